Context: an optimization exercise on an open-source flow, tuned for small area, a short achievable clock period and few clock cycles per item. The choices shown serve that exercise and are no tape-out recipe.
The RTL was checked by simulation tests, not by an equivalence proof against the original design.
Order is by start time. A run may have started before the one above it ended, and the first run may already hold edits.
Not every run is shown, and edits may drop behaviour that the tests do not exercise.

$ cat flow/run.sh
#!/bin/bash
# synth_recipe.tcl (not shown) runs the flow's synth.tcl, then flattens the netlist and writes it again
# the make line also repeats each setting of config.mk as NAME=value (left out here)
make -C /OpenROAD-flow-scripts/flow DESIGN_CONFIG=/design/flow/config.mk WORK_HOME=/design/flow/orfs CLKGATE_MAP_FILE= SYNTH_SCRIPT=/design/flow/synth_recipe.tcl finish
$ cat flow/design.v
module ina3221_rcu #(
    parameter [6:0] DEV_ADDR = 7'h40
) (
    input  wire        clk,
    input  wire        rst,
    input  wire        cmd_valid,
    output wire        cmd_ready,
    input  wire [47:0] cmd,
    output wire        rsp_valid,
    input  wire        rsp_ready,
    output wire [79:0] rsp,
    output wire        tr_req_valid,
    output wire        tr_req_write,
    output wire [6:0]  tr_req_dev,
    output wire [7:0]  tr_req_reg,
    output wire [15:0] tr_req_wdata,
    input  wire        tr_ans_valid,
    input  wire        tr_ans_ok,
    input  wire [15:0] tr_ans_rdata,
    input  wire [7:0]  tr_ans_err,
    input  wire        pin_pv,
    input  wire        pin_crit,
    input  wire        pin_warn,
    input  wire        pin_tc,
    input  wire [15:0] shunt_r_mohm,
    output wire        inited_o,
    output wire [15:0] cfg_cache_o
);
    localparam [7:0] OP_RDW      = 8'h01, OP_WRW      = 8'h02,
                     OP_RAWBUS   = 8'h10, OP_RAWSHUNT = 8'h11,
                     OP_BUSV     = 8'h20, OP_SHUNTV   = 8'h21, OP_CURR    = 8'h22,
                     OP_GETCRIT  = 8'h23, OP_GETWARN  = 8'h24, OP_GETSUM  = 8'h25,
                     OP_GETSUMLIM= 8'h26, OP_GETPVU   = 8'h27, OP_GETPVL  = 8'h28,
                     OP_SETCRIT  = 8'h30, OP_SETWARN  = 8'h31, OP_SETSUMLIM = 8'h32,
                     OP_SETPVU   = 8'h33, OP_SETPVL   = 8'h34,
                     OP_INIT     = 8'h40, OP_INITW    = 8'h41, OP_GETCFG  = 8'h42,
                     OP_SETCFG   = 8'h43, OP_RESET    = 8'h44, OP_PWRDN   = 8'h45,
                     OP_DESCCFG  = 8'h46, OP_ENCCFG   = 8'h47,
                     OP_GETME    = 8'h50, OP_SETME    = 8'h51, OP_PVFLAG  = 8'h52,
                     OP_TCFLAG   = 8'h53, OP_CRITFLAG = 8'h54, OP_WARNFLAG= 8'h55,
                     OP_PINPV    = 8'h60, OP_PINCRIT  = 8'h61, OP_PINWARN = 8'h62,
                     OP_PINTC    = 8'h63;
    localparam [7:0] REG_CONFIG      = 8'h00, REG_SHUNT_BASE = 8'h01,
                     REG_BUS_BASE    = 8'h02, REG_CRIT_BASE  = 8'h07,
                     REG_WARN_BASE   = 8'h08, REG_SHUNT_SUM  = 8'h0D,
                     REG_SUM_LIMIT   = 8'h0E, REG_MASK_ENABLE= 8'h0F,
                     REG_PV_UPPER    = 8'h10, REG_PV_LOWER   = 8'h11;
    localparam [7:0] ST_OK = 8'h00, ST_CHANNEL = 8'h01, ST_TRANSPORT = 8'h02,
                     ST_ILLEGAL = 8'h03, ST_NOINIT = 8'h04;
    localparam [2:0] S_IDLE = 3'd0, S_DECODE = 3'd1, S_DIV_SET = 3'd2,
                     S_XFER = 3'd3, S_DIV_CURR = 3'd4, S_RESP = 3'd5;
    reg  [2:0]  state;
    reg  [47:0] cmd_q;
    reg  [7:0]  rsp_status;
    reg  [7:0]  rsp_info;
    reg  [63:0] rsp_data;
    reg         inited;
    reg  [15:0] cfg_cache;
    reg         req_write;
    reg  [7:0]  req_reg;
    reg  [15:0] req_wdata;
    wire [7:0]  op   = cmd_q[47:40];
    wire [7:0]  sel  = cmd_q[39:32];
    wire [31:0] arg  = cmd_q[31:0];
    wire [15:0] word = cmd_q[15:0];
    wire        ch_ok = (sel == 8'd1) || (sel == 8'd2) || (sel == 8'd3);
    wire [7:0]  ch_off = {sel[6:0], 1'b0} - 8'd2;    
    reg op_legal, op_needs_init, op_chan, op_local, op_setter, op_write;
    always @(*) begin
        op_legal      = 1'b1;
        op_needs_init = 1'b1;
        op_chan       = 1'b0;
        op_local      = 1'b0;    
        op_setter     = 1'b0;    
        op_write      = 1'b0;
        case (op)
            OP_RDW, OP_GETSUM, OP_GETSUMLIM, OP_GETPVU, OP_GETPVL,
            OP_GETCFG, OP_GETME, OP_PVFLAG, OP_TCFLAG: ;
            OP_RAWBUS, OP_RAWSHUNT, OP_BUSV, OP_SHUNTV, OP_CURR,
            OP_GETCRIT, OP_GETWARN, OP_CRITFLAG, OP_WARNFLAG:
                op_chan = 1'b1;
            OP_WRW, OP_SETCFG, OP_RESET, OP_PWRDN, OP_SETME:
                op_write = 1'b1;
            OP_SETCRIT, OP_SETWARN: begin
                op_chan = 1'b1; op_setter = 1'b1; op_write = 1'b1;
            end
            OP_SETSUMLIM, OP_SETPVU, OP_SETPVL: begin
                op_setter = 1'b1; op_write = 1'b1;
            end
            OP_INIT:  op_needs_init = 1'b0;
            OP_INITW: begin op_needs_init = 1'b0; op_write = 1'b1; end
            OP_DESCCFG, OP_ENCCFG, OP_PINPV, OP_PINCRIT, OP_PINWARN, OP_PINTC: begin
                op_needs_init = 1'b0; op_local = 1'b1;
            end
            default: op_legal = 1'b0;
        endcase
    end
    reg [7:0] op_reg;
    always @(*) begin
        case (op)
            OP_RDW, OP_WRW:                 op_reg = sel;
            OP_RAWBUS, OP_BUSV:             op_reg = REG_BUS_BASE + ch_off;
            OP_RAWSHUNT, OP_SHUNTV, OP_CURR:op_reg = REG_SHUNT_BASE + ch_off;
            OP_GETCRIT, OP_SETCRIT:         op_reg = REG_CRIT_BASE + ch_off;
            OP_GETWARN, OP_SETWARN:         op_reg = REG_WARN_BASE + ch_off;
            OP_GETSUM:                      op_reg = REG_SHUNT_SUM;
            OP_GETSUMLIM, OP_SETSUMLIM:     op_reg = REG_SUM_LIMIT;
            OP_GETPVU, OP_SETPVU:           op_reg = REG_PV_UPPER;
            OP_GETPVL, OP_SETPVL:           op_reg = REG_PV_LOWER;
            OP_GETME, OP_SETME, OP_PVFLAG, OP_TCFLAG,
            OP_CRITFLAG, OP_WARNFLAG:       op_reg = REG_MASK_ENABLE;
            default:                        op_reg = REG_CONFIG;
        endcase
    end
    reg [15:0] op_wword;
    always @(*) begin
        case (op)
            OP_RESET: op_wword = 16'h8000;
            OP_PWRDN: op_wword = 16'h0004;
            default:  op_wword = word;
        endcase
    end
    function [10:0] avg_lut(input [2:0] i);
        case (i)
            3'd0: avg_lut = 11'd1;    3'd1: avg_lut = 11'd4;
            3'd2: avg_lut = 11'd16;   3'd3: avg_lut = 11'd64;
            3'd4: avg_lut = 11'd128;  3'd5: avg_lut = 11'd256;
            3'd6: avg_lut = 11'd512;  default: avg_lut = 11'd1024;
        endcase
    endfunction
    function [13:0] ct_lut(input [2:0] i);
        case (i)
            3'd0: ct_lut = 14'd140;   3'd1: ct_lut = 14'd204;
            3'd2: ct_lut = 14'd332;   3'd3: ct_lut = 14'd588;
            3'd4: ct_lut = 14'd1100;  3'd5: ct_lut = 14'd2116;
            3'd6: ct_lut = 14'd4156;  default: ct_lut = 14'd8244;
        endcase
    endfunction
    wire [2:0] d_mode  = word[2:0];
    wire       m_shunt = d_mode[0];
    wire       m_bus   = d_mode[1];
    wire       m_pd    = ~(m_shunt | m_bus);
    wire       m_cont  = d_mode[2] & ~m_pd;
    wire [63:0] desc_data = {5'd0, m_pd, m_cont, m_bus, m_shunt,
                             ct_lut(word[5:3]), ct_lut(word[8:6]), avg_lut(word[11:9]),
                             word[2:0], word[5:3], word[8:6], word[11:9],
                             word[12], word[13], word[14], word[15]};
    wire [15:0] enc_word = {word[0], word[1], word[2], word[3], word[6:4],
                            word[9:7], word[12:10], word[15:13]};
    reg  [31:0] div_q;        
    reg  [16:0] div_r;        
    reg  [15:0] div_d;        
    reg  [5:0]  div_cnt;
    reg         div_neg;      
    wire [16:0] div_shift = {div_r[15:0], div_q[31]};
    wire [17:0] div_diff  = {1'b0, div_shift} - {2'b00, div_d};
    wire        div_ge    = ~div_diff[17];
    wire        set_neg  = arg[31];
    wire [31:0] set_mag  = set_neg ? (~arg + 32'd1) : arg;
    wire [15:0] set_div  = (op == OP_SETPVU || op == OP_SETPVL) ? 16'd8 : 16'd40;
    wire [31:0] quot_s   = div_neg ? (~div_q + 32'd1) : div_q;
    wire [15:0] set_word = (op == OP_SETSUMLIM) ? {quot_s[14:0], 1'b0}
                                                : {quot_s[12:0], 3'b000};
    wire [15:0] rd_log   = {tr_ans_rdata[7:0], tr_ans_rdata[15:8]};
    wire [31:0] rd_sext  = {{16{rd_log[15]}}, rd_log};
    wire [31:0] rd_x5    = (rd_sext << 2) + rd_sext;
    wire [15:0] rd_mag   = rd_log[15] ? (~rd_log + 16'd1) : rd_log;   
    wire [31:0] curr_dvd = {16'd0, rd_mag} * 32'd5000;
    reg rd_flag;
    always @(*) begin
        case (op)
            OP_PVFLAG:   rd_flag = rd_log[2];
            OP_TCFLAG:   rd_flag = rd_log[1];
            OP_CRITFLAG: rd_flag = (sel == 8'd1) ? rd_log[9] : (sel == 8'd2) ? rd_log[8] : rd_log[7];
            default:     rd_flag = (sel == 8'd1) ? rd_log[5] : (sel == 8'd2) ? rd_log[4] : rd_log[3];
        endcase
    end
    reg [63:0] rd_result;
    always @(*) begin
        case (op)
            OP_RAWBUS, OP_RAWSHUNT, OP_BUSV, OP_GETPVU, OP_GETPVL:
                rd_result = {{32{rd_sext[31]}}, rd_sext};
            OP_SHUNTV, OP_GETCRIT, OP_GETWARN, OP_GETSUM, OP_GETSUMLIM:
                rd_result = {{32{rd_x5[31]}}, rd_x5};
            OP_PVFLAG, OP_TCFLAG, OP_CRITFLAG, OP_WARNFLAG:
                rd_result = {63'd0, rd_flag};
            default:
                rd_result = {48'd0, rd_log};
        endcase
    end
    reg local_pin;
    always @(*) begin
        case (op)
            OP_PINPV:   local_pin = pin_pv;
            OP_PINCRIT: local_pin = pin_crit;
            OP_PINWARN: local_pin = pin_warn;
            default:    local_pin = pin_tc;
        endcase
    end
    always @(posedge clk) begin
        if (rst) begin
            state     <= S_IDLE;
            inited    <= 1'b0;
        end else begin
            case (state)
            S_IDLE:
                if (cmd_valid) begin
                    cmd_q <= cmd;
                    state <= S_DECODE;
                end
            S_DECODE: begin
                rsp_status <= ST_OK;
                rsp_info   <= 8'h00;
                rsp_data   <= 64'd0;
                req_write  <= op_write;
                req_reg    <= op_reg;
                req_wdata  <= {op_wword[7:0], op_wword[15:8]};
                if (!op_legal) begin
                    rsp_status <= ST_ILLEGAL;
                    rsp_info   <= op;
                    state      <= S_RESP;
                end else if (op_needs_init && !inited) begin
                    rsp_status <= ST_NOINIT;
                    state      <= S_RESP;
                end else if (op_chan && !ch_ok) begin
                    rsp_status <= ST_CHANNEL;
                    rsp_info   <= sel;
                    state      <= S_RESP;
                end else if (op_local) begin
                    case (op)
                        OP_DESCCFG: rsp_data <= desc_data;
                        OP_ENCCFG:  rsp_data <= {48'd0, enc_word};
                        default:    rsp_data <= {63'd0, local_pin};
                    endcase
                    state <= S_RESP;
                end else if (op_setter) begin
                    div_q   <= set_mag;
                    div_r   <= 17'd0;
                    div_d   <= set_div;
                    div_cnt <= 6'd32;
                    div_neg <= set_neg;
                    state   <= S_DIV_SET;
                end else begin
                    rsp_data <= {48'd0, op_wword};
                    state    <= S_XFER;
                end
            end
            S_DIV_SET, S_DIV_CURR: begin
                if (div_cnt != 6'd0) begin
                    div_r   <= div_ge ? div_diff[16:0] : div_shift;
                    div_q   <= {div_q[30:0], div_ge};
                    div_cnt <= div_cnt - 6'd1;
                end else if (state == S_DIV_SET) begin
                    req_wdata <= {set_word[7:0], set_word[15:8]};
                    rsp_data  <= {48'd0, set_word};
                    state     <= S_XFER;
                end else begin
                    rsp_data <= {{32{quot_s[31]}}, quot_s};
                    state    <= S_RESP;
                end
            end
            S_XFER:
                if (tr_ans_valid) begin
                    if (!tr_ans_ok) begin
                        rsp_status <= ST_TRANSPORT;
                        rsp_info   <= tr_ans_err;
                        rsp_data   <= 64'd0;
                        state      <= S_RESP;
                    end else begin
                        if (!req_write)
                            rsp_data <= rd_result;
                        case (op)
                            OP_INIT:  begin inited <= 1'b1; cfg_cache <= rd_log; end
                            OP_INITW: begin inited <= 1'b1; cfg_cache <= word;   end
                            OP_GETCFG: cfg_cache <= rd_log;
                            OP_SETCFG: cfg_cache <= word;
                            OP_RESET:  cfg_cache <= 16'h8000;
                            OP_PWRDN:  cfg_cache <= 16'h0004;
                            default: ;
                        endcase
                        if (op == OP_CURR) begin
                            div_q   <= curr_dvd;
                            div_r   <= 17'd0;
                            div_d   <= shunt_r_mohm;
                            div_cnt <= 6'd32;
                            div_neg <= rd_log[15];
                            state   <= S_DIV_CURR;
                        end else begin
                            state <= S_RESP;
                        end
                    end
                end
            S_RESP:
                if (rsp_ready)
                    state <= S_IDLE;
            default: state <= S_IDLE;
            endcase
        end
    end
    assign cmd_ready    = (state == S_IDLE);
    assign rsp_valid    = (state == S_RESP);
    assign rsp          = {rsp_status, rsp_info, rsp_data};
    assign tr_req_valid = (state == S_XFER);
    assign tr_req_write = req_write;
    assign tr_req_dev   = DEV_ADDR;
    assign tr_req_reg   = req_reg;
    assign tr_req_wdata = req_wdata;
    assign inited_o     = inited;
    assign cfg_cache_o  = cfg_cache;
endmodule
$ cat flow/config.mk
export PLATFORM = sky130hd
export DESIGN_NAME = ina3221_rcu
export DESIGN_NICKNAME = ina3221_rcu
export VERILOG_FILES = /design/flow/design.v
export SDC_FILE = /design/flow/constraint.sdc
export NUM_CORES = 4
export LEC_CHECK = 0
export CAP_MARGIN = 20
export CORE_MARGIN = 2
export CORE_UTILIZATION = 40
export PLACE_DENSITY = 0.6
export SLEW_MARGIN = 20
$ cat flow/constraint.sdc
create_clock -name core_clock -period 9.0 [get_ports {clk}]
set_input_delay 1.8000 -clock core_clock [delete_from_list [all_inputs] [get_ports {clk}]]
set_output_delay 1.8000 -clock core_clock [all_outputs]
set_load 0.01 [all_outputs]
==> results of run 1 <==
## cell families after synthesis
kind of cell | share of synthesized area
AOI/OAI and AO/OA | 0.188
xor gates and xnor gates | 0.0604
adders and majority gates | 0.125
buffers and inverters | 0.0590
DFF | 0.394
muxes | 0.0238
other | 0.000421
and+or+nand+nor | 0.150
## cell usage after synthesis (39+ instances only)
master    count
xnor2_1      61
nor2_1      125
ha_1        120
o21ai_0     140
nand2_1     163
edfxtp_1    227
nor3_1       41
a21oi_1      81
clkbuf_1     79
xor2_1       62
a22oi_1      39
inv_1       129
## routing by layer
metal | vias to the layer above | GRT usage | share of wire
met5 | - | 0 | 0
met4 | 0 | 0.0864 | 0.033
met3 | 113 | 0.0379 | 0.081
met2 | 736 | 0.393 | 0.45
met1 | 7541 | 0.352 | 0.44
li1 | 7104 | - | -
## worst register-to-register path, stage by stage, from the launching register on
cell      delay, ns
edfxtp_1       0.57
inv_1          0.19
ha_1           0.41
nor3_1         0.12
o41ai_2        0.57
nand3_1        0.67
nor3b_1        0.94
nand3_1        0.19
o21ai_0        0.54
## worst max path at each step
| stage | start | endpoint | slack, ns | cells after the start |
|---|---|---|---|---|
| final | tr_ans_rdata[12] | div_q[25] | 0.92 | 24 |
| after global routing | tr_ans_rdata[12] | div_q[25] | 0.30 | 24 |
| after CTS | tr_ans_rdata[12] | div_q[25] | 0.96 | 24 |
| after detailed placement | tr_ans_rdata[12] | div_q[25] | 0.39 | 24 |
| after global placement | tr_ans_rdata[12] | div_q[25] | 0.62 | 24 |
| after floorplan | tr_ans_rdata[10] | div_q[25] | 1.43 | 25 |
## stage by stage
step	cells	hold slack, ns	area [um^2]
global route	2626	0.564	21500
global placement	2572	0.521	20500
finish	2627	0.524	21500
CTS	2626	0.528	21500
detailed placement	2572	0.518	20500
floorplan	1846	0.494	17900
## layout make-up
cell class              instances  area [um^2]  area share
diodes                          1         2.50    0.000116
clock buffers                  34          787      0.0366
inverters                     129          484      0.0225
well taps                     592          741      0.0344
flip-flops and latches        237         7020       0.326
repair buffers                249         2410       0.112
multi-input cells            1365         9840       0.457
clock inverters                20          223      0.0104
==> impl_metrics.tcl, run 1 <==
set metrics [dict create \
    r2r_cells 8 \
    drc 0 \
    cts_setup_buffers 0 \
    relSlewSlack 0.217 \
    synthTopCellsByArea "edfxtp_1 (38%), ha_1 (8.4%), fa_1 (4.0%)" \
    cts_tree "built" \
    syn_area_um2 17800 \
    fin_ws_ns 0.921 \
    endpoint_kind "register" \
    hold_depth 1 \
    cts_buffers 30 \
    grt_pass1_vias 15200 \
    path_buf_inv 4 \
    async_flop_share 0 \
    setup_violations 0 \
    cts_root_buf "clkbuf_16" \
    path_delay_family "adder cells" \
    drt-vias-per-instance 5.90 \
    die_w_um 215 \
    cp-start-kind "primary input" \
    yosys.area.top_type "edfxtp_1" \
    drt-initial-drc-count 1614 \
    crit_path_cell_trace "clkdlybuf4s50_1 -> nor3_1 -> nand2b_1 -> nor3_1 -> nand2_1 -> or4_1 -> o21ai_0 -> xor2_1 -> fa_1 -> inv_1 -> ha_1 -> inv_1 -> fa_1 -> inv_1 -> ha_1 -> ha_1 -> ha_1 -> a21oi_1 -> nand2_1 -> a221oi_1 -> or2b_2 -> a21oi_1 -> nor4b_1 -> a211o_1" \
    tightest_slew_ns 1.17 \
    grt_pass1_wl_um 90800 \
    fin_crit_sh 0.898 \
    finalCoreUtilization 0.487 \
    drive_gt1_frac 0.0610 \
    ctsHoldBuffers 0 \
    worst_ep_arrival_time_ns 8.40 \
    die_area_um2 46300 \
    cp.required_ns 9.32 \
    largest_register "rsp_data" \
    fin_nets 2266 \
    clk_pin_slew_ns 0.06 \
    synth_edf_count 227 \
    synth_cells 1836 \
    seq_area_frac_synth 0.394 \
    worstSkewPairLatency_ns 0.58 \
    die_y_um 215 \
    grt_usage 0.250 \
    gp_congestion 0.950 \
    ys_warn_count 1 \
    syn-mean-instance-area_um2 9.71 \
    cp_slowest_stage_delay_ns 0.58 \
    status "timing/DRC/antenna clean" \
    final_common_cell "edfxtp_1" \
    cts_buffer_depth 3 \
    grt_max_degree 57 \
    setup_tns_ns 0 \
    fmax_ghz 0.124 \
    rrSetupSlack_ns 4.54 \
    start_util 0.404 \
    n_fill_cell 4251 \
    routedWlPerCell_um 22.3 \
    synth.top_cell.area_share 0.382 \
    num_vias 15500 \
    place_ws_ns 0.386 \
    largest_register_ffs 56 \
    row_count 77 \
    hold_end "req_write" \
    grt-ovfl-total 0 \
    final_cell_mix "edfxtp_1 (227), clkdlybuf4s50_1 (217), nand2_1 (163), o21ai_0 (139), inv_1 (128)" \
    wl_um 58600 \
    hp-class "reg -> reg" \
    crit_fanout 9 \
    fin_crit_ns 8.08 \
    area_growth_pct 20.6 \
    crit-reg2reg-capture "rsp_data[22]" \
    antenna_found_initial 0 \
    core_um2 44100 \
    synth_seq_cells 237 \
    worstSetupPathType "in -> reg" \
    clock-sinks 237 \
    top_regs "rsp_data (56), cmd_q (48), div_q (32)" \
    rsz0062_at_grt "false" \
    cts_resized 0 \
    hold_viol_final 0 \
    ios 230 \
    drtAntennaViolNets 0 \
    reg2reg_from "cmd_q[32]" \
    drt_pass1_iterations 6 \
    skew_ns 0.0196 \
    h-tree-depth 1 \
    maxSlewViolCount 0 \
    maxCapViolCount 0 \
    yosysUniqueCellTypes 90 \
    synth_top_flop_cell "edfxtp_1" \
    dp_hpwl_um 44200 \
    timing.critical_path.mode_cell "ha_1" \
    io_buffers 217 \
    slowest_stage "clkdlybuf4s50_1" \
]
Testbench counts, summed over its fixed seeds: cycles 46,065, ops 3,200.
Power of run 1 is not shown: the default activity estimate is doubtful for this run.
==> run 2, diff against run 1 <==
==> flow/design.v (replaced) <==
module ina3221_rcu #(
    parameter [6:0] DEV_ADDR = 7'h40
) (
    input  wire        clk,
    input  wire        rst,
    input  wire        cmd_valid,
    output wire        cmd_ready,
    input  wire [47:0] cmd,
    output wire        rsp_valid,
    input  wire        rsp_ready,
    output wire [79:0] rsp,
    output wire        tr_req_valid,
    output wire        tr_req_write,
    output wire [6:0]  tr_req_dev,
    output wire [7:0]  tr_req_reg,
    output wire [15:0] tr_req_wdata,
    input  wire        tr_ans_valid,
    input  wire        tr_ans_ok,
    input  wire [15:0] tr_ans_rdata,
    input  wire [7:0]  tr_ans_err,
    input  wire        pin_pv,
    input  wire        pin_crit,
    input  wire        pin_warn,
    input  wire        pin_tc,
    input  wire [15:0] shunt_r_mohm,
    output wire        inited_o,
    output wire [15:0] cfg_cache_o
);
    wire [7:0]  c_op   = cmd[47:40];
    wire [7:0]  c_sel  = cmd[39:32];
    wire [31:0] c_arg  = cmd[31:0];
    wire [15:0] c_word = cmd[15:0];
    wire c_ch_ok = (c_sel == 8'd1) || (c_sel == 8'd2) || (c_sel == 8'd3);
    localparam [1:0] K_WORD = 2'd0, K_S16 = 2'd1, K_X5 = 2'd2, K_FLAG = 2'd3;
    reg       d_legal, d_init, d_chan, d_local, d_write, d_curr;
    reg       d_set, d_set40, d_sum;
    reg       d_desc, d_enc, d_cfgl, d_cfgw, d_iset;
    reg [1:0] d_kind;
    reg [3:0] d_fbit;           
    reg [7:0] d_reg;            
    reg [1:0] d_wsrc;           
    always @(*) begin
        d_legal = 1'b1; d_init = 1'b1; d_chan = 1'b0; d_local = 1'b0;
        d_write = 1'b0; d_curr = 1'b0; d_set = 1'b0; d_set40 = 1'b0; d_sum = 1'b0;
        d_desc = 1'b0; d_enc = 1'b0; d_cfgl = 1'b0; d_cfgw = 1'b0; d_iset = 1'b0;
        d_kind = K_WORD; d_fbit = 4'd0; d_reg = 8'h00; d_wsrc = 2'd0;
        case (c_op)
            8'h01: begin d_reg = c_sel; end
            8'h02: begin d_reg = c_sel; d_write = 1'b1; end
            8'h10, 8'h20: begin d_chan = 1'b1; d_kind = K_S16; d_reg = {5'd0, c_sel[1:0], 1'b0}; end
            8'h11: begin d_chan = 1'b1; d_kind = K_S16; d_reg = {5'd0, c_sel[1:0], 1'b0} - 8'd1; end
            8'h21: begin d_chan = 1'b1; d_kind = K_X5;  d_reg = {5'd0, c_sel[1:0], 1'b0} - 8'd1; end
            8'h22: begin d_chan = 1'b1; d_curr = 1'b1; d_kind = K_S16; d_reg = {5'd0, c_sel[1:0], 1'b0} - 8'd1; end
            8'h23: begin d_chan = 1'b1; d_kind = K_X5;  d_reg = {5'd0, c_sel[1:0], 1'b0} + 8'd5; end
            8'h24: begin d_chan = 1'b1; d_kind = K_X5;  d_reg = {5'd0, c_sel[1:0], 1'b0} + 8'd6; end
            8'h25: begin d_kind = K_X5; d_reg = 8'h0D; end
            8'h26: begin d_kind = K_X5; d_reg = 8'h0E; end
            8'h27: begin d_kind = K_S16; d_reg = 8'h10; end
            8'h28: begin d_kind = K_S16; d_reg = 8'h11; end
            8'h30: begin d_chan = 1'b1; d_write = 1'b1; d_set = 1'b1; d_set40 = 1'b1;
                         d_reg = {5'd0, c_sel[1:0], 1'b0} + 8'd5; end
            8'h31: begin d_chan = 1'b1; d_write = 1'b1; d_set = 1'b1; d_set40 = 1'b1;
                         d_reg = {5'd0, c_sel[1:0], 1'b0} + 8'd6; end
            8'h32: begin d_write = 1'b1; d_set = 1'b1; d_set40 = 1'b1; d_sum = 1'b1; d_reg = 8'h0E; end
            8'h33: begin d_write = 1'b1; d_set = 1'b1; d_reg = 8'h10; end
            8'h34: begin d_write = 1'b1; d_set = 1'b1; d_reg = 8'h11; end
            8'h40: begin d_init = 1'b0; d_iset = 1'b1; d_cfgl = 1'b1; end
            8'h41: begin d_init = 1'b0; d_iset = 1'b1; d_cfgw = 1'b1; d_write = 1'b1; end
            8'h42: begin d_cfgl = 1'b1; end
            8'h43: begin d_cfgw = 1'b1; d_write = 1'b1; end
            8'h44: begin d_cfgw = 1'b1; d_write = 1'b1; d_wsrc = 2'd1; end
            8'h45: begin d_cfgw = 1'b1; d_write = 1'b1; d_wsrc = 2'd2; end
            8'h46: begin d_init = 1'b0; d_local = 1'b1; d_desc = 1'b1; end
            8'h47: begin d_init = 1'b0; d_local = 1'b1; d_enc = 1'b1; end
            8'h50: begin d_reg = 8'h0F; end
            8'h51: begin d_reg = 8'h0F; d_write = 1'b1; end
            8'h52: begin d_reg = 8'h0F; d_kind = K_FLAG; d_fbit = 4'd2; end
            8'h53: begin d_reg = 8'h0F; d_kind = K_FLAG; d_fbit = 4'd1; end
            8'h54: begin d_chan = 1'b1; d_reg = 8'h0F; d_kind = K_FLAG; d_fbit = 4'd10 - {2'd0, c_sel[1:0]}; end
            8'h55: begin d_chan = 1'b1; d_reg = 8'h0F; d_kind = K_FLAG; d_fbit = 4'd6 - {2'd0, c_sel[1:0]}; end
            8'h60, 8'h61, 8'h62, 8'h63: begin d_init = 1'b0; d_local = 1'b1; end
            default: d_legal = 1'b0;
        endcase
    end
    function [10:0] avg_lut(input [2:0] i);
        case (i)
            3'd0: avg_lut = 11'd1;    3'd1: avg_lut = 11'd4;
            3'd2: avg_lut = 11'd16;   3'd3: avg_lut = 11'd64;
            3'd4: avg_lut = 11'd128;  3'd5: avg_lut = 11'd256;
            3'd6: avg_lut = 11'd512;  default: avg_lut = 11'd1024;
        endcase
    endfunction
    function [13:0] ct_lut(input [2:0] i);
        case (i)
            3'd0: ct_lut = 14'd140;   3'd1: ct_lut = 14'd204;
            3'd2: ct_lut = 14'd332;   3'd3: ct_lut = 14'd588;
            3'd4: ct_lut = 14'd1100;  3'd5: ct_lut = 14'd2116;
            3'd6: ct_lut = 14'd4156;  default: ct_lut = 14'd8244;
        endcase
    endfunction
    function [58:0] desc(input [15:0] w);
        reg m_pd;
        begin
            m_pd = ~(w[0] | w[1]);
            desc = {m_pd, w[2] & ~m_pd, w[1], w[0],
                    ct_lut(w[5:3]), ct_lut(w[8:6]), avg_lut(w[11:9]),
                    w[2:0], w[5:3], w[8:6], w[11:9], w[12], w[13], w[14], w[15]};
        end
    endfunction
    reg        s_idle, s_xfer, s_resp, s_x5, s_abs, s_div, s_neg, s_sdiv, s_sfix;
    reg        inited;
    reg [15:0] cfg_cache;
    reg        req_write;
    reg [7:0]  req_reg;
    reg [15:0] w;               
    reg [2:0]  status;
    reg [7:0]  info;
    reg [27:0] acc;             
    reg        sx;              
    reg        dmode;           
    reg [15:0] rem;             
    reg [4:0]  cnt;
    reg        neg;
    reg [15:0] rsh, rn;
    reg [3:0]  rz;
    reg        q_curr, q_x5, q_set40, q_sum, q_cfgl, q_cfgw, q_iset;
    reg [1:0]  q_kind;
    reg [3:0]  q_fbit;
    reg [15:0] nz_v;
    reg [3:0]  nz_z;
    always @(*) begin
        nz_v = rsh;
        nz_z[3] = (nz_v[15:8] == 8'd0); if (nz_z[3]) nz_v = {nz_v[7:0], 8'd0};
        nz_z[2] = (nz_v[15:12] == 4'd0); if (nz_z[2]) nz_v = {nz_v[11:0], 4'd0};
        nz_z[1] = (nz_v[15:14] == 2'd0); if (nz_z[1]) nz_v = {nz_v[13:0], 2'd0};
        nz_z[0] = ~nz_v[15];             if (nz_z[0]) nz_v = {nz_v[14:0], 1'b0};
    end
    wire [15:0] a_L    = {tr_ans_rdata[7:0], tr_ans_rdata[15:8]};
    wire [27:0] a_s16  = {{12{a_L[15]}}, a_L};
    reg [27:0] a_data;
    always @(*) begin
        case (q_kind)
            K_WORD: a_data = {12'd0, a_L};
            K_S16, K_X5: a_data = a_s16;
            default: a_data = {27'd0, a_L[q_fbit]};
        endcase
    end
    wire [25:0] x5 = {acc[23:0], 2'b00} + acc[25:0];
    wire [16:0] d_sh = {rem, acc[27]};
    wire [17:0] d_df = {1'b0, d_sh} - {2'b00, rn};
    wire        d_ge = ~d_df[17];
    wire [15:0] d_r  = d_ge ? d_df[15:0] : d_sh[15:0];
    reg [2:0]  s5_r;
    reg [6:0]  s5_q;
    integer i;
    always @(*) begin
        s5_r = rem[2:0];
        for (i = 6; i >= 0; i = i - 1) begin
            s5_q[i] = (s5_r >= 3'd3) || (s5_r == 3'd2 && acc[21 + i]);
            case ({s5_r, acc[21 + i]})
                4'b000_0: s5_r = 3'd0; 4'b000_1: s5_r = 3'd1;
                4'b001_0: s5_r = 3'd2; 4'b001_1: s5_r = 3'd3;
                4'b010_0: s5_r = 3'd4; 4'b010_1: s5_r = 3'd0;
                4'b011_0: s5_r = 3'd1; 4'b011_1: s5_r = 3'd2;
                4'b100_0: s5_r = 3'd3; default:  s5_r = 3'd4;
            endcase
        end
    end
    wire        fx_c   = s_sfix && (w[2:0] == ~{3{neg}}) && (!q_set40 || rem[2:0] == 3'd4);
    wire [28:0] fx_t   = ({1'b0, acc} ^ {29{neg}}) + {28'd0, neg & ~fx_c};
    wire [15:0] fx_w   = q_sum ? {fx_t[14:0], 1'b0} : {fx_t[12:0], 3'b000};
    always @(posedge clk) begin
        rsh <= shunt_r_mohm;
        rn  <= nz_v;
        rz  <= nz_z;
        if (rst) begin
            s_idle <= 1'b1; s_xfer <= 1'b0; s_resp <= 1'b0; s_x5 <= 1'b0;
            s_abs <= 1'b0; s_div <= 1'b0; s_neg <= 1'b0; s_sdiv <= 1'b0; s_sfix <= 1'b0;
            inited <= 1'b0;
        end else begin
            if (s_idle && cmd_valid) begin
                s_idle    <= 1'b0;
                req_write <= d_write;
                req_reg   <= d_reg;
                w         <= (d_wsrc == 2'd1) ? 16'h8000 : (d_wsrc == 2'd2) ? 16'h0004 : c_word;
                q_curr <= d_curr; q_x5 <= (d_kind == K_X5); q_set40 <= d_set40; q_sum <= d_sum;
                q_cfgl <= d_cfgl; q_cfgw <= d_cfgw; q_iset <= d_iset;
                q_kind <= d_kind; q_fbit <= d_fbit;
                status <= 3'd0;
                info   <= 8'd0;
                sx     <= 1'b0;
                dmode  <= 1'b0;
                neg    <= c_arg[31];
                rem    <= 16'd0;
                cnt    <= 5'd0;
                acc    <= {12'd0, (d_wsrc == 2'd1) ? 16'h8000 : (d_wsrc == 2'd2) ? 16'h0004 : c_word};
                if (!d_legal) begin
                    status <= 3'd3; info <= c_op; s_resp <= 1'b1;
                end else if (d_init && !inited) begin
                    status <= 3'd4; s_resp <= 1'b1;
                end else if (d_chan && !c_ch_ok) begin
                    status <= 3'd1; info <= c_sel; s_resp <= 1'b1;
                end else if (d_local) begin
                    s_resp <= 1'b1;
                    if (d_desc) begin
                        acc <= desc(c_word);
                        dmode <= 1'b1;
                    end else if (d_enc)
                        acc <= {12'd0, c_word[0], c_word[1], c_word[2], c_word[3], c_word[6:4],
                                c_word[9:7], c_word[12:10], c_word[15:13]};
                    else
                        acc <= {27'd0, c_op[1] ? (c_op[0] ? pin_tc : pin_warn)
                                               : (c_op[0] ? pin_crit : pin_pv)};
                end else if (d_set) begin
                    acc <= c_arg[30:3] ^ {28{c_arg[31]}};
                    if (d_set40) s_sdiv <= 1'b1;
                    else         s_sfix <= 1'b1;
                end else begin
                    s_xfer <= 1'b1;
                end
            end
            if (s_sdiv) begin
                acc <= {acc[20:0], s5_q};
                rem <= {13'd0, s5_r};
                cnt <= cnt + 5'd1;
                if (cnt[1:0] == 2'd3) begin s_sdiv <= 1'b0; s_sfix <= 1'b1; end
            end
            if (s_sfix) begin
                w      <= fx_w;
                acc    <= {12'd0, fx_w};
                s_sfix <= 1'b0;
                s_xfer <= 1'b1;
            end
            if (s_xfer && tr_ans_valid) begin
                s_xfer <= 1'b0;
                if (!tr_ans_ok) begin
                    status <= 3'd2;
                    info   <= tr_ans_err;
                    s_resp <= 1'b1;
                end else begin
                    if (q_iset) inited <= 1'b1;
                    if (q_cfgl) cfg_cache <= a_L;
                    if (q_cfgw) cfg_cache <= w;
                    if (!req_write) begin
                        acc <= a_data;
                        sx  <= a_data[27];
                    end
                    neg <= a_L[15];
                    if (q_curr || q_x5) s_x5 <= 1'b1;
                    else                s_resp <= 1'b1;
                end
            end
            if (s_x5) begin
                acc <= {{2{x5[25]}}, x5};
                cnt <= cnt + 5'd1;
                if (!q_curr || cnt[1:0] == 2'd3) begin
                    s_x5 <= 1'b0;
                    if (q_curr) s_abs  <= 1'b1;
                    else        s_resp <= 1'b1;
                end
            end
            if (s_abs) begin
                rem   <= {1'b0, fx_t[24:10]};
                acc   <= {fx_t[9:0], 18'd0};
                cnt   <= {1'b0, rz} + 5'd13;
                s_abs <= 1'b0;
                s_div <= 1'b1;
            end
            if (s_div) begin
                rem <= d_r;
                acc <= {acc[26:0], d_ge};
                cnt <= cnt - 5'd1;
                if (cnt == 5'd1) begin s_div <= 1'b0; s_neg <= 1'b1; end
            end
            if (s_neg) begin
                acc    <= fx_t[27:0];
                sx     <= fx_t[28];
                s_neg  <= 1'b0;
                s_resp <= 1'b1;
            end
            if (s_resp && rsp_ready) begin
                s_resp <= 1'b0;
                s_idle <= 1'b1;
            end
        end
    end
    wire [58:0] dh = desc(w);
    assign cmd_ready    = s_idle;
    assign rsp_valid    = s_resp;
    assign rsp          = {5'd0, status, info, {5{sx}}, dmode ? dh[58:28] : {31{sx}}, acc};
    assign tr_req_valid = s_xfer;
    assign tr_req_write = req_write;
    assign tr_req_dev   = DEV_ADDR;
    assign tr_req_reg   = req_reg;
    assign tr_req_wdata = {w[7:0], w[15:8]};
    assign inited_o     = inited;
    assign cfg_cache_o  = cfg_cache;
endmodule
--- a/flow/config.mk
+++ b/flow/config.mk
@@ -5,6 +5,7 @@
 export SDC_FILE = /design/flow/constraint.sdc
 export NUM_CORES = 4
 export LEC_CHECK = 0
+export ABC_AREA = 1
 export CAP_MARGIN = 20
 export CORE_MARGIN = 2
 export CORE_UTILIZATION = 40
==> impl_metrics.tcl, run 2 <==
set metrics [dict create \
    async_flop_share 0 \
    drc 0 \
    grt-ovfl-total 0 \
    num_vias 14600 \
    status "timing/DRC/antenna clean" \
    synth_edf_count 117 \
    cts_root_buf "clkbuf_16" \
    dp_hpwl_um 44000 \
    drive_gt1_frac 0.0674 \
    hold_viol_final 0 \
    syn_area_um2 13800 \
    grt_pass1_vias 13600 \
    gp_congestion 1.00 \
    start_util 0.403 \
    die_area_um2 36100 \
    ios 230 \
    ctsHoldBuffers 0 \
    ys_warn_count 1 \
    clock-sinks 163 \
    cts_buffers 17 \
    grt_max_degree 44 \
    core_um2 34300 \
    cts_tree "built" \
    fin_crit_ns 5.71 \
    antenna_found_initial 2 \
    cp.required_ns 9.23 \
    synth_seq_cells 163 \
    maxCapViolCount 0 \
    wl_met1_um 23900 \
    seq_area_frac_synth 0.321 \
    synth_mux_area_frac 0.00380 \
    endpoint_kind "register" \
    hold_ws_ns 0.484 \
    synthTopCellsByArea "edfxtp_1 (25%), nand2_1 (11%), dfxtp_1 (6.7%)" \
    largest_register "acc" \
    worstSetupPathType "in -> reg" \
    worst_ep_arrival_time_ns 5.94 \
    diodes 0 \
    drtAntennaViolNets 0 \
    synth_comb_area_leader "simple AND/OR/NAND/NOR gates" \
    wl_met3_um 4220 \
    clk_pin_slew_ns 0.08 \
    die_w_um 190 \
    final_cells 2590 \
    slowest_stage "clkdlybuf4s50_1" \
    wl_um 56100 \
    drt-initial-drc-count 1514 \
    rsz0062_at_grt "false" \
    yosys.area_share.simple 0.241 \
    setup_tns_ns 0 \
    cp-start-kind "primary input" \
    final_cell_area_um2 16900 \
    yosys.area_share.adder 0.0499 \
    grt_usage 0.306 \
    yosysUniqueCellTypes 66 \
    dr_wl_met2_um 26000 \
    setup_violations 0 \
    skew_ns 0.0169 \
    worstSkewPairLatency_ns 0.47 \
    synth_most_common_cell "nand2_1" \
    cp_slowest_stage_delay_ns 0.89 \
    die_y_um 190 \
    yosys.area.top_type "edfxtp_1" \
    final_cell_mix "nand2_1 (391), inv_1 (232), clkdlybuf4s50_1 (217), o21ai_0 (178), nor2_1 (165)" \
    fin_crit_sh 0.634 \
    fmax_ghz 0.175 \
    syn-mean-instance-area_um2 7.09 \
    maxSlewViolCount 0 \
    drt-vias-per-instance 5.65 \
    cts_resized 0 \
    crit_path_cell_trace "clkdlybuf4s50_1 -> nand2_1 -> nor2_1 -> inv_1 -> nor2_1 -> nor2_1 -> nand4_1 -> nor3_1 -> nand3_1 -> nand2_2 -> nor2_4 -> inv_2 -> nand2_1 -> nand3_1 -> a31oi_1 -> o21ai_0 -> nand3_1 -> o211ai_1 -> nand2_1 -> nand2_1" \
    synth_cells 1950 \
    cts_setup_buffers 0 \
    fin_nets 2274 \
    timing.critical_path.mode_cell "nand2_1" \
    dpl.cell_count 2558 \
    routedWlPerCell_um 21.7 \
    largest_register_ffs 28 \
    place_area_um2 16300 \
    io_buffers 217 \
    hp-class "reg -> reg" \
    relSlewSlack 0.297 \
    synth_top_flop_cell "edfxtp_1" \
    synthTopCellsByCount "nand2_1 (391), inv_1 (233), o21ai_0 (178)" \
    row_count 68 \
    crit_fanout 18 \
    tightest_slew_ns 1.05 \
    synth-compound-area-share 0.220 \
    grt_pass1_wl_um 82800 \
    final_common_cell "nand2_1" \
    yosys.area_share.xor_xnor 0.0601 \
    cts_buffer_depth 2 \
    area_growth_pct 22.2 \
    synth.top_cell.area_share 0.254 \
    top_layer "met5" \
    drt_pass1_iterations 6 \
    h-tree-depth 4 \
]
run 2: changes by cell type after synthesis, sizes merged, moves of 34 or more:
cell and change:
fa -34, a21oi +69, inv +123, o21ai +59, nand3 +81, nor2 +57, dfxtp +36, nand2 +249
ha -68, edfxtp -110
run 2: worst max-delay path, delay by kind of cell:
kind | cells | cell delay (ns)
and+or+nand+nor | 14 | 2.51
buffers and inverters | 3 | 1.18
AOI/OAI and AO/OA | 3 | 0.43
run 2: path summary, 6_finish.rpt:
path            from  endpoint  slack [ns]  cells past startpoint
max          cmd[40]   acc[12]        3.29                     20
max reg2reg   rem[2]   acc[15]        4.63                     19
min           s_idle    s_idle        0.48                      2
min reg2reg   s_idle    s_idle        0.48                      2
run 2: per-layer routing:
metal  vias up  GRT usage
li1       6956          -
met4         4      0.112
met1      6873      0.403
met2       690      0.506
met3       115     0.0478
met5         -          0
run 2: layout make-up:
class                      count  area, um^2
tap                          455         569
inverter                     253         950
timing repair buffer         238        2330
clock inverter                14         169
sequential                   163        4430
fill                        3442       17400
clock buffer                  18         450
multi-input combinational   1449        8000
run 2: cells by family after synthesis:
logic type / count (synthesis)
compound gates: 518
buf+inv: 348
fa+ha+maj: 54
xor+xnor: 94
flops: 163
simple gates: 766
mux: 5
other cells: 2
run 2: stage by stage:
stage	util	worst slack [ns]
final	0.493	3.29
after global routing	0.493	2.91
after CTS	0.493	3.39
after detailed placement	0.475	2.90
after global placement	0.475	3.12
after floorplan	-	4.96
Testbench counts for the RTL of run 2, summed over its fixed seeds: cycles 30,378, ops 3,200.
Power of run 2 is not shown: the default activity estimate is doubtful for this run.
==> run 3, diff against run 2 <==
--- a/flow/config.mk
+++ b/flow/config.mk
@@ -10,4 +10,5 @@
 export CORE_MARGIN = 2
 export CORE_UTILIZATION = 40
 export PLACE_DENSITY = 0.6
+export SETUP_SLACK_MARGIN = 5
 export SLEW_MARGIN = 20
==> impl_metrics.tcl, run 3 <==
set metrics [dict create \
    clk_pin_slew_ns 0.08 \
    synth_seq_cells 163 \
    routedWlPerCell_um 21.5 \
    relSlewSlack 0.275 \
    synth_top_flop_cell "edfxtp_1" \
    setup_tns_ns 0 \
    io_buffers 217 \
    grt_max_degree 44 \
    hp-class "reg -> reg" \
    seq_area_frac_synth 0.321 \
    drt-initial-drc-count 1322 \
    grt_pass1_wl_um 83800 \
    final_cells 2652 \
    h-tree-depth 4 \
    rrSetupSlack_ns 5.20 \
    reg2reg_from "neg" \
    worstSkewPairLatency_ns 0.47 \
    wl_um 57000 \
    grt-ovfl-total 0 \
    dp_hpwl_um 43500 \
    maxSlewViolCount 0 \
    cp_slowest_stage_delay_ns 0.21 \
    die_w_um 190 \
    slowest_stage "nor2_4" \
    antenna_found_initial 1 \
    hold_depth 2 \
    synth_edf_count 117 \
    hold_ws_ns 0.474 \
    drtAntennaViolNets 0 \
    grt_pass1_vias 13800 \
    num_vias 14900 \
    cts_buffers 17 \
    largest_register_ffs 28 \
    cts_root_buf "clkbuf_16" \
    cp.required_ns 9.35 \
    fmax_ghz 0.247 \
    syn_area_um2 13800 \
    crit_fanout 8 \
    cp-start-kind "primary input" \
    synth_cells 1950 \
    die_area_um2 36100 \
    final_cell_mix "nand2_1 (382), inv_1 (214), clkdlybuf4s50_1 (187), o21ai_0 (167), a21oi_1 (146)" \
    synthTopCellsByCount "nand2_1 (391), inv_1 (233), o21ai_0 (178)" \
    crit-reg2reg-capture "acc[15]" \
    rsz0062_at_grt "true" \
    async_flop_share 0 \
    place_area_um2 16300 \
    maxCapViolCount 0 \
    area_growth_pct 30.5 \
    drt_pass1_iterations 5 \
    hold_end "s_idle" \
    diodes 0 \
    skew_ns 0.0161 \
    fin_nets 2336 \
    min_from "s_idle" \
    start_util 0.403 \
    dpl.cell_count 2557 \
    drt-vias-per-instance 5.62 \
    crit_path_cell_trace "buf_12 -> inv_6 -> nand3_4 -> buf_12 -> nor2_4 -> buf_4 -> nor2_2 -> nand3_2 -> o21ai_2 -> inv_2 -> nor2_4 -> nand2_4 -> buf_6 -> nor2_4 -> buf_12 -> o21ai_2 -> o211ai_1 -> o221ai_1 -> nand2_1 -> nand3_1 -> nand3_1 -> nand2_1 -> nand2_1" \
    synth_most_common_cell "nand2_1" \
    worst_ep_arrival_time_ns 4.40 \
    cts_tree "built" \
    core_um2 34300 \
    endpoint_kind "register" \
    drc 0 \
    setup_violations 0 \
    syn-mean-instance-area_um2 7.09 \
    ios 230 \
    status "timing/DRC/antenna clean" \
    die_y_um 190 \
    yosys.area.top_type "edfxtp_1" \
    fin_crit_sh 0.449 \
    synthTopCellsByArea "edfxtp_1 (25%), nand2_1 (11%), dfxtp_1 (6.7%)" \
    gp_congestion 0.993 \
    final_common_cell "nand2_1" \
    hold_viol_final 0 \
    worstSetupPathType "in -> reg" \
    fin_crit_ns 4.04 \
    row_count 68 \
    yosysUniqueCellTypes 66 \
    largest_register "acc" \
    tightest_slew_ns 1.09 \
    path_delay_family "simple AND/OR/NAND/NOR gates" \
    ys_warn_count 1 \
    n_fill_cell 3411 \
    r2r_cells 20 \
    synth.top_cell.area_share 0.254 \
    clock-sinks 163 \
    path_buf_inv 7 \
    cts_buffer_depth 2 \
    final_cell_area_um2 18000 \
    drive_gt1_frac 0.141 \
    grt_usage 0.309 \
]
-- run 3: cell count changes in the layout (fill, tap and decap cells not counted), moves of 11 or more --
cell | previous run | this run
dlymetal6s2s_1 | 0 | 16
nor2_1 | 165 | 144
buf_4 | 21 | 67
clkdlybuf4s50_1 | 217 | 187
inv_1 | 232 | 214
nor2_4 | 1 | 19
o21ai_0 | 178 | 167
nand3_1 | 95 | 83
-- run 3: repair_timing --
action | CTS | global route
setup endpoints to repair | 78 | 66
setup buffers | 24 | 35
cloned | 2 | 2
hold buffers | 0 | 0
pin swaps | 21 | 41
resized for setup | 130 | 127
-- run 3: area by class of cell --
class,count,area [um^2],share of cell area
multi-input cells,1449,8540,0.474
flip-flops and latches,163,4430,0.246
repair buffers,296,2910,0.161
inverters,253,996,0.0552
well taps,455,569,0.0316
clock buffers,19,443,0.0246
clock inverters,13,116,0.00645
repair inverters,4,30.0,0.00166
-- run 3: through the flow --
stage                     setup WS, ns  utilization
after global placement            2.98        0.475
final                             4.96        0.526
after CTS                         4.99        0.506
after floorplan                   5.00            -
after detailed placement          2.87        0.475
after global routing              4.83        0.526
-- run 3: how the worst max path moves through the flow --
stage | from | end | slack, ns | cells past startpoint
2_1_floorplan | rst | cfg_cache[0] | 5.00 | 3
3_3_place_gp | cmd[40] | acc[12] | 2.98 | 20
3_5_place_dp | cmd[40] | acc[12] | 2.87 | 20
4_1_cts | cmd[41] | acc[9] | 4.99 | 23
5_1_grt | cmd[41] | acc[2] | 4.83 | 25
6_report | cmd[44] | acc[9] | 4.96 | 23
-- run 3: cell families (layout without fill, tap and decap cells) --
group | Yosys count | in the layout | share of synthesized area
other | 2 | 12 | 0.000543
AND/OR/NAND/NOR | 766 | 766 | 0.241
multiplexers | 5 | 5 | 0.00380
adder cells (fa/ha/maj) | 54 | 54 | 0.0499
AO/OA/AOI/OAI | 518 | 518 | 0.220
XOR/XNOR | 94 | 94 | 0.0601
buffers and inverters | 348 | 585 | 0.104
flip-flops | 163 | 163 | 0.321
-- run 3: metal layers --
metal / part of all wire / vias to the layer above / wire, um / GRT usage
met5: 0.00023 / - / 13 / 0
met4: 0.036 / 2 / 2070 / 0.128
met3: 0.069 / 118 / 3920 / 0.0457
met2: 0.47 / 681 / 26800 / 0.507
met1: 0.42 / 7016 / 24100 / 0.407
li1: - / 7096 / - / -
-- run 3: tightest hold or removal path, stage by stage (launching register included) --
cell,delay [ns]
dfxtp_1,0.33
nand2_1,0.06
nand2_1,0.04
Power of run 3 is not shown: the default activity estimate is doubtful for this run.
==> run 4, diff against run 3 <==
--- a/flow/design.v
+++ b/flow/design.v
@@ -121,20 +121,11 @@
     reg [15:0] rem;             
     reg [4:0]  cnt;
     reg        neg;
-    reg [15:0] rsh, rn;
+    reg [15:0] rn;
     reg [3:0]  rz;
     reg        q_curr, q_x5, q_set40, q_sum, q_cfgl, q_cfgw, q_iset;
     reg [1:0]  q_kind;
     reg [3:0]  q_fbit;
-    reg [15:0] nz_v;
-    reg [3:0]  nz_z;
-    always @(*) begin
-        nz_v = rsh;
-        nz_z[3] = (nz_v[15:8] == 8'd0); if (nz_z[3]) nz_v = {nz_v[7:0], 8'd0};
-        nz_z[2] = (nz_v[15:12] == 4'd0); if (nz_z[2]) nz_v = {nz_v[11:0], 4'd0};
-        nz_z[1] = (nz_v[15:14] == 2'd0); if (nz_z[1]) nz_v = {nz_v[13:0], 2'd0};
-        nz_z[0] = ~nz_v[15];             if (nz_z[0]) nz_v = {nz_v[14:0], 1'b0};
-    end
     wire [15:0] a_L    = {tr_ans_rdata[7:0], tr_ans_rdata[15:8]};
     wire [27:0] a_s16  = {{12{a_L[15]}}, a_L};
     reg [27:0] a_data;
@@ -146,10 +137,14 @@
         endcase
     end
     wire [25:0] x5 = {acc[23:0], 2'b00} + acc[25:0];
-    wire [16:0] d_sh = {rem, acc[27]};
-    wire [17:0] d_df = {1'b0, d_sh} - {2'b00, rn};
-    wire        d_ge = ~d_df[17];
-    wire [15:0] d_r  = d_ge ? d_df[15:0] : d_sh[15:0];
+    wire [16:0] d1_sh = {rem, acc[27]};
+    wire [17:0] d1_df = {1'b0, d1_sh} - {2'b00, rn};
+    wire        d1_ge = ~d1_df[17];
+    wire [15:0] d1_r  = d1_ge ? d1_df[15:0] : d1_sh[15:0];
+    wire [16:0] d2_sh = {d1_r, acc[26]};
+    wire [17:0] d2_df = {1'b0, d2_sh} - {2'b00, rn};
+    wire        d2_ge = ~d2_df[17];
+    wire [15:0] d2_r  = d2_ge ? d2_df[15:0] : d2_sh[15:0];
     reg [2:0]  s5_r;
     reg [6:0]  s5_q;
     integer i;
@@ -170,9 +165,19 @@
     wire [28:0] fx_t   = ({1'b0, acc} ^ {29{neg}}) + {28'd0, neg & ~fx_c};
     wire [15:0] fx_w   = q_sum ? {fx_t[14:0], 1'b0} : {fx_t[12:0], 3'b000};
     always @(posedge clk) begin
-        rsh <= shunt_r_mohm;
-        rn  <= nz_v;
-        rz  <= nz_z;
+        if (s_idle && cmd_valid) begin
+            rn <= shunt_r_mohm;
+            rz <= 4'd0;
+        end else if (rn[15:8] == 8'd0) begin
+            rn <= {rn[7:0], 8'd0};
+            rz <= rz + 4'd8;
+        end else if (rn[15:12] == 4'd0) begin
+            rn <= {rn[11:0], 4'd0};
+            rz <= rz + 4'd4;
+        end else if (!rn[15]) begin
+            rn <= {rn[14:0], 1'b0};
+            rz <= rz + 4'd1;
+        end
         if (rst) begin
             s_idle <= 1'b1; s_xfer <= 1'b0; s_resp <= 1'b0; s_x5 <= 1'b0;
             s_abs <= 1'b0; s_div <= 1'b0; s_neg <= 1'b0; s_sdiv <= 1'b0; s_sfix <= 1'b0;
@@ -260,17 +265,22 @@
                 end
             end
             if (s_abs) begin
-                rem   <= {1'b0, fx_t[24:10]};
-                acc   <= {fx_t[9:0], 18'd0};
-                cnt   <= {1'b0, rz} + 5'd13;
+                if (rz[0]) begin
+                    rem <= {1'b0, fx_t[24:10]};
+                    acc <= {fx_t[9:0], 18'd0};
+                end else begin
+                    rem <= {2'b00, fx_t[24:11]};
+                    acc <= {fx_t[10:0], 17'd0};
+                end
+                cnt   <= 5'd0;
                 s_abs <= 1'b0;
                 s_div <= 1'b1;
             end
             if (s_div) begin
-                rem <= d_r;
-                acc <= {acc[26:0], d_ge};
-                cnt <= cnt - 5'd1;
-                if (cnt == 5'd1) begin s_div <= 1'b0; s_neg <= 1'b1; end
+                rem <= d2_r;
+                acc <= {acc[25:0], d1_ge, d2_ge};
+                cnt <= cnt + 5'd1;
+                if (cnt[3:0] == {1'b0, rz[3:1]} + 4'd6) begin s_div <= 1'b0; s_neg <= 1'b1; end
             end
             if (s_neg) begin
                 acc    <= fx_t[27:0];
==> impl_metrics.tcl, run 4 <==
set metrics [dict create \
    synth_edf_count 131 \
    maxCapViolCount 0 \
    rsz0062_at_grt "true" \
    hold_viol_final 0 \
    timing.critical_path.mode_cell "nand2_2" \
    cts_root_buf "clkbuf_16" \
    largest_register_ffs 28 \
    setup_violations 0 \
    synth_seq_cells 146 \
    area_growth_pct 38.9 \
    cts_buffers 17 \
    grt_usage 0.318 \
    largest_register "acc" \
    worstSkewPairLatency_ns 0.45 \
    synth_top_flop_cell "edfxtp_1" \
    yosys.area.top_type "edfxtp_1" \
    finalCoreUtilization 0.563 \
    worstSetupPathType "reg -> reg" \
    start_util 0.405 \
    yosysUniqueCellTypes 62 \
    synthTopCellsByCount "nand2_1 (412), inv_1 (231), o21ai_0 (188)" \
    drc 0 \
    drt-initial-drc-count 1456 \
    cts_tree "built" \
    final_common_cell "nand2_1" \
    routedWlPerCell_um 22.3 \
    worst_ep_arrival_time_ns 4.87 \
    ys_warn_count 1 \
    fin_nets 2489 \
    cts_buffer_depth 2 \
    syn_area_um2 14400 \
    synth.top_cell.area_share 0.273 \
    synthTopCellsByArea "edfxtp_1 (27%), nand2_1 (11%), o21ai_0 (6.5%)" \
    hp-class "reg -> reg" \
    crit_fanout 8 \
    die_area_um2 37500 \
    clock-sinks 146 \
    maxSlewViolCount 0 \
    wl_um 62300 \
    num_vias 16200 \
    h-tree-depth 4 \
    gp_congestion 0.993 \
    drt-vias-per-instance 5.79 \
    die_y_um 194 \
    dp_hpwl_um 44800 \
    relSlewSlack 0.228 \
    grt_pass1_vias 15800 \
    tightest_slew_ns 1.16 \
    fin_crit_sh 0.521 \
    grt_max_degree 49 \
    grt-ovfl-total 0 \
    fmax_ghz 0.213 \
    synth_cells 2002 \
    synth_most_common_cell "nand2_1" \
    endpoint_kind "register" \
    skew_ns 0.0129 \
    clk_pin_slew_ns 0.08 \
    slowest_stage "edfxtp_1" \
    row_count 69 \
    drt_pass1_iterations 6 \
    core_um2 35500 \
    status "timing/DRC/antenna clean" \
    final_cell_mix "nand2_1 (372), clkdlybuf4s50_1 (200), inv_1 (196), o21ai_0 (160), buf_4 (138)" \
    ios 230 \
    cp-start-kind "register" \
    syn-mean-instance-area_um2 7.19 \
    grt_pass1_wl_um 92500 \
    async_flop_share 0 \
    drtAntennaViolNets 0 \
    cp_slowest_stage_delay_ns 0.41 \
    setup_tns_ns 0 \
    cp.required_ns 9.18 \
    io_buffers 217 \
    seq_area_frac_synth 0.294 \
    die_w_um 194 \
    fin_crit_ns 4.69 \
    drive_gt1_frac 0.222 \
    antenna_found_initial 2 \
]
## run 4: cell count changes in the layout (fill, tap and decap cells not counted), sizes merged, moves of 9 or more
| cell | before | now |
|---|---|---|
| buf | 89 | 164 |
| nand2 | 412 | 448 |
| dfxtp | 46 | 15 |
| xor2 | 39 | 66 |
| nand3 | 103 | 78 |
| nor2 | 182 | 157 |
| o21ai | 201 | 221 |
| ha | 52 | 67 |
| edfxtp | 117 | 131 |
| clkdlybuf4s50 | 187 | 200 |
| dlymetal6s2s | 16 | 4 |
| o221ai | 18 | 28 |
| a21oi | 152 | 161 |
## run 4: final cells by class
type	count	area [um^2]
Fill cell	3331	15500
Timing Repair Buffer	372	3460
Inverter	251	1000
Tap cell	461	577
Clock inverter	15	179
Sequential cell	146	4230
Clock buffer	17	425
Timing Repair inverter	3	20.0
Multi-Input combinational cell	1530	10100
Antenna cell	2	5.00
## run 4: worst paths after layout
path	start	slack (ns)	depth (start not counted)	endpoint
worst max register to register	rn[6]	4.31	33	rem[6]
worst min-delay path	s_idle	0.48	2	s_idle
worst min register to register	s_idle	0.48	2	s_idle
worst max-delay path	rn[6]	4.31	33	rem[6]
## run 4: repair_timing
item	CTS	global route
resized for setup	244	150
hold buffers	0	0
cloned	7	3
pin swaps	80	91
setup buffers	97	43
setup endpoints to repair	83	69
## run 4: cells by family (layout without fill, tap and decap cells)
group | Yosys count | in the layout | share of synthesized area
other cells | 2 | 14 | 0.000522
buf+inv | 342 | 658 | 0.101
flops | 146 | 146 | 0.294
fa+ha+maj | 70 | 70 | 0.0624
xor+xnor | 118 | 118 | 0.0718
compound gates | 578 | 578 | 0.241
simple gates | 746 | 752 | 0.229
## run 4: through the flow
stage | cells | cell area [um^2] | setup slack (ns) | hold slack [ns]
2_1_floorplan | 2012 | 14500 | 4.59 | 0.471
3_3_place_gp | 2613 | 16900 | 3.24 | 0.459
3_5_place_dp | 2613 | 16900 | 3.15 | 0.469
4_1_cts | 2749 | 19000 | 4.39 | 0.485
5_1_grt | 2797 | 20000 | 4.11 | 0.502
6_report | 2797 | 20000 | 4.31 | 0.479
## run 4: per-layer routing
layer,vias up,GRT usage,part of all wire
met2,790,0.527,0.47
met5,-,0,0
met3,164,0.0616,0.075
li1,7543,-,-
met4,0,0.140,0.046
met1,7700,0.403,0.41
## run 4: critical path: cells and delay by family, from the launching register on
family                   cells  cell delay, ns
AND/OR/NAND/NOR             12            1.16
AO/OA/AOI/OAI               15            1.90
flip-flops                   1            0.41
buffers and inverters        4            0.45
adder cells (fa/ha/maj)      2            0.49
Testbench counts for the RTL of run 4, summed over its fixed seeds: cycles 24,742, ops 3,200.
Power of run 4 is not shown: the default activity estimate is doubtful for this run.
==> run 5, diff against run 4 <==
--- a/flow/design.v
+++ b/flow/design.v
@@ -50,7 +50,7 @@
             8'h10, 8'h20: begin d_chan = 1'b1; d_kind = K_S16; d_reg = {5'd0, c_sel[1:0], 1'b0}; end
             8'h11: begin d_chan = 1'b1; d_kind = K_S16; d_reg = {5'd0, c_sel[1:0], 1'b0} - 8'd1; end
             8'h21: begin d_chan = 1'b1; d_kind = K_X5;  d_reg = {5'd0, c_sel[1:0], 1'b0} - 8'd1; end
-            8'h22: begin d_chan = 1'b1; d_curr = 1'b1; d_kind = K_S16; d_reg = {5'd0, c_sel[1:0], 1'b0} - 8'd1; end
+            8'h22: begin d_chan = 1'b1; d_curr = 1'b1; d_kind = K_X5; d_reg = {5'd0, c_sel[1:0], 1'b0} - 8'd1; end
             8'h23: begin d_chan = 1'b1; d_kind = K_X5;  d_reg = {5'd0, c_sel[1:0], 1'b0} + 8'd5; end
             8'h24: begin d_chan = 1'b1; d_kind = K_X5;  d_reg = {5'd0, c_sel[1:0], 1'b0} + 8'd6; end
             8'h25: begin d_kind = K_X5; d_reg = 8'h0D; end
@@ -107,7 +107,7 @@
                     w[2:0], w[5:3], w[8:6], w[11:9], w[12], w[13], w[14], w[15]};
         end
     endfunction
-    reg        s_idle, s_xfer, s_resp, s_x5, s_abs, s_div, s_neg, s_sdiv, s_sfix;
+    reg        s_idle, s_xfer, s_resp, s_x5, s_abs, s_div, s_neg, s_sdiv;
     reg        inited;
     reg [15:0] cfg_cache;
     reg        req_write;
@@ -119,24 +119,27 @@
     reg        sx;              
     reg        dmode;           
     reg [15:0] rem;             
-    reg [4:0]  cnt;
+    reg [3:0]  cnt;
     reg        neg;
     reg [15:0] rn;
     reg [3:0]  rz;
-    reg        q_curr, q_x5, q_set40, q_sum, q_cfgl, q_cfgw, q_iset;
+    reg        q_curr, q_set40, q_sum, q_cfgl, q_cfgw, q_iset;
     reg [1:0]  q_kind;
     reg [3:0]  q_fbit;
     wire [15:0] a_L    = {tr_ans_rdata[7:0], tr_ans_rdata[15:8]};
     wire [27:0] a_s16  = {{12{a_L[15]}}, a_L};
+    wire [25:0] x5_in  = s_xfer ? a_s16[25:0] : acc[25:0];
+    wire [25:0] x5     = {x5_in[23:0], 2'b00} + x5_in;
+    wire [27:0] a_x5   = {{2{x5[25]}}, x5};
     reg [27:0] a_data;
     always @(*) begin
         case (q_kind)
-            K_WORD: a_data = {12'd0, a_L};
-            K_S16, K_X5: a_data = a_s16;
+            K_WORD:  a_data = {12'd0, a_L};
+            K_S16:   a_data = a_s16;
+            K_X5:    a_data = a_x5;
             default: a_data = {27'd0, a_L[q_fbit]};
         endcase
     end
-    wire [25:0] x5 = {acc[23:0], 2'b00} + acc[25:0];
     wire [16:0] d1_sh = {rem, acc[27]};
     wire [17:0] d1_df = {1'b0, d1_sh} - {2'b00, rn};
     wire        d1_ge = ~d1_df[17];
@@ -145,25 +148,35 @@
     wire [17:0] d2_df = {1'b0, d2_sh} - {2'b00, rn};
     wire        d2_ge = ~d2_df[17];
     wire [15:0] d2_r  = d2_ge ? d2_df[15:0] : d2_sh[15:0];
-    reg [2:0]  s5_r;
-    reg [6:0]  s5_q;
-    integer i;
-    always @(*) begin
-        s5_r = rem[2:0];
-        for (i = 6; i >= 0; i = i - 1) begin
-            s5_q[i] = (s5_r >= 3'd3) || (s5_r == 3'd2 && acc[21 + i]);
-            case ({s5_r, acc[21 + i]})
-                4'b000_0: s5_r = 3'd0; 4'b000_1: s5_r = 3'd1;
-                4'b001_0: s5_r = 3'd2; 4'b001_1: s5_r = 3'd3;
-                4'b010_0: s5_r = 3'd4; 4'b010_1: s5_r = 3'd0;
-                4'b011_0: s5_r = 3'd1; 4'b011_1: s5_r = 3'd2;
-                4'b100_0: s5_r = 3'd3; default:  s5_r = 3'd4;
-            endcase
+    wire [28:0] ng_t = {1'b1, ~acc} + 29'd1;
+    function [12:0] div5(input [2:0] r0, input [9:0] b, input integer n);
+        reg [2:0] r;
+        reg [9:0] q;
+        integer j;
+        begin
+            r = r0;
+            q = 10'd0;
+            for (j = 9; j >= 0; j = j - 1) begin
+                if (j < n) begin
+                    q[j] = (r >= 3'd3) || (r == 3'd2 && b[j]);
+                    case ({r, b[j]})
+                        4'b000_0: r = 3'd0; 4'b000_1: r = 3'd1;
+                        4'b001_0: r = 3'd2; 4'b001_1: r = 3'd3;
+                        4'b010_0: r = 3'd4; 4'b010_1: r = 3'd0;
+                        4'b011_0: r = 3'd1; 4'b011_1: r = 3'd2;
+                        4'b100_0: r = 3'd3; default:  r = 3'd4;
+                    endcase
+                end
+            end
+            div5 = {r, q};
         end
-    end
-    wire        fx_c   = s_sfix && (w[2:0] == ~{3{neg}}) && (!q_set40 || rem[2:0] == 3'd4);
-    wire [28:0] fx_t   = ({1'b0, acc} ^ {29{neg}}) + {28'd0, neg & ~fx_c};
-    wire [15:0] fx_w   = q_sum ? {fx_t[14:0], 1'b0} : {fx_t[12:0], 3'b000};
+    endfunction
+    wire [12:0] s5a = div5(rem[2:0], acc[27:18], 10);    
+    wire [12:0] s5b = div5(rem[2:0], {2'b00, acc[27:20]}, 8);   
+    wire [15:0] sf_q  = q_set40 ? {acc[7:0], s5b[7:0]} : acc[15:0];
+    wire        sf_c  = (w[2:0] == ~{3{neg}}) && (!q_set40 || s5b[12:10] == 3'd4);
+    wire [15:0] sf_t  = (sf_q ^ {16{neg}}) + {15'd0, neg & ~sf_c};
+    wire [15:0] sf_w  = q_sum ? {sf_t[14:0], 1'b0} : {sf_t[12:0], 3'b000};
     always @(posedge clk) begin
         if (s_idle && cmd_valid) begin
             rn <= shunt_r_mohm;
@@ -179,8 +192,8 @@
             rz <= rz + 4'd1;
         end
         if (rst) begin
-            s_idle <= 1'b1; s_xfer <= 1'b0; s_resp <= 1'b0; s_x5 <= 1'b0;
-            s_abs <= 1'b0; s_div <= 1'b0; s_neg <= 1'b0; s_sdiv <= 1'b0; s_sfix <= 1'b0;
+            s_idle <= 1'b1; s_xfer <= 1'b0; s_resp <= 1'b0; s_x5 <= 1'b0; s_abs <= 1'b0;
+            s_div <= 1'b0; s_neg <= 1'b0; s_sdiv <= 1'b0;
             inited <= 1'b0;
         end else begin
             if (s_idle && cmd_valid) begin
@@ -188,7 +201,7 @@
                 req_write <= d_write;
                 req_reg   <= d_reg;
                 w         <= (d_wsrc == 2'd1) ? 16'h8000 : (d_wsrc == 2'd2) ? 16'h0004 : c_word;
-                q_curr <= d_curr; q_x5 <= (d_kind == K_X5); q_set40 <= d_set40; q_sum <= d_sum;
+                q_curr <= d_curr; q_set40 <= d_set40; q_sum <= d_sum;
                 q_cfgl <= d_cfgl; q_cfgw <= d_cfgw; q_iset <= d_iset;
                 q_kind <= d_kind; q_fbit <= d_fbit;
                 status <= 3'd0;
@@ -197,7 +210,7 @@
                 dmode  <= 1'b0;
                 neg    <= c_arg[31];
                 rem    <= 16'd0;
-                cnt    <= 5'd0;
+                cnt    <= 4'd0;
                 acc    <= {12'd0, (d_wsrc == 2'd1) ? 16'h8000 : (d_wsrc == 2'd2) ? 16'h0004 : c_word};
                 if (!d_legal) begin
                     status <= 3'd3; info <= c_op; s_resp <= 1'b1;
@@ -218,23 +231,23 @@
                                                : (c_op[0] ? pin_crit : pin_pv)};
                 end else if (d_set) begin
                     acc <= c_arg[30:3] ^ {28{c_arg[31]}};
-                    if (d_set40) s_sdiv <= 1'b1;
-                    else         s_sfix <= 1'b1;
+                    cnt <= d_set40 ? 4'd0 : 4'd2;
+                    s_sdiv <= 1'b1;
                 end else begin
                     s_xfer <= 1'b1;
                 end
             end
             if (s_sdiv) begin
-                acc <= {acc[20:0], s5_q};
-                rem <= {13'd0, s5_r};
-                cnt <= cnt + 5'd1;
-                if (cnt[1:0] == 2'd3) begin s_sdiv <= 1'b0; s_sfix <= 1'b1; end
-            end
-            if (s_sfix) begin
-                w      <= fx_w;
-                acc    <= {12'd0, fx_w};
-                s_sfix <= 1'b0;
-                s_xfer <= 1'b1;
+                cnt <= cnt + 4'd1;
+                if (cnt[1]) begin
+                    w      <= sf_w;
+                    acc    <= {12'd0, sf_w};
+                    s_sdiv <= 1'b0;
+                    s_xfer <= 1'b1;
+                end else begin
+                    acc <= {acc[17:0], s5a[9:0]};
+                    rem <= {13'd0, s5a[12:10]};
+                end
             end
             if (s_xfer && tr_ans_valid) begin
                 s_xfer <= 1'b0;
@@ -251,40 +264,51 @@
                         sx  <= a_data[27];
                     end
                     neg <= a_L[15];
-                    if (q_curr || q_x5) s_x5 <= 1'b1;
-                    else                s_resp <= 1'b1;
+                    cnt <= 4'd0;
+                    if (q_curr) s_x5   <= 1'b1;
+                    else        s_resp <= 1'b1;
                 end
             end
             if (s_x5) begin
-                acc <= {{2{x5[25]}}, x5};
-                cnt <= cnt + 5'd1;
-                if (!q_curr || cnt[1:0] == 2'd3) begin
-                    s_x5 <= 1'b0;
-                    if (q_curr) s_abs  <= 1'b1;
-                    else        s_resp <= 1'b1;
-                end
+                acc <= a_x5;
+                cnt <= cnt + 4'd1;
+                if (cnt[1]) begin s_x5 <= 1'b0; s_abs <= 1'b1; end
             end
             if (s_abs) begin
                 if (rz[0]) begin
-                    rem <= {1'b0, fx_t[24:10]};
-                    acc <= {fx_t[9:0], 18'd0};
+                    rem <= {1'b0, ng_t[24:10]};
+                    acc <= {ng_t[9:0], 18'd0};
                 end else begin
-                    rem <= {2'b00, fx_t[24:11]};
-                    acc <= {fx_t[10:0], 17'd0};
+                    rem <= {2'b00, ng_t[24:11]};
+                    acc <= {ng_t[10:0], 17'd0};
                 end
-                cnt   <= 5'd0;
+                if (!neg) begin
+                    if (rz[0]) begin
+                        rem <= {1'b0, acc[24:10]};
+                        acc <= {acc[9:0], 18'd0};
+                    end else begin
+                        rem <= {2'b00, acc[24:11]};
+                        acc <= {acc[10:0], 17'd0};
+                    end
+                end
+                cnt   <= 4'd0;
+                sx    <= 1'b0;
                 s_abs <= 1'b0;
                 s_div <= 1'b1;
             end
             if (s_div) begin
                 rem <= d2_r;
                 acc <= {acc[25:0], d1_ge, d2_ge};
-                cnt <= cnt + 5'd1;
-                if (cnt[3:0] == {1'b0, rz[3:1]} + 4'd6) begin s_div <= 1'b0; s_neg <= 1'b1; end
+                cnt <= cnt + 4'd1;
+                if (cnt == {1'b0, rz[3:1]} + 4'd6) begin
+                    s_div <= 1'b0;
+                    if (neg) s_neg  <= 1'b1;
+                    else     s_resp <= 1'b1;
+                end
             end
             if (s_neg) begin
-                acc    <= fx_t[27:0];
-                sx     <= fx_t[28];
+                acc    <= ng_t[27:0];
+                sx     <= ng_t[28];
                 s_neg  <= 1'b0;
                 s_resp <= 1'b1;
             end
==> impl_metrics.tcl, run 5 <==
set metrics [dict create \
    rsz0062_at_grt "true" \
    area_growth_pct 49.5 \
    finalCoreUtilization 0.609 \
    clk_pin_slew_ns 0.07 \
    slowest_stage "edfxtp_1" \
    setup_tns_ns 0 \
    skew_ns 0.0186 \
    seq_area_frac_synth 0.268 \
    dp_hpwl_um 52100 \
    synthTopCellsByCount "nand2_1 (414), o21ai_0 (284), inv_1 (253)" \
    grt_pass1_vias 18400 \
    diodes 0 \
    routedWlPerCell_um 22.7 \
    fin_ws_ns 3.45 \
    reg2reg_from "rem[3]" \
    relSlewSlack 0.233 \
    cts_buffer_depth 2 \
    row_count 72 \
    place_ws_ns 2.63 \
    synth_top_flop_cell "edfxtp_1" \
    r2r_cells 43 \
    cp.required_ns 9.37 \
    syn_area_um2 15900 \
    rrSetupSlack_ns 3.45 \
    hold_ws_ns 0.470 \
    largest_register "acc" \
    synth_seq_cells 147 \
    die_area_um2 41300 \
    worstSetupPathType "reg -> reg" \
    async_flop_share 0 \
    cp-start-kind "register" \
    ys_warn_count 1 \
    num_vias 19700 \
    top_layer "met5" \
    wl_met3_um 7000 \
    core_um2 38900 \
    status "timing/DRC/antenna clean" \
    gp_congestion 0.979 \
    maxSlewViolCount 0 \
    clock-sinks 147 \
    grt-ovfl-total 0 \
    cts_tree "built" \
    die_w_um 203 \
    fmax_ghz 0.180 \
    drtAntennaViolNets 0 \
    antenna_found_initial 3 \
    crit_fanout 8 \
    synth.top_cell.area_share 0.246 \
    grt_max_degree 72 \
    cp_slowest_stage_delay_ns 0.50 \
    cts_buffers 17 \
    syn-mean-instance-area_um2 6.77 \
    h-tree-depth 4 \
    wl_met1_um 30600 \
    fin_crit_ns 5.55 \
    ctsHoldBuffers 0 \
    ios 230 \
    grt_pass1_wl_um 110000 \
    synth_edf_count 130 \
    yosys.area.top_type "edfxtp_1" \
    die_y_um 203 \
    maxCapViolCount 0 \
    start_util 0.408 \
    drt_pass1_iterations 6 \
    tightest_slew_ns 1.14 \
    endpoint_kind "register" \
    hold_viol_final 0 \
    grt_usage 0.347 \
    fin_nets 2939 \
    synth_most_common_cell "nand2_1" \
    io_buffers 217 \
    worstSkewPairLatency_ns 0.46 \
    hp-class "reg -> reg" \
    cts_root_buf "clkbuf_16" \
    timing.critical_path.mode_cell "o21ai_2" \
    worst_ep_arrival_time_ns 5.92 \
    fin_crit_sh 0.617 \
    final_cell_mix "nand2_1 (337), buf_4 (249), o21ai_0 (216), inv_1 (199), a21oi_1 (193)" \
    synthTopCellsByArea "edfxtp_1 (25%), nand2_1 (9.8%), o21ai_0 (9.0%)" \
    drc 0 \
    drive_gt1_frac 0.306 \
    final_common_cell "nand2_1" \
    setup_violations 0 \
    largest_register_ffs 28 \
    yosysUniqueCellTypes 69 \
    wl_um 75000 \
    drt-initial-drc-count 2293 \
    dr_wl_met2_um 33800 \
    synth_cells 2342 \
    crit_path_start "rem[3]" \
    drt-vias-per-instance 5.97 \
]
## run 5: worst max-delay path, delay by kind of cell (launching register included)
family,cells,cell delay [ns]
AND/OR/NAND/NOR,19,1.83
buffers and inverters,7,0.59
AO/OA/AOI/OAI,15,1.77
adder cells (fa/ha/maj),2,0.71
flip-flops,1,0.50
## run 5: final cells by class
class | instances | area, um^2
Fill cell | 3500 | 15200
Multi-Input combinational cell | 1784 | 12100
Timing Repair Buffer | 540 | 4960
Sequential cell | 147 | 4250
Inverter | 281 | 1170
Tap cell | 518 | 648
Clock buffer | 18 | 429
Clock inverter | 14 | 139
Timing Repair inverter | 2 | 15.0
## run 5: metrics by stage
step | area (um^2) | instances
floorplan | 16400 | 2352
global placement | 18700 | 2966
detailed placement | 18700 | 2966
CTS | 22100 | 3213
global route | 23700 | 3304
finish | 23700 | 3304
## run 5: worst min path at each step
stage / start / end / slack [ns] / depth (start not counted)
floorplan: q_iset / inited / 0.45 / 2
global placement: s_abs / s_abs / 0.44 / 1
detailed placement: s_abs / s_abs / 0.45 / 1
CTS: s_abs / s_abs / 0.46 / 1
global route: s_abs / s_abs / 0.49 / 1
finish: s_abs / s_abs / 0.47 / 1
## run 5: what timing repair did
item                                    4_1_cts  5_1_grt
cloned                                        3        1
pin swaps                                   172      182
endpoints found under the setup margin      118       77
setup buffers                               212       89
gates resized for setup                     426      222
## run 5: layer usage
| metal | global-route usage | vias to the layer above |
|---|---|---|
| met5 | 0 | - |
| met4 | 0.157 | 2 |
| met3 | 0.0658 | 224 |
| met2 | 0.542 | 1121 |
| met1 | 0.467 | 9429 |
| li1 | - | 8944 |
## run 5: kinds of logic after synthesis
group	after synthesis	synth area share
adders and majority gates	68	0.0550
xor gates and xnor gates	101	0.0567
AOI/OAI and AO/OA	772	0.284
other	2	0.000473
DFF	147	0.268
muxes	1	0.000631
and+or+nand+nor	829	0.229
buffers and inverters	422	0.107
Testbench counts for the RTL of run 5, summed over its fixed seeds: cycles 23,129, ops 3,200.
Power of run 5 is not shown: the default activity estimate is doubtful for this run.
==> run 6, diff against run 5 <==
==> flow/design.v: back to that of run 2 <==
==> flow/flow/run.sh (new file) <==
#!/bin/bash
# The standard layout with a tighter repair target: repair_timing aims
# for a setup slack of MARGIN ns at the design's clock period.
set -euo pipefail
MARGIN=6
sed "s/SETUP_SLACK_MARGIN=[0-9.]*/SETUP_SLACK_MARGIN=$MARGIN/" standard.sh > standard_margin.sh
bash standard_margin.sh > standard.log 2>&1
==> flow/standard.sh (new file) <==
#!/bin/bash
# synth_recipe.tcl (not shown) runs the flow's synth.tcl, then flattens the netlist and writes it again
# the make line also repeats each setting of config.mk as NAME=value (left out here)
make -C /OpenROAD-flow-scripts/flow DESIGN_CONFIG=/design/flow/config.mk WORK_HOME=/design/flow/orfs CLKGATE_MAP_FILE= SYNTH_SCRIPT=/design/flow/synth_recipe.tcl "${@:-finish}"
removed: flow/run.sh
==> impl_metrics.tcl, run 6 <==
set metrics [dict create \
    hold_ws_ns 0.510 \
    ios 230 \
    skew_ns 0.0186 \
    num_vias 16400 \
    crit_fanout 6 \
    timing.critical_path.mode_cell "nand2_1" \
    drt-initial-drc-count 1759 \
    largest_register "acc" \
    synth_top_flop_cell "edfxtp_1" \
    endpoint_kind "register" \
    die_w_um 190 \
    synth_seq_cells 163 \
    fmax_ghz 0.245 \
    area_growth_pct 55.0 \
    drt_pass1_iterations 7 \
    dpl.cell_count 2553 \
    final_cells 2875 \
    cp-start-kind "primary input" \
    grt_pass1_vias 15200 \
    seq_area_frac_synth 0.321 \
    rsz0062_at_grt "true" \
    ctsHoldBuffers 0 \
    yosys.area_share.adder 0.0499 \
    syn-mean-instance-area_um2 7.09 \
    synth.top_cell.area_share 0.254 \
    core_um2 34300 \
    grt_pass1_wl_um 89600 \
    drtAntennaViolNets 0 \
    cp.required_ns 9.22 \
    syn_area_um2 13800 \
    final_common_cell "nand2_1" \
    relSlewSlack 0.367 \
    gp_congestion 1.01 \
    synth_edf_count 117 \
    diodes 0 \
    synth_cells 1950 \
    synthTopCellsByCount "nand2_1 (391), inv_1 (233), o21ai_0 (178)" \
    cts_buffer_depth 2 \
    cts_buffers 17 \
    drc 0 \
    yosys.area.top_type "edfxtp_1" \
    async_flop_share 0 \
    synthTopCellsByArea "edfxtp_1 (25%), nand2_1 (11%), dfxtp_1 (6.7%)" \
    dp_hpwl_um 42800 \
    wl_um 64100 \
    hp-class "reg -> reg" \
    tightest_slew_ns 0.945 \
    fin_crit_ns 4.09 \
    yosysUniqueCellTypes 66 \
    die_y_um 190 \
    fin_crit_sh 0.454 \
    setup_violations 0 \
    synth-compound-area-share 0.220 \
    worst_ep_arrival_time_ns 4.31 \
    clk_pin_slew_ns 0.07 \
    fin_nets 2559 \
    drt-vias-per-instance 5.71 \
    row_count 68 \
    cts_root_buf "clkbuf_16" \
    antenna_found_initial 0 \
    crit_path_cell_trace "buf_8 -> nor2_4 -> nand3_4 -> nor4_4 -> nor2_2 -> nand2_2 -> nor3_2 -> nand3_2 -> nand2_4 -> nor2_4 -> o21ai_2 -> o21ai_2 -> o211ai_1 -> o221ai_1 -> nand2_1 -> nand3_1 -> nand3_1 -> nand2_1 -> nand2_1" \
    grt_usage 0.328 \
    h-tree-depth 4 \
    maxCapViolCount 0 \
    grt_max_degree 34 \
    status "timing/DRC/antenna clean" \
    ys_warn_count 1 \
    synth_most_common_cell "nand2_1" \
    worstSetupPathType "in -> reg" \
    die_area_um2 36100 \
    routedWlPerCell_um 22.3 \
    io_buffers 217 \
    cp_slowest_stage_delay_ns 0.39 \
    final_cell_mix "nand2_1 (325), inv_1 (199), buf_4 (180), a21oi_1 (131), buf_6 (127)" \
    yosys.area_share.simple 0.241 \
    clock-sinks 163 \
    yosys.area_share.xor_xnor 0.0601 \
    cts_tree "built" \
    slowest_stage "nor4_4" \
    largest_register_ffs 28 \
    synth_comb_area_leader "simple AND/OR/NAND/NOR gates" \
    synth_mux_area_frac 0.00380 \
    drive_gt1_frac 0.328 \
    path_buf_inv 1 \
    setup_tns_ns 0 \
    hold_viol_final 0 \
    grt-ovfl-total 0 \
    start_util 0.403 \
    path_delay_family "simple AND/OR/NAND/NOR gates" \
    worstSkewPairLatency_ns 0.47 \
    maxSlewViolCount 0 \
]
==> run 6: cell types whose count changed in the layout (fill, tap and decap cells not counted), sizes merged, moves of 29 or more <==
| cell | before | now |
|---|---|---|
| a21oi | 236 | 152 |
| clkdlybuf4s50 | 167 | 79 |
| dfxtp | 17 | 46 |
| nand2 | 456 | 414 |
| o21ai | 311 | 201 |
| xor2 | 71 | 39 |
==> run 6: cell families (layout without fill, tap and decap cells) <==
group | after synthesis | in the layout
fa+ha+maj | 54 | 54
xor+xnor | 94 | 94
mux | 5 | 5
buf+inv | 348 | 805
compound gates | 518 | 518
flops | 163 | 163
simple gates | 766 | 769
other cells | 2 | 12
==> run 6: worst paths after layout <==
kind,cells after the start,from,endpoint,slack [ns]
worst max-delay path,19,cmd[46],acc[9],4.91
worst min-delay path,2,q_iset,inited,0.51
worst max register to register,19,acc[0],acc[24],5.31
worst min register to register,2,q_iset,inited,0.51
==> run 6: metal layers <==
metal,global-route usage,part of all wire,vias up
li1,-,-,7574
met1,0.414,0.39,7751
met2,0.548,0.48,891
met3,0.0620,0.082,213
met4,0.142,0.050,0
met5,0,0,-
==> run 6: worst register-to-register path, cell delays in order, from the launching register on <==
cell and delay (ns):
edfxtp_1 0.50, ha_1 0.27, fa_1 0.40, nand3_1 0.11, nand2_1 0.09, nand2_1 0.08, nand2_1 0.08, a21boi_0 0.28
o21ai_0 0.23, a21oi_1 0.27, o21bai_1 0.14, a21boi_1 0.23, o21bai_1 0.11, a21oi_1 0.19, inv_1 0.06, nand2_1 0.05
nand3_1 0.09, nand2_1 0.10, nand2_1 0.05, a21boi_1 0.18
==> run 6: final cells by class <==
cell class                 count  area (um^2)
inverter                     253         1020
sequential                   163         4440
multi-input combinational   1452         9840
tap                          455          569
fill                        2995        12900
timing repair buffer         515         4890
timing repair inverter         5         38.8
clock buffer                  20          479
clock inverter                12          153
==> run 6: per-stage QoR <==
step	instance area [um^2]	worst slack, ns	util
final	21400	4.91	0.625
after global routing	21400	4.86	0.625
after CTS	19500	5.10	0.570
after detailed placement	16400	3.09	0.479
after global placement	16400	3.21	0.479
after floorplan	14100	5.09	-
==> run 6: repair_timing <==
action	4_1_cts	5_1_grt
gates resized for setup	717	316
pin swaps	91	115
cloned	7	1
setup endpoints to repair	353	189
setup buffers	172	109
Testbench counts for the RTL of run 6, summed over its fixed seeds: cycles 30,378, ops 3,200.
Power of run 6 is not shown: the default activity estimate is doubtful for this run.
==> run 7, diff against run 6 <==
--- a/flow/design.v
+++ b/flow/design.v
@@ -114,27 +114,17 @@
     reg [7:0]  req_reg;
     reg [15:0] w;               
     reg [2:0]  status;
-    reg [7:0]  info;
     reg [27:0] acc;             
     reg        sx;              
     reg        dmode;           
     reg [15:0] rem;             
     reg [4:0]  cnt;
     reg        neg;
-    reg [15:0] rsh, rn;
+    reg [15:0] rn;
     reg [3:0]  rz;
     reg        q_curr, q_x5, q_set40, q_sum, q_cfgl, q_cfgw, q_iset;
     reg [1:0]  q_kind;
     reg [3:0]  q_fbit;
-    reg [15:0] nz_v;
-    reg [3:0]  nz_z;
-    always @(*) begin
-        nz_v = rsh;
-        nz_z[3] = (nz_v[15:8] == 8'd0); if (nz_z[3]) nz_v = {nz_v[7:0], 8'd0};
-        nz_z[2] = (nz_v[15:12] == 4'd0); if (nz_z[2]) nz_v = {nz_v[11:0], 4'd0};
-        nz_z[1] = (nz_v[15:14] == 2'd0); if (nz_z[1]) nz_v = {nz_v[13:0], 2'd0};
-        nz_z[0] = ~nz_v[15];             if (nz_z[0]) nz_v = {nz_v[14:0], 1'b0};
-    end
     wire [15:0] a_L    = {tr_ans_rdata[7:0], tr_ans_rdata[15:8]};
     wire [27:0] a_s16  = {{12{a_L[15]}}, a_L};
     reg [27:0] a_data;
@@ -170,9 +160,19 @@
     wire [28:0] fx_t   = ({1'b0, acc} ^ {29{neg}}) + {28'd0, neg & ~fx_c};
     wire [15:0] fx_w   = q_sum ? {fx_t[14:0], 1'b0} : {fx_t[12:0], 3'b000};
     always @(posedge clk) begin
-        rsh <= shunt_r_mohm;
-        rn  <= nz_v;
-        rz  <= nz_z;
+        if (s_idle && cmd_valid) begin
+            rn <= shunt_r_mohm;
+            rz <= 4'd0;
+        end else if (rn[15:8] == 8'd0) begin
+            rn <= {rn[7:0], 8'd0};
+            rz <= rz + 4'd8;
+        end else if (rn[15:12] == 4'd0) begin
+            rn <= {rn[11:0], 4'd0};
+            rz <= rz + 4'd4;
+        end else if (!rn[15]) begin
+            rn <= {rn[14:0], 1'b0};
+            rz <= rz + 4'd1;
+        end
         if (rst) begin
             s_idle <= 1'b1; s_xfer <= 1'b0; s_resp <= 1'b0; s_x5 <= 1'b0;
             s_abs <= 1'b0; s_div <= 1'b0; s_neg <= 1'b0; s_sdiv <= 1'b0; s_sfix <= 1'b0;
@@ -187,7 +187,6 @@
                 q_cfgl <= d_cfgl; q_cfgw <= d_cfgw; q_iset <= d_iset;
                 q_kind <= d_kind; q_fbit <= d_fbit;
                 status <= 3'd0;
-                info   <= 8'd0;
                 sx     <= 1'b0;
                 dmode  <= 1'b0;
                 neg    <= c_arg[31];
@@ -195,11 +194,11 @@
                 cnt    <= 5'd0;
                 acc    <= {12'd0, (d_wsrc == 2'd1) ? 16'h8000 : (d_wsrc == 2'd2) ? 16'h0004 : c_word};
                 if (!d_legal) begin
-                    status <= 3'd3; info <= c_op; s_resp <= 1'b1;
+                    status <= 3'd3; acc[7:0] <= c_op; s_resp <= 1'b1;
                 end else if (d_init && !inited) begin
-                    status <= 3'd4; s_resp <= 1'b1;
+                    status <= 3'd4; acc[7:0] <= 8'd0; s_resp <= 1'b1;
                 end else if (d_chan && !c_ch_ok) begin
-                    status <= 3'd1; info <= c_sel; s_resp <= 1'b1;
+                    status <= 3'd1; acc[7:0] <= c_sel; s_resp <= 1'b1;
                 end else if (d_local) begin
                     s_resp <= 1'b1;
                     if (d_desc) begin
@@ -235,7 +234,7 @@
                 s_xfer <= 1'b0;
                 if (!tr_ans_ok) begin
                     status <= 3'd2;
-                    info   <= tr_ans_err;
+                    acc[7:0] <= tr_ans_err;
                     s_resp <= 1'b1;
                 end else begin
                     if (q_iset) inited <= 1'b1;
@@ -270,7 +269,11 @@
                 rem <= d_r;
                 acc <= {acc[26:0], d_ge};
                 cnt <= cnt - 5'd1;
-                if (cnt == 5'd1) begin s_div <= 1'b0; s_neg <= 1'b1; end
+                if (cnt == 5'd1) begin
+                    s_div <= 1'b0;
+                    if (neg) s_neg  <= 1'b1;
+                    else     s_resp <= 1'b1;
+                end
             end
             if (s_neg) begin
                 acc    <= fx_t[27:0];
@@ -287,7 +290,8 @@
     wire [58:0] dh = desc(w);
     assign cmd_ready    = s_idle;
     assign rsp_valid    = s_resp;
-    assign rsp          = {5'd0, status, info, {5{sx}}, dmode ? dh[58:28] : {31{sx}}, acc};
+    wire        err = |status;
+    assign rsp          = {5'd0, status, acc[7:0] & {8{err}}, {5{sx}}, dmode ? dh[58:28] : {31{sx}}, acc};
     assign tr_req_valid = s_xfer;
     assign tr_req_write = req_write;
     assign tr_req_dev   = DEV_ADDR;
==> flow/run.sh (new file) <==
#!/bin/bash
# synth_recipe.tcl (not shown) runs the flow's synth.tcl, then flattens the netlist and writes it again
# the make line also repeats each setting of config.mk as NAME=value (left out here)
make -C /OpenROAD-flow-scripts/flow DESIGN_CONFIG=/design/flow/config.mk WORK_HOME=/design/flow/orfs CLKGATE_MAP_FILE= SYNTH_SCRIPT=/design/flow/synth_recipe.tcl finish
removed: flow/flow/run.sh
removed: flow/standard.sh
==> impl_metrics.tcl, run 7 <==
set metrics [dict create \
    status "timing/DRC/antenna clean" \
    die_y_um 189 \
    routedWlPerCell_um 22.8 \
    synthTopCellsByCount "nand2_1 (324), inv_1 (243), o21ai_0 (182)" \
    fin_crit_sh 0.450 \
    async_flop_share 0 \
    crit-reg2reg-capture "acc[22]" \
    worstSetupPathType "in -> reg" \
    maxSlewViolCount 0 \
    drt_pass1_iterations 6 \
    fmax_ghz 0.247 \
    crit_path_start "cmd[37]" \
    hold_viol_final 0 \
    diodes 0 \
    drive_gt1_frac 0.171 \
    cts_tree "built" \
    cts_buffer_depth 2 \
    rrSetupSlack_ns 5.12 \
    seq_area_frac_synth 0.295 \
    core_um2 33500 \
    grt-ovfl-total 0 \
    io_buffers 217 \
    cts_root_buf "clkbuf_16" \
    rsz0062_at_grt "true" \
    area_growth_pct 32.5 \
    maxCapViolCount 0 \
    die_w_um 189 \
    wl_um 60200 \
    fin_nets 2334 \
    fin_crit_ns 4.05 \
    synth_edf_count 124 \
    clk_pin_slew_ns 0.07 \
    grt_usage 0.328 \
    worst_ep_arrival_time_ns 4.25 \
    die_area_um2 35600 \
    cp_num_cells 14 \
    yosysUniqueCellTypes 73 \
    start_util 0.407 \
    cts_buffers 17 \
    drtAntennaViolNets 0 \
    endpoint "acc[5]" \
    grt_pass1_vias 14400 \
    synth_most_common_cell "nand2_1" \
    h-tree-depth 4 \
    syn-mean-instance-area_um2 7.14 \
    dp_hpwl_um 45900 \
    synth_seq_cells 139 \
    largest_register_ffs 28 \
    synth_cells 1912 \
    min_from "s_idle" \
    path_delay_family "compound AO/OA/AOI/OAI gates" \
    antenna_found_initial 2 \
    clock-sinks 139 \
    ys_warn_count 1 \
    tightest_slew_ns 1.12 \
    endpoint_kind "register" \
    row_count 67 \
    drt-initial-drc-count 1886 \
    cp_slowest_stage_delay_ns 0.57 \
    crit_path_cell_trace "clkdlybuf4s50_1 -> nor3_2 -> o31ai_4 -> nand2_4 -> buf_12 -> clkinv_8 -> nor3_2 -> nor3_2 -> o21ai_1 -> a21oi_1 -> o21ai_1 -> a21oi_1 -> o21bai_1 -> a21oi_1" \
    gp_congestion 1.01 \
    final_cell_mix "nand2_1 (306), inv_1 (218), clkdlybuf4s50_1 (202), o21ai_0 (170), a21oi_1 (152)" \
    final_common_cell "nand2_1" \
    ios 230 \
    worstSkewPairLatency_ns 0.45 \
    setup_violations 0 \
    drc 0 \
    synth.top_cell.area_share 0.273 \
    drt-vias-per-instance 5.85 \
    skew_ns 0.00903 \
    syn_area_um2 13600 \
    largest_register "acc" \
    synthTopCellsByArea "edfxtp_1 (27%), nand2_1 (8.9%), inv_1 (6.7%)" \
    grt_pass1_wl_um 88300 \
    setup_tns_ns 0 \
    reg2reg_from "acc[3]" \
    cp-start-kind "primary input" \
    path_buf_inv 3 \
    cp.required_ns 9.20 \
    hp-class "reg -> reg" \
    synth_top_flop_cell "edfxtp_1" \
    crit_fanout 8 \
    grt_max_degree 43 \
    r2r_cells 13 \
    num_vias 15500 \
    relSlewSlack 0.253 \
    yosys.area.top_type "edfxtp_1" \
    slowest_stage "clkdlybuf4s50_1" \
]
==> run 7: cell count changes in the layout (fill, tap and decap cells not counted), sizes merged, moves of 6 or more <==
cell | previous run | this run
nand4 | 18 | 24
nand2 | 414 | 367
clkdlybuf4s15 | 20 | 0
buf | 366 | 115
xnor2 | 55 | 41
xor2 | 39 | 45
clkdlybuf4s50 | 79 | 202
clkinv | 4 | 14
o31ai | 6 | 13
dlygate4sd2 | 44 | 0
a22oi | 6 | 14
dfxtp | 46 | 15
edfxtp | 117 | 124
a21oi | 152 | 158
==> run 7: cells by family (layout without fill, tap and decap cells) <==
logic type | count (synthesis) | after routing | share of synthesized area
mux | 2 | 2 | 0.00165
simple gates | 721 | 724 | 0.241
fa+ha+maj | 55 | 55 | 0.0515
flops | 139 | 139 | 0.295
compound gates | 552 | 552 | 0.243
other cells | 2 | 12 | 0.000550
buf+inv | 355 | 623 | 0.108
xor+xnor | 86 | 86 | 0.0582
==> run 7: worst min-delay path by stage <==
stage / to / slack (ns) / cells after the start
finish: s_idle / 0.48 / 2
global route: s_idle / 0.50 / 2
CTS: s_idle / 0.48 / 2
detailed placement: s_idle / 0.47 / 2
global placement: s_idle / 0.47 / 2
floorplan: inited / 0.45 / 2
==> run 7: worst reg2reg max path, cell delays in order, from the launching register on <==
cell and delay (ns):
edfxtp_1 0.76, ha_1 0.40, a21oi_1 0.19, nand2_1 0.10, nand2_1 0.11, nand2_1 0.12, a31oi_1 0.30, o21ai_0 0.23
a31oi_1 0.36, o21ai_0 0.20, a21boi_0 0.34, xnor2_1 0.13, o221ai_1 0.22, a22oi_1 0.11
==> run 7: layout make-up <==
class                   instances  area (um^2)
repair inverters                2         11.3
repair buffers                328         3110
multi-input cells            1431         8760
clock buffers                  18          429
clock inverters                13          125
well taps                     448          561
fillers                      3282        15500
flip-flops and latches        139         4030
inverters                     262         1050
==> run 7: what timing repair did <==
| action | CTS | global route |
|---|---|---|
| cloned | 4 | 3 |
| pin swaps | 33 | 54 |
| resized for setup | 144 | 115 |
| setup endpoints to repair | 70 | 47 |
| hold buffers | 0 | 0 |
| setup buffers | 38 | 52 |
==> run 7: stage by stage <==
| step | area (um^2) | setup WS, ns | hold WS (ns) | cells | utilization |
|---|---|---|---|---|---|
| 2_1_floorplan | 13700 | 5.01 | 0.454 | 1922 | - |
| 3_3_place_gp | 16100 | 3.58 | 0.467 | 2512 | 0.479 |
| 3_5_place_dp | 16100 | 3.55 | 0.467 | 2512 | 0.479 |
| 4_1_cts | 17300 | 5.02 | 0.483 | 2585 | 0.515 |
| 5_1_grt | 18100 | 4.93 | 0.504 | 2641 | 0.539 |
| 6_report | 18100 | 4.95 | 0.477 | 2641 | 0.539 |
==> run 7: metal layers <==
layer  share of wire  wire (um)  GRT usage
met1            0.40      24200      0.426
met2            0.45      27200      0.530
met3           0.091       5470     0.0590
met4           0.055       3320      0.151
met5         0.00022         13          0
Testbench counts for the RTL of run 7, summed over its fixed seeds: cycles 30,117, ops 3,200.
Power of run 7 is not shown: the default activity estimate is doubtful for this run.
==> run 8, diff against run 7 <==
--- a/flow/design.v
+++ b/flow/design.v
@@ -159,8 +159,58 @@
     wire        fx_c   = s_sfix && (w[2:0] == ~{3{neg}}) && (!q_set40 || rem[2:0] == 3'd4);
     wire [28:0] fx_t   = ({1'b0, acc} ^ {29{neg}}) + {28'd0, neg & ~fx_c};
     wire [15:0] fx_w   = q_sum ? {fx_t[14:0], 1'b0} : {fx_t[12:0], 3'b000};
+    wire ev_acc  = s_idle & cmd_valid;
+    wire ev_ans  = s_xfer & tr_ans_valid;
+    wire ev_fail = ev_ans & ~tr_ans_ok;
+    wire ev_ok   = ev_ans & tr_ans_ok;
+    wire ev_rd   = ev_ok & ~req_write;
+    wire ev_take = s_resp & rsp_ready;
+    wire x5_last = ~q_curr | (cnt[1:0] == 2'd3);
+    wire sd_last = (cnt[1:0] == 2'd3);
+    wire dv_last = (cnt == 5'd1);
+    wire e_ill   = ~d_legal;
+    wire e_init  = d_legal & d_init & ~inited;
+    wire e_chan  = d_legal & ~(d_init & ~inited) & d_chan & ~c_ch_ok;
+    wire e_any   = e_ill | e_init | e_chan;
+    wire g_local = ~e_any & d_local;
+    wire g_set   = ~e_any & d_set;
+    wire g_call  = ~e_any & ~d_local & ~d_set;
+    wire [15:0] c_wword = (d_wsrc == 2'd1) ? 16'h8000 : (d_wsrc == 2'd2) ? 16'h0004 : c_word;
+    wire [7:0]  c_info  = d_legal ? c_sel : c_op;
+    wire        c_infod = ~d_legal | (d_chan & ~c_ch_ok);
+    wire        c_pin   = c_op[1] ? (c_op[0] ? pin_tc : pin_warn) : (c_op[0] ? pin_crit : pin_pv);
+    wire [27:0] c_desc  = desc(c_word);
+    wire [15:0] c_enc   = {c_word[0], c_word[1], c_word[2], c_word[3], c_word[6:4],
+                           c_word[9:7], c_word[12:10], c_word[15:13]};
+    wire [27:0] c_hi    = d_desc ? c_desc :
+                          d_enc  ? {12'd0, c_enc} :
+                          d_set  ? (c_arg[30:3] ^ {28{c_arg[31]}}) :
+                          d_local ? {27'd0, c_pin} : {12'd0, c_wword};
+    wire [27:0] c_acc   = {c_hi[27:8], c_infod ? c_info : c_hi[7:0]};
+    wire [27:0] x5_ext  = {{2{x5[25]}}, x5};
+    wire acc_ld = ev_acc | s_sdiv | s_sfix | ev_fail | ev_rd | s_x5 | s_abs | s_div | s_neg;
+    wire [27:0] acc_n =
+        ({28{ev_acc}}  & c_acc) |
+        ({28{s_sdiv}}  & {acc[20:0], s5_q}) |
+        ({28{s_sfix}}  & {12'd0, fx_w}) |
+        ({28{ev_fail}} & {20'd0, tr_ans_err}) |
+        ({28{ev_rd}}   & a_data) |
+        ({28{s_x5}}    & x5_ext) |
+        ({28{s_abs}}   & {fx_t[9:0], 18'd0}) |
+        ({28{s_div}}   & {acc[26:0], d_ge}) |
+        ({28{s_neg}}   & fx_t[27:0]);
+    wire rem_ld = ev_acc | s_sdiv | s_abs | s_div;
+    wire [15:0] rem_n =
+        ({16{s_sdiv}} & {13'd0, s5_r}) |
+        ({16{s_abs}}  & {1'b0, fx_t[24:10]}) |
+        ({16{s_div}}  & d_r);
+    wire cnt_ld = ev_acc | s_sdiv | s_x5 | s_abs | s_div;
+    wire [4:0] cnt_n =
+        ({5{s_sdiv | s_x5}} & (cnt + 5'd1)) |
+        ({5{s_abs}}         & ({1'b0, rz} + 5'd13)) |
+        ({5{s_div}}         & (cnt - 5'd1));
     always @(posedge clk) begin
-        if (s_idle && cmd_valid) begin
+        if (ev_acc) begin
             rn <= shunt_r_mohm;
             rz <= 4'd0;
         end else if (rn[15:8] == 8'd0) begin
@@ -173,124 +223,50 @@
             rn <= {rn[14:0], 1'b0};
             rz <= rz + 4'd1;
         end
+        if (acc_ld) acc <= acc_n;
+        if (rem_ld) rem <= rem_n;
+        if (cnt_ld) cnt <= cnt_n;
+        if (ev_acc) begin
+            req_write <= d_write;
+            req_reg   <= d_reg;
+            q_curr <= d_curr; q_x5 <= (d_kind == K_X5); q_set40 <= d_set40; q_sum <= d_sum;
+            q_cfgl <= d_cfgl; q_cfgw <= d_cfgw; q_iset <= d_iset;
+            q_kind <= d_kind; q_fbit <= d_fbit;
+            dmode  <= g_local & d_desc;
+        end
+        if (ev_acc | s_sfix)
+            w <= s_sfix ? fx_w : c_wword;
+        if (ev_acc | ev_fail)
+            status <= ev_fail ? 3'd2 : e_ill ? 3'd3 : e_init ? 3'd4 : e_chan ? 3'd1 : 3'd0;
+        if (ev_acc | ev_rd | s_neg)
+            sx <= (ev_rd & a_data[27]) | (s_neg & fx_t[28]);
+        if (ev_acc | ev_ok)
+            neg <= ev_ok ? a_L[15] : c_arg[31];
+        if (ev_ok & (q_cfgl | q_cfgw))
+            cfg_cache <= q_cfgl ? a_L : w;
         if (rst) begin
             s_idle <= 1'b1; s_xfer <= 1'b0; s_resp <= 1'b0; s_x5 <= 1'b0;
             s_abs <= 1'b0; s_div <= 1'b0; s_neg <= 1'b0; s_sdiv <= 1'b0; s_sfix <= 1'b0;
             inited <= 1'b0;
         end else begin
-            if (s_idle && cmd_valid) begin
-                s_idle    <= 1'b0;
-                req_write <= d_write;
-                req_reg   <= d_reg;
-                w         <= (d_wsrc == 2'd1) ? 16'h8000 : (d_wsrc == 2'd2) ? 16'h0004 : c_word;
-                q_curr <= d_curr; q_x5 <= (d_kind == K_X5); q_set40 <= d_set40; q_sum <= d_sum;
-                q_cfgl <= d_cfgl; q_cfgw <= d_cfgw; q_iset <= d_iset;
-                q_kind <= d_kind; q_fbit <= d_fbit;
-                status <= 3'd0;
-                sx     <= 1'b0;
-                dmode  <= 1'b0;
-                neg    <= c_arg[31];
-                rem    <= 16'd0;
-                cnt    <= 5'd0;
-                acc    <= {12'd0, (d_wsrc == 2'd1) ? 16'h8000 : (d_wsrc == 2'd2) ? 16'h0004 : c_word};
-                if (!d_legal) begin
-                    status <= 3'd3; acc[7:0] <= c_op; s_resp <= 1'b1;
-                end else if (d_init && !inited) begin
-                    status <= 3'd4; acc[7:0] <= 8'd0; s_resp <= 1'b1;
-                end else if (d_chan && !c_ch_ok) begin
-                    status <= 3'd1; acc[7:0] <= c_sel; s_resp <= 1'b1;
-                end else if (d_local) begin
-                    s_resp <= 1'b1;
-                    if (d_desc) begin
-                        acc <= desc(c_word);
-                        dmode <= 1'b1;
-                    end else if (d_enc)
-                        acc <= {12'd0, c_word[0], c_word[1], c_word[2], c_word[3], c_word[6:4],
-                                c_word[9:7], c_word[12:10], c_word[15:13]};
-                    else
-                        acc <= {27'd0, c_op[1] ? (c_op[0] ? pin_tc : pin_warn)
-                                               : (c_op[0] ? pin_crit : pin_pv)};
-                end else if (d_set) begin
-                    acc <= c_arg[30:3] ^ {28{c_arg[31]}};
-                    if (d_set40) s_sdiv <= 1'b1;
-                    else         s_sfix <= 1'b1;
-                end else begin
-                    s_xfer <= 1'b1;
-                end
-            end
-            if (s_sdiv) begin
-                acc <= {acc[20:0], s5_q};
-                rem <= {13'd0, s5_r};
-                cnt <= cnt + 5'd1;
-                if (cnt[1:0] == 2'd3) begin s_sdiv <= 1'b0; s_sfix <= 1'b1; end
-            end
-            if (s_sfix) begin
-                w      <= fx_w;
-                acc    <= {12'd0, fx_w};
-                s_sfix <= 1'b0;
-                s_xfer <= 1'b1;
-            end
-            if (s_xfer && tr_ans_valid) begin
-                s_xfer <= 1'b0;
-                if (!tr_ans_ok) begin
-                    status <= 3'd2;
-                    acc[7:0] <= tr_ans_err;
-                    s_resp <= 1'b1;
-                end else begin
-                    if (q_iset) inited <= 1'b1;
-                    if (q_cfgl) cfg_cache <= a_L;
-                    if (q_cfgw) cfg_cache <= w;
-                    if (!req_write) begin
-                        acc <= a_data;
-                        sx  <= a_data[27];
-                    end
-                    neg <= a_L[15];
-                    if (q_curr || q_x5) s_x5 <= 1'b1;
-                    else                s_resp <= 1'b1;
-                end
-            end
-            if (s_x5) begin
-                acc <= {{2{x5[25]}}, x5};
-                cnt <= cnt + 5'd1;
-                if (!q_curr || cnt[1:0] == 2'd3) begin
-                    s_x5 <= 1'b0;
-                    if (q_curr) s_abs  <= 1'b1;
-                    else        s_resp <= 1'b1;
-                end
-            end
-            if (s_abs) begin
-                rem   <= {1'b0, fx_t[24:10]};
-                acc   <= {fx_t[9:0], 18'd0};
-                cnt   <= {1'b0, rz} + 5'd13;
-                s_abs <= 1'b0;
-                s_div <= 1'b1;
-            end
-            if (s_div) begin
-                rem <= d_r;
-                acc <= {acc[26:0], d_ge};
-                cnt <= cnt - 5'd1;
-                if (cnt == 5'd1) begin
-                    s_div <= 1'b0;
-                    if (neg) s_neg  <= 1'b1;
-                    else     s_resp <= 1'b1;
-                end
-            end
-            if (s_neg) begin
-                acc    <= fx_t[27:0];
-                sx     <= fx_t[28];
-                s_neg  <= 1'b0;
-                s_resp <= 1'b1;
-            end
-            if (s_resp && rsp_ready) begin
-                s_resp <= 1'b0;
-                s_idle <= 1'b1;
-            end
+            if (ev_ok & q_iset) inited <= 1'b1;
+            s_idle <= (s_idle & ~cmd_valid) | ev_take;
+            s_sdiv <= (ev_acc & g_set & d_set40) | (s_sdiv & ~sd_last);
+            s_sfix <= (ev_acc & g_set & ~d_set40) | (s_sdiv & sd_last);
+            s_xfer <= (ev_acc & g_call) | s_sfix | (s_xfer & ~tr_ans_valid);
+            s_x5   <= (ev_ok & (q_curr | q_x5)) | (s_x5 & ~x5_last);
+            s_abs  <= s_x5 & x5_last & q_curr;
+            s_div  <= s_abs | (s_div & ~dv_last);
+            s_neg  <= s_div & dv_last & neg;
+            s_resp <= (ev_acc & (e_any | g_local)) | ev_fail | (ev_ok & ~q_curr & ~q_x5) |
+                      (s_x5 & x5_last & ~q_curr) | (s_div & dv_last & ~neg) | s_neg |
+                      (s_resp & ~rsp_ready);
         end
     end
     wire [58:0] dh = desc(w);
     assign cmd_ready    = s_idle;
     assign rsp_valid    = s_resp;
-    wire        err = |status;
+    wire        err = status[0] | status[1];
     assign rsp          = {5'd0, status, acc[7:0] & {8{err}}, {5{sx}}, dmode ? dh[58:28] : {31{sx}}, acc};
     assign tr_req_valid = s_xfer;
     assign tr_req_write = req_write;
==> impl_metrics.tcl, run 8 <==
set metrics [dict create \
    status "timing/DRC/antenna clean" \
    seq_area_frac_synth 0.324 \
    ys_warn_count 1 \
    syn_area_um2 12400 \
    dpl.cell_count 2254 \
    endpoint_kind "primary output" \
    synth_cells 1698 \
    io_buffers 217 \
    start_util 0.406 \
    final_cells 2335 \
    final_cell_mix "nand2_1 (296), clkdlybuf4s50_1 (199), inv_1 (197), o21ai_0 (166), a21oi_1 (128)" \
    drt-initial-drc-count 1641 \
    die_area_um2 32400 \
    ios 230 \
    grt_usage 0.309 \
    fin_nets 2079 \
    synthTopCellsByArea "edfxtp_1 (30%), nand2_1 (9.4%), o21ai_0 (6.7%)" \
    dp_hpwl_um 39600 \
    grt_pass1_wl_um 77600 \
    fmax_ghz 0.250 \
    hold_end "s_idle" \
    synth_edf_count 124 \
    synth_seq_cells 139 \
    drtAntennaViolNets 0 \
    synth.top_cell.area_share 0.300 \
    rrSetupSlack_ns 5.26 \
    syn-mean-instance-area_um2 7.31 \
    place_area_um2 14800 \
    cts_tree "built" \
    setup_violations 0 \
    gp_congestion 0.970 \
    tightest_slew_ns 0.948 \
    min_from "s_idle" \
    fin_crit_sh 0.444 \
    drc 0 \
    cts_root_buf "clkbuf_16" \
    synthTopCellsByCount "nand2_1 (311), inv_1 (204), o21ai_0 (167)" \
    grt_pass1_vias 13000 \
    wl_um 51500 \
    reg2reg_from "s_sfix" \
    crit_path_start "dmode" \
    final_common_cell "nand2_1" \
    die_w_um 180 \
    drt-vias-per-instance 5.91 \
    die_y_um 180 \
    grt_max_degree 41 \
    core_um2 30600 \
    routedWlPerCell_um 22.0 \
    num_vias 13800 \
    row_count 64 \
    drive_gt1_frac 0.107 \
    h-tree-depth 4 \
    crit_fanout 4 \
    antenna_found_initial 1 \
    cts_buffers 17 \
    drt_pass1_iterations 8 \
    yosys.area.top_type "edfxtp_1" \
    yosysUniqueCellTypes 61 \
    largest_register "acc" \
    synth_top_flop_cell "edfxtp_1" \
    hold_depth 2 \
    area_growth_pct 30.2 \
    skew_ns 0.0142 \
    finalCoreUtilization 0.528 \
    clk_pin_slew_ns 0.07 \
    maxCapViolCount 0 \
    worst_ep_arrival_time_ns 2.20 \
    ctsHoldBuffers 0 \
    clock-sinks 139 \
    rsz0062_at_grt "true" \
    worstSkewPairLatency_ns 0.45 \
    relSlewSlack 0.351 \
    maxSlewViolCount 0 \
    worstSetupPathType "reg -> out" \
    cp.required_ns 7.20 \
    synth_most_common_cell "nand2_1" \
    setup_tns_ns 0 \
    hp-class "reg -> reg" \
    crit-reg2reg-capture "acc[11]" \
    cp-start-kind "register" \
    hold_viol_final 0 \
    r2r_cells 12 \
    async_flop_share 0 \
    cts_buffer_depth 2 \
    final_cell_area_um2 16200 \
    grt-ovfl-total 0 \
    fin_crit_ns 4.00 \
    largest_register_ffs 28 \
]
## run 8: how the worst max path moves through the flow
stage / end / cells after the start
final: rsp[47] / 6
after global routing: acc[0] / 16
after CTS: acc[0] / 17
after detailed placement: acc[0] / 16
after global placement: acc[0] / 16
after floorplan: acc[0] / 15
## run 8: logic make-up (layout without fill, tap and decap cells)
| kind of cell | after synthesis | in the layout | synth area share |
|---|---|---|---|
| AND/OR/NAND/NOR | 635 | 635 | 0.223 |
| XOR/XNOR | 86 | 86 | 0.0628 |
| flip-flops | 139 | 139 | 0.324 |
| other | 2 | 13 | 0.000605 |
| adder cells (fa/ha/maj) | 56 | 56 | 0.0577 |
| AO/OA/AOI/OAI | 485 | 485 | 0.235 |
| buffers and inverters | 295 | 525 | 0.0971 |
## run 8: per-stage QoR
| stage | setup WS, ns | hold slack (ns) |
|---|---|---|
| floorplan | 5.16 | 0.454 |
| global placement | 3.50 | 0.459 |
| CTS | 4.94 | 0.482 |
| finish | 5.00 | 0.479 |
| detailed placement | 3.34 | 0.468 |
| global route | 4.98 | 0.522 |
## run 8: area by class of cell
cell class                      count  area [um^2]
Timing Repair inverter              4         30.0
Timing Repair Buffer              273         2660
Tap cell                          396          495
Clock inverter                     15          198
Fill cell                        2936        14400
Sequential cell                   139         4020
Inverter                          216          833
Clock buffer                       17          425
Multi-Input combinational cell   1274         7490
Antenna cell                        1         2.50
## run 8: metal layers
layer	up-vias	track usage	part of all wire
met2	869	0.484	0.45
li1	6367	-	-
met1	6436	0.419	0.42
met5	-	0	0
met4	0	0.117	0.038
met3	133	0.0659	0.099
## run 8: worst max-delay path: stages (launching register included)
cell             delay (ns)
edfxtp_1               0.52
nor2_4                 0.27
buf_4                  0.17
buf_12                 0.10
a21oi_2                0.04
o21ai_0                0.08
clkdlybuf4s50_1        0.57
## run 8: what timing repair did
| action | CTS | global route |
|---|---|---|
| setup buffers | 21 | 22 |
| gates cloned | 4 | 1 |
| endpoints found under the setup margin | 71 | 85 |
| resized for setup | 70 | 48 |
| pin swaps | 10 | 10 |
| hold endpoints to repair | 0 | 0 |
Testbench counts for the RTL of run 8, summed over its fixed seeds: cycles 30,117, ops 3,200.
Power of run 8 is not shown: the default activity estimate is doubtful for this run.
==> run 9, diff against run 8 <==
--- a/flow/design.v
+++ b/flow/design.v
@@ -107,7 +107,7 @@
                     w[2:0], w[5:3], w[8:6], w[11:9], w[12], w[13], w[14], w[15]};
         end
     endfunction
-    reg        s_idle, s_xfer, s_resp, s_x5, s_abs, s_div, s_neg, s_sdiv, s_sfix;
+    reg        s_idle, s_xfer, s_resp, s_x5, s_abs, s_div, s_neg, s_sdiv, s_sfix, s_fmt;
     reg        inited;
     reg [15:0] cfg_cache;
     reg        req_write;
@@ -122,7 +122,7 @@
     reg        neg;
     reg [15:0] rn;
     reg [3:0]  rz;
-    reg        q_curr, q_x5, q_set40, q_sum, q_cfgl, q_cfgw, q_iset;
+    reg        q_curr, q_x5, q_set40, q_sum, q_cfgl, q_cfgw, q_iset, q_desc, q_enc;
     reg [1:0]  q_kind;
     reg [3:0]  q_fbit;
     wire [15:0] a_L    = {tr_ans_rdata[7:0], tr_ans_rdata[15:8]};
@@ -135,10 +135,31 @@
             default: a_data = {27'd0, a_L[q_fbit]};
         endcase
     end
-    wire [25:0] x5 = {acc[23:0], 2'b00} + acc[25:0];
+    function [32:0] sk_add(input [31:0] a, input [31:0] b, input cin);
+        reg [31:0] g, p, gg, pp;
+        integer l, i, j;
+        begin
+            g = a & b;
+            p = a ^ b;
+            gg = g;
+            pp = p;
+            gg[0] = g[0] | (p[0] & cin);
+            for (l = 0; l < 5; l = l + 1)
+                for (i = 0; i < 32; i = i + 1)
+                    if ((i >> l) & 1) begin
+                        j = ((i >> l) << l) - 1;
+                        gg[i] = gg[i] | (pp[i] & gg[j]);
+                        pp[i] = pp[i] & pp[j];
+                    end
+            sk_add = {gg[31], p ^ {gg[30:0], cin}};
+        end
+    endfunction
+    wire [32:0] x5_s = sk_add({6'd0, acc[23:0], 2'b00}, {6'd0, acc[25:0]}, 1'b0);
+    wire [25:0] x5   = x5_s[25:0];
     wire [16:0] d_sh = {rem, acc[27]};
-    wire [17:0] d_df = {1'b0, d_sh} - {2'b00, rn};
-    wire        d_ge = ~d_df[17];
+    wire [32:0] d_s  = sk_add({15'd0, d_sh}, {15'd0, 1'b1, ~rn}, 1'b1);
+    wire [16:0] d_df = d_s[16:0];
+    wire        d_ge = d_s[17];
     wire [15:0] d_r  = d_ge ? d_df[15:0] : d_sh[15:0];
     reg [2:0]  s5_r;
     reg [6:0]  s5_q;
@@ -157,7 +178,8 @@
         end
     end
     wire        fx_c   = s_sfix && (w[2:0] == ~{3{neg}}) && (!q_set40 || rem[2:0] == 3'd4);
-    wire [28:0] fx_t   = ({1'b0, acc} ^ {29{neg}}) + {28'd0, neg & ~fx_c};
+    wire [32:0] fx_s   = sk_add({3'd0, {1'b0, acc} ^ {29{neg}}}, 32'd0, neg & ~fx_c);
+    wire [28:0] fx_t   = fx_s[28:0];
     wire [15:0] fx_w   = q_sum ? {fx_t[14:0], 1'b0} : {fx_t[12:0], 3'b000};
     wire ev_acc  = s_idle & cmd_valid;
     wire ev_ans  = s_xfer & tr_ans_valid;
@@ -178,19 +200,19 @@
     wire [15:0] c_wword = (d_wsrc == 2'd1) ? 16'h8000 : (d_wsrc == 2'd2) ? 16'h0004 : c_word;
     wire [7:0]  c_info  = d_legal ? c_sel : c_op;
     wire        c_infod = ~d_legal | (d_chan & ~c_ch_ok);
-    wire        c_pin   = c_op[1] ? (c_op[0] ? pin_tc : pin_warn) : (c_op[0] ? pin_crit : pin_pv);
-    wire [27:0] c_desc  = desc(c_word);
-    wire [15:0] c_enc   = {c_word[0], c_word[1], c_word[2], c_word[3], c_word[6:4],
-                           c_word[9:7], c_word[12:10], c_word[15:13]};
-    wire [27:0] c_hi    = d_desc ? c_desc :
-                          d_enc  ? {12'd0, c_enc} :
-                          d_set  ? (c_arg[30:3] ^ {28{c_arg[31]}}) :
-                          d_local ? {27'd0, c_pin} : {12'd0, c_wword};
-    wire [27:0] c_acc   = {c_hi[27:8], c_infod ? c_info : c_hi[7:0]};
+    wire [27:0] c_u     = c_arg[30:3] ^ {28{c_arg[31]}};
+    wire [27:0] c_acc   = {c_u[27:8], c_infod ? c_info : c_u[7:0]};
+    wire [58:0] dh      = desc(w);
+    wire [15:0] l_enc   = {w[0], w[1], w[2], w[3], w[6:4], w[9:7], w[12:10], w[15:13]};
+    wire        l_pin   = q_fbit[1] ? (q_fbit[0] ? pin_tc : pin_warn) : (q_fbit[0] ? pin_crit : pin_pv);
+    wire [27:0] l_acc   = q_desc ? dh[27:0] : q_enc ? {12'd0, l_enc} : {27'd0, l_pin};
     wire [27:0] x5_ext  = {{2{x5[25]}}, x5};
-    wire acc_ld = ev_acc | s_sdiv | s_sfix | ev_fail | ev_rd | s_x5 | s_abs | s_div | s_neg;
+    wire ev_wr  = ev_ok & req_write;
+    wire acc_ld = ev_acc | s_fmt | s_sdiv | s_sfix | ev_fail | ev_ok | s_x5 | s_abs | s_div | s_neg;
     wire [27:0] acc_n =
         ({28{ev_acc}}  & c_acc) |
+        ({28{s_fmt}}   & l_acc) |
+        ({28{ev_wr}}   & {12'd0, w}) |
         ({28{s_sdiv}}  & {acc[20:0], s5_q}) |
         ({28{s_sfix}}  & {12'd0, fx_w}) |
         ({28{ev_fail}} & {20'd0, tr_ans_err}) |
@@ -231,11 +253,14 @@
             req_reg   <= d_reg;
             q_curr <= d_curr; q_x5 <= (d_kind == K_X5); q_set40 <= d_set40; q_sum <= d_sum;
             q_cfgl <= d_cfgl; q_cfgw <= d_cfgw; q_iset <= d_iset;
-            q_kind <= d_kind; q_fbit <= d_fbit;
-            dmode  <= g_local & d_desc;
+            q_kind <= d_kind; q_fbit <= d_local ? {2'b00, c_op[1:0]} : d_fbit;
+            q_desc <= d_desc; q_enc <= d_enc;
+            dmode  <= 1'b0;
         end
         if (ev_acc | s_sfix)
             w <= s_sfix ? fx_w : c_wword;
+        if (s_fmt)
+            dmode <= q_desc;
         if (ev_acc | ev_fail)
             status <= ev_fail ? 3'd2 : e_ill ? 3'd3 : e_init ? 3'd4 : e_chan ? 3'd1 : 3'd0;
         if (ev_acc | ev_rd | s_neg)
@@ -247,10 +272,12 @@
         if (rst) begin
             s_idle <= 1'b1; s_xfer <= 1'b0; s_resp <= 1'b0; s_x5 <= 1'b0;
             s_abs <= 1'b0; s_div <= 1'b0; s_neg <= 1'b0; s_sdiv <= 1'b0; s_sfix <= 1'b0;
+            s_fmt <= 1'b0;
             inited <= 1'b0;
         end else begin
             if (ev_ok & q_iset) inited <= 1'b1;
             s_idle <= (s_idle & ~cmd_valid) | ev_take;
+            s_fmt  <= ev_acc & g_local;
             s_sdiv <= (ev_acc & g_set & d_set40) | (s_sdiv & ~sd_last);
             s_sfix <= (ev_acc & g_set & ~d_set40) | (s_sdiv & sd_last);
             s_xfer <= (ev_acc & g_call) | s_sfix | (s_xfer & ~tr_ans_valid);
@@ -258,12 +285,11 @@
             s_abs  <= s_x5 & x5_last & q_curr;
             s_div  <= s_abs | (s_div & ~dv_last);
             s_neg  <= s_div & dv_last & neg;
-            s_resp <= (ev_acc & (e_any | g_local)) | ev_fail | (ev_ok & ~q_curr & ~q_x5) |
+            s_resp <= (ev_acc & e_any) | s_fmt | ev_fail | (ev_ok & ~q_curr & ~q_x5) |
                       (s_x5 & x5_last & ~q_curr) | (s_div & dv_last & ~neg) | s_neg |
                       (s_resp & ~rsp_ready);
         end
     end
-    wire [58:0] dh = desc(w);
     assign cmd_ready    = s_idle;
     assign rsp_valid    = s_resp;
     wire        err = status[0] | status[1];
==> impl_metrics.tcl, run 9 <==
set metrics [dict create \
    crit-reg2reg-capture "acc[17]" \
    final_common_cell "nand2_1" \
    worstSetupPathType "in -> reg" \
    start_util 0.406 \
    drt-initial-drc-count 1405 \
    antenna_found_initial 1 \
    grt_usage 0.302 \
    ys_warn_count 1 \
    drc 0 \
    io_buffers 217 \
    endpoint "acc[15]" \
    maxCapViolCount 0 \
    grt-ovfl-total 0 \
    die_w_um 177 \
    async_flop_share 0 \
    drtAntennaViolNets 0 \
    cts_tree "built" \
    hp-class "reg -> reg" \
    grt_pass1_vias 12000 \
    syn-mean-instance-area_um2 7.40 \
    drt-vias-per-instance 5.76 \
    cp-start-kind "primary input" \
    fin_crit_ns 3.97 \
    rsz0062_at_grt "true" \
    wl_um 49000 \
    drive_gt1_frac 0.119 \
    synth_most_common_cell "nand2_1" \
    status "timing/DRC/antenna clean" \
    fin_crit_sh 0.442 \
    synth_edf_count 126 \
    relSlewSlack 0.295 \
    setup_violations 0 \
    gp_congestion 0.965 \
    tightest_slew_ns 1.06 \
    rrSetupSlack_ns 5.21 \
    yosysUniqueCellTypes 58 \
    yosys.area.top_type "edfxtp_1" \
    drt_pass1_iterations 6 \
    largest_register "acc" \
    cts_root_buf "clkbuf_16" \
    fin_nets 2028 \
    clock-sinks 142 \
    synth_top_flop_cell "edfxtp_1" \
    crit_fanout 8 \
    maxSlewViolCount 0 \
    endpoint_kind "register" \
    reg2reg_from "acc[4]" \
    num_vias 13100 \
    synth_cells 1626 \
    row_count 63 \
    h-tree-depth 4 \
    cts_buffers 17 \
    area_growth_pct 32.0 \
    n_fill_cell 2881 \
    setup_tns_ns 0 \
    min_from "q_iset" \
    synth_seq_cells 142 \
    die_y_um 177 \
    r2r_cells 22 \
    fmax_ghz 0.252 \
    worst_ep_arrival_time_ns 4.13 \
    grt_max_degree 51 \
    synth.top_cell.area_share 0.314 \
    finalCoreUtilization 0.536 \
    skew_ns 0.0144 \
    dp_hpwl_um 37200 \
    worstSkewPairLatency_ns 0.44 \
    grt_pass1_wl_um 71200 \
    cp.required_ns 9.15 \
    ios 230 \
    cts_buffer_depth 2 \
    synthTopCellsByCount "nand2_1 (297), inv_1 (230), nor2_1 (175)" \
    clk_pin_slew_ns 0.07 \
    routedWlPerCell_um 21.6 \
    die_area_um2 31500 \
    crit_path_start "tr_ans_valid" \
    hold_viol_final 0 \
    final_cell_mix "nand2_1 (289), inv_1 (210), clkdlybuf4s50_1 (207), nor2_1 (147), o21ai_0 (137)" \
    largest_register_ffs 28 \
    syn_area_um2 12000 \
    synthTopCellsByArea "edfxtp_1 (31%), nand2_1 (9.3%), inv_1 (7.2%)" \
    seq_area_frac_synth 0.341 \
    core_um2 29600 \
]
-- run 9: changes by cell type in the layout (fill, tap and decap cells not counted), sizes merged, moves of 15 or more --
cell / change
nand2: -24
a21oi: -33
xor2: -29
nor2: +32
o21ai: -22
nand3: -24
inv: +24
o22ai: +15
-- run 9: final cells by class --
| type | count | area [um^2] | area share |
|---|---|---|---|
| clock buffers | 18 | 450 | 0.0284 |
| repair buffers | 285 | 2740 | 0.172 |
| well taps | 390 | 488 | 0.0307 |
| inverters | 245 | 945 | 0.0595 |
| flip-flops and latches | 142 | 4100 | 0.258 |
| diodes | 1 | 2.50 | 0.000158 |
| clock inverters | 14 | 164 | 0.0103 |
| multi-input cells | 1174 | 6990 | 0.440 |
| repair inverters | 1 | 5.00 | 0.000315 |
-- run 9: worst min-delay path by stage --
stage / to / slack, ns / cells past startpoint
2_1_floorplan: inited / 0.45 / 2
3_3_place_gp: inited / 0.47 / 2
3_5_place_dp: inited / 0.47 / 2
4_1_cts: inited / 0.50 / 2
5_1_grt: inited / 0.53 / 2
6_report: inited / 0.50 / 2
-- run 9: logic make-up after synthesis --
kind of cell	synth area share
xor+xnor	0.0364
other cells	0.000624
flops	0.341
fa+ha+maj	0.0715
compound gates	0.224
simple gates	0.218
buf+inv	0.109
-- run 9: metrics by stage --
stage / worst slack (ns) / std cells / area, um^2 / hold WS, ns
after global routing: 4.91 / 2270 / 15900 / 0.530
final: 5.03 / 2270 / 15900 / 0.501
after global placement: 3.87 / 2177 / 14400 / 0.474
after CTS: 4.91 / 2231 / 15300 / 0.499
after floorplan: 5.09 / 1636 / 12100 / 0.454
after detailed placement: 3.92 / 2177 / 14400 / 0.471
-- run 9: what timing repair did --
| action | in CTS | in global routing |
|---|---|---|
| setup buffers | 22 | 36 |
| pin swaps | 7 | 22 |
| setup endpoints to repair | 47 | 56 |
| cloned | 0 | 2 |
| hold buffers | 0 | 0 |
| gates resized for setup | 55 | 84 |
-- run 9: layer usage --
| layer | GRT usage | up-vias | wire length [um] |
|---|---|---|---|
| li1 | - | 6097 | - |
| met1 | 0.414 | 6165 | 21000 |
| met2 | 0.485 | 710 | 22300 |
| met3 | 0.0512 | 102 | 4270 |
| met4 | 0.0943 | 0 | 1440 |
| met5 | 0 | - | 0 |
-- run 9: critical path, stage by stage --
cell             delay [ns]
clkdlybuf4s50_1        0.45
nand2_1                0.16
nor2_2                 0.10
inv_1                  0.12
nor2_1                 0.10
nand2_2                0.17
clkinvlp_4             0.23
a2111oi_1              0.79
o2111ai_1              0.20
Testbench counts for the RTL of run 9, summed over its fixed seeds: cycles 30,295, ops 3,200.
Power of run 9 is not shown: the default activity estimate is doubtful for this run.
==> run 10, diff against run 9 <==
==> flow/flow/run.sh (new file) <==
#!/bin/bash
# The standard layout with a tighter repair target: repair_timing aims
# for a setup slack of MARGIN ns at the design's clock period.
set -euo pipefail
MARGIN=6
sed "s/SETUP_SLACK_MARGIN=[0-9.]*/SETUP_SLACK_MARGIN=$MARGIN/" standard.sh > standard_margin.sh
bash standard_margin.sh > standard.log 2>&1
==> flow/standard.sh (new file) <==
#!/bin/bash
# synth_recipe.tcl (not shown) runs the flow's synth.tcl, then flattens the netlist and writes it again
# the make line also repeats each setting of config.mk as NAME=value (left out here)
make -C /OpenROAD-flow-scripts/flow DESIGN_CONFIG=/design/flow/config.mk WORK_HOME=/design/flow/orfs CLKGATE_MAP_FILE= SYNTH_SCRIPT=/design/flow/synth_recipe.tcl "${@:-finish}"
removed: flow/run.sh
==> impl_metrics.tcl, run 10 <==
set metrics [dict create \
    async_flop_share 0 \
    ys_warn_count 1 \
    synth_most_common_cell "nand2_1" \
    synth_top_flop_cell "edfxtp_1" \
    fin_crit_ns 3.83 \
    crit-reg2reg-capture "acc[26]" \
    drt_pass1_iterations 5 \
    cts_buffer_depth 2 \
    endpoint "acc[6]" \
    yosysUniqueCellTypes 58 \
    row_count 63 \
    core_um2 29600 \
    synth_seq_cells 142 \
    fmax_ghz 0.261 \
    drc 0 \
    clk_pin_slew_ns 0.08 \
    syn_area_um2 12000 \
    largest_register_ffs 28 \
    wl_um 65400 \
    final_cell_area_um2 20800 \
    clock-sinks 142 \
    area_growth_pct 72.7 \
    die_y_um 177 \
    relSlewSlack 0.322 \
    status "timing/DRC/antenna clean" \
    dp_hpwl_um 42400 \
    hp-class "reg -> reg" \
    synth_edf_count 126 \
    grt_usage 0.399 \
    synthTopCellsByCount "nand2_1 (297), inv_1 (230), nor2_1 (175)" \
    cp_num_cells 20 \
    fin_crit_sh 0.425 \
    grt_pass1_wl_um 92900 \
    largest_register "acc" \
    grt_max_degree 43 \
    final_cell_mix "buf_4 (220), nand2_1 (209), buf_6 (185), inv_1 (164), edfxtp_1 (126)" \
    setup_tns_ns 0 \
    grt-ovfl-total 0 \
    cp.required_ns 9.17 \
    rrSetupSlack_ns 5.24 \
    worstSetupPathType "in -> reg" \
    path_delay_family "buffers and inverters" \
    fin_nets 2345 \
    maxCapViolCount 0 \
    r2r_cells 24 \
    seq_area_frac_synth 0.341 \
    grt_pass1_vias 14900 \
    cp-start-kind "primary input" \
    cts_root_buf "clkbuf_16" \
    place_ws_ns 3.77 \
    maxSlewViolCount 0 \
    tightest_slew_ns 1.02 \
    worstSkewPairLatency_ns 0.46 \
    drtAntennaViolNets 0 \
    reg2reg_from "acc[0]" \
    synthTopCellsByArea "edfxtp_1 (31%), nand2_1 (9.3%), inv_1 (7.2%)" \
    drive_gt1_frac 0.417 \
    start_util 0.406 \
    die_w_um 177 \
    io_buffers 217 \
    routedWlPerCell_um 25.3 \
    cts_tree "built" \
    die_area_um2 31500 \
    gp_congestion 0.992 \
    antenna_found_initial 2 \
    endpoint_kind "register" \
    drt-vias-per-instance 6.02 \
    cp_slowest_stage_delay_ns 0.30 \
    final_common_cell "buf_4" \
    fin_ws_ns 5.17 \
    worst_ep_arrival_time_ns 4.00 \
    setup_violations 0 \
    skew_ns 0.0208 \
    synth_cells 1626 \
    rsz0062_at_grt "true" \
    path_buf_inv 10 \
    drt-initial-drc-count 1933 \
    ios 230 \
    h-tree-depth 4 \
    syn-mean-instance-area_um2 7.40 \
    crit_path_cell_trace "buf_12 -> clkinv_8 -> nor2_4 -> inv_2 -> nor3_4 -> inv_2 -> buf_6 -> nor2_4 -> nor2_4 -> inv_2 -> buf_4 -> buf_6 -> nor2_4 -> o2111ai_2 -> nand2_2 -> buf_6 -> nand2_8 -> buf_6 -> o311ai_2 -> o2111ai_1" \
    slowest_stage "o311ai_2" \
    num_vias 15600 \
    synth.top_cell.area_share 0.314 \
    place_area_um2 14700 \
    crit_path_start "cmd[46]" \
    yosys.area.top_type "edfxtp_1" \
    hold_viol_final 0 \
    cts_buffers 17 \
    crit_fanout 5 \
]
## run 10: routing by layer
layer | up-vias | GRT usage | part of all wire
met3 | 295 | 0.0883 | 0.11
met4 | 2 | 0.213 | 0.066
met5 | - | 0 | 0.00020
met2 | 1153 | 0.641 | 0.46
met1 | 7358 | 0.501 | 0.37
li1 | 6766 | - | -
## run 10: area by class of cell
| class | count | area [um^2] |
|---|---|---|
| clock inverter | 15 | 151 |
| fill | 2344 | 8850 |
| inverter | 245 | 1040 |
| tap | 390 | 488 |
| clock buffer | 17 | 425 |
| multi-input combinational | 1176 | 8890 |
| timing repair inverter | 2 | 15.0 |
| antenna | 1 | 2.50 |
| timing repair buffer | 599 | 5670 |
| sequential | 142 | 4110 |
## run 10: what timing repair did
item / CTS / global route
hold buffers: 0 / 0
setup buffers: 304 / 66
gates cloned: 6 / 1
gates resized for setup: 856 / 266
endpoints found under the setup margin: 318 / 180
pin swaps: 106 / 107
## run 10: worst min-delay path: cells and delay by family (launching register included)
kind	cells	cell delay, ns
flip-flops	1	0.38
buffers and inverters	1	0.05
AO/OA/AOI/OAI	1	0.05
## run 10: worst min path at each step
stage | startpoint | end | cells after the start | slack [ns]
after detailed placement | q_iset | inited | 2 | 0.50
final | s_idle | s_idle | 2 | 0.52
after global routing | s_idle | s_idle | 2 | 0.53
after CTS | q_iset | inited | 2 | 0.50
after global placement | q_iset | inited | 2 | 0.48
after floorplan | q_iset | inited | 2 | 0.45
## run 10: cells by family after synthesis
family	count (synthesis)	synth area share
flip-flops	142	0.341
buffers and inverters	320	0.109
AO/OA/AOI/OAI	438	0.224
adder cells (fa/ha/maj)	64	0.0715
XOR/XNOR	47	0.0364
AND/OR/NAND/NOR	613	0.218
other	2	0.000624
## run 10: metrics by stage
step	util	hold slack [ns]	instances
after global routing	0.701	0.529	2587
final	0.701	0.517	2587
after floorplan	-	0.454	1636
after detailed placement	0.497	0.495	2177
after CTS	0.649	0.495	2519
after global placement	0.497	0.475	2177
Power of run 10 is not shown: the default activity estimate is doubtful for this run.
==> run 11, diff against run 10 <==
==> flow/run.sh (new file) <==
#!/bin/bash
# synth_recipe.tcl (not shown) runs the flow's synth.tcl, then flattens the netlist and writes it again
# the make line also repeats each setting of config.mk as NAME=value (left out here)
make -C /OpenROAD-flow-scripts/flow DESIGN_CONFIG=/design/flow/config.mk WORK_HOME=/design/flow/orfs CLKGATE_MAP_FILE= SYNTH_SCRIPT=/design/flow/synth_recipe.tcl finish
--- a/flow/config.mk
+++ b/flow/config.mk
@@ -8,7 +8,7 @@
 export ABC_AREA = 1
 export CAP_MARGIN = 20
 export CORE_MARGIN = 2
-export CORE_UTILIZATION = 40
-export PLACE_DENSITY = 0.6
+export CORE_UTILIZATION = 70
+export PLACE_DENSITY = 0.85
 export SETUP_SLACK_MARGIN = 5
 export SLEW_MARGIN = 20
removed: flow/flow/run.sh
removed: flow/standard.sh
==> impl_metrics.tcl, run 11 <==
set metrics [dict create \
    grt-ovfl-total 144 \
    yosys.area.top_type "edfxtp_1" \
    cts_buffers 17 \
    synthTopCellsByCount "nand2_1 (297), inv_1 (230), nor2_1 (175)" \
    cts_root_buf "clkbuf_16" \
    syn_area_um2 12000 \
    syn-mean-instance-area_um2 7.40 \
    yosysUniqueCellTypes 58 \
    ys_warn_count 1 \
    synth_most_common_cell "nand2_1" \
    clock-sinks 142 \
    cts_buffer_depth 2 \
    h-tree-depth 4 \
    start_util 0.721 \
    seq_area_frac_synth 0.341 \
    synth_top_flop_cell "edfxtp_1" \
    worst-ep-kind "register input" \
    synth_edf_count 126 \
    lastStage "global routing" \
    grt_usage 0.822 \
    row_count 47 \
    die_w_um 135 \
    dp_hpwl_um 34300 \
    grt_max_degree 43 \
    worst_endpoint "acc[0]$_DFFE_PP_/D" \
    firstError "[ERROR GRT-0232] Routing congestion too high. Check the congestion heatmap in the GUI." \
    synth_seq_cells 142 \
    async_flop_share 0 \
    synth.top_cell.area_share 0.314 \
    synthTopCellsByArea "edfxtp_1 (31%), nand2_1 (9.3%), inv_1 (7.2%)" \
    synth_cells 1626 \
    status "stopped before the end" \
    ios 230 \
    gp_congestion 1.20 \
    io_buffers 217 \
    die_y_um 135 \
    ctsHoldBuffers 0 \
]
## run 11: how the worst max path moves through the flow
| stage | from | slack, ns | end | cells after the start |
|---|---|---|---|---|
| 4_1_cts | acc[0] | 4.90 | acc[17] | 23 |
| 3_3_place_gp | cmd[47] | 4.24 | acc[0] | 17 |
| 3_5_place_dp | cmd[45] | 4.01 | acc[0] | 16 |
| 2_1_floorplan | cmd[40] | 5.09 | acc[0] | 17 |
## run 11: logic make-up after synthesis
logic type      Yosys count  share of synthesized area
compound gates          438                      0.224
xor+xnor                 47                     0.0364
fa+ha+maj                64                     0.0715
buf+inv                 320                      0.109
flops                   142                      0.341
other cells               2                   0.000624
simple gates            613                      0.218
## run 11: what timing repair did
action / 4_1_cts
setup buffers: 20
gates cloned: 2
endpoints found under the setup margin: 47
gates resized for setup: 76
pin swaps: 8
## run 11: metrics by stage
step / cell area, um^2 / std cells / hold WS, ns / setup WS (ns)
after CTS: 15200 / 2060 / 0.519 / 4.90
after global placement: 14200 / 2006 / 0.468 / 4.24
after detailed placement: 14200 / 2006 / 0.508 / 4.01
after floorplan: 12100 / 1636 / 0.454 / 5.09
## run 11: layer usage
metal,overflow,track usage
met1,5,0.807
met2,78,0.976
met3,1,0.682
met4,60,0.865
met5,0,0.306
==> run 12, diff against run 11 <==
--- a/flow/config.mk
+++ b/flow/config.mk
@@ -8,7 +8,7 @@
 export ABC_AREA = 1
 export CAP_MARGIN = 20
 export CORE_MARGIN = 2
-export CORE_UTILIZATION = 70
-export PLACE_DENSITY = 0.85
+export CORE_UTILIZATION = 55
+export PLACE_DENSITY = 0.7
 export SETUP_SLACK_MARGIN = 5
 export SLEW_MARGIN = 20
==> impl_metrics.tcl, run 12 <==
set metrics [dict create \
    maxSlewViolCount 0 \
    die_area_um2 23100 \
    core_um2 21600 \
    grt-ovfl-total 0 \
    drt_pass1_iterations 6 \
    h-tree-depth 4 \
    syn_area_um2 12000 \
    skew_ns 0.0125 \
    grt_pass1_vias 12800 \
    synth.top_cell.area_share 0.314 \
    cp-start-kind "register" \
    fin_crit_ns 3.99 \
    largest_register_ffs 28 \
    yosys.area.top_type "edfxtp_1" \
    row_count 54 \
    path_buf_inv 2 \
    drt-vias-per-instance 6.41 \
    cts_tree "built" \
    cp.required_ns 7.20 \
    fmax_ghz 0.251 \
    drtAntennaViolNets 0 \
    synthTopCellsByArea "edfxtp_1 (31%), nand2_1 (9.3%), inv_1 (7.2%)" \
    maxCapViolCount 0 \
    synth_cells 1626 \
    ctsHoldBuffers 0 \
    drive_gt1_frac 0.125 \
    hold_viol_final 0 \
    largest_register "acc" \
    synth_edf_count 126 \
    drt-initial-drc-count 2260 \
    cts_buffers 17 \
    hp-class "reg -> reg" \
    gp_congestion 1.03 \
    worst_ep_arrival_time_ns 2.19 \
    cts_root_buf "clkbuf_16" \
    synth_seq_cells 142 \
    grt_max_degree 43 \
    start_util 0.557 \
    cp_slowest_stage_delay_ns 0.61 \
    worstSetupPathType "reg -> out" \
    final_common_cell "nand2_1" \
    tightest_slew_ns 0.969 \
    die_w_um 152 \
    wl_um 51200 \
    drc 0 \
    antenna_found_initial 3 \
    synth_top_flop_cell "edfxtp_1" \
    die_y_um 152 \
    ys_warn_count 1 \
    place_area_um2 14300 \
    fin_nets 2042 \
    syn-mean-instance-area_um2 7.40 \
    finalCoreUtilization 0.732 \
    clk_pin_slew_ns 0.07 \
    seq_area_frac_synth 0.341 \
    final_cell_mix "nand2_1 (290), inv_1 (212), clkdlybuf4s50_1 (206), nor2_1 (151), o21ai_0 (136)" \
    yosysUniqueCellTypes 58 \
    grt_usage 0.422 \
    area_growth_pct 31.5 \
    synthTopCellsByCount "nand2_1 (297), inv_1 (230), nor2_1 (175)" \
    async_flop_share 0 \
    clock-sinks 142 \
    slowest_stage "clkdlybuf4s50_1" \
    status "timing/DRC/antenna clean" \
    relSlewSlack 0.350 \
    fin_crit_sh 0.443 \
    ios 230 \
    rsz0062_at_grt "true" \
    final_cell_area_um2 15800 \
    setup_violations 0 \
    cts_buffer_depth 2 \
    grt_pass1_wl_um 75200 \
    routedWlPerCell_um 23.6 \
    worstSkewPairLatency_ns 0.44 \
    dp_hpwl_um 38500 \
    num_vias 13900 \
    endpoint_kind "primary output" \
    setup_tns_ns 0 \
    crit_fanout 4 \
    path_delay_family "buffers and inverters" \
    synth_most_common_cell "nand2_1" \
    io_buffers 217 \
    crit_path_cell_trace "inv_2 -> nand2_1 -> o31ai_1 -> clkdlybuf4s50_1" \
]
## run 12: cell counts after synthesis
No cell type changed its count.
## run 12: tightest hold or removal path: cells and delay by family, from the launching register on
kind | cells | cell delay, ns
DFF | 1 | 0.32
buffers and inverters | 1 | 0.05
AOI/OAI and AO/OA | 1 | 0.06
## run 12: layer usage
metal / vias up / track usage / wire length [um]
li1: 6111 / - / -
met1: 6356 / 0.534 / 18100
met2: 1184 / 0.677 / 23000
met3: 273 / 0.106 / 6890
met4: 2 / 0.202 / 3240
met5: - / 0 / 12
## run 12: logic make-up (layout without fill, tap and decap cells)
logic type,after synthesis,in the layout,share of synthesized area
simple gates,613,613,0.218
compound gates,438,438,0.224
buf+inv,320,577,0.109
flops,142,142,0.341
fa+ha+maj,64,64,0.0715
xor+xnor,47,47,0.0364
other cells,2,13,0.000624
## run 12: per-stage QoR
| stage | std cells | worst slack (ns) | hold WS [ns] |
|---|---|---|---|
| detailed placement | 2069 | 3.82 | 0.465 |
| finish | 2174 | 5.01 | 0.477 |
| CTS | 2121 | 4.91 | 0.477 |
| global placement | 2069 | 3.98 | 0.460 |
| floorplan | 1636 | 5.09 | 0.454 |
| global route | 2174 | 4.96 | 0.524 |
## run 12: path summary, 6_finish.rpt
path	from	to	slack, ns	cells past startpoint
max	w[8]	rsp[35]	5.01	4
min	s_idle	s_idle	0.48	2
max reg2reg	acc[0]	acc[17]	5.15	23
min reg2reg	s_idle	s_idle	0.48	2
## run 12: area by class of cell
| class | instances | area (um^2) |
|---|---|---|
| repair inverters | 1 | 5.00 |
| inverters | 245 | 932 |
| clock buffers | 19 | 443 |
| repair buffers | 299 | 2820 |
| flip-flops and latches | 142 | 4100 |
| multi-input cells | 1174 | 7010 |
| clock inverters | 13 | 156 |
| diodes | 1 | 2.50 |
| fillers | 1679 | 5800 |
| well taps | 280 | 350 |
## run 12: repair_timing
action,CTS,global route
pin swaps,8,25
gates resized for setup,64,74
setup buffers,20,50
endpoints found under the setup margin,55,60
gates cloned,0,2
Power of run 12 is not shown: the default activity estimate is doubtful for this run.
==> run 13, diff against run 12 <==
--- a/flow/config.mk
+++ b/flow/config.mk
@@ -8,7 +8,8 @@
 export ABC_AREA = 1
 export CAP_MARGIN = 20
 export CORE_MARGIN = 2
-export CORE_UTILIZATION = 55
-export PLACE_DENSITY = 0.7
+export CORE_UTILIZATION = 40
+export PLACE_DENSITY = 0.6
 export SETUP_SLACK_MARGIN = 5
 export SLEW_MARGIN = 20
+export TNS_END_PERCENT = 5
==> impl_metrics.tcl, run 13 <==
set metrics [dict create \
    status "timing/DRC/antenna clean" \
    slowest_stage "a2111oi_1" \
    crit_path_cell_trace "clkdlybuf4s50_1 -> nand2_1 -> nor2_1 -> inv_1 -> nor2_1 -> nand2_1 -> inv_1 -> a2111oi_1 -> o2111ai_1" \
    hold_ws_ns 0.497 \
    skew_ns 0.0130 \
    die_y_um 177 \
    syn-mean-instance-area_um2 7.40 \
    drc 0 \
    synth.top_cell.area_share 0.314 \
    antenna_found_initial 1 \
    fin_nets 2016 \
    io_buffers 217 \
    cts_buffers 17 \
    synth_edf_count 126 \
    dpl.cell_count 2177 \
    largest_register_ffs 28 \
    seq_area_um2 4100 \
    die_area_um2 31500 \
    largest_register "acc" \
    grt_pass1_vias 12000 \
    gp_congestion 0.965 \
    hold_viol_final 0 \
    drt-vias-per-instance 5.73 \
    die_w_um 177 \
    endpoint_kind "register" \
    cts_tree "built" \
    yosys.area.top_type "edfxtp_1" \
    drive_gt1_frac 0.102 \
    final_cells 2258 \
    multiInputGateArea_um2 6930 \
    wl_um 48400 \
    fin_crit_ns 4.08 \
    start_util 0.406 \
    rsz0062_at_grt "true" \
    grt_pass1_wl_um 71100 \
    grt_usage 0.302 \
    drtAntennaViolNets 0 \
    setup_tns_ns 0 \
    ios 230 \
    grt_max_degree 51 \
    maxCapViolCount 0 \
    cts_root_buf "clkbuf_16" \
    cp_slowest_stage_delay_ns 0.79 \
    reg2reg_from "acc[0]" \
    clock-sinks 142 \
    cp.required_ns 9.15 \
    core_um2 29600 \
    synthTopCellsByArea "edfxtp_1 (31%), nand2_1 (9.3%), inv_1 (7.2%)" \
    final_common_cell "nand2_1" \
    hp-class "reg -> reg" \
    maxSlewViolCount 0 \
    synthTopCellsByCount "nand2_1 (297), inv_1 (230), nor2_1 (175)" \
    synth_most_common_cell "nand2_1" \
    seq_area_frac_synth 0.341 \
    worstSetupPathType "in -> reg" \
    tightest_slew_ns 1.05 \
    syn_area_um2 12000 \
    async_flop_share 0 \
    yosysUniqueCellTypes 58 \
    cp-start-kind "primary input" \
    fmax_ghz 0.245 \
    relSlewSlack 0.302 \
    worst_ep_arrival_time_ns 4.23 \
    fin_crit_sh 0.453 \
    synth_cells 1626 \
    row_count 63 \
    n_fill_cell 2901 \
    synth_seq_cells 142 \
    worstSkewPairLatency_ns 0.44 \
    crit_path_start "tr_ans_valid" \
    clk_pin_slew_ns 0.07 \
    min_from "q_iset" \
    synth_top_flop_cell "edfxtp_1" \
    grt-ovfl-total 0 \
    routedWlPerCell_um 21.4 \
    area_growth_pct 30.5 \
    setup_violations 0 \
    h-tree-depth 4 \
    crit_fanout 13 \
    ctsHoldBuffers 0 \
    dp_hpwl_um 37200 \
    final_cell_mix "nand2_1 (294), inv_1 (215), clkdlybuf4s50_1 (210), nor2_1 (151), o21ai_0 (137)" \
    drt_pass1_iterations 6 \
    num_vias 12900 \
    drt-initial-drc-count 1410 \
    cts_buffer_depth 2 \
    ys_warn_count 1 \
]
[run 13: critical path, delay by kind of cell]
kind	cells	cell delay (ns)
buf+inv	3	0.87
simple gates	4	0.57
compound gates	2	0.99
[run 13: final cells by class]
cell class                      count  share of cell area
Clock buffer                       18              0.0287
Tap cell                          390              0.0311
Antenna cell                        1            0.000159
Clock inverter                     14              0.0104
Sequential cell                   142               0.261
Timing Repair Buffer              273               0.167
Inverter                          245              0.0597
Timing Repair inverter              1            0.000319
Multi-Input combinational cell   1174               0.441
[run 13: cells by family (layout without fill, tap and decap cells)]
family	Yosys count	after routing	share of synthesized area
other	2	13	0.000624
AND/OR/NAND/NOR	613	613	0.218
buffers and inverters	320	551	0.109
XOR/XNOR	47	47	0.0364
AO/OA/AOI/OAI	438	438	0.224
flip-flops	142	142	0.341
adder cells (fa/ha/maj)	64	64	0.0715
[run 13: routing by layer]
metal / wire length [um] / share of wire / GRT usage
met2: 22000 / 0.45 / 0.482
met5: 0 / 0 / 0
met4: 1380 / 0.028 / 0.0963
met3: 4210 / 0.087 / 0.0497
met1: 20800 / 0.43 / 0.415
[run 13: path summary, 6_finish.rpt]
check,to,slack [ns],depth (start not counted)
worst max-delay path,acc[15],4.92,9
worst min-delay path,inited,0.50,2
worst min register to register,inited,0.50,2
worst max register to register,acc[17],5.09,23
[run 13: per-stage QoR]
| stage | setup slack [ns] | instance area (um^2) | util |
|---|---|---|---|
| 2_1_floorplan | 5.09 | 12100 | - |
| 3_3_place_gp | 3.87 | 14400 | 0.486 |
| 3_5_place_dp | 3.92 | 14400 | 0.486 |
| 4_1_cts | 4.69 | 15300 | 0.515 |
| 5_1_grt | 4.75 | 15700 | 0.530 |
| 6_report | 4.92 | 15700 | 0.530 |
[run 13: repair_timing]
action	in CTS	in global routing
resized for setup	41	65
setup buffers	19	28
setup endpoints to repair	47	77
gates cloned	0	1
endpoints found under the hold margin	0	0
pin swaps	6	15
Power of run 13 is not shown: the default activity estimate is doubtful for this run.
==> run 14, diff against run 13 <==
==> flow/flow/run.sh (new file) <==
#!/bin/bash
# The standard layout (standard.sh), with every port buffered by the
# platform's smallest buffer (sky130_fd_sc_hd__buf_1) instead of the delay
# buffer ORFS's buffer_ports picks by default. The tool output goes to
# standard.log in this folder.
set -euo pipefail
export BUFFER_PORTS_ARGS="-buffer_cell sky130_fd_sc_hd__buf_1"
bash standard.sh > standard.log 2>&1
==> flow/standard.sh (new file) <==
#!/bin/bash
# synth_recipe.tcl (not shown) runs the flow's synth.tcl, then flattens the netlist and writes it again
# the make line also repeats each setting of config.mk as NAME=value (left out here)
make -C /OpenROAD-flow-scripts/flow DESIGN_CONFIG=/design/flow/config.mk WORK_HOME=/design/flow/orfs CLKGATE_MAP_FILE= SYNTH_SCRIPT=/design/flow/synth_recipe.tcl "${@:-finish}"
--- a/flow/config.mk
+++ b/flow/config.mk
@@ -12,4 +12,3 @@
 export PLACE_DENSITY = 0.6
 export SETUP_SLACK_MARGIN = 5
 export SLEW_MARGIN = 20
-export TNS_END_PERCENT = 5
removed: flow/run.sh
==> impl_metrics.tcl, run 14 <==
set metrics [dict create \
    status "timing/DRC/antenna clean" \
    seq_area_frac_synth 0.341 \
    maxCapViolCount 0 \
    slowest_stage "nor3_4" \
    final_cell_area_um2 14100 \
    row_count 63 \
    gp_congestion 0.967 \
    die_area_um2 31500 \
    num_vias 12800 \
    r2r_cells 23 \
    crit-reg2reg-capture "acc[17]" \
    crit_path_cell_trace "buf_2 -> inv_1 -> nor3_1 -> inv_1 -> nor2_1 -> nor2_1 -> inv_2 -> nor3_4 -> nand2_1 -> nor2_2 -> nand2_2 -> buf_4 -> o21ai_0 -> o21ai_0 -> o311ai_0 -> o2111ai_1" \
    wl_um 47600 \
    async_flop_share 0 \
    place_area_um2 13100 \
    hp-class "reg -> reg" \
    synth_top_flop_cell "edfxtp_1" \
    relSlewSlack 0.371 \
    syn-mean-instance-area_um2 7.40 \
    syn_area_um2 12000 \
    fin_crit_sh 0.440 \
    endpoint_kind "register" \
    rrSetupSlack_ns 5.25 \
    yosysUniqueCellTypes 58 \
    cts_tree "built" \
    synth.top_cell.area_share 0.314 \
    largest_register_ffs 28 \
    fin_nets 1994 \
    worstSetupPathType "in -> reg" \
    synth_seq_cells 142 \
    final_cell_mix "nand2_1 (295), inv_1 (217), buf_1 (210), nor2_1 (157), o21ai_0 (138)" \
    cp_slowest_stage_delay_ns 0.22 \
    crit_path_start "cmd[40]" \
    drt_pass1_iterations 6 \
    hold_viol_final 0 \
    yosys.area.top_type "edfxtp_1" \
    path_delay_family "simple AND/OR/NAND/NOR gates" \
    grt_pass1_vias 11700 \
    h-tree-depth 4 \
    grt_usage 0.295 \
    skew_ns 0.0155 \
    drtAntennaViolNets 0 \
    grt-ovfl-total 0 \
    drc 0 \
    synthTopCellsByCount "nand2_1 (297), inv_1 (230), nor2_1 (175)" \
    drive_gt1_frac 0.0878 \
    reg2reg_from "acc[0]" \
    n_fill_cell 3126 \
    dp_hpwl_um 36500 \
    die_w_um 177 \
    synthTopCellsByArea "edfxtp_1 (31%), nand2_1 (9.3%), inv_1 (7.2%)" \
    path_buf_inv 5 \
    grt_pass1_wl_um 70000 \
    crit_fanout 8 \
    io_buffers 217 \
    grt_max_degree 56 \
    fin_crit_ns 3.96 \
    synth_most_common_cell "nand2_1" \
    cts_buffer_depth 2 \
    core_um2 29600 \
    endpoint "acc[6]" \
    die_y_um 177 \
    cp_num_cells 16 \
    worstSkewPairLatency_ns 0.43 \
    clk_pin_slew_ns 0.06 \
    multiInputGateArea_um2 6880 \
    tightest_slew_ns 0.940 \
    synth_cells 1626 \
    antenna_found_initial 0 \
    finalCoreUtilization 0.475 \
    worst_ep_arrival_time_ns 4.08 \
    ys_warn_count 1 \
    largest_register "acc" \
    area_growth_pct 17.0 \
    synth_edf_count 126 \
    cts_root_buf "clkbuf_16" \
    drt-initial-drc-count 1474 \
    maxSlewViolCount 0 \
    routedWlPerCell_um 21.3 \
    cp.required_ns 9.12 \
    cts_buffers 17 \
    setup_tns_ns 0 \
    clock-sinks 142 \
    ios 230 \
    seq_area_um2 4100 \
    start_util 0.406 \
    cp-start-kind "primary input" \
    drt-vias-per-instance 5.74 \
    fmax_ghz 0.253 \
    rsz0062_at_grt "true" \
    final_common_cell "nand2_1" \
    diodes 0 \
    setup_violations 0 \
]
==> run 14: worst reg2reg max path, stage by stage (launching register included) <==
cell       delay (ns)
edfxtp_1         0.44
ha_1             0.25
fa_2             0.35
nand3_1          0.08
nand2_1          0.08
nand2_1          0.07
nand2_1          0.06
nand2_1          0.07
inv_2            0.04
nor2_2           0.10
o21ai_1          0.09
nand2_1          0.08
nand2_1          0.09
nand2_1          0.09
nand2_1          0.09
a21boi_2         0.17
nor2_1           0.08
nor2_2           0.16
inv_1            0.08
fa_1             0.37
xnor2_1          0.14
nor2_1           0.07
a2111oi_2        0.26
o221ai_1         0.18
==> run 14: area by class of cell <==
cell class,count,area share
clock buffer,17,0.0302
clock inverter,15,0.0103
inverter,245,0.0663
multi-input combinational,1175,0.488
sequential,142,0.291
tap,390,0.0346
timing repair buffer,250,0.0784
timing repair inverter,1,0.000355
==> run 14: kinds of logic after synthesis <==
family,count (synthesis),synth area share
AOI/OAI and AO/OA,438,0.224
other,2,0.000624
and+or+nand+nor,613,0.218
xor gates and xnor gates,47,0.0364
buffers and inverters,320,0.109
adders and majority gates,64,0.0715
DFF,142,0.341
==> run 14: repair_timing <==
action | 4_1_cts | 5_1_grt
gates resized for setup | 16 | 66
setup buffers | 2 | 18
pin swaps | 0 | 7
hold buffers | 0 | 0
setup endpoints to repair | 17 | 38
cloned | 0 | 3
==> run 14: stage by stage <==
stage / setup WS, ns / std cells / hold WS (ns)
final: 5.04 / 2235 / 0.508
after global routing: 4.94 / 2235 / 0.537
after CTS: 5.00 / 2214 / 0.510
after detailed placement: 4.23 / 2180 / 0.495
after global placement: 4.24 / 2180 / 0.480
after floorplan: 5.09 / 1636 / 0.454
==> run 14: routing by layer <==
layer / track usage / up-vias / part of all wire
met4: 0.100 / 0 / 0.035
met2: 0.450 / 677 / 0.43
li1: - / 6015 / -
met3: 0.0471 / 103 / 0.091
met5: 0 / - / 0
met1: 0.423 / 6024 / 0.44
==> run 14: how the worst min path moves through the flow <==
stage / start / to / slack (ns) / cells after the start
finish: rz[0] / rz[0] / 0.51 / 1
global route: rz[0] / rz[0] / 0.54 / 1
CTS: q_iset / inited / 0.51 / 2
detailed placement: rz[0] / rz[0] / 0.49 / 1
global placement: q_iset / inited / 0.48 / 2
floorplan: q_iset / inited / 0.45 / 2
Power of run 14 is not shown: the default activity estimate is doubtful for this run.
==> run 15, diff against run 14 <==
==> flow/flow/run.sh (replaced) <==
#!/bin/bash
# The standard layout (standard.sh), with every port buffered by the
# platform's smallest buffer (sky130_fd_sc_hd__buf_1) instead of the delay
# buffer ORFS's buffer_ports picks by default, and gate resizing not held
# to the same cell footprint. The tool output goes to standard.log here.
set -euo pipefail
export BUFFER_PORTS_ARGS="-buffer_cell sky130_fd_sc_hd__buf_1"
sed 's/ SETUP_SLACK_MARGIN=/ MATCH_CELL_FOOTPRINT=0 SETUP_SLACK_MARGIN=/' standard.sh > standard_flow.sh
grep -q MATCH_CELL_FOOTPRINT=0 standard_flow.sh
bash standard_flow.sh > standard.log 2>&1
==> impl_metrics.tcl, run 15 <==
set metrics [dict create \
    status "timing/DRC/antenna clean" \
    clock-sinks 142 \
    setup_violations 0 \
    drt-vias-per-instance 5.74 \
    worstSetupPathType "in -> reg" \
    drive_gt1_frac 0.0878 \
    maxCapViolCount 0 \
    synth_edf_count 126 \
    drc 0 \
    final_cell_mix "nand2_1 (295), inv_1 (216), buf_1 (210), nor2_1 (157), o21ai_0 (137)" \
    endpoint_kind "register" \
    dp_hpwl_um 36500 \
    async_flop_share 0 \
    cts_tree "built" \
    synthTopCellsByArea "edfxtp_1 (31%), nand2_1 (9.3%), inv_1 (7.2%)" \
    cp-start-kind "primary input" \
    cts_root_buf "clkbuf_16" \
    timing.critical_path.mode_cell "nor2_1" \
    cts_buffers 17 \
    setup_tns_ns 0 \
    path_delay_family "simple AND/OR/NAND/NOR gates" \
    diodes 0 \
    fin_crit_ns 3.92 \
    synth_cells 1626 \
    die_w_um 177 \
    die_y_um 177 \
    h-tree-depth 4 \
    synth.top_cell.area_share 0.314 \
    core_um2 29600 \
    row_count 63 \
    drt_pass1_iterations 5 \
    fin_nets 1994 \
    skew_ns 0.0158 \
    syn-mean-instance-area_um2 7.40 \
    synthTopCellsByCount "nand2_1 (297), inv_1 (230), nor2_1 (175)" \
    relSlewSlack 0.362 \
    synth_top_flop_cell "edfxtp_1" \
    largest_register "acc" \
    cp.required_ns 9.13 \
    ios 230 \
    ys_warn_count 1 \
    yosys.area.top_type "edfxtp_1" \
    wl_um 47700 \
    antenna_found_initial 0 \
    fmax_ghz 0.255 \
    maxSlewViolCount 0 \
    cp_slowest_stage_delay_ns 0.22 \
    n_fill_cell 3128 \
    grt_pass1_wl_um 70000 \
    grt_pass1_vias 11700 \
    crit_fanout 8 \
    crit_path_cell_trace "clkbuf_2 -> nor2_1 -> inv_1 -> nor2_2 -> inv_2 -> nor2_1 -> nor2_1 -> inv_2 -> nor3_4 -> nand2_1 -> nor2_2 -> nand2_2 -> buf_4 -> o21ai_0 -> o21ai_0 -> o311ai_0 -> o2111ai_1" \
    synth_seq_cells 142 \
    final_common_cell "nand2_1" \
    rsz0062_at_grt "true" \
    grt-ovfl-total 0 \
    synth_most_common_cell "nand2_1" \
    gp_congestion 0.967 \
    routedWlPerCell_um 21.3 \
    start_util 0.406 \
    clk_pin_slew_ns 0.06 \
    hold_viol_final 0 \
    grt_usage 0.295 \
    slowest_stage "nor3_4" \
    ctsHoldBuffers 0 \
    largest_register_ffs 28 \
    drtAntennaViolNets 0 \
    io_buffers 217 \
    path_buf_inv 5 \
    drt-initial-drc-count 1527 \
    area_growth_pct 17.0 \
    worstSkewPairLatency_ns 0.43 \
    yosysUniqueCellTypes 58 \
    num_vias 12800 \
    seq_area_frac_synth 0.341 \
    fin_crit_sh 0.435 \
    grt_max_degree 56 \
    hp-class "reg -> reg" \
    syn_area_um2 12000 \
    worst_ep_arrival_time_ns 4.05 \
    tightest_slew_ns 0.953 \
    die_area_um2 31500 \
    cts_buffer_depth 2 \
]
==> run 15: cell counts after synthesis <==
No cell type changed its count.
==> run 15: cells by family (layout without fill, tap and decap cells) <==
group	count (synthesis)	in the layout	synth area share
AND/OR/NAND/NOR	613	614	0.218
AO/OA/AOI/OAI	438	438	0.224
buffers and inverters	320	528	0.109
flip-flops	142	142	0.341
adder cells (fa/ha/maj)	64	64	0.0715
XOR/XNOR	47	47	0.0364
other	2	12	0.000624
==> run 15: what timing repair did <==
item	CTS	global route
gates resized for setup	16	66
setup endpoints to repair	17	38
setup buffers	2	18
cloned	0	3
pin swaps	0	7
==> run 15: per-stage QoR <==
stage,std cells,cell area (um^2),hold WS [ns],setup WS [ns],utilization
3_3_place_gp,2180,13100,0.480,4.24,0.441
2_1_floorplan,1636,12100,0.454,5.09,-
5_1_grt,2235,14100,0.537,4.94,0.475
6_report,2235,14100,0.506,5.08,0.475
4_1_cts,2214,13700,0.510,5.00,0.463
3_5_place_dp,2180,13100,0.495,4.23,0.441
==> run 15: path summary, 6_finish.rpt <==
check	start	endpoint	slack, ns	cells past startpoint
worst max-delay path	cmd[40]	acc[6]	5.08	17
worst min-delay path	q_iset	inited	0.51	2
worst max register to register	acc[0]	acc[17]	5.27	23
worst min register to register	q_iset	inited	0.51	2
==> run 15: worst register-to-register path: cells and delay by family (launching register included) <==
kind            cells  cell delay, ns
fa+ha+maj           3            0.97
buf+inv             2            0.12
simple gates       13            1.09
flops               1            0.44
xor+xnor            1            0.14
compound gates      4            0.67
==> run 15: cell type report <==
class,instances,area [um^2],share of cell area
repair buffers,250,1100,0.0785
inverters,245,933,0.0663
multi-input cells,1175,6870,0.488
flip-flops and latches,142,4100,0.292
clock inverters,15,145,0.0103
clock buffers,17,425,0.0302
well taps,390,488,0.0347
repair inverters,1,5.00,0.000356
==> run 15: layer usage <==
layer  vias to the layer above  GRT usage  wire [um]
li1                       6019          -          -
met1                      6017      0.423      21000
met2                       693      0.450      20700
met3                       100     0.0471       4320
met4                         0      0.100       1660
met5                         -          0          0
Power of run 15 is not shown: the default activity estimate is doubtful for this run.
==> run 16, diff against run 15 <==
==> flow/flow/run.sh (replaced) <==
#!/bin/bash
# The standard layout (standard.sh), with every port buffered by the
# platform's smallest buffer (sky130_fd_sc_hd__buf_1) and repair_timing
# aiming for a setup slack of 4.5 ns. The tool output goes to standard.log.
set -euo pipefail
export BUFFER_PORTS_ARGS="-buffer_cell sky130_fd_sc_hd__buf_1"
sed 's/SETUP_SLACK_MARGIN=[0-9.]*/SETUP_SLACK_MARGIN=4.5/' standard.sh > standard_flow.sh
bash standard_flow.sh > standard.log 2>&1
==> impl_metrics.tcl, run 16 <==
set metrics [dict create \
    status "timing/DRC/antenna clean" \
    tightest_slew_ns 0.997 \
    wl_um 46500 \
    drc 0 \
    yosysUniqueCellTypes 58 \
    crit_fanout 11 \
    diodes 0 \
    grt_max_degree 51 \
    path_delay_family "simple AND/OR/NAND/NOR gates" \
    drt-vias-per-instance 5.74 \
    drt_pass1_iterations 6 \
    cts_buffer_depth 2 \
    fin_crit_ns 4.22 \
    relSlewSlack 0.318 \
    cts_buffers 17 \
    hp-class "reg -> reg" \
    synth_most_common_cell "nand2_1" \
    routedWlPerCell_um 21.0 \
    crit_path_cell_trace "buf_1 -> inv_1 -> nor2_1 -> inv_1 -> nor2_1 -> inv_1 -> nor4_2 -> nor3_1 -> nand2_1 -> nor2_1 -> nand2_1 -> nand2_1 -> a21oi_1 -> a211oi_1 -> a2111oi_0 -> nand2_1" \
    fmax_ghz 0.237 \
    maxCapViolCount 0 \
    worstSetupPathType "in -> reg" \
    endpoint_kind "register" \
    io_buffers 217 \
    final_common_cell "nand2_1" \
    ys_warn_count 1 \
    async_flop_share 0 \
    setup_violations 0 \
    cp-start-kind "primary input" \
    dp_hpwl_um 36200 \
    die_y_um 177 \
    drtAntennaViolNets 0 \
    synth_cells 1626 \
    grt-ovfl-total 0 \
    die_w_um 177 \
    maxSlewViolCount 0 \
    num_vias 12700 \
    cp_slowest_stage_delay_ns 0.31 \
    drt-initial-drc-count 1452 \
    slowest_stage "a2111oi_0" \
    synth.top_cell.area_share 0.314 \
    synth_edf_count 126 \
    syn_area_um2 12000 \
    grt_usage 0.292 \
    fin_ws_ns 4.78 \
    synthTopCellsByArea "edfxtp_1 (31%), nand2_1 (9.3%), inv_1 (7.2%)" \
    largest_register "acc" \
    fin_nets 1974 \
    path_buf_inv 4 \
    die_area_um2 31500 \
    cts_root_buf "clkbuf_16" \
    synthTopCellsByCount "nand2_1 (297), inv_1 (230), nor2_1 (175)" \
    gp_congestion 0.978 \
    start_util 0.406 \
    area_growth_pct 14.0 \
    row_count 63 \
    fin_crit_sh 0.468 \
    timing.critical_path.mode_cell "nand2_1" \
    skew_ns 0.0159 \
    ctsHoldBuffers 0 \
    clock-sinks 142 \
    grt_pass1_wl_um 69100 \
    h-tree-depth 4 \
    syn-mean-instance-area_um2 7.40 \
    seq_area_frac_synth 0.341 \
    synth_top_flop_cell "edfxtp_1" \
    grt_pass1_vias 11500 \
    clk_pin_slew_ns 0.07 \
    final_cell_mix "nand2_1 (297), inv_1 (229), buf_1 (215), nor2_1 (172), o21ai_0 (141)" \
    core_um2 29600 \
    n_fill_cell 3065 \
    largest_register_ffs 28 \
    drive_gt1_frac 0.0510 \
    cts_tree "built" \
    ios 230 \
    antenna_found_initial 0 \
    place_ws_ns 4.27 \
    yosys.area.top_type "edfxtp_1" \
    worst_ep_arrival_time_ns 4.39 \
    synth_seq_cells 142 \
    setup_tns_ns 0 \
    rsz0062_at_grt "false" \
    cp.required_ns 9.17 \
    hold_viol_final 0 \
    worstSkewPairLatency_ns 0.44 \
    hold_ws_ns 0.485 \
]
-- run 16: cell counts after synthesis --
Identical to the previous run, type by type.
-- run 16: area by class of cell --
class	count	area (um^2)	area share
Inverter	245	920	0.0670
Timing Repair Buffer	232	927	0.0676
Clock buffer	21	493	0.0359
Sequential cell	142	4100	0.299
Multi-Input combinational cell	1174	6690	0.488
Tap cell	390	488	0.0356
Clock inverter	11	96.3	0.00702
-- run 16: worst paths after layout --
kind / startpoint / endpoint / slack (ns) / depth (start not counted)
setup / recovery: cmd[45] / acc[0] / 4.78 / 16
hold / removal: s_idle / s_idle / 0.49 / 2
setup reg to reg: acc[0] / acc[17] / 4.87 / 23
hold reg to reg: s_idle / s_idle / 0.49 / 2
-- run 16: kinds of logic after synthesis --
family          after synthesis  share of synthesized area
flops                       142                      0.341
buf+inv                     320                      0.109
xor+xnor                     47                     0.0364
other cells                   2                   0.000624
simple gates                613                      0.218
compound gates              438                      0.224
fa+ha+maj                    64                     0.0715
-- run 16: layer usage --
metal	vias up	GRT usage	part of all wire
met3	83	0.0469	0.093
met5	-	0	0
met2	671	0.452	0.44
met1	5954	0.417	0.44
li1	6000	-	-
met4	0	0.0905	0.027
-- run 16: timing repair --
action | CTS | global route
setup buffers | 0 | 3
gates resized for setup | 0 | 11
endpoints found under the setup margin | 0 | 4
-- run 16: tightest hold or removal path, stage by stage (launching register included) --
cell and delay (ns):
dfxtp_1 0.32, inv_1 0.05, o21ai_0 0.06
-- run 16: per-stage QoR --
step	utilization	cell area [um^2]	cells
after floorplan	-	12100	1636
after global placement	0.441	13100	2179
after detailed placement	0.441	13100	2179
after CTS	0.461	13700	2211
after global routing	0.463	13700	2215
final	0.463	13700	2215
Power of run 16 is not shown: the default activity estimate is doubtful for this run.
==> run 17, diff against run 16 <==
==> flow/flow/run.sh (replaced) <==
#!/bin/bash
# The standard layout (standard.sh), with every port buffered by the
# platform's smallest buffer (sky130_fd_sc_hd__buf_1) and repair_timing
# aiming for a setup slack of 5.5 ns. The tool output goes to standard.log.
set -euo pipefail
export BUFFER_PORTS_ARGS="-buffer_cell sky130_fd_sc_hd__buf_1"
sed 's/SETUP_SLACK_MARGIN=[0-9.]*/SETUP_SLACK_MARGIN=5.5/' standard.sh > standard_flow.sh
bash standard_flow.sh > standard.log 2>&1
==> impl_metrics.tcl, run 17 <==
set metrics [dict create \
    synth_seq_cells 142 \
    grt_pass1_wl_um 77000 \
    num_vias 13900 \
    syn_area_um2 12000 \
    drtAntennaViolNets 0 \
    largest_register "acc" \
    rrSetupSlack_ns 5.32 \
    r2r_cells 23 \
    crit_path_cell_trace "buf_6 -> buf_12 -> xor2_2 -> ha_2 -> ha_4 -> nand2_2 -> nor2_4 -> nand2_2 -> nor2_4 -> nand4_4 -> or2_4 -> nor2_4 -> nand2_2 -> nor2_4 -> inv_2 -> nor2_8 -> nand4_4 -> nor2_4 -> buf_4 -> nand3_4 -> nand2_1 -> nand3_1 -> nand2_1" \
    h-tree-depth 4 \
    maxSlewViolCount 0 \
    cts_tree "built" \
    die_w_um 177 \
    crit_fanout 13 \
    slowest_stage "edfxtp_1" \
    status "timing/DRC/antenna clean" \
    io_buffers 217 \
    worstSkewPairLatency_ns 0.45 \
    yosysUniqueCellTypes 58 \
    hp-class "reg -> reg" \
    grt-ovfl-total 0 \
    setup_tns_ns 0 \
    hold_viol_final 0 \
    final_cells 2360 \
    synthTopCellsByArea "edfxtp_1 (31%), nand2_1 (9.3%), inv_1 (7.2%)" \
    finalCoreUtilization 0.543 \
    yosys.area.top_type "edfxtp_1" \
    synth_top_flop_cell "edfxtp_1" \
    rsz0062_at_grt "true" \
    seq_area_frac_synth 0.341 \
    final_common_cell "nand2_1" \
    clk_pin_slew_ns 0.08 \
    endpoint_kind "register" \
    synthTopCellsByCount "nand2_1 (297), inv_1 (230), nor2_1 (175)" \
    cp-start-kind "register" \
    cts_root_buf "clkbuf_16" \
    fin_nets 2119 \
    fin_crit_ns 3.68 \
    wl_um 54300 \
    drt_pass1_iterations 8 \
    drc 0 \
    die_area_um2 31500 \
    synth_most_common_cell "nand2_1" \
    routedWlPerCell_um 23.0 \
    largest_register_ffs 28 \
    row_count 63 \
    dpl.cell_count 2179 \
    die_y_um 177 \
    gp_congestion 1.02 \
    fin_crit_sh 0.409 \
    synth_edf_count 126 \
    grt_usage 0.329 \
    clock-sinks 142 \
    cp.required_ns 9.31 \
    dp_hpwl_um 39600 \
    hold_depth 2 \
    drt-vias-per-instance 5.91 \
    drive_gt1_frac 0.227 \
    hold_ws_ns 0.500 \
    drt-initial-drc-count 1854 \
    ctsHoldBuffers 0 \
    cts_buffers 17 \
    timing.critical_path.mode_cell "nor2_4" \
    relSlewSlack 0.344 \
    diodes 0 \
    fmax_ghz 0.272 \
    antenna_found_initial 0 \
    start_util 0.406 \
    grt_pass1_vias 12700 \
    cp_slowest_stage_delay_ns 0.44 \
    synth.top_cell.area_share 0.314 \
    maxCapViolCount 0 \
    synth_cells 1626 \
    syn-mean-instance-area_um2 7.40 \
    ios 230 \
    worstSetupPathType "reg -> reg" \
    ys_warn_count 1 \
    worst_ep_arrival_time_ns 3.99 \
    grt_max_degree 43 \
    async_flop_share 0 \
    area_growth_pct 33.8 \
    core_um2 29600 \
    tightest_slew_ns 0.984 \
    final_cell_mix "nand2_1 (260), inv_1 (198), buf_1 (193), nor2_1 (138), buf_4 (128)" \
    skew_ns 0.0163 \
    cts_buffer_depth 2 \
    setup_violations 0 \
]
-- run 17: repair_timing --
action,4_1_cts,5_1_grt
cloned,1,3
setup buffers,95,50
resized for setup,165,180
pin swaps,30,54
setup endpoints to repair,114,89
-- run 17: critical path, delay by kind of cell, from the launching register on --
kind	cells	cell delay (ns)
and+or+nand+nor	16	2.04
DFF	1	0.44
buffers and inverters	4	0.52
adders and majority gates	2	0.35
xor gates and xnor gates	1	0.17
-- run 17: worst paths after layout --
path / from / endpoint
worst max-delay path: neg / rem[14]
worst min-delay path: q_iset / inited
worst max register to register: neg / rem[14]
worst min register to register: q_iset / inited
-- run 17: final cells by class --
cell class	count	area, um^2
Inverter	245	977
Clock inverter	15	170
Timing Repair inverter	3	20.0
Tap cell	390	488
Clock buffer	17	425
Sequential cell	142	4100
Fill cell	2895	13500
Timing Repair Buffer	374	2250
Multi-Input combinational cell	1174	7670
-- run 17: cell families (layout without fill, tap and decap cells) --
logic type      count (synthesis)  count (layout)  synth area share
xor+xnor                       47              47            0.0364
flops                         142             142             0.341
simple gates                  613             613             0.218
fa+ha+maj                      64              64            0.0715
buf+inv                       320             654             0.109
other cells                     2              12          0.000624
compound gates                438             438             0.224
-- run 17: per-stage QoR --
| step | area [um^2] | setup slack, ns |
|---|---|---|
| global route | 16100 | 5.21 |
| detailed placement | 13100 | 4.07 |
| global placement | 13100 | 4.06 |
| finish | 16100 | 5.32 |
| CTS | 15000 | 5.39 |
| floorplan | 12200 | 5.26 |
-- run 17: per-layer routing --
metal,GRT usage,share of wire,vias up,wire [um]
met2,0.522,0.45,902,24400
met4,0.150,0.055,0,3000
li1,-,-,6314,-
met1,0.423,0.39,6530,21100
met5,0,0,-,0
met3,0.0812,0.11,199,5740
Power of run 17 is not shown: the default activity estimate is doubtful for this run.

what the ideal ports hide:
How much do the figures lean on ideal ports? The routed layouts below were timed once more, with nothing changed but the port constraints.
Step 1 assumes that a clkbuf_16 drives the clock port and a buf_2 every other input.
Step 2, shift: input delay + t, output delay - t, t = (earliest + latest rising clock arrival at the registers) / 2. This alone moves slack from input paths to output paths.
Three values: ideal, step 1, step 2; two values: the first two.
| run | t, ns | slack for setup (ns) | latest minus earliest clock arrival (ns) |
|---|---|---|---|
| run 1 | 0.633 | 0.921 / 0.951 / 0.318 | 0.020 / 0.019 |
| run 2 | 0.512 | 3.291 / 3.301 / 2.789 | 0.017 / 0.018 |
| run 3 | 0.514 | 4.955 / 4.928 / 4.415 | 0.019 / 0.019 |
| run 4 | 0.499 | 4.308 / 4.308 / 4.308 | 0.014 / 0.014 |
| run 5 | 0.512 | 3.451 / 3.451 / 3.451 | 0.019 / 0.020 |
| run 6 | 0.514 | 4.913 / 4.930 / 4.416 | 0.020 / 0.020 |
| run 7 | 0.497 | 4.947 / 4.978 / 4.481 | 0.010 / 0.010 |
| run 8 | 0.493 | 5.005 / 4.954 / 4.572 | 0.017 / 0.017 |
| run 9 | 0.483 | 5.026 / 4.989 / 4.572 | 0.015 / 0.015 |
| run 10 | 0.506 | 5.175 / 5.173 / 4.668 | 0.021 / 0.021 |
| run 12 | 0.488 | 5.015 / 4.961 / 4.620 | 0.013 / 0.014 |
| run 13 | 0.486 | 4.920 / 4.953 / 4.466 | 0.015 / 0.015 |
| run 14 | 0.477 | 5.044 / 5.076 / 4.599 | 0.017 / 0.017 |
| run 15 | 0.477 | 5.082 / 5.102 / 4.631 | 0.017 / 0.017 |
| run 16 | 0.483 | 4.784 / 4.797 / 4.314 | 0.016 / 0.016 |
| run 17 | 0.498 | 5.318 / 5.318 / 4.878 | 0.017 / 0.017 |
After both steps every run listed still meets setup and hold. The setup slack of run 1, which loses most, moves by +0.030 ns with the drivers and by -0.603 ns with both steps.
